From an optimization exercise on the open Yosys and OpenROAD flow, aimed at small area and few clock cycles; shortcuts taken in it are not production practice.
Only simulation tests tie the RTL to the original design; equivalence was not proved.
Runs are listed by start time; runs that overlapped did not see each other's results, and the first one shown may already differ from the original design.
Not every run is shown, and edits may drop behaviour that the tests do not exercise.
Power and IR drop assume default switching activity.

==> design.v <==
module gc9106_spi (
    input  wire       clk,
    input  wire       rst,
    input  wire       start,      
    input  wire       start_dc,   
    input  wire [7:0] start_byte,
    output reg        busy,
    output wire       done,       
    output reg        sclk,
    output reg        mosi,
    output reg        dc
);
    reg [7:0] shreg;
    reg [2:0] bitcnt;
    assign done = busy && sclk && (bitcnt == 3'd7);
    always @(posedge clk) begin
        if (rst) begin
            busy   <= 1'b0;
            sclk   <= 1'b0;
            mosi   <= 1'b0;
            dc     <= 1'b0;
            shreg  <= 8'd0;
            bitcnt <= 3'd0;
        end else if (!busy) begin
            if (start) begin
                busy   <= 1'b1;
                dc     <= start_dc;
                shreg  <= start_byte;
                mosi   <= start_byte[7];
                bitcnt <= 3'd0;
                sclk   <= 1'b0;
            end
        end else begin
            if (!sclk) begin
                sclk <= 1'b1;
            end else begin
                sclk <= 1'b0;
                if (bitcnt == 3'd7) begin
                    busy <= 1'b0;
                end else begin
                    bitcnt <= bitcnt + 3'd1;
                    shreg  <= {shreg[6:0], 1'b0};
                    mosi   <= shreg[6];
                end
            end
        end
    end
endmodule
module gc9106_pixconv (
    input  wire [23:0] rgb,
    output wire [7:0]  q332,
    output wire [15:0] q565,
    input  wire [7:0]  p332,
    output wire [15:0] x565
);
    wire [7:0] r8 = rgb[23:16];
    wire [7:0] g8 = rgb[15:8];
    wire [7:0] b8 = rgb[7:0];
    assign q332 = {r8[7:5], g8[7:5], b8[7:6]};
    assign q565 = {r8[7:3], g8[7:2], b8[7:3]};
    wire [15:0] r_mul = 16'd255 * p332[7:5];
    wire [15:0] g_mul = 16'd255 * p332[4:2];
    wire [15:0] b_mul = 16'd255 * p332[1:0];
    wire [15:0] r_exp = r_mul / 16'd7;
    wire [15:0] g_exp = g_mul / 16'd7;
    wire [15:0] b_exp = b_mul / 16'd3;
    wire [7:0] re = r_exp[7:0];
    wire [7:0] ge = g_exp[7:0];
    wire [7:0] be = b_exp[7:0];
    assign x565 = {re[7:3], ge[7:2], be[7:3]};
endmodule
module gc9106_engine (
    input  wire        clk,
    input  wire        rst,           
    input  wire        host_we,
    input  wire [5:0]  host_addr,     
    input  wire [31:0] host_wdata,
    output reg  [31:0] host_rdata,    
    input  wire        tick_ms,
    output wire [15:0] rom_addr,
    input  wire [7:0]  rom_data,
    input  wire [15:0] rom_len,       
    output reg  [13:0] fb_addr,
    output reg         fb_we,
    output reg  [1:0]  fb_be,         
    output reg  [15:0] fb_wdata,
    input  wire [15:0] fb_rdata,
    output reg         lcd_cs_n,
    output wire        lcd_dc,
    output wire        lcd_sclk,
    output wire        lcd_mosi,
    output reg         lcd_rst_n
);
    localparam [31:0] PHYS_COLS = 32'd132;
    localparam [31:0] PHYS_ROWS = 32'd162;
    localparam [32:0] BUF_BYTES = 33'd32768;
    localparam [7:0] CMD_CASET  = 8'h2A;
    localparam [7:0] CMD_RASET  = 8'h2B;
    localparam [7:0] CMD_RAMWR  = 8'h2C;
    localparam [7:0] CMD_MADCTL = 8'h36;
    localparam [7:0] CMD_INVON  = 8'h21;
    localparam [2:0] ST_UNINIT   = 3'd0;
    localparam [2:0] ST_RESET    = 3'd1;
    localparam [2:0] ST_PLAY     = 3'd2;
    localparam [2:0] ST_CONFIG   = 3'd3;
    localparam [2:0] ST_READY    = 3'd4;
    localparam [2:0] ST_TRANSMIT = 3'd5;
    localparam [2:0] ST_FAILED   = 3'd6;
    localparam [5:0] S_IDLE       = 6'd0;
    localparam [5:0] S_V_GEOM     = 6'd1;
    localparam [5:0] S_V_LEN      = 6'd2;
    localparam [5:0] S_V_N_WAIT   = 6'd3;
    localparam [5:0] S_V_N        = 6'd4;
    localparam [5:0] S_V_LOOP     = 6'd5;
    localparam [5:0] S_V_CF_WAIT  = 6'd6;
    localparam [5:0] S_V_CF       = 6'd7;
    localparam [5:0] S_RST0       = 6'd8;
    localparam [5:0] S_RST_LOW    = 6'd9;
    localparam [5:0] S_RST_HIGH   = 6'd10;
    localparam [5:0] S_WAIT       = 6'd11;
    localparam [5:0] S_PLAY       = 6'd12;
    localparam [5:0] S_P_N_WAIT   = 6'd13;
    localparam [5:0] S_P_N        = 6'd14;
    localparam [5:0] S_P_REC      = 6'd15;
    localparam [5:0] S_P_OPC_WAIT = 6'd16;
    localparam [5:0] S_P_OPC      = 6'd17;
    localparam [5:0] S_P_CF_WAIT  = 6'd18;
    localparam [5:0] S_P_CF       = 6'd19;
    localparam [5:0] S_P_ARG      = 6'd20;
    localparam [5:0] S_P_ARG_WAIT = 6'd21;
    localparam [5:0] S_P_ARG_SEND = 6'd22;
    localparam [5:0] S_P_DESEL    = 6'd23;
    localparam [5:0] S_P_DLY_WAIT = 6'd24;
    localparam [5:0] S_P_DLY      = 6'd25;
    localparam [5:0] S_P_NEXT     = 6'd26;
    localparam [5:0] S_GEOM       = 6'd27;
    localparam [5:0] S_M_DAT      = 6'd28;
    localparam [5:0] S_M_DESEL    = 6'd29;
    localparam [5:0] S_I_SEL      = 6'd30;
    localparam [5:0] S_I_DESEL    = 6'd31;
    localparam [5:0] S_CLR        = 6'd32;
    localparam [5:0] S_SEND       = 6'd33;
    localparam [5:0] S_SEND_BUSY  = 6'd34;
    localparam [5:0] S_U_HDR      = 6'd35;
    localparam [5:0] S_U_PIX      = 6'd36;
    localparam [5:0] S_U_RD_WAIT  = 6'd37;
    localparam [5:0] S_U_RD       = 6'd38;
    localparam [5:0] S_U_LO       = 6'd39;
    localparam [5:0] S_U_NEXT     = 6'd40;
    localparam [5:0] S_U_END      = 6'd41;
    localparam [5:0] S_FAIL_CFG   = 6'd42;
    localparam [5:0] S_FAIL_SCR   = 6'd43;
    reg [2:0]  state;
    reg [4:0]  err;           
    reg [15:0] cfg_width, cfg_height, cfg_colstart, cfg_rowstart;
    reg [5:0]  cfg_mode;
    reg [15:0] geom_width, geom_height, geom_colstart, geom_rowstart;
    reg [15:0] pix_x, pix_y;
    reg [23:0] pix_color;
    wire busy = (state == ST_RESET) || (state == ST_PLAY) ||
                (state == ST_CONFIG) || (state == ST_TRANSMIT);
    wire fmt8        = cfg_mode[0];
    wire mode_bgr    = cfg_mode[1];
    wire mode_invert = cfg_mode[2];
    wire mode_mx     = cfg_mode[3];
    wire mode_my     = cfg_mode[4];
    wire rst_present = cfg_mode[5];
    wire [7:0] mode_byte = {mode_my, mode_mx, 2'b00, mode_bgr, 3'b000};
    wire [15:0] res_w  = (cfg_width    == 16'd0) ? 16'd80  : cfg_width;
    wire [15:0] res_h  = (cfg_height   == 16'd0) ? 16'd160 : cfg_height;
    wire [15:0] res_cs = (cfg_colstart == 16'd0) ? 16'd24  : cfg_colstart;
    wire [15:0] res_rs = cfg_rowstart;
    wire [31:0] res_area  = res_w * res_h;
    wire [32:0] res_bytes = fmt8 ? {1'b0, res_area} : {res_area, 1'b0};
    wire [31:0] res_xend  = {16'd0, res_cs} + {16'd0, res_w};
    wire [31:0] res_yend  = {16'd0, res_rs} + {16'd0, res_h};
    wire        geom_ok   = (res_xend <= PHYS_COLS) && (res_yend <= PHYS_ROWS) &&
                            (res_bytes <= BUF_BYTES);
    wire [31:0] npix   = geom_width * geom_height;
    wire [32:0] nbytes = fmt8 ? {1'b0, npix} : {npix, 1'b0};
    wire [31:0] nwords = nbytes[32:1] + {31'd0, nbytes[0]};
    wire [15:0] win_x2 = geom_colstart + geom_width  - 16'd1;
    wire [15:0] win_y2 = geom_rowstart + geom_height - 16'd1;
    wire signed [31:0] px = {{16{pix_x[15]}}, pix_x};
    wire signed [31:0] py = {{16{pix_y[15]}}, pix_y};
    wire in_range = (px >= 0) && (px < $signed({16'd0, geom_width})) &&
                    (py >= 0) && (py < $signed({16'd0, geom_height}));
    wire [31:0] pix_index = px + py * $signed({16'd0, geom_width});
    wire [7:0]  c332;
    wire [15:0] c565;
    wire [7:0]  stream332;
    wire [15:0] stream565;
    gc9106_pixconv u_conv (
        .rgb  (pix_color),
        .q332 (c332),
        .q565 (c565),
        .p332 (stream332),
        .x565 (stream565)
    );
    reg        spi_start;
    reg        tx_dc;
    reg  [7:0] tx_byte;
    wire       spi_busy;
    wire       spi_done;
    gc9106_spi u_spi (
        .clk        (clk),
        .rst        (rst),
        .start      (spi_start),
        .start_dc   (tx_dc),
        .start_byte (tx_byte),
        .busy       (spi_busy),
        .done       (spi_done),
        .sclk       (lcd_sclk),
        .mosi       (lcd_mosi),
        .dc         (lcd_dc)
    );
    reg [5:0]  seq;
    reg [5:0]  wait_ret;
    reg [5:0]  tx_ret;
    reg [9:0]  wait_cnt;
    reg [15:0] rom_ptr;
    reg [16:0] vaddr;        
    reg [7:0]  rec_left;
    reg [15:0] pc;
    reg [7:0]  cf;
    reg [6:0]  arg_i;
    reg [31:0] cnt;          
    reg [3:0]  u_step;
    reg [15:0] pix_word;
    assign rom_addr = rom_ptr;
    wire [6:0]  cf_k   = cf[6:0];
    wire        cf_d   = cf[7];
    wire [7:0]  cur_cf = rom_data;
    wire [16:0] rec_len = 17'd2 + {10'd0, cur_cf[6:0]} + {16'd0, cur_cf[7]};
    wire [9:0]  dly_ms  = (rom_data == 8'hFF) ? 10'd500 : {2'd0, rom_data};
    assign stream332 = cnt[0] ? fb_rdata[7:0] : fb_rdata[15:8];
    reg       hdr_dc;
    reg [7:0] hdr_byte;
    always @(*) begin
        hdr_dc   = 1'b1;
        hdr_byte = 8'h00;
        case (u_step)
            4'd0:  begin hdr_dc = 1'b0; hdr_byte = CMD_CASET; end
            4'd1:  hdr_byte = geom_colstart[15:8];
            4'd2:  hdr_byte = geom_colstart[7:0];
            4'd3:  hdr_byte = win_x2[15:8];
            4'd4:  hdr_byte = win_x2[7:0];
            4'd5:  begin hdr_dc = 1'b0; hdr_byte = CMD_RASET; end
            4'd6:  hdr_byte = geom_rowstart[15:8];
            4'd7:  hdr_byte = geom_rowstart[7:0];
            4'd8:  hdr_byte = win_y2[15:8];
            4'd9:  hdr_byte = win_y2[7:0];
            default: begin hdr_dc = 1'b0; hdr_byte = CMD_RAMWR; end
        endcase
    end
    wire [3:0] widx   = host_addr[5:2];
    wire       wr_cmd = host_we && (widx == 4'h0);
    wire       wr_cfg = host_we && (widx >= 4'h2) && (widx <= 4'h6);
    wire [7:0] op     = host_wdata[7:0];
    wire       op_valid = (op == 8'h01) || (op == 8'h02) || (op == 8'h03);
    always @(posedge clk) begin
        if (rst) begin
            state         <= ST_UNINIT;
            err           <= 5'd0;
            cfg_width     <= 16'd0;
            cfg_height    <= 16'd0;
            cfg_colstart  <= 16'd0;
            cfg_rowstart  <= 16'd0;
            cfg_mode      <= 6'd0;
            geom_width    <= 16'd0;
            geom_height   <= 16'd0;
            geom_colstart <= 16'd0;
            geom_rowstart <= 16'd0;
            pix_x         <= 16'd0;
            pix_y         <= 16'd0;
            pix_color     <= 24'd0;
            lcd_cs_n      <= 1'b1;
            lcd_rst_n     <= 1'b1;
            fb_addr       <= 14'd0;
            fb_we         <= 1'b0;
            fb_be         <= 2'b00;
            fb_wdata      <= 16'd0;
            seq           <= S_IDLE;
            wait_ret      <= S_IDLE;
            tx_ret        <= S_IDLE;
            wait_cnt      <= 10'd0;
            rom_ptr       <= 16'd0;
            vaddr         <= 17'd0;
            rec_left      <= 8'd0;
            pc            <= 16'd0;
            cf            <= 8'd0;
            arg_i         <= 7'd0;
            cnt           <= 32'd0;
            u_step        <= 4'd0;
            pix_word      <= 16'd0;
            spi_start     <= 1'b0;
            tx_dc         <= 1'b0;
            tx_byte       <= 8'd0;
        end else begin
            spi_start <= 1'b0;
            fb_we     <= 1'b0;
            if (host_we) begin
                case (widx)
                    4'h2: if (state == ST_UNINIT) cfg_width    <= host_wdata[15:0];
                    4'h3: if (state == ST_UNINIT) cfg_height   <= host_wdata[15:0];
                    4'h4: if (state == ST_UNINIT) cfg_colstart <= host_wdata[15:0];
                    4'h5: if (state == ST_UNINIT) cfg_rowstart <= host_wdata[15:0];
                    4'h6: if (state == ST_UNINIT) cfg_mode     <= host_wdata[5:0];
                    4'hB: pix_x     <= host_wdata[15:0];
                    4'hC: pix_y     <= host_wdata[15:0];
                    4'hD: pix_color <= host_wdata[23:0];
                    default: ;
                endcase
            end
            if (wr_cfg && (state != ST_UNINIT))
                err[2] <= 1'b1;
            if (wr_cmd) begin
                if (busy) begin
                    err[3] <= 1'b1;
                end else if (!op_valid) begin
                    err[4] <= 1'b1;
                end else if ((op == 8'h01) && (state != ST_UNINIT)) begin
                    err[2] <= 1'b1;
                end else if ((op != 8'h01) && (state != ST_READY)) begin
                    err[2] <= 1'b1;
                end else if (op == 8'h01) begin
                    state <= ST_RESET;
                    seq   <= S_V_GEOM;
                end else if (op == 8'h02) begin
                    state    <= ST_TRANSMIT;
                    lcd_cs_n <= 1'b0;
                    u_step   <= 4'd0;
                    seq      <= S_U_HDR;
                end else begin
                    if (in_range) begin
                        fb_we <= 1'b1;
                        if (fmt8) begin
                            fb_addr  <= pix_index[14:1];
                            fb_be    <= pix_index[0] ? 2'b01 : 2'b10;
                            fb_wdata <= {c332, c332};
                        end else begin
                            fb_addr  <= pix_index[13:0];
                            fb_be    <= 2'b11;
                            fb_wdata <= c565;
                        end
                    end
                end
            end
            case (seq)
                S_IDLE: ;
                S_V_GEOM: begin
                    if (!geom_ok) seq <= S_FAIL_CFG;
                    else          seq <= S_V_LEN;
                end
                S_V_LEN: begin
                    if (rom_len == 16'd0) begin
                        seq <= S_FAIL_SCR;
                    end else begin
                        rom_ptr <= 16'd0;
                        seq     <= S_V_N_WAIT;
                    end
                end
                S_V_N_WAIT: seq <= S_V_N;
                S_V_N: begin
                    rec_left <= rom_data;
                    vaddr    <= 17'd1;
                    seq      <= S_V_LOOP;
                end
                S_V_LOOP: begin
                    if (rec_left == 8'd0) begin
                        if (vaddr == {1'b0, rom_len}) seq <= S_RST0;
                        else                          seq <= S_FAIL_SCR;
                    end else if (vaddr + 17'd1 >= {1'b0, rom_len}) begin
                        seq <= S_FAIL_SCR;
                    end else begin
                        rom_ptr <= vaddr[15:0] + 16'd1;
                        seq     <= S_V_CF_WAIT;
                    end
                end
                S_V_CF_WAIT: seq <= S_V_CF;
                S_V_CF: begin
                    if (vaddr + rec_len > {1'b0, rom_len}) begin
                        seq <= S_FAIL_SCR;
                    end else begin
                        vaddr    <= vaddr + rec_len;
                        rec_left <= rec_left - 8'd1;
                        seq      <= S_V_LOOP;
                    end
                end
                S_FAIL_CFG: begin
                    state  <= ST_FAILED;
                    err[0] <= 1'b1;
                    seq    <= S_IDLE;
                end
                S_FAIL_SCR: begin
                    state  <= ST_FAILED;
                    err[1] <= 1'b1;
                    seq    <= S_IDLE;
                end
                S_RST0: begin
                    if (rst_present) begin
                        wait_cnt <= 10'd1;
                        wait_ret <= S_RST_LOW;
                    end else begin
                        wait_cnt <= 10'd100;
                        wait_ret <= S_PLAY;
                    end
                    seq <= S_WAIT;
                end
                S_RST_LOW: begin
                    lcd_rst_n <= 1'b0;
                    wait_cnt  <= 10'd10;
                    wait_ret  <= S_RST_HIGH;
                    seq       <= S_WAIT;
                end
                S_RST_HIGH: begin
                    lcd_rst_n <= 1'b1;
                    wait_cnt  <= 10'd100;
                    wait_ret  <= S_PLAY;
                    seq       <= S_WAIT;
                end
                S_WAIT: begin
                    if (wait_cnt == 10'd0)
                        seq <= wait_ret;
                    else if (tick_ms)
                        wait_cnt <= wait_cnt - 10'd1;
                end
                S_PLAY: begin
                    state   <= ST_PLAY;
                    rom_ptr <= 16'd0;
                    seq     <= S_P_N_WAIT;
                end
                S_P_N_WAIT: seq <= S_P_N;
                S_P_N: begin
                    rec_left <= rom_data;
                    pc       <= 16'd1;
                    seq      <= S_P_REC;
                end
                S_P_REC: begin
                    if (rec_left == 8'd0) begin
                        seq <= S_GEOM;
                    end else begin
                        rom_ptr <= pc;
                        seq     <= S_P_OPC_WAIT;
                    end
                end
                S_P_OPC_WAIT: begin
                    rom_ptr <= pc + 16'd1;
                    seq     <= S_P_OPC;
                end
                S_P_OPC: begin
                    tx_byte <= rom_data;
                    tx_dc   <= 1'b0;
                    seq     <= S_P_CF_WAIT;
                end
                S_P_CF_WAIT: seq <= S_P_CF;
                S_P_CF: begin
                    cf       <= rom_data;
                    lcd_cs_n <= 1'b0;
                    arg_i    <= 7'd0;
                    tx_ret   <= S_P_ARG;
                    seq      <= S_SEND;
                end
                S_P_ARG: begin
                    if (arg_i == cf_k) begin
                        seq <= S_P_DESEL;
                    end else begin
                        rom_ptr <= pc + 16'd2 + {9'd0, arg_i};
                        seq     <= S_P_ARG_WAIT;
                    end
                end
                S_P_ARG_WAIT: seq <= S_P_ARG_SEND;
                S_P_ARG_SEND: begin
                    tx_byte <= rom_data;
                    tx_dc   <= 1'b1;
                    arg_i   <= arg_i + 7'd1;
                    tx_ret  <= S_P_ARG;
                    seq     <= S_SEND;
                end
                S_P_DESEL: begin
                    lcd_cs_n <= 1'b1;
                    if (cf_d) begin
                        rom_ptr <= pc + 16'd2 + {9'd0, cf_k};
                        seq     <= S_P_DLY_WAIT;
                    end else begin
                        seq <= S_P_NEXT;
                    end
                end
                S_P_DLY_WAIT: seq <= S_P_DLY;
                S_P_DLY: begin
                    wait_cnt <= dly_ms;
                    wait_ret <= S_P_NEXT;
                    seq      <= S_WAIT;
                end
                S_P_NEXT: begin
                    pc       <= pc + 16'd2 + {9'd0, cf_k} + {15'd0, cf_d};
                    rec_left <= rec_left - 8'd1;
                    seq      <= S_P_REC;
                end
                S_GEOM: begin
                    geom_width    <= res_w;
                    geom_height   <= res_h;
                    geom_colstart <= res_cs;
                    geom_rowstart <= res_rs;
                    state         <= ST_CONFIG;
                    lcd_cs_n      <= 1'b0;
                    tx_byte       <= CMD_MADCTL;
                    tx_dc         <= 1'b0;
                    tx_ret        <= S_M_DAT;
                    seq           <= S_SEND;
                end
                S_M_DAT: begin
                    tx_byte <= mode_byte;
                    tx_dc   <= 1'b1;
                    tx_ret  <= S_M_DESEL;
                    seq     <= S_SEND;
                end
                S_M_DESEL: begin
                    lcd_cs_n <= 1'b1;
                    cnt      <= 32'd0;
                    if (mode_invert) seq <= S_I_SEL;
                    else             seq <= S_CLR;
                end
                S_I_SEL: begin
                    lcd_cs_n <= 1'b0;
                    tx_byte  <= CMD_INVON;
                    tx_dc    <= 1'b0;
                    tx_ret   <= S_I_DESEL;
                    seq      <= S_SEND;
                end
                S_I_DESEL: begin
                    lcd_cs_n <= 1'b1;
                    seq      <= S_CLR;
                end
                S_CLR: begin
                    if (cnt == nwords) begin
                        state <= ST_READY;
                        seq   <= S_IDLE;
                    end else begin
                        fb_we    <= 1'b1;
                        fb_addr  <= cnt[13:0];
                        fb_wdata <= 16'd0;
                        if (nbytes[0] && (cnt == nwords - 32'd1))
                            fb_be <= 2'b10;
                        else
                            fb_be <= 2'b11;
                        cnt <= cnt + 32'd1;
                    end
                end
                S_SEND: begin
                    spi_start <= 1'b1;
                    seq       <= S_SEND_BUSY;
                end
                S_SEND_BUSY: begin
                    if (spi_done) seq <= tx_ret;
                end
                S_U_HDR: begin
                    if (u_step == 4'd11) begin
                        cnt <= 32'd0;
                        seq <= S_U_PIX;
                    end else begin
                        tx_byte <= hdr_byte;
                        tx_dc   <= hdr_dc;
                        u_step  <= u_step + 4'd1;
                        tx_ret  <= S_U_HDR;
                        seq     <= S_SEND;
                    end
                end
                S_U_PIX: begin
                    if (cnt == npix) begin
                        seq <= S_U_END;
                    end else begin
                        fb_addr <= fmt8 ? cnt[14:1] : cnt[13:0];
                        seq     <= S_U_RD_WAIT;
                    end
                end
                S_U_RD_WAIT: seq <= S_U_RD;
                S_U_RD: begin
                    pix_word <= fmt8 ? stream565 : fb_rdata;
                    tx_byte  <= fmt8 ? stream565[15:8] : fb_rdata[15:8];
                    tx_dc    <= 1'b1;
                    tx_ret   <= S_U_LO;
                    seq      <= S_SEND;
                end
                S_U_LO: begin
                    tx_byte <= pix_word[7:0];
                    tx_dc   <= 1'b1;
                    tx_ret  <= S_U_NEXT;
                    seq     <= S_SEND;
                end
                S_U_NEXT: begin
                    cnt <= cnt + 32'd1;
                    seq <= S_U_PIX;
                end
                S_U_END: begin
                    lcd_cs_n <= 1'b1;
                    state    <= ST_READY;
                    seq      <= S_IDLE;
                end
                default: seq <= S_IDLE;
            endcase
        end
    end
    always @(*) begin
        case (host_addr[5:2])
            4'h1: host_rdata = {23'd0, err, busy, state};
            4'h2: host_rdata = {16'd0, cfg_width};
            4'h3: host_rdata = {16'd0, cfg_height};
            4'h4: host_rdata = {16'd0, cfg_colstart};
            4'h5: host_rdata = {16'd0, cfg_rowstart};
            4'h6: host_rdata = {26'd0, cfg_mode};
            4'h7: host_rdata = {16'd0, geom_width};
            4'h8: host_rdata = {16'd0, geom_height};
            4'h9: host_rdata = {16'd0, geom_colstart};
            4'hA: host_rdata = {16'd0, geom_rowstart};
            4'hB: host_rdata = {16'd0, pix_x};
            4'hC: host_rdata = {16'd0, pix_y};
            4'hD: host_rdata = {8'd0, pix_color};
            default: host_rdata = 32'd0;
        endcase
    end
endmodule
==> run.sh <==
#!/bin/bash
# synth_recipe.tcl (not shown) runs the flow's synth.tcl, then flattens the netlist and writes it again
# the make line also repeats each setting of config.mk as NAME=value (left out here)
make -C /OpenROAD-flow-scripts/flow DESIGN_CONFIG=/design/flow/config.mk WORK_HOME=/design/flow/orfs CLKGATE_MAP_FILE= SYNTH_SCRIPT=/design/flow/synth_recipe.tcl finish
==> config.mk <==
export PLATFORM = sky130hd
export DESIGN_NAME = gc9106_engine
export DESIGN_NICKNAME = gc9106_engine
export VERILOG_FILES = /design/flow/design.v
export SDC_FILE = /design/flow/constraint.sdc
export NUM_CORES = 4
export LEC_CHECK = 0
export CAP_MARGIN = 20
export CORE_MARGIN = 2
export CORE_UTILIZATION = 40
export SLEW_MARGIN = 20
==> constraint.sdc <==
create_clock -name core_clock -period 12.0 [get_ports {clk}]
set_input_delay 2.4000 -clock core_clock [delete_from_list [all_inputs] [get_ports {clk}]]
set_output_delay 2.4000 -clock core_clock [all_outputs]
set_load 0.01 [all_outputs]
==> summary.txt, run 1 <==
- For the worst setup path, the data required time is 12.56 ns.
- The clock period minus worst slack is 10.77 ns.
- At the later pin of the worst-skew pair, clock insertion delay measures 0.69 ns.
- Detailed placement ended at an HPWL of 143 mm.
- The total track usage is 27.5%.
- After detailed routing, the total wire length is 190 mm.
- The register with the most flip-flops in the layout has 32 of them.
- Once the floorplan was initialized, standard cells occupied 40.3% of the core.
- From synthesis to final layout, the design area changed by 9.10%.
- After detailed placement, the total cell area comes to 56000 um2.
- The number of instances in the placed design is 8493.
- The count of TritonRoute iterations in the first routing pass is 8.
- The mean area per synthesized cell is 7.65 um2.
- The largest registers in the layout are cnt: 32 flops, pix_color: 24 flops, vaddr: 17 flops.
- For the worst flop-to-flop path, the logic depth is 30.
- Power spread over the standard cell area amounts to 70.5 nW/um2.
- Buffers inserted during clock tree synthesis total 48.
- Of the cells placed in the final design, the portion with a size suffix greater than 1 is 4.57%.
- The most frequently used flop master after synthesis is dfxtp_1.
- Setup violations remaining at the end of the flow were counted as 0.
- The setup slack after layout is 1.23 ns.
- Sorting the synthesized cells by area gives the leading types as fa_1 (18%), dfxtp_1 (15%), ha_1 (11%).
- The maximum number of pins on one net before global-route repair is 105.
- The first global-routing pass estimated 291 mm of wire.
- The total negative slack is 0 ns.
- The number of standard cells in the final layout excluding fillers is 8581.
- After synthesis, the share of flip-flops with an asynchronous set or reset is 0%.
- TritonCTS built the clock tree.
- The remaining antenna violation count is 0.
- The boundary pin count is 168.
- For this run, the share of the core covered by cells in the final layout is 44.0%.
- Hold is met by 0.448 ns.
- The count of fill cells added during filler insertion is 13300.
- The slack of the worst reg-to-reg path is 1.23 ns.
- Summing all flip-flop and latch instances after layout gives 8010 um2.
- The die is 368 um tall.
- Counting along the longest clock path gives a buffer depth of 3.
- Between clock sinks in the finished design, the worst skew comes to 0.0594 ns.
- The final layout contains 7810 nets.
- The largest fanout of any net on the critical path is 16.
- The count of different cell masters after synthesis is 103.
- The TritonCTS sink count is 400.
- In this run the tightest slew margin relative to its limit is 25.8%.
- The Yosys step of the flow raised 2 warnings.
- After clock tree synthesis, the repair step resized 0 gates.
- The count of standard-cell rows is 133.
- The data arrival time at the worst-slack endpoint is 11.33 ns.
- The static power due to leakage is 23.8 nW.
- STA classifies the critical path startpoint as a flop.
- After detailed routing, the average wire length per cell comes to 22.1 um.
- After clock tree synthesis, the flow added hold-fix buffers numbering 0.
- The run finished with no timing, DRC or antenna violations.
- The number of H-tree levels is 2.
- The number of antenna violations at the first check in global routing came to 8.
- More flip-flops sit in one register than any other, and that register is cnt.
- fa_1 takes more of the synthesized area than any other cell.
- Setup repair after global routing left no endpoint under its margin.
- Counting instances, the worst hold path has a depth of 2.
- Counting flops with a built-in enable in the synthesized netlist gives 0.
- Overall power consumption after layout is estimated at 4.08 mW.
- The synthesized netlist occupies a cell area of 53000 um2.
- The clock transition at the registers of the reported paths is 0.06 ns.
- The delay of the slowest cell on the worst path is 0.82 ns.
- The number of setup buffers added after CTS is 0.
- After synthesis the netlist holds a flip-flop and latch count of 400.
- In this run, the number of DRC markers left after iteration 0 of detailed routing was 4928.
- After synthesis, the largest area contributor takes up 18.0% of total cell area.
- VDD sags by at most 107 uV.
- The core region is 131000 um2.
- In this design, the critical path's most frequently occurring cell is fa_1.
- The maximum clock frequency is 92.9 MHz.
- The global placer's final weighted congestion is 0.985.
- The clock tree root driver cell is clkbuf_16.
- The multi-input logic area is 40300 um2.
- Measured along the x axis, the die boundary spans 368 um.
- After routing the design area is 57800 um2.
- The average via count per standard cell is 5.80.
- The cell count after synthesis is 6921.
- Port buffering added 149 buffers.
- The setup path with the least slack is of type reg -> reg.
- The post-placement worst setup slack is 1.30 ns.
- The slowest cell on the critical path is dfxtp_1.
- The area of the die is 135000 um2.
- The worst path uses 89.7% of the clock period.
- After global routing the overflow that remains totals 0.
- The kind of end point of the critical path is a flop.
- The share of synthesized area occupied by flip-flops and latches is 15.1%.
- The most common cell after layout, fill and taps aside is nand2_1.
- The hold violation total from the final report is 0.
- For this run, design rule violations remaining after detail routing come to 0.
- The number of max-slew violations in the final report was 0.
- The transition time of the tightest slew-check pin is 1.10 ns.
- The type of the worst min-delay path is reg -> reg.
- The number of global-route vias before repair came to 48100.
- The number of maximum-capacitance constraint violations is 0.
- In the layout the commonest cells are nand2_1 (1073), inv_1 (779), a21oi_1 (479).
- For this block, the via count after detailed routing is 49700.
==> critical path: cells and delay by family, from the launching register on <==
kind / cells / cell delay (ns)
AND/OR/NAND/NOR: 8 / 2.52
buffers and inverters: 7 / 1.31
XOR/XNOR: 2 / 0.65
flip-flops: 1 / 0.82
adder cells (fa/ha/maj): 7 / 3.15
AO/OA/AOI/OAI: 5 / 1.78
multiplexers: 1 / 0.43
==> area by class of cell <==
class | instances | area share [%]
Tap cell | 1755 | 3.80
Timing Repair Buffer | 287 | 4.42
Multi-Input combinational cell | 5263 | 69.8
Sequential cell | 400 | 13.9
Inverter | 789 | 5.12
Clock inverter | 27 | 0.812
Clock buffer | 59 | 2.22
Antenna cell | 1 | 0.00433
==> power breakdown <==
group	total, mW	internal, mW	switching, mW
sequential	1.44	1.38	0.0567
combinational	0.983	0.341	0.642
clock	1.65	0.966	0.686
==> logic make-up (layout without fill, tap and decap cells) <==
group | Yosys count | in the layout | synth area share [%]
adders and majority gates | 939 | 939 | 28.9
other | 1 | 9 | 0.00708
DFF | 400 | 400 | 15.1
AOI/OAI and AO/OA | 1416 | 1416 | 17.8
and+or+nand+nor | 2470 | 2470 | 21.5
buffers and inverters | 1265 | 1162 | 9.07
xor gates and xnor gates | 341 | 341 | 5.82
muxes | 89 | 89 | 1.71
==> routing by layer <==
layer | routed length, um | GRT usage (%) | vias up
li1 | - | - | 23000
met1 | 79300 | 36.3 | 24100
met2 | 84300 | 43.3 | 2084
met3 | 16300 | 5.50 | 479
met4 | 9710 | 12.1 | 10
met5 | 65 | 0 | -
==> worst paths after layout <==
kind,start,to
setup / recovery,geom_height[11]$_SDFFE_PP0P_,fb_addr[13]$_SDFF_PP0_
hold / removal,pix_color[16]$_SDFFE_PP0P_,pix_color[16]$_SDFFE_PP0P_
setup reg to reg,geom_height[11]$_SDFFE_PP0P_,fb_addr[13]$_SDFF_PP0_
hold reg to reg,pix_color[16]$_SDFFE_PP0P_,pix_color[16]$_SDFFE_PP0P_
==> Yosys cell counts, types with 57 or more instances <==
| library cell | number |
|---|---|
| and2_1 | 238 |
| inv_1 | 780 |
| a31oi_1 | 57 |
| a21o_1 | 81 |
| fa_1 | 475 |
| o21ai_0 | 174 |
| dfxtp_1 | 400 |
| a22oi_1 | 61 |
| ha_1 | 464 |
| xnor2_1 | 243 |
| a221oi_1 | 62 |
| nand3_1 | 154 |
| xor2_1 | 91 |
| a211oi_1 | 77 |
| nand4_1 | 74 |
| mux2i_1 | 79 |
| nor4_1 | 62 |
| clkbuf_1 | 435 |
| a21oi_1 | 480 |
| nor2_1 | 477 |
| nand2_1 | 1074 |
| nor3_1 | 124 |
Testbench counts, summed over its fixed seeds: cycles 3,434,748.
==> inputs of run 2 (changes only) <==
==> design.v (replaced) <==
module gc9106_spi (
    input  wire       clk,
    input  wire       rst,
    input  wire       ld,         
    input  wire       ld_dc,      
    input  wire [7:0] ld_byte,
    output wire       last,       
    output wire       sclk,
    output wire       mosi,
    output reg        dc
);
    reg [7:0] shreg;
    reg [3:0] bc;
    reg       act;
    assign last = act & (bc == 4'd15);
    assign sclk = act & bc[0];
    assign mosi = shreg[7];
    always @(posedge clk) begin
        if (rst)
            act <= 1'b0;
        else if (ld)
            act <= 1'b1;
        else if (last)
            act <= 1'b0;
    end
    always @(posedge clk) begin
        if (ld) begin
            shreg <= ld_byte;
            dc    <= ld_dc;
            bc    <= 4'd0;
        end else begin
            bc <= bc + 4'd1;
            if (bc[0])
                shreg <= {shreg[6:0], 1'b0};
        end
    end
endmodule
module gc9106_pixconv (
    input  wire [23:0] rgb,
    output wire [7:0]  q332,
    output wire [15:0] q565,
    input  wire [7:0]  p332,
    output wire [15:0] x565
);
    assign q332 = {rgb[23:21], rgb[15:13], rgb[7:6]};
    assign q565 = {rgb[23:19], rgb[15:10], rgb[7:3]};
    assign x565 = {p332[7:5], p332[7:6],                
                   p332[4:2], p332[4:2],                
                   p332[1:0], p332[1:0], p332[1]};      
endmodule
module gc9106_engine (
    input  wire        clk,
    input  wire        rst,           
    input  wire        host_we,
    input  wire [5:0]  host_addr,     
    input  wire [31:0] host_wdata,
    output reg  [31:0] host_rdata,    
    input  wire        tick_ms,
    output wire [15:0] rom_addr,
    input  wire [7:0]  rom_data,
    input  wire [15:0] rom_len,       
    output wire [13:0] fb_addr,
    output wire        fb_we,
    output wire [1:0]  fb_be,         
    output wire [15:0] fb_wdata,
    input  wire [15:0] fb_rdata,
    output reg         lcd_cs_n,
    output wire        lcd_dc,
    output wire        lcd_sclk,
    output wire        lcd_mosi,
    output reg         lcd_rst_n
);
    function [16:0] add16;               
        input [15:0] a;
        input [15:0] b;
        input        ci;
        integer i;
        reg c;
        begin
            c = ci;
            for (i = 0; i < 16; i = i + 1) begin
                add16[i] = a[i] ^ b[i] ^ c;
                c = (a[i] & b[i]) | (c & (a[i] ^ b[i]));
            end
            add16[16] = c;
        end
    endfunction
    function [8:0] add8;                 
        input [7:0] a;
        input [7:0] b;
        input       ci;
        integer i;
        reg c;
        begin
            c = ci;
            for (i = 0; i < 8; i = i + 1) begin
                add8[i] = a[i] ^ b[i] ^ c;
                c = (a[i] & b[i]) | (c & (a[i] ^ b[i]));
            end
            add8[8] = c;
        end
    endfunction
    function lt8;                        
        input [7:0] a;
        input [7:0] b;
        integer i;
        reg c;
        begin
            c = 1'b1;
            for (i = 0; i < 8; i = i + 1)
                c = (a[i] & ~b[i]) | (c & ~(a[i] ^ b[i]));
            lt8 = ~c;
        end
    endfunction
    function [8:0] dec9;
        input [8:0] a;
        integer i;
        reg b;
        begin
            b = 1'b1;
            for (i = 0; i < 9; i = i + 1) begin
                dec9[i] = a[i] ^ b;
                b = b & ~a[i];
            end
        end
    endfunction
    function [7:0] dec8;
        input [7:0] a;
        integer i;
        reg b;
        begin
            b = 1'b1;
            for (i = 0; i < 8; i = i + 1) begin
                dec8[i] = a[i] ^ b;
                b = b & ~a[i];
            end
        end
    endfunction
    localparam [2:0] ST_UNINIT   = 3'd0;
    localparam [2:0] ST_RESET    = 3'd1;
    localparam [2:0] ST_PLAY     = 3'd2;
    localparam [2:0] ST_CONFIG   = 3'd3;
    localparam [2:0] ST_READY    = 3'd4;
    localparam [2:0] ST_TRANSMIT = 3'd5;
    localparam [2:0] ST_FAILED   = 3'd6;
    localparam [4:0] S_IDLE  = 5'd0;
    localparam [4:0] S_VGX   = 5'd1;    
    localparam [4:0] S_VGY   = 5'd2;    
    localparam [4:0] S_VN    = 5'd3;    
    localparam [4:0] S_VLOOP = 5'd4;    
    localparam [4:0] S_VCF   = 5'd5;    
    localparam [4:0] S_VCF2  = 5'd6;    
    localparam [4:0] S_RST0  = 5'd7;    
    localparam [4:0] S_RSTL  = 5'd8;    
    localparam [4:0] S_PN0   = 5'd9;    
    localparam [4:0] S_PN    = 5'd10;   
    localparam [4:0] S_PW    = 5'd11;   
    localparam [4:0] S_REC   = 5'd12;   
    localparam [4:0] S_R1    = 5'd13;
    localparam [4:0] S_R2    = 5'd14;   
    localparam [4:0] S_ARG   = 5'd15;   
    localparam [4:0] S_DSL   = 5'd16;   
    localparam [4:0] S_MD    = 5'd17;   
    localparam [4:0] S_ME    = 5'd18;
    localparam [4:0] S_MDS   = 5'd19;
    localparam [4:0] S_INV   = 5'd20;
    localparam [4:0] S_IE    = 5'd21;
    localparam [4:0] S_IDS   = 5'd22;
    localparam [4:0] S_HDR   = 5'd23;
    localparam [4:0] S_PIX   = 5'd24;
    localparam [4:0] S_UEND  = 5'd25;
    localparam [4:0] S_UDS   = 5'd26;
    reg [2:0]  state;
    reg [4:0]  err;           
    reg [15:0] cfg_width, cfg_height, cfg_colstart, cfg_rowstart;
    reg [5:0]  cfg_mode;
    reg        geom_vld;
    reg [15:0] pix_x, pix_y;
    reg [23:0] pix_color;
    wire busy = state[0] | (state[1] & ~state[2]);
    wire fmt8        = cfg_mode[0];
    wire mode_invert = cfg_mode[2];
    wire rst_present = cfg_mode[5];
    wire [7:0] mode_byte = {cfg_mode[4], cfg_mode[3], 2'b00, cfg_mode[1], 3'b000};
    wire w_def = (cfg_width    == 16'd0);
    wire h_def = (cfg_height   == 16'd0);
    wire c_def = (cfg_colstart == 16'd0);
    wire [15:0] res_w  = w_def ? 16'd80  : cfg_width;
    wire [15:0] res_h  = h_def ? 16'd160 : cfg_height;
    wire [15:0] res_cs = c_def ? 16'd24  : cfg_colstart;
    wire [15:0] res_rs = cfg_rowstart;
    wire [7:0] W8  = res_w[7:0];
    wire [7:0] H8  = res_h[7:0];
    wire [7:0] CS8 = res_cs[7:0];
    wire [7:0] RS8 = res_rs[7:0];
    reg [4:0]  seq;
    reg [15:0] ptr;          
    reg [7:0]  nrec;         
    reg [8:0]  cnt;          
    reg        cf_d;         
    reg        hi;           
    reg        clearing;
    reg        sp_pend;      
    assign rom_addr = ptr;
    wire [7:0]  mul_a = sp_pend ? pix_y[7:0] : H8;
    wire [14:0] mul_b = sp_pend ? {7'd0, pix_x[7:0]} : 15'h7FFF;
    wire [14:0] P     = W8 * mul_a + mul_b;
    wire [14:0] M     = P;
    wire       sel_y = (seq == S_VGY) | ((seq == S_HDR) & (cnt[3:0] < 4'd5));
    wire [7:0] wa    = sel_y ? RS8 : CS8;
    wire [7:0] wb    = sel_y ? H8  : W8;
    wire [8:0] wsum0 = add8(wa, wb, 1'b0);
    wire [8:0] wsum  = {dec9(wsum0)};
    wire x_hi_ok = (res_cs[15:8] == 8'd0) & (res_w[15:8] == 8'd0);
    wire y_hi_ok = (res_rs[15:8] == 8'd0) & (res_h[15:8] == 8'd0);
    wire x_ok    = x_hi_ok & ~lt8(8'd131, wsum[7:0]) & ~wsum[8];
    wire y_ok    = y_hi_ok & ~lt8(8'd161, wsum[7:0]) & ~wsum[8] & (fmt8 | ~M[14]);
    wire in_range = (pix_x[15:8] == 8'd0) & lt8(pix_x[7:0], W8) &
                    (pix_y[15:8] == 8'd0) & lt8(pix_y[7:0], H8);
    wire [7:0]  c332;
    wire [15:0] c565;
    wire [7:0]  p332 = ptr[0] ? fb_rdata[7:0] : fb_rdata[15:8];
    wire [15:0] x565;
    gc9106_pixconv u_conv (
        .rgb  (pix_color),
        .q332 (c332),
        .q565 (c565),
        .p332 (p332),
        .x565 (x565)
    );
    wire        step2 = clearing & fmt8;
    reg  [7:0]  pa;
    reg         pc;
    always @(*) begin
        pa = 8'd0;
        pc = 1'b1;
        if (seq == S_VCF) begin
            pa = {1'b0, rom_data[6:0]};
            pc = rom_data[7];
        end else if (seq == S_VCF2) begin
            pa = {6'd0, nrec != 8'd0, nrec == 8'd0};
            pc = 1'b0;
        end else if (step2) begin
            pa = 8'd2;
            pc = 1'b0;
        end
    end
    wire [15:0] ptr_add = add16(ptr, {8'd0, pa}, pc);
    wire eq_h     = (ptr[14:1] == M[14:1]);
    wire eq_0     = (ptr[0] == M[0]);
    wire last_pix = eq_h & eq_0;
    wire last_clr = eq_h & (fmt8 | eq_0);
    wire [14:0] fa = sp_pend ? P : ptr[14:0];
    assign fb_addr  = fmt8 ? fa[14:1] : fa[13:0];
    assign fb_we    = clearing | (sp_pend & in_range);
    assign fb_wdata = clearing ? 16'd0 : (fmt8 ? {c332, c332} : c565);
    assign fb_be    = clearing ? {1'b1, ~(fmt8 & last_clr & ~M[0])}
                               : (fmt8 ? {~P[0], P[0]} : 2'b11);
    reg        ld;
    reg        ld_dc;
    reg  [7:0] ld_byte;
    wire       slot_last;
    gc9106_spi u_spi (
        .clk     (clk),
        .rst     (rst),
        .ld      (ld),
        .ld_dc   (ld_dc),
        .ld_byte (ld_byte),
        .last    (slot_last),
        .sclk    (lcd_sclk),
        .mosi    (lcd_mosi),
        .dc      (lcd_dc)
    );
    reg [7:0] hdr_byte;
    always @(*) begin
        case (cnt[3:0])
            4'd8:    hdr_byte = CS8;
            4'd6:    hdr_byte = wsum[7:0];
            4'd5:    hdr_byte = 8'h2B;
            4'd3:    hdr_byte = RS8;
            4'd1:    hdr_byte = wsum[7:0];
            4'd0:    hdr_byte = 8'h2C;
            default: hdr_byte = 8'h00;
        endcase
    end
    wire [3:0] widx   = host_addr[5:2];
    wire       wr_cmd = host_we & (widx == 4'h0);
    wire       wr_cfg = host_we & (widx >= 4'h2) & (widx <= 4'h6);
    wire [7:0] op     = host_wdata[7:0];
    wire       op_setup  = (op == 8'h01);
    wire       op_update = (op == 8'h02);
    wire       op_pixel  = (op == 8'h03);
    wire       op_valid  = op_setup | op_update | op_pixel;
    wire       st_uninit = (state == ST_UNINIT);
    wire       st_ready  = (state == ST_READY);
    wire       acc       = wr_cmd & ~busy & op_valid &
                           (op_setup ? st_uninit : st_ready);
    wire [8:0] dly_ms = (rom_data == 8'hFF) ? 9'd500 : {1'b0, rom_data};
    wire       cnt_z  = (cnt == 9'd0);
    wire       tick_en = tick_ms & ~cnt_z & (state == ST_RESET || state == ST_PLAY) &
                         (seq != S_ARG);
    wire [8:0] cnt_dec = dec9(cnt);
    always @(*) begin
        ld      = 1'b0;
        ld_dc   = 1'b1;
        ld_byte = rom_data;
        if (acc & op_update) begin
            ld = 1'b1; ld_dc = 1'b0; ld_byte = 8'h2A;
        end else begin
            case (seq)
                S_REC: if (cnt_z) begin
                    ld = 1'b1; ld_dc = 1'b0;
                    if (nrec == 8'd0) ld_byte = 8'h36;
                end
                S_ARG: if (slot_last & ~cnt_z) ld = 1'b1;
                S_MD:  if (slot_last) begin ld = 1'b1; ld_byte = mode_byte; end
                S_INV: begin ld = 1'b1; ld_dc = 1'b0; ld_byte = 8'h21; end
                S_HDR: if (slot_last) begin
                    ld = 1'b1;
                    ld_dc = ~((cnt[3:0] == 4'd5) | (cnt[3:0] == 4'd0));
                    ld_byte = hdr_byte;
                end
                S_PIX: if (slot_last) begin
                    ld = 1'b1;
                    if (fmt8) ld_byte = hi ? x565[15:8] : x565[7:0];
                    else      ld_byte = hi ? fb_rdata[15:8] : fb_rdata[7:0];
                end
                default: ;
            endcase
        end
    end
    always @(posedge clk) begin
        if (rst) begin
            state        <= ST_UNINIT;
            err          <= 5'd0;
            cfg_width    <= 16'd0;
            cfg_height   <= 16'd0;
            cfg_colstart <= 16'd0;
            cfg_rowstart <= 16'd0;
            cfg_mode     <= 6'd0;
            geom_vld     <= 1'b0;
            pix_x        <= 16'd0;
            pix_y        <= 16'd0;
            pix_color    <= 24'd0;
            lcd_cs_n     <= 1'b1;
            lcd_rst_n    <= 1'b1;
            seq          <= S_IDLE;
            clearing     <= 1'b0;
            sp_pend      <= 1'b0;
        end else begin
            sp_pend <= 1'b0;
            if (host_we) begin
                case (widx)
                    4'h2: if (st_uninit) cfg_width    <= host_wdata[15:0];
                    4'h3: if (st_uninit) cfg_height   <= host_wdata[15:0];
                    4'h4: if (st_uninit) cfg_colstart <= host_wdata[15:0];
                    4'h5: if (st_uninit) cfg_rowstart <= host_wdata[15:0];
                    4'h6: if (st_uninit) cfg_mode     <= host_wdata[5:0];
                    4'hB: pix_x     <= host_wdata[15:0];
                    4'hC: pix_y     <= host_wdata[15:0];
                    4'hD: pix_color <= host_wdata[23:0];
                    default: ;
                endcase
            end
            if (wr_cfg & ~st_uninit)
                err[2] <= 1'b1;
            if (wr_cmd) begin
                if (busy)
                    err[3] <= 1'b1;
                else if (!op_valid)
                    err[4] <= 1'b1;
                else if (!acc)
                    err[2] <= 1'b1;
            end
            if (acc) begin
                if (op_setup) begin
                    state <= ST_RESET;
                    seq   <= S_VGX;
                    ptr   <= 16'd0;
                    cnt   <= rst_present ? 9'd1 : 9'd100;
                end else if (op_update) begin
                    state    <= ST_TRANSMIT;
                    lcd_cs_n <= 1'b0;
                    cnt      <= 9'd9;
                    ptr      <= 16'd0;
                    hi       <= 1'b1;
                    seq      <= S_HDR;
                end else begin
                    sp_pend  <= 1'b1;
                end
            end
            if (tick_en)
                cnt <= cnt_dec;
            if (clearing) begin
                if (last_clr) begin
                    clearing <= 1'b0;
                    ptr      <= 16'd0;
                end else
                    ptr      <= ptr_add;
            end
            case (seq)
                S_IDLE: ;
                S_VGX: if (x_ok) seq <= S_VGY;
                       else begin
                           state  <= ST_FAILED;
                           err[0] <= 1'b1;
                           seq    <= S_IDLE;
                       end
                S_VGY: if (!y_ok) begin
                           state  <= ST_FAILED;
                           err[0] <= 1'b1;
                           seq    <= S_IDLE;
                       end else if (rom_len == 16'd0) begin
                           state  <= ST_FAILED;
                           err[1] <= 1'b1;
                           seq    <= S_IDLE;
                       end else
                           seq <= S_VN;
                S_VN: begin
                    nrec <= rom_data;
                    ptr  <= (rom_data == 8'd0) ? 16'd1 : 16'd2;
                    seq  <= S_VLOOP;
                end
                S_VLOOP: begin
                    if (nrec == 8'd0) begin
                        if (ptr == rom_len) begin
                            ptr      <= 16'd0;
                            clearing <= 1'b1;
                            seq      <= S_RST0;
                        end else begin
                            state  <= ST_FAILED;
                            err[1] <= 1'b1;
                            seq    <= S_IDLE;
                        end
                    end else
                        seq <= S_VCF;
                end
                S_VCF: begin
                    ptr  <= ptr_add;
                    nrec <= dec8(nrec);
                    seq  <= S_VCF2;
                end
                S_VCF2: begin
                    ptr  <= ptr_add;
                    seq  <= S_VLOOP;
                end
                S_RST0: if (!rst_present) seq <= S_PN0;
                        else if (cnt_z) begin
                            lcd_rst_n <= 1'b0;
                            cnt       <= 9'd10;
                            seq       <= S_RSTL;
                        end
                S_RSTL: if (cnt_z) begin
                            lcd_rst_n <= 1'b1;
                            cnt       <= 9'd100;
                            seq       <= S_PN0;
                        end
                S_PN0: if (!clearing) seq <= S_PN;
                S_PN: begin
                    state <= ST_PLAY;
                    nrec  <= rom_data;
                    ptr   <= 16'd1;
                    seq   <= S_PW;
                end
                S_PW: seq <= S_REC;
                S_REC: if (cnt_z) begin
                    lcd_cs_n <= 1'b0;
                    if (nrec == 8'd0) begin
                        state    <= ST_CONFIG;
                        geom_vld <= 1'b1;
                        seq      <= S_MD;
                    end else begin
                        ptr  <= ptr_add;
                        nrec <= dec8(nrec);
                        seq  <= S_R1;
                    end
                end
                S_R1: seq <= S_R2;
                S_R2: begin
                    cnt  <= {2'd0, rom_data[6:0]};
                    cf_d <= rom_data[7];
                    ptr  <= ptr_add;
                    seq  <= S_ARG;
                end
                S_ARG: if (slot_last) begin
                    if (cnt_z)
                        seq <= S_DSL;
                    else begin
                        cnt <= cnt_dec;
                        ptr <= ptr_add;
                    end
                end
                S_DSL: begin
                    lcd_cs_n <= 1'b1;
                    if (cf_d) begin
                        cnt <= dly_ms;
                        ptr <= ptr_add;
                    end
                    seq <= S_PW;
                end
                S_MD:  if (slot_last) seq <= S_ME;
                S_ME:  if (slot_last) seq <= S_MDS;
                S_MDS: begin
                    lcd_cs_n <= 1'b1;
                    if (mode_invert)
                        seq <= S_INV;
                    else begin
                        state <= ST_READY;
                        seq   <= S_IDLE;
                    end
                end
                S_INV: begin
                    lcd_cs_n <= 1'b0;
                    seq      <= S_IE;
                end
                S_IE:  if (slot_last) seq <= S_IDS;
                S_IDS: begin
                    lcd_cs_n <= 1'b1;
                    state    <= ST_READY;
                    seq      <= S_IDLE;
                end
                S_HDR: if (slot_last) begin
                    cnt <= cnt_dec;
                    if (cnt_z) seq <= S_PIX;
                end
                S_PIX: if (slot_last) begin
                    hi <= ~hi;
                    if (!hi) begin
                        if (last_pix) seq <= S_UEND;
                        else          ptr <= ptr_add;
                    end
                end
                S_UEND: if (slot_last) seq <= S_UDS;
                S_UDS: begin
                    lcd_cs_n <= 1'b1;
                    state    <= ST_READY;
                    seq      <= S_IDLE;
                end
                default: seq <= S_IDLE;
            endcase
        end
    end
    always @(*) begin
        case (host_addr[5:2])
            4'h1: host_rdata = {23'd0, err, busy, state};
            4'h2: host_rdata = {16'd0, cfg_width};
            4'h3: host_rdata = {16'd0, cfg_height};
            4'h4: host_rdata = {16'd0, cfg_colstart};
            4'h5: host_rdata = {16'd0, cfg_rowstart};
            4'h6: host_rdata = {26'd0, cfg_mode};
            4'h7: host_rdata = {16'd0, geom_vld ? res_w  : 16'd0};
            4'h8: host_rdata = {16'd0, geom_vld ? res_h  : 16'd0};
            4'h9: host_rdata = {16'd0, geom_vld ? res_cs : 16'd0};
            4'hA: host_rdata = {16'd0, geom_vld ? res_rs : 16'd0};
            4'hB: host_rdata = {16'd0, pix_x};
            4'hC: host_rdata = {16'd0, pix_y};
            4'hD: host_rdata = {8'd0, pix_color};
            default: host_rdata = 32'd0;
        endcase
    end
endmodule
==> summary.txt, run 2 <==
- The most common cell after layout, fill and taps aside is nand2_1 (unchanged).
- The hold violation total from the final report was 0 (unchanged).
- The starting density of the core is 40.5% (was 40.3%).
- The vias after detailed routing is 16700 (was 49700).
- Status: timing/DRC/antenna clean (unchanged).
- Commonest non-fill, non-tap cells in the layout: nand2_1 (392), a21oi_1 (255), nor2_1 (158) (was nand2_1 (1073), inv_1 (779), a21oi_1 (479)).
- The count of standard-cell rows was 74 (was 133).
- The element type at the critical path start is a flop (unchanged).
- Unrepaired setup endpoints after global routing: no (unchanged).
- The number of max-slew violations in the final report was 0 (unchanged).
- The boundary pin count is 168 (unchanged).
- The post-place instance area was 18300 um2 (was 56000 um2).
- The clock period minus worst slack came to 10.12 ns (was 10.77 ns).
- The area of the die is 42900 um2 (was 135000 um2).
- The post-route clock period utilization came to 84.3% (was 89.7%).
- The share of synthesized area occupied by flip-flops and latches is 26.1% (was 15.1%).
- The number of antenna violations at the first check in global routing is 1 (was 8).
- The mean area per synthesized cell is 7.65 um2 (about the same).
- The total of buffers placed on input and output ports is 149 (unchanged).
- The average via count per standard cell came to 6.08 (was 5.80).
- The standard cell core area is 40700 um2 (was 131000 um2).
- The total track usage is 28.6% (was 27.5%).
- The worst relative slew slack is 21.0% (was 25.8%).
- The post-route clock skew is 0.0189 ns (was 0.0594 ns).
- The required arrival time at the worst endpoint was 9.60 ns (was 12.56 ns).
- The number of H-tree levels is 4 (was 2).
- The most frequently used flop master after synthesis is dfxtp_1 (unchanged).
- The proportion of layout cells with a drive suffix above 1 is 5.94% (was 4.57%).
- The kind of end point of the critical path is a primary output (was flop).
- The number of maximum-capacitance constraint violations is 0 (unchanged).
- The data arrival time at the worst-slack endpoint is 7.72 ns (was 11.33 ns).
- The final worst hold slack was 0.461 ns (was 0.448 ns).
- The final antenna diode count is 0 (was 1).
- The routed wire length was 62.4 mm (was 190 mm).
- The die extent in y is 207 um (was 368 um).
- Top cells by count, synth: nand2_1 (392), a21oi_1 (256), nor2_1 (158) (was nand2_1 (1074), inv_1 (780), a21oi_1 (480)).
- The violation count after the first detailed-route iteration is 1807 (was 4928).
- The final-stage net count was 2433 (was 7810).
- The total DRC errors in the routed layout is 0 (unchanged).
- The count of different cell masters after synthesis is 96 (was 103).
- The post-cts resize count came to 0 (unchanged).
- The TritonCTS sink count is 193 (was 400).
- The count of TritonRoute iterations in the first routing pass is 6 (was 8).
- The transition time of the tightest slew-check pin is 1.18 ns (was 1.10 ns).
- The number of global-route vias before repair is 16300 (was 48100).
- The number of flip-flops in the largest register is 24 (was 32).
- The startpoint of the most critical setup path was cfg_height[8]$_SDFFE_PP0P_ (was geom_height[11]$_SDFFE_PP0P_).
- The number of hold buffers added after cts is 0 (unchanged).
- The final cell area excluding filler cells is 18800 um2 (was 57800 um2).
- The maximum number of pins on one net before global-route repair came to 77 (was 105).
- The cell type with the highest aggregate area in the netlist was dfxtp_1 (was fa_1).
- The number of standard cells in the final layout excluding fillers is 2754 (was 8581).
- The power density over cell area is 90.6 nW/um2 (was 70.5 nW/um2).
- The number of instances in the placed design was 2722 (was 8493).
- The static power due to leakage is 7.02 nW (was 23.8 nW).
- The cell count after synthesis came to 2156 (was 6921).
- The count of fill cells added during filler insertion is 4125 (was 13300).
- The synthesis-to-finish area growth was 14.2% (was 9.10%).
- The netlist area before placement is 16500 um2 (was 53000 um2).
- Synth top area cells: dfxtp_1 (18%), nand2_1 (8.9%), edfxtp_1 (8.0%) (was fa_1 (18%), dfxtp_1 (15%), ha_1 (11%)).
- The maximum clock frequency was 98.8 MHz (was 92.9 MHz).
- The buffer depth of the longest clock path is 2 (was 3).
- The slack of the worst reg-to-reg path is 4.02 ns (was 1.23 ns).
- The startpoint of the worst hold path was pix_color[16]$_SDFFE_PP0P_ (unchanged).
- The maximum vdd drop is 94.3 uV (was 107 uV).
- The detailed-route wire length per cell is 22.6 um (was 22.1 um).
- The flop and latch count out of synthesis is 193 (was 400).
- The largest fanout of any net on the critical path is 8 (was 16).
- The most frequently used cell type in the post-synthesis netlist is nand2_1 (unchanged).
- The number of buffers inserted during clock tree synthesis is 17 (was 48).
- The total setup violations reported at the end of the flow is 0 (unchanged).
- The TritonCTS clock tree was built (unchanged).
- The clock latency reported for the late side of the worst-skew pair was 0.47 ns (was 0.69 ns).
- The number of setup buffers added after CTS is 0 (unchanged).
- The register bank with the most flops was pix_color (was cnt).
- The remaining global-route overflow is 0 (unchanged).
- The total power of the final layout is 1.71 mW (was 4.08 mW).
- The share of Yosys cell area claimed by the top area cell type is 18.1% (was 18.0%).
- The class of the most critical setup path is reg -> out (was reg -> reg).
- The remaining antenna violation count came to 0 (unchanged).
- The async set or reset register ratio after synthesis is 0% (unchanged).
- The clock transition at the registers of the reported paths is 0.08 ns (was 0.06 ns).
- The total negative slack is 0 ns (unchanged).
- The number of flops mapped to enable cells by yosys is 44 (was 0).
- The half-perimeter wire length after detailed placement is 45.9 mm (was 143 mm).
- The clock tree root driver cell is clkbuf_16 (unchanged).
- The global placer's final weighted congestion came to 0.952 (was 0.985).
- The width of the chip is 207 um (was 368 um).
- The type of the worst min-delay path is reg -> reg (unchanged).
- The launch instance of the worst register-to-register path is seq[1]$_SDFF_PP0_ (was geom_height[11]$_SDFFE_PP0P_).
- The number of warnings issued by yosys was 2 (unchanged).
- The global-route wire length before repair is 96.6 mm (was 291 mm).
[run 2: per-stage QoR]
stage	setup slack [ns]	utilization [%]
final	1.88	46.3
after global routing	1.36	46.3
after CTS	1.89	46.2
after detailed placement	2.39	44.8
after global placement	2.53	44.8
after floorplan	3.84	-
[run 2: metal layers]
layer	global-route usage (%)	share of wire [%]	routed length (um)	vias up
met1	37.9	42	26400	8048
met3	4.58	7.4	4620	143
met2	46.5	46	28800	829
met5	0	0	0	-
met4	11.4	4.1	2530	0
li1	-	-	-	7715
[run 2: cell type report]
cell class	count	area (um2)	area share, %
clock buffer	19	443	2.35
clock inverter	13	120	0.637
inverter	123	462	2.45
multi-input combinational	1692	11100	59.0
sequential	193	4310	22.9
tap	532	666	3.53
timing repair buffer	182	1740	9.22
[run 2: power by group]
part           switching [mW]  internal [mW]
Sequential             0.0209          0.674
Clock                   0.301          0.280
Combinational           0.264          0.168
[run 2: cells by family after synthesis]
kind of cell / synth area share [%]
XOR/XNOR: 2.95
AO/OA/AOI/OAI: 23.2
flip-flops: 26.1
adder cells (fa/ha/maj): 13.6
other: 0.0227
multiplexers: 4.44
buffers and inverters: 6.95
AND/OR/NAND/NOR: 22.7
[run 2: worst paths after layout]
path / end / cells after the start
max reg2reg: state[1]$_SDFF_PP0_ / 24
min: pix_color[16]$_SDFFE_PP0P_ / 2
max: fb_be[0] / 20
min reg2reg: pix_color[16]$_SDFFE_PP0P_ / 2
[run 2: critical path, stage by stage (launching register included)]
cell and delay, ns:
dfxtp_1 0.35, nor4_1 0.64, nand4_1 0.36, or2b_1 0.34, mux2_2 0.28, nand2_1 0.11, fa_1 0.60, fa_1 0.43
fa_1 0.46, fa_1 0.49, inv_1 0.04, ha_1 0.24, or2_2 0.35, a2111oi_0 0.44, a21oi_1 0.14, xnor2_1 0.56
xor2_1 0.48, nand3_1 0.13, nand2_1 0.13, nand3b_1 0.15, clkdlybuf4s50_1 0.53
Testbench counts for the RTL of run 2, summed over its fixed seeds: cycles 2,684,657.
==> inputs of run 3 (changes only) <==
--- a/design.v
+++ b/design.v
@@ -3,18 +3,17 @@
     input  wire       rst,
     input  wire       ld,         
     input  wire       ld_dc,      
-    input  wire [7:0] ld_byte,
+    input  wire [7:0] byte_in,
     output wire       last,       
     output wire       sclk,
     output wire       mosi,
     output reg        dc
 );
-    reg [7:0] shreg;
     reg [3:0] bc;
     reg       act;
     assign last = act & (bc == 4'd15);
     assign sclk = act & bc[0];
-    assign mosi = shreg[7];
+    assign mosi = byte_in[~bc[3:1]];
     always @(posedge clk) begin
         if (rst)
             act <= 1'b0;
@@ -25,13 +24,10 @@
     end
     always @(posedge clk) begin
         if (ld) begin
-            shreg <= ld_byte;
-            dc    <= ld_dc;
-            bc    <= 4'd0;
+            dc <= ld_dc;
+            bc <= 4'd0;
         end else begin
             bc <= bc + 4'd1;
-            if (bc[0])
-                shreg <= {shreg[6:0], 1'b0};
         end
     end
 endmodule
@@ -153,23 +149,23 @@
     localparam [4:0] S_RST0  = 5'd7;    
     localparam [4:0] S_RSTL  = 5'd8;    
     localparam [4:0] S_PN0   = 5'd9;    
-    localparam [4:0] S_PN    = 5'd10;   
-    localparam [4:0] S_PW    = 5'd11;   
-    localparam [4:0] S_REC   = 5'd12;   
-    localparam [4:0] S_R1    = 5'd13;
-    localparam [4:0] S_R2    = 5'd14;   
+    localparam [4:0] S_REC   = 5'd10;   
+    localparam [4:0] S_C1    = 5'd11;
+    localparam [4:0] S_C2    = 5'd12;   
+    localparam [4:0] S_C3    = 5'd13;   
+    localparam [4:0] S_OPC   = 5'd14;   
     localparam [4:0] S_ARG   = 5'd15;   
     localparam [4:0] S_DSL   = 5'd16;   
-    localparam [4:0] S_MD    = 5'd17;   
-    localparam [4:0] S_ME    = 5'd18;
-    localparam [4:0] S_MDS   = 5'd19;
-    localparam [4:0] S_INV   = 5'd20;
-    localparam [4:0] S_IE    = 5'd21;
-    localparam [4:0] S_IDS   = 5'd22;
-    localparam [4:0] S_HDR   = 5'd23;
-    localparam [4:0] S_PIX   = 5'd24;
-    localparam [4:0] S_UEND  = 5'd25;
-    localparam [4:0] S_UDS   = 5'd26;
+    localparam [4:0] S_D2    = 5'd18;   
+    localparam [4:0] S_MD    = 5'd19;   
+    localparam [4:0] S_ME    = 5'd20;   
+    localparam [4:0] S_MDS   = 5'd21;   
+    localparam [4:0] S_INV0  = 5'd22;   
+    localparam [4:0] S_INV   = 5'd23;   
+    localparam [4:0] S_IDS   = 5'd24;   
+    localparam [4:0] S_HDR   = 5'd25;   
+    localparam [4:0] S_PIX   = 5'd26;   
+    localparam [4:0] S_UDS   = 5'd27;   
     reg [2:0]  state;
     reg [4:0]  err;           
     reg [15:0] cfg_width, cfg_height, cfg_colstart, cfg_rowstart;
@@ -195,22 +191,44 @@
     wire [7:0] RS8 = res_rs[7:0];
     reg [4:0]  seq;
     reg [15:0] ptr;          
-    reg [7:0]  nrec;         
     reg [8:0]  cnt;          
     reg        cf_d;         
     reg        hi;           
     reg        clearing;
     reg        sp_pend;      
     assign rom_addr = ptr;
+    wire cnt_z   = (cnt == 9'd0);
+    wire ptr_end = (ptr == rom_len);
     wire [7:0]  mul_a = sp_pend ? pix_y[7:0] : H8;
     wire [14:0] mul_b = sp_pend ? {7'd0, pix_x[7:0]} : 15'h7FFF;
-    wire [14:0] P     = W8 * mul_a + mul_b;
-    wire [14:0] M     = P;
+    reg  [14:0] P;
+    reg  [14:0] m_s, m_c, m_pp, m_ns, m_nc;
+    reg         m_cy;
+    integer     mi, mj;
+    always @(*) begin
+        m_s = mul_b;
+        m_c = 15'd0;
+        for (mi = 0; mi < 8; mi = mi + 1) begin
+            m_pp = ({7'd0, W8 & {8{mul_a[mi]}}}) << mi;
+            for (mj = 0; mj < 15; mj = mj + 1) begin
+                m_ns[mj] = m_s[mj] ^ m_c[mj] ^ m_pp[mj];
+                m_nc[mj] = (m_s[mj] & m_c[mj]) | (m_s[mj] & m_pp[mj]) | (m_c[mj] & m_pp[mj]);
+            end
+            m_s = m_ns;
+            m_c = {m_nc[13:0], 1'b0};
+        end
+        m_cy = 1'b0;
+        for (mj = 0; mj < 15; mj = mj + 1) begin
+            P[mj] = m_s[mj] ^ m_c[mj] ^ m_cy;
+            m_cy  = (m_s[mj] & m_c[mj]) | (m_cy & (m_s[mj] ^ m_c[mj]));
+        end
+    end
+    wire [14:0] M = P;
     wire       sel_y = (seq == S_VGY) | ((seq == S_HDR) & (cnt[3:0] < 4'd5));
     wire [7:0] wa    = sel_y ? RS8 : CS8;
     wire [7:0] wb    = sel_y ? H8  : W8;
     wire [8:0] wsum0 = add8(wa, wb, 1'b0);
-    wire [8:0] wsum  = {dec9(wsum0)};
+    wire [8:0] wsum  = dec9(wsum0);
     wire x_hi_ok = (res_cs[15:8] == 8'd0) & (res_w[15:8] == 8'd0);
     wire y_hi_ok = (res_rs[15:8] == 8'd0) & (res_h[15:8] == 8'd0);
     wire x_ok    = x_hi_ok & ~lt8(8'd131, wsum[7:0]) & ~wsum[8];
@@ -228,24 +246,20 @@
         .p332 (p332),
         .x565 (x565)
     );
-    wire        step2 = clearing & fmt8;
     reg  [7:0]  pa;
     reg         pc;
     always @(*) begin
         pa = 8'd0;
         pc = 1'b1;
-        if (seq == S_VCF) begin
-            pa = {1'b0, rom_data[6:0]};
-            pc = rom_data[7];
-        end else if (seq == S_VCF2) begin
-            pa = {6'd0, nrec != 8'd0, nrec == 8'd0};
-            pc = 1'b0;
-        end else if (step2) begin
-            pa = 8'd2;
-            pc = 1'b0;
-        end
+        case (seq)
+            S_VCF:  begin pa = {1'b0, rom_data[6:0]}; pc = rom_data[7]; end
+            S_VCF2: begin pa = {6'd0, ~cnt_z, cnt_z}; pc = 1'b0; end
+            S_C2:   begin pa = 8'hFF; pc = 1'b0; end
+            S_OPC:  pa = 8'd1;
+            default: if (clearing & fmt8) begin pa = 8'd2; pc = 1'b0; end
+        endcase
     end
-    wire [15:0] ptr_add = add16(ptr, {8'd0, pa}, pc);
+    wire [15:0] ptr_add = add16(ptr, {{8{pa[7]}}, pa}, pc);
     wire eq_h     = (ptr[14:1] == M[14:1]);
     wire eq_0     = (ptr[0] == M[0]);
     wire last_pix = eq_h & eq_0;
@@ -258,14 +272,14 @@
                                : (fmt8 ? {~P[0], P[0]} : 2'b11);
     reg        ld;
     reg        ld_dc;
-    reg  [7:0] ld_byte;
+    reg  [7:0] cur_byte;
     wire       slot_last;
     gc9106_spi u_spi (
         .clk     (clk),
         .rst     (rst),
         .ld      (ld),
         .ld_dc   (ld_dc),
-        .ld_byte (ld_byte),
+        .byte_in (cur_byte),
         .last    (slot_last),
         .sclk    (lcd_sclk),
         .mosi    (lcd_mosi),
@@ -274,6 +288,7 @@
     reg [7:0] hdr_byte;
     always @(*) begin
         case (cnt[3:0])
+            4'd10:   hdr_byte = 8'h2A;
             4'd8:    hdr_byte = CS8;
             4'd6:    hdr_byte = wsum[7:0];
             4'd5:    hdr_byte = 8'h2B;
@@ -283,6 +298,17 @@
             default: hdr_byte = 8'h00;
         endcase
     end
+    always @(*) begin
+        case (seq)
+            S_MD:    cur_byte = 8'h36;
+            S_ME:    cur_byte = mode_byte;
+            S_INV:   cur_byte = 8'h21;
+            S_HDR:   cur_byte = hdr_byte;
+            S_PIX:   cur_byte = fmt8 ? (hi ? x565[15:8] : x565[7:0])
+                                     : (hi ? fb_rdata[15:8] : fb_rdata[7:0]);
+            default: cur_byte = rom_data;
+        endcase
+    end
     wire [3:0] widx   = host_addr[5:2];
     wire       wr_cmd = host_we & (widx == 4'h0);
     wire       wr_cfg = host_we & (widx >= 4'h2) & (widx <= 4'h6);
@@ -295,36 +321,27 @@
     wire       st_ready  = (state == ST_READY);
     wire       acc       = wr_cmd & ~busy & op_valid &
                            (op_setup ? st_uninit : st_ready);
-    wire [8:0] dly_ms = (rom_data == 8'hFF) ? 9'd500 : {1'b0, rom_data};
-    wire       cnt_z  = (cnt == 9'd0);
+    wire [8:0] dly_ms  = (rom_data == 8'hFF) ? 9'd500 : {1'b0, rom_data};
     wire       tick_en = tick_ms & ~cnt_z & (state == ST_RESET || state == ST_PLAY) &
-                         (seq != S_ARG);
+                         (seq > S_VCF2) & ~((seq >= S_C3) & (seq <= S_ARG));
     wire [8:0] cnt_dec = dec9(cnt);
     always @(*) begin
-        ld      = 1'b0;
-        ld_dc   = 1'b1;
-        ld_byte = rom_data;
+        ld    = 1'b0;
+        ld_dc = 1'b1;
         if (acc & op_update) begin
-            ld = 1'b1; ld_dc = 1'b0; ld_byte = 8'h2A;
+            ld = 1'b1; ld_dc = 1'b0;
         end else begin
             case (seq)
-                S_REC: if (cnt_z) begin
-                    ld = 1'b1; ld_dc = 1'b0;
-                    if (nrec == 8'd0) ld_byte = 8'h36;
-                end
-                S_ARG: if (slot_last & ~cnt_z) ld = 1'b1;
-                S_MD:  if (slot_last) begin ld = 1'b1; ld_byte = mode_byte; end
-                S_INV: begin ld = 1'b1; ld_dc = 1'b0; ld_byte = 8'h21; end
-                S_HDR: if (slot_last) begin
-                    ld = 1'b1;
-                    ld_dc = ~((cnt[3:0] == 4'd5) | (cnt[3:0] == 4'd0));
-                    ld_byte = hdr_byte;
-                end
-                S_PIX: if (slot_last) begin
-                    ld = 1'b1;
-                    if (fmt8) ld_byte = hi ? x565[15:8] : x565[7:0];
-                    else      ld_byte = hi ? fb_rdata[15:8] : fb_rdata[7:0];
+                S_REC:  if (cnt_z & ptr_end) begin ld = 1'b1; ld_dc = 1'b0; end
+                S_C3:   begin ld = 1'b1; ld_dc = 1'b0; end
+                S_OPC, S_ARG: ld = slot_last & ~cnt_z;
+                S_MD:   ld = slot_last;
+                S_INV0: begin ld = 1'b1; ld_dc = 1'b0; end
+                S_HDR:  begin
+                    ld    = slot_last;
+                    ld_dc = ~((cnt[3:0] == 4'd6) | (cnt[3:0] == 4'd1));
                 end
+                S_PIX:  ld = slot_last & (hi | ~last_pix);
                 default: ;
             endcase
         end
@@ -377,11 +394,10 @@
                     state <= ST_RESET;
                     seq   <= S_VGX;
                     ptr   <= 16'd0;
-                    cnt   <= rst_present ? 9'd1 : 9'd100;
                 end else if (op_update) begin
                     state    <= ST_TRANSMIT;
                     lcd_cs_n <= 1'b0;
-                    cnt      <= 9'd9;
+                    cnt      <= 9'd10;
                     ptr      <= 16'd0;
                     hi       <= 1'b1;
                     seq      <= S_HDR;
@@ -394,7 +410,7 @@
             if (clearing) begin
                 if (last_clr) begin
                     clearing <= 1'b0;
-                    ptr      <= 16'd0;
+                    ptr      <= 16'd1;
                 end else
                     ptr      <= ptr_add;
             end
@@ -417,15 +433,16 @@
                        end else
                            seq <= S_VN;
                 S_VN: begin
-                    nrec <= rom_data;
-                    ptr  <= (rom_data == 8'd0) ? 16'd1 : 16'd2;
-                    seq  <= S_VLOOP;
+                    cnt <= {1'b0, rom_data};
+                    ptr <= (rom_data == 8'd0) ? 16'd1 : 16'd2;
+                    seq <= S_VLOOP;
                 end
                 S_VLOOP: begin
-                    if (nrec == 8'd0) begin
-                        if (ptr == rom_len) begin
+                    if (cnt_z) begin
+                        if (ptr_end) begin
                             ptr      <= 16'd0;
                             clearing <= 1'b1;
+                            cnt      <= rst_present ? 9'd1 : 9'd100;
                             seq      <= S_RST0;
                         end else begin
                             state  <= ST_FAILED;
@@ -436,13 +453,13 @@
                         seq <= S_VCF;
                 end
                 S_VCF: begin
-                    ptr  <= ptr_add;
-                    nrec <= dec8(nrec);
-                    seq  <= S_VCF2;
+                    ptr <= ptr_add;
+                    cnt <= cnt_dec;
+                    seq <= S_VCF2;
                 end
                 S_VCF2: begin
-                    ptr  <= ptr_add;
-                    seq  <= S_VLOOP;
+                    ptr <= ptr_add;
+                    seq <= S_VLOOP;
                 end
                 S_RST0: if (!rst_present) seq <= S_PN0;
                         else if (cnt_z) begin
@@ -455,65 +472,68 @@
                             cnt       <= 9'd100;
                             seq       <= S_PN0;
                         end
-                S_PN0: if (!clearing) seq <= S_PN;
-                S_PN: begin
+                S_PN0: if (!clearing) begin
                     state <= ST_PLAY;
-                    nrec  <= rom_data;
-                    ptr   <= 16'd1;
-                    seq   <= S_PW;
+                    seq   <= S_REC;
                 end
-                S_PW: seq <= S_REC;
                 S_REC: if (cnt_z) begin
-                    lcd_cs_n <= 1'b0;
-                    if (nrec == 8'd0) begin
+                    if (ptr_end) begin
+                        lcd_cs_n <= 1'b0;
                         state    <= ST_CONFIG;
                         geom_vld <= 1'b1;
                         seq      <= S_MD;
                     end else begin
-                        ptr  <= ptr_add;
-                        nrec <= dec8(nrec);
-                        seq  <= S_R1;
+                        ptr <= ptr_add;
+                        seq <= S_C1;
                     end
                 end
-                S_R1: seq <= S_R2;
-                S_R2: begin
+                S_C1: seq <= S_C2;
+                S_C2: begin
                     cnt  <= {2'd0, rom_data[6:0]};
                     cf_d <= rom_data[7];
                     ptr  <= ptr_add;
-                    seq  <= S_ARG;
+                    seq  <= S_C3;
+                end
+                S_C3: begin
+                    lcd_cs_n <= 1'b0;
+                    seq      <= S_OPC;
                 end
-                S_ARG: if (slot_last) begin
+                S_OPC, S_ARG: if (slot_last) begin
+                    ptr <= ptr_add;
                     if (cnt_z)
                         seq <= S_DSL;
                     else begin
                         cnt <= cnt_dec;
-                        ptr <= ptr_add;
+                        seq <= S_ARG;
                     end
                 end
                 S_DSL: begin
                     lcd_cs_n <= 1'b1;
+                    seq      <= S_D2;
+                end
+                S_D2: begin
                     if (cf_d) begin
                         cnt <= dly_ms;
                         ptr <= ptr_add;
                     end
-                    seq <= S_PW;
+                    seq <= S_REC;
                 end
                 S_MD:  if (slot_last) seq <= S_ME;
                 S_ME:  if (slot_last) seq <= S_MDS;
                 S_MDS: begin
                     lcd_cs_n <= 1'b1;
                     if (mode_invert)
-                        seq <= S_INV;
+                        seq <= S_INV0;
                     else begin
                         state <= ST_READY;
                         seq   <= S_IDLE;
                     end
                 end
-                S_INV: begin
+                S_INV0: begin
                     lcd_cs_n <= 1'b0;
-                    seq      <= S_IE;
+                    seq      <= S_INV;
                 end
-                S_IE:  if (slot_last) seq <= S_IDS;
+                S_INV: if (slot_last) seq <= S_IDS;
                 S_IDS: begin
                     lcd_cs_n <= 1'b1;
                     state    <= ST_READY;
@@ -526,11 +546,10 @@
                 S_PIX: if (slot_last) begin
                     hi <= ~hi;
                     if (!hi) begin
-                        if (last_pix) seq <= S_UEND;
+                        if (last_pix) seq <= S_UDS;
                         else          ptr <= ptr_add;
                     end
                 end
-                S_UEND: if (slot_last) seq <= S_UDS;
                 S_UDS: begin
                     lcd_cs_n <= 1'b1;
                     state    <= ST_READY;
@@ -540,22 +559,23 @@
             endcase
         end
     end
+    wire [3:0] ra   = host_addr[5:2];
+    wire       t_w  = (ra == 4'h2) | ((ra == 4'h7) & geom_vld);
+    wire       t_h  = (ra == 4'h3) | ((ra == 4'h8) & geom_vld);
+    wire       t_cs = (ra == 4'h4) | ((ra == 4'h9) & geom_vld);
+    wire       t_rs = (ra == 4'h5) | ((ra == 4'hA) & geom_vld);
+    wire       d_w  = (ra == 4'h7) & geom_vld & w_def;
+    wire       d_h  = (ra == 4'h8) & geom_vld & h_def;
+    wire       d_cs = (ra == 4'h9) & geom_vld & c_def;
     always @(*) begin
-        case (host_addr[5:2])
-            4'h1: host_rdata = {23'd0, err, busy, state};
-            4'h2: host_rdata = {16'd0, cfg_width};
-            4'h3: host_rdata = {16'd0, cfg_height};
-            4'h4: host_rdata = {16'd0, cfg_colstart};
-            4'h5: host_rdata = {16'd0, cfg_rowstart};
-            4'h6: host_rdata = {26'd0, cfg_mode};
-            4'h7: host_rdata = {16'd0, geom_vld ? res_w  : 16'd0};
-            4'h8: host_rdata = {16'd0, geom_vld ? res_h  : 16'd0};
-            4'h9: host_rdata = {16'd0, geom_vld ? res_cs : 16'd0};
-            4'hA: host_rdata = {16'd0, geom_vld ? res_rs : 16'd0};
-            4'hB: host_rdata = {16'd0, pix_x};
-            4'hC: host_rdata = {16'd0, pix_y};
-            4'hD: host_rdata = {8'd0, pix_color};
-            default: host_rdata = 32'd0;
-        endcase
+        host_rdata = {16'd0,
+                      ({16{t_w}}  & cfg_width)    | ({16{t_h}} & cfg_height) |
+                      ({16{t_cs}} & cfg_colstart) | ({16{t_rs}} & cfg_rowstart) |
+                      ({16{ra == 4'hB}} & pix_x)  | ({16{ra == 4'hC}} & pix_y) |
+                      ({16{ra == 4'hD}} & pix_color[15:0]) |
+                      {8'd0, d_h, d_w, d_h, d_w | d_cs, d_cs, 3'd0}}
+                   | {8'd0, {8{ra == 4'hD}} & pix_color[23:16], 16'd0}
+                   | {23'd0, {9{ra == 4'h1}} & {err, busy, state}}
+                   | {26'd0, {6{ra == 4'h6}} & cfg_mode};
     end
 endmodule
--- a/config.mk
+++ b/config.mk
@@ -8,4 +8,6 @@
 export CAP_MARGIN = 20
 export CORE_MARGIN = 2
 export CORE_UTILIZATION = 40
+export CTS_BUF_LIST = sky130_fd_sc_hd__clkbuf_8
+export CTS_CLUSTER_SIZE = 25
 export SLEW_MARGIN = 20
==> summary.txt, run 3 <==
- The TritonCTS sink count is 177 (was 193).
- The detailed-route wire length per cell is 22.9 um (was 22.6 um).
- The final cell area excluding filler cells is 17500 um2 (was 18800 um2).
- The power density over cell area was 120 nW/um2 (was 90.6 nW/um2).
- The violation count after the first detailed-route iteration is 1475 (was 1807).
- The count of standard-cell rows was 71 (was 74).
- The proportion of layout cells with a drive suffix above 1 came to 7.68% (was 5.94%).
- The boundary pin count is 168 (unchanged).
- The starting density of the core is 40.3% (was 40.5%).
- The post-place instance area is 17000 um2 (was 18300 um2).
- The most common cell after layout, fill and taps aside is nand2_1 (unchanged).
- The netlist area before placement is 15000 um2 (was 16500 um2).
- The number of buffers inserted during clock tree synthesis is 17 (unchanged).
- The type of the worst min-delay path is reg -> reg (unchanged).
- The maximum clock frequency is 86.3 MHz (was 98.8 MHz).
- The number of flip-flops in the largest register came to 24 (unchanged).
- The number of standard cells in the final layout excluding fillers is 2543 (was 2754).
- The largest fanout of any net on the critical path is 3 (was 8).
- The share of synthesized area occupied by flip-flops and latches was 25.4% (was 26.1%).
- Status: timing/DRC/antenna clean (unchanged).
- The total setup violations reported at the end of the flow is 0 (unchanged).
- Commonest non-fill, non-tap cells in the layout: nand2_1 (382), a21oi_1 (234), clkdlybuf4s50_1 (148) (was nand2_1 (392), a21oi_1 (255), nor2_1 (158)).
- The half-perimeter wire length after detailed placement is 44.3 mm (was 45.9 mm).
- The total track usage came to 29.6% (was 28.6%).
- The number of instances in the placed design is 2510 (was 2722).
- Unrepaired setup endpoints after global routing: no (unchanged).
- The area of the die is 39200 um2 (was 42900 um2).
- The total power of the final layout is 2.10 mW (was 1.71 mW).
- The data arrival time at the worst-slack endpoint is 9.19 ns (was 7.72 ns).
- The number of global-route vias before repair is 14600 (was 16300).
- The total DRC errors in the routed layout is 0 (unchanged).
- The clock tree root driver cell was clkbuf_8 (was clkbuf_16).
- The count of different cell masters after synthesis is 88 (was 96).
- The number of max-slew violations in the final report is 0 (unchanged).
- The kind of end point of the critical path is a primary output (unchanged).
- The class of the most critical setup path is reg -> out (unchanged).
- The post-route clock skew is 0.0197 ns (was 0.0189 ns).
- The final-stage net count came to 2263 (was 2433).
- The standard cell core area was 37300 um2 (was 40700 um2).
- The number of antenna violations at the first check in global routing is 0 (was 1).
- The transition time of the tightest slew-check pin is 1.02 ns (was 1.18 ns).
- The clock period minus worst slack is 11.59 ns (was 10.12 ns).
- The number of H-tree levels is 4 (unchanged).
- The slowest cell on the critical path is fa_2 (was nor4_1).
- The flop and latch count out of synthesis is 177 (was 193).
- The global placer's final weighted congestion is 0.970 (was 0.952).
- The count of TritonRoute iterations in the first routing pass is 6 (unchanged).
- The global-route wire length before repair came to 88.1 mm (was 96.6 mm).
- The delay of the slowest cell on the worst path is 0.59 ns (was 0.64 ns).
- The cell count after synthesis is 1970 (was 2156).
- The number of hold buffers added after cts is 0 (unchanged).
- The number of flops mapped to enable cells by yosys is 28 (was 44).
- The width of the chip is 198 um (was 207 um).
- The TritonCTS clock tree is built (unchanged).
- The total negative slack is 0 ns (unchanged).
- The mean area per synthesized cell is 7.63 um2 (was 7.65 um2).
- The worst relative slew slack is 31.6% (was 21.0%).
- The cell type with the highest aggregate area in the netlist is dfxtp_1 (unchanged).
- The async set or reset register ratio after synthesis is 0% (unchanged).
- The clock transition at the registers of the reported paths is 0.11 ns (was 0.08 ns).
- The most frequently used flop master after synthesis is dfxtp_1 (unchanged).
- The register bank with the most flops is pix_color (unchanged).
- The required arrival time at the worst endpoint is 9.60 ns (about the same).
- Synth top area cells: dfxtp_1 (20%), fa_1 (11%), nand2_1 (9.5%) (was dfxtp_1 (18%), nand2_1 (8.9%), edfxtp_1 (8.0%)).
- The share of Yosys cell area claimed by the top area cell type came to 19.8% (was 18.1%).
- The final antenna diode count was 0 (unchanged).
- The synthesis-to-finish area growth is 16.4% (was 14.2%).
- The average via count per standard cell is 6.00 (was 6.08).
- The most frequently used cell type in the post-synthesis netlist is nand2_1 (unchanged).
- The maximum vdd drop came to 88.3 uV (was 94.3 uV).
- The routed wire length is 58.4 mm (was 62.4 mm).
- The static power due to leakage came to 6.26 nW (was 7.02 nW).
- The clock latency reported for the late side of the worst-skew pair was 0.52 ns (was 0.47 ns).
- The hold violation total from the final report is 0 (unchanged).
- The buffer depth of the longest clock path was 2 (unchanged).
- The maximum number of pins on one net before global-route repair was 82 (was 77).
- The die extent in y is 198 um (was 207 um).
- The remaining antenna violation count is 0 (unchanged).
- The post-route clock period utilization is 96.6% (was 84.3%).
- The total of buffers placed on input and output ports is 149 (unchanged).
- The number of maximum-capacitance constraint violations is 0 (unchanged).
- Top cells by count, synth: nand2_1 (382), a21oi_1 (234), dfxtp_1 (149) (was nand2_1 (392), a21oi_1 (256), nor2_1 (158)).
- The number of warnings issued by yosys is 2 (unchanged).
- The remaining global-route overflow is 0 (unchanged).
- The element type at the critical path start is a flop (unchanged).
- The vias after detailed routing is 15300 (was 16700).
==> run 3: cell count changes after synthesis, moves of 14 or more <==
cell | previous run | this run
a21oi_1 | 256 | 234
a22oi_1 | 65 | 25
clkbuf_1 | 126 | 112
edfxtp_1 | 44 | 28
fa_1 | 63 | 82
ha_1 | 79 | 42
nand2b_1 | 27 | 43
nand3_1 | 50 | 26
nor2_1 | 158 | 129
==> run 3: path summary, 6_finish.rpt <==
| check | depth (start not counted) | endpoint | from | slack [ns] |
|---|---|---|---|---|
| max | 30 | fb_be[0] | cfg_width[8]$_SDFFE_PP0P_ | 0.41 |
| min | 2 | pix_color[16]$_SDFFE_PP0P_ | pix_color[16]$_SDFFE_PP0P_ | 0.47 |
| max reg2reg | 31 | ptr[15]$_DFFE_PN_ | cnt[0]$_DFFE_PN_ | 1.85 |
| min reg2reg | 2 | pix_color[16]$_SDFFE_PP0P_ | pix_color[16]$_SDFFE_PP0P_ | 0.47 |
==> run 3: power by group <==
group	total [mW]	switching (mW)	internal (mW)
sequential	0.730	0.0786	0.651
clock	0.453	0.264	0.189
combinational	0.922	0.539	0.382
==> run 3: logic make-up after synthesis <==
family / count (synthesis) / synth area share (%)
other: 1 / 0.0249
adder cells (fa/ha/maj): 124 / 14.4
AND/OR/NAND/NOR: 771 / 23.8
AO/OA/AOI/OAI: 541 / 23.0
buffers and inverters: 257 / 6.72
multiplexers: 53 / 3.87
flip-flops: 177 / 25.4
XOR/XNOR: 46 / 2.73
==> run 3: layout make-up <==
cell class | count | area [um2]
fillers | 3760 | 19800
multi-input cells | 1543 | 10400
flip-flops and latches | 177 | 3830
repair buffers | 199 | 1860
well taps | 474 | 593
inverters | 119 | 447
clock buffers | 20 | 275
clock inverters | 11 | 139
==> run 3: worst max-delay path: cells and delay by family, from the launching register on <==
family,cells,cell delay (ns)
xor+xnor,1,0.08
compound gates,2,0.22
fa+ha+maj,14,5.61
flops,1,0.35
buf+inv,7,0.96
simple gates,6,1.45
==> run 3: what timing repair did <==
| action | in CTS | in global routing |
|---|---|---|
| resized for setup | 5 | 14 |
| setup buffers | 1 | 1 |
| pin swaps | 1 | 8 |
| endpoints found under the setup margin | 2 | 2 |
==> run 3: metrics by stage <==
step,setup WS (ns),util (%),hold slack [ns]
after detailed placement,0.282,45.5,0.447
after floorplan,1.19,-,0.426
after global routing,0.0281,46.9,0.481
after global placement,0.356,45.5,0.443
after CTS,0.00947,46.7,0.462
final,0.414,46.9,0.468
==> run 3: metal layers <==
metal  wire, um  global-route usage [%]  up-vias
li1           -                       -     7078
met1      24700                    38.6     7387
met2      27300                    49.2      671
met3       3820                    3.53      127
met4       2520                    13.6        0
met5          0                       0        -
Testbench counts for the RTL of run 3, summed over its fixed seeds: cycles 2,684,843.
==> inputs of run 4 (changes only) <==
==> flow/run.sh (new file) <==
#!/bin/bash
# Standard layout; port buffers use the smallest buffer cell.
set -euo pipefail
bash standard.sh BUFFER_PORTS_ARGS="-buffer_cell sky130_fd_sc_hd__buf_1" finish > standard.log 2>&1
==> standard.sh (new file) <==
#!/bin/bash
# synth_recipe.tcl (not shown) runs the flow's synth.tcl, then flattens the netlist and writes it again
# the make line also repeats each setting of config.mk as NAME=value (left out here)
make -C /OpenROAD-flow-scripts/flow DESIGN_CONFIG=/design/flow/config.mk WORK_HOME=/design/flow/orfs CLKGATE_MAP_FILE= SYNTH_SCRIPT=/design/flow/synth_recipe.tcl "${@:-finish}"
--- a/config.mk
+++ b/config.mk
@@ -8,6 +8,4 @@
 export CAP_MARGIN = 20
 export CORE_MARGIN = 2
 export CORE_UTILIZATION = 40
-export CTS_BUF_LIST = sky130_fd_sc_hd__clkbuf_8
-export CTS_CLUSTER_SIZE = 25
 export SLEW_MARGIN = 20
removed: run.sh
==> summary.txt, run 4 <==
- Status: timing/DRC/antenna clean (unchanged).
- The number of antenna violations at the first check in global routing came to 0 (unchanged).
- The mean area per synthesized cell is 7.63 um2 (unchanged).
- Among the stages of the critical path, the cell type that occurs most often is fa_1.
- The number of global-route vias before repair is 14500 (was 14600).
- The share of synthesized area occupied by flip-flops and latches is 25.4% (unchanged).
- The clock period minus worst slack is 11.58 ns (was 11.59 ns).
- The die extent in y is 198 um (unchanged).
- The boundary pin count is 168 (unchanged).
- The async set or reset register ratio after synthesis is 0% (unchanged).
- The required arrival time at the worst endpoint is 9.60 ns (about the same).
- The average via count per standard cell came to 6.05 (was 6.00).
- The global placer's final weighted congestion is 0.978 (was 0.970).
- The remaining global-route overflow came to 0 (unchanged).
- The share of synthesized area spent on multiplexers came to 3.87% (unchanged).
- The number of maximum-capacitance constraint violations was 0 (unchanged).
- The detailed-route wire length per cell is 22.5 um (was 22.9 um).
- The half-perimeter wire length after detailed placement is 43.3 mm (was 44.3 mm).
- The number of hold buffers added after cts was 0 (unchanged).
- The cell depth of the worst hold path is 2 (unchanged).
- The maximum number of pins on one net before global-route repair is 71 (was 82).
- The netlist area before placement is 15000 um2 (unchanged).
- Commonest non-fill, non-tap cells in the layout: nand2_1 (382), a21oi_1 (234), buf_1 (148) (was nand2_1 (382), a21oi_1 (234), clkdlybuf4s50_1 (148)).
- Top cells by count, synth: nand2_1 (382), a21oi_1 (234), dfxtp_1 (149) (unchanged).
- The cell count after synthesis is 1970 (unchanged).
- The setup slack after layout is 0.422 ns (was 0.414 ns).
- The TritonCTS clock tree is built (unchanged).
- The standard cell core area is 37300 um2 (unchanged).
- The clock tree root driver cell is clkbuf_16 (was clkbuf_8).
- The number of H-tree levels is 4 (unchanged).
- The most frequently used flop master after synthesis was dfxtp_1 (unchanged).
- The vias after detailed routing came to 15400 (was 15300).
- The kind of end point of the critical path is a primary output (unchanged).
- The total track usage is 29.1% (was 29.6%).
- The most frequently used cell type in the post-synthesis netlist is nand2_1 (unchanged).
- The proportion of layout cells with a drive suffix above 1 is 6.97% (was 7.68%).
- The share of synthesized cell area in full adder, half adder and majority cells is 14.4% (unchanged).
- The transition time of the tightest slew-check pin was 1.17 ns (was 1.02 ns).
- The post-route clock skew is 0.0159 ns (was 0.0197 ns).
- The final antenna diode count is 0 (unchanged).
- The total DRC errors in the routed layout came to 0 (unchanged).
- The starting density of the core is 40.3% (unchanged).
- The width of the chip is 198 um (unchanged).
- The clock transition at the registers of the reported paths was 0.07 ns (was 0.11 ns).
- The TritonCTS sink count is 177 (unchanged).
- The number of buffers inserted during clock tree synthesis was 17 (unchanged).
- The share of synthesized cell area in and, or, nand and nor gates is 23.8% (unchanged).
- The buffer depth of the longest clock path was 2 (unchanged).
- The static power due to leakage is 5.96 nW (was 6.26 nW).
- The xor and xnor fraction of the mapped netlist area is 2.73% (unchanged).
- The class of the most critical setup path is reg -> out (unchanged).
- The number of max-slew violations in the final report is 0 (unchanged).
- The routed wire length was 57.2 mm (was 58.4 mm).
- The slowest cell on the critical path is or4_1 (was fa_2).
- The total negative slack is 0 ns (unchanged).
- The post-route clock period utilization was 96.5% (was 96.6%).
- The global-route wire length before repair was 86.9 mm (was 88.1 mm).
- The total setup violations reported at the end of the flow is 0 (unchanged).
- The number of warnings issued by yosys is 2 (unchanged).
- The logic depth of the worst register-to-register path was 31 (unchanged).
- The power density over cell area is 132 nW/um2 (was 120 nW/um2).
- The count of TritonRoute iterations in the first routing pass was 6 (unchanged).
- The total of buffers placed on input and output ports is 149 (unchanged).
- The element type at the critical path start is a flop (unchanged).
- Synth top area cells: dfxtp_1 (20%), fa_1 (11%), nand2_1 (9.5%) (unchanged).
- The share of Yosys cell area claimed by the top area cell type came to 19.8% (unchanged).
- The count of different cell masters after synthesis is 88 (unchanged).
- The type of the worst min-delay path is reg -> reg (unchanged).
- The clock latency reported for the late side of the worst-skew pair is 0.46 ns (was 0.52 ns).
- The remaining antenna violation count is 0 (unchanged).
- Unrepaired setup endpoints after global routing: no (unchanged).
- The number of standard cells in the final layout excluding fillers is 2540 (was 2543).
- The final-stage net count is 2259 (was 2263).
- The register bank with the most flops is pix_color (unchanged).
- The worst relative slew slack is 21.7% (was 31.6%).
- The number of flops mapped to enable cells by yosys is 28 (unchanged).
- The largest fanout of any net on the critical path is 9 (was 3).
- The cell type with the highest aggregate area in the netlist is dfxtp_1 (unchanged).
- The hold violation total from the final report came to 0 (unchanged).
- The largest family of logic cells by synthesized area is simple AND/OR/NAND/NOR gates (unchanged).
- The maximum vdd drop is 112 uV (was 88.3 uV).
- The maximum clock frequency came to 86.4 MHz (was 86.3 MHz).
- The violation count after the first detailed-route iteration is 1414 (was 1475).
- The count of standard-cell rows was 71 (unchanged).
- The most common cell after layout, fill and taps aside is nand2_1 (unchanged).
- The post-placement worst setup slack is 0.347 ns (was 0.282 ns).
- The delay of the slowest cell on the worst path came to 0.58 ns (was 0.59 ns).
- The flop and latch count out of synthesis was 177 (unchanged).
- The synthesis-to-finish area growth came to 11.2% (was 16.4%).
- The synthesized-area fraction occupied by ao, oa, aoi and oai cells is 23.0% (unchanged).
- The number of instances in the placed design is 2505 (was 2510).
- The total power of the final layout was 2.21 mW (was 2.10 mW).
- The number of flip-flops in the largest register is 24 (unchanged).
- The data arrival time at the worst-slack endpoint was 9.18 ns (was 9.19 ns).
- The area of the die was 39200 um2 (unchanged).
==> run 4: cell types whose count changed in the layout (fill, tap and decap cells not counted), sizes merged <==
cell           delta
clkbuf            -1
buf             +143
inv               +2
bufinv            +2
clkdlybuf4s50   -148
clkinv            -1
==> run 4: timing repair <==
action | in CTS | in global routing
endpoints found under the hold margin | 0 | 0
resized for setup | 2 | 4
pin swaps | 0 | 2
setup buffers | 0 | 1
endpoints found under the setup margin | 1 | 1
==> run 4: logic make-up after synthesis <==
logic type / Yosys count
XOR/XNOR: 46
AND/OR/NAND/NOR: 771
buffers and inverters: 257
AO/OA/AOI/OAI: 541
adder cells (fa/ha/maj): 124
other: 1
flip-flops: 177
multiplexers: 53
==> run 4: worst paths after layout <==
check                                                start                          to  slack [ns]
worst min-delay path            pix_color[16]$_SDFFE_PP0P_  pix_color[16]$_SDFFE_PP0P_        0.45
worst max-delay path            cfg_width[12]$_SDFFE_PP0P_                    fb_be[0]        0.42
worst min register to register  pix_color[16]$_SDFFE_PP0P_  pix_color[16]$_SDFFE_PP0P_        0.45
worst max register to register            cnt[0]$_DFFE_PN_           ptr[15]$_DFFE_PN_        1.77
==> run 4: worst max-delay path, delay by kind of cell, from the launching register on <==
family	cells	cell delay [ns]
AOI/OAI and AO/OA	2	0.33
xor gates and xnor gates	3	0.73
adders and majority gates	13	5.64
buffers and inverters	6	0.62
DFF	1	0.32
and+or+nand+nor	4	1.09
==> run 4: per-layer routing <==
layer / wire [um] / track usage (%)
met2: 27000 / 48.2
met1: 23900 / 38.3
met3: 4300 / 4.31
met5: 0 / 0
met4: 1940 / 10.9
==> run 4: power by group <==
| group | switching (mW) | internal, mW | total [mW] |
|---|---|---|---|
| Combinational | 0.525 | 0.331 | 0.856 |
| Sequential | 0.0818 | 0.651 | 0.733 |
| Clock | 0.284 | 0.342 | 0.626 |
==> run 4: stage by stage <==
stage | hold WS [ns] | cell area [um2] | utilization [%]
after floorplan | 0.426 | 15100 | -
final | 0.452 | 16700 | 44.8
after detailed placement | 0.444 | 16000 | 43.0
after global placement | 0.445 | 16000 | 43.0
after global routing | 0.482 | 16700 | 44.8
after CTS | 0.454 | 16700 | 44.7
==> run 4: layout make-up <==
type | count | area [um2]
Fill cell | 3873 | 20600
Multi-Input combinational cell | 1543 | 10300
Sequential cell | 177 | 3830
Timing Repair Buffer | 195 | 912
Tap cell | 474 | 593
Inverter | 119 | 447
Clock buffer | 18 | 439
Clock inverter | 14 | 193
==> inputs of run 5 (changes only) <==
==> flow/run.sh (replaced) <==
#!/bin/bash
# Standard layout (standard.sh) with two changes:
#  - ABC maps for area: a copy of the ORFS scripts whose abc_speed.script
#    ends with rounds of "dch; map -a" (flow/abc_speed.script);
#  - port buffers use the smallest buffer cell.
# Registers, their names and cell types are those of the standard synthesis.
set -euo pipefail
rm -rf scripts_abc
cp -r "$FLOW_HOME/scripts" scripts_abc
cp flow/abc_speed.script scripts_abc/abc_speed.script
bash standard.sh SCRIPTS_DIR="$PWD/scripts_abc" \
    BUFFER_PORTS_ARGS="-buffer_cell sky130_fd_sc_hd__buf_1" finish > standard.log 2>&1
==> flow/abc_speed.script (new file) <==
&get -n
&st
&dch
&nf -R 1000 -p
&st
&syn2
&if -g -K 6
&synch2
&nf -R 1000 -p
&st
&syn2
&if -g -K 6
&synch2
&nf -R 1000 -p
&st
&syn2
&if -g -K 6
&synch2
&nf -R 1000 -p
&st
&syn2
&if -g -K 6
&synch2
&nf -R 1000 -p
&st
&syn2
&if -g -K 6
&synch2
&nf -R 1000 -p
&put
strash
dch -f
map -a
strash
dch -f
map -a
strash
dch -f
map -a
strash
dch -f
map -a
topo
==> summary.txt, run 5 <==
- The global-route wire length before repair is 83.0 mm (was 86.9 mm).
- The clock period minus worst slack is 11.57 ns (was 11.58 ns).
- The required arrival time at the worst endpoint is 9.60 ns (about the same).
- The number of flops mapped to enable cells by yosys is 28 (unchanged).
- The number of antenna violations at the first check in global routing is 0 (unchanged).
- The most frequently used cell type in the post-synthesis netlist is clkinv_1 (was nand2_1).
- The total negative slack is 0 ns (unchanged).
- The static power due to leakage came to 5.37 nW (was 5.96 nW).
- The kind of end point of the critical path is a primary output (unchanged).
- The clock transition at the registers of the reported paths is 0.07 ns (about the same).
- The net switching power was 0.514 mW (was 0.891 mW).
- The remaining antenna violation count is 0 (unchanged).
- The remaining global-route overflow came to 0 (unchanged).
- The count of different cell masters after synthesis came to 45 (was 88).
- The cell depth of the worst hold path is 2 (unchanged).
- The detailed-route wire length per cell is 21.9 um (was 22.5 um).
- The width of the chip was 187 um (was 198 um).
- The final cell area excluding filler cells is 15500 um2 (was 16700 um2).
- Synth top area cells: dfxtp_1 (22%), fa_1 (12%), o21ai_0 (8.4%) (was dfxtp_1 (20%), fa_1 (11%), nand2_1 (9.5%)).
- The final antenna diode count was 0 (unchanged).
- The average via count per standard cell is 5.85 (was 6.05).
- The starting density of the core was 40.3% (about the same).
- The count of TritonRoute iterations in the first routing pass is 6 (unchanged).
- The cell type with the highest aggregate area in the netlist is dfxtp_1 (unchanged).
- The cell repeated most along the worst path is fa_1 (unchanged).
- Commonest non-fill, non-tap cells in the layout: clkinv_1 (299), nor2_1 (239), o21ai_0 (221) (was nand2_1 (382), a21oi_1 (234), buf_1 (148)).
- The number of standard cells in the final layout excluding fillers was 2486 (was 2540).
- The data arrival time at the worst-slack endpoint is 9.17 ns (was 9.18 ns).
- The final-stage net count is 2231 (was 2259).
- The wire length on met1 was 22.8 mm (was 23.9 mm).
- The delay of the slowest cell on the worst path is 0.64 ns (was 0.58 ns).
- The number of global-route vias before repair was 13700 (was 14500).
- The half-perimeter wire length after detailed placement was 42.5 mm (was 43.3 mm).
- The standard cell core area came to 33300 um2 (was 37300 um2).
- The number of buffers inserted during clock tree synthesis came to 17 (unchanged).
- The maximum vdd drop is 113 uV (was 112 uV).
- The count of standard-cell rows came to 67 (was 71).
- The internal power contribution is 1.08 mW (was 1.32 mW).
- The share of synthesized area occupied by flip-flops and latches is 28.5% (was 25.4%).
- The clock tree root driver cell is clkbuf_16 (unchanged).
- The number of flip-flops in the largest register is 24 (unchanged).
- The routed wire length is 54.4 mm (was 57.2 mm).
- The netlist area before placement is 13400 um2 (was 15000 um2).
- The number of hold buffers added after cts is 0 (unchanged).
- The top routing layer in use is met4 (unchanged).
- Unrepaired setup endpoints after global routing: no (unchanged).
- The share of total power consumed by net switching is 32.2% (was 40.2%).
- The total setup violations reported at the end of the flow was 0 (unchanged).
- The total power of the final layout was 1.60 mW (was 2.21 mW).
- The transition time of the tightest slew-check pin was 1.14 ns (was 1.17 ns).
- The TritonCTS clock tree was built (unchanged).
- The maximum clock frequency is 86.4 MHz (about the same).
- The number of H-tree levels is 4 (unchanged).
- The utilization after layout is 46.6% (was 44.8%).
- The hold violation total from the final report came to 0 (unchanged).
- The most frequently used flop master after synthesis is dfxtp_1 (unchanged).
- The boundary pin count is 168 (unchanged).
- The mean area per synthesized cell is 7.36 um2 (was 7.63 um2).
- The maximum number of pins on one net before global-route repair is 103 (was 71).
- The setup slack after layout is 0.427 ns (was 0.422 ns).
- The number of instances in the placed design was 2451 (was 2505).
- The post-route clock period utilization is 96.4% (was 96.5%).
- The fraction of power consumed by sequential logic is 39.9% (was 33.1%).
- The element type at the critical path start is a flop (unchanged).
- The most common cell after layout, fill and taps aside is clkinv_1 (was nand2_1).
- The die extent in y is 187 um (was 198 um).
- The sum of met3 wire segment lengths after detailed routing is 4.20 mm (was 4.30 mm).
- The number of maximum-capacitance constraint violations is 0 (unchanged).
- The total of buffers placed on input and output ports is 149 (unchanged).
- The total track usage is 31.0% (was 29.1%).
- The post-route clock skew is 0.0126 ns (was 0.0159 ns).
- The class of the most critical setup path is reg -> out (unchanged).
- The clock latency reported for the late side of the worst-skew pair was 0.45 ns (was 0.46 ns).
- The number of warnings issued by yosys is 2 (unchanged).
- The largest fanout of any net on the critical path came to 4 (was 9).
- The area of the die is 35000 um2 (was 39200 um2).
- Top cells by count, synth: clkinv_1 (300), nor2_1 (245), o21ai_0 (225) (was nand2_1 (382), a21oi_1 (234), dfxtp_1 (149)).
- The flop and latch count out of synthesis came to 177 (unchanged).
- The slack of the worst reg-to-reg path was 2.07 ns (was 1.77 ns).
- The post-placement worst setup slack is 0.129 ns (was 0.347 ns).
- The number of max-slew violations in the final report is 0 (unchanged).
- The register bank with the most flops is pix_color (unchanged).
- The async set or reset register ratio after synthesis came to 0% (unchanged).
- The post-place instance area is 14800 um2 (was 16000 um2).
- The power density over cell area was 103 nW/um2 (was 132 nW/um2).
- The total DRC errors in the routed layout is 0 (unchanged).
- The buffer depth of the longest clock path is 2 (unchanged).
- The synthesis-to-finish area growth is 15.5% (was 11.2%).
- The TritonCTS sink count is 177 (unchanged).
- The violation count after the first detailed-route iteration is 1443 (was 1414).
- The cell count after synthesis came to 1822 (was 1970).
- The clock group share of total power was 38.2% (was 28.3%).
- The slowest cell on the critical path was fa_2 (was or4_1).
- The combinational cell fraction of total power was 21.9% (was 38.7%).
- The type of the worst min-delay path is reg -> reg (unchanged).
- The global placer's final weighted congestion is 1.03 (was 0.978).
- The worst relative slew slack is 23.5% (was 21.7%).
- The vias after detailed routing is 14500 (was 15400).
- The logic depth of the worst register-to-register path was 39 (was 31).
- The proportion of layout cells with a drive suffix above 1 is 4.91% (was 6.97%).
- The share of Yosys cell area claimed by the top area cell type is 22.2% (was 19.8%).
- Status: timing/DRC/antenna clean (unchanged).
- The total met2 wirelength after detailed routing was 24.6 mm (was 27.0 mm).
- The final worst hold slack is 0.449 ns (was 0.452 ns).
run 5: changes by cell type after synthesis, sizes merged, moves of 24 or more:
cell / previous run / this run
and2: 24 / 0
clkbuf: 115 / 0
clkinv: 3 / 300
inv: 116 / 0
nand2: 383 / 179
nand2b: 43 / 0
nor2: 130 / 245
nor2b: 29 / 0
o21ai: 71 / 225
run 5: power groups by stage:
stage | clock network [mW] | logic [mW] | registers, mW
2_1_floorplan | 0 | 0.208 | 0.644
3_3_place_gp | 0 | 0.323 | 0.649
5_1_grt | 0.638 | 0.385 | 0.638
3_5_place_dp | 0 | 0.328 | 0.649
6_report | 0.610 | 0.350 | 0.636
4_1_cts | 0.617 | 0.331 | 0.635
run 5: kinds of logic after synthesis:
family / Yosys count / share of synthesized area, %
AOI/OAI and AO/OA: 636 / 27.6
and+or+nand+nor: 549 / 17.0
buffers and inverters: 308 / 8.84
DFF: 177 / 28.5
adders and majority gates: 124 / 16.2
xor gates and xnor gates: 20 / 1.31
muxes: 7 / 0.522
other: 1 / 0.0280
run 5: critical path, delay by kind of cell, from the launching register on:
kind / cells / cell delay (ns)
flip-flops: 1 / 0.35
adder cells (fa/ha/maj): 14 / 5.81
AO/OA/AOI/OAI: 3 / 0.47
buffers and inverters: 7 / 0.72
AND/OR/NAND/NOR: 9 / 1.36
run 5: repair_timing:
action                                  CTS  global route
gates resized for setup                   6            13
setup buffers                             1             2
endpoints found under the setup margin    2             2
pin swaps                                 2             7
run 5: worst paths after layout:
kind / startpoint / end
hold / removal: pix_color[16]$_SDFFE_PP0P_ / pix_color[16]$_SDFFE_PP0P_
setup reg to reg: cfg_width[15]$_SDFFE_PP0P_ / ptr[14]$_DFFE_PN_
hold reg to reg: pix_color[16]$_SDFFE_PP0P_ / pix_color[16]$_SDFFE_PP0P_
setup / recovery: cfg_width[15]$_SDFFE_PP0P_ / fb_be[0]
run 5: cell type report:
cell class | instances | area [um2]
fillers | 3452 | 17800
inverters | 300 | 1130
clock inverters | 13 | 174
well taps | 448 | 561
clock buffers | 19 | 443
flip-flops and latches | 177 | 3820
multi-input cells | 1344 | 8530
repair buffers | 185 | 837
run 5: per-layer routing:
metal  vias up  GRT usage (%)
met5         -              0
met3       158           5.12
met2       746           49.2
li1       6795              -
met1      6838           40.6
met4         0           16.5
==> inputs of run 6 (changes only) <==
--- a/config.mk
+++ b/config.mk
@@ -7,5 +7,5 @@
 export LEC_CHECK = 0
 export CAP_MARGIN = 20
 export CORE_MARGIN = 2
-export CORE_UTILIZATION = 40
+export CORE_UTILIZATION = 60
 export SLEW_MARGIN = 20
==> summary.txt, run 6 <==
- The detailed-route wire length per cell is 21.5 um (was 21.9 um).
- The register bank with the most flops was pix_color (unchanged).
- The boundary pin count is 168 (unchanged).
- The hold violation total from the final report was 0 (unchanged).
- The maximum clock frequency is 85.9 MHz (was 86.4 MHz).
- The net switching power is 0.561 mW (was 0.514 mW).
- The largest fanout of any net on the critical path is 4 (unchanged).
- The clock period minus worst slack was 11.64 ns (was 11.57 ns).
- The share of Yosys cell area claimed by the top area cell type is 22.2% (unchanged).
- The final-stage net count is 2217 (was 2231).
- The number of max-slew violations in the final report is 0 (unchanged).
- Synth top area cells: dfxtp_1 (22%), fa_1 (12%), o21ai_0 (8.4%) (unchanged).
- The post-route clock skew came to 0.0173 ns (was 0.0126 ns).
- The number of standard cells in the final layout excluding fillers was 2304 (was 2486).
- The standard cell core area is 21900 um2 (was 33300 um2).
- The final worst hold slack is 0.443 ns (was 0.449 ns).
- The netlist area before placement came to 13400 um2 (unchanged).
- The average via count per standard cell is 6.51 (was 5.85).
- The count of fill cells added during filler insertion is 1934 (was 3452).
- The synthesis-to-finish area growth is 13.2% (was 15.5%).
- The flop and latch count out of synthesis is 177 (unchanged).
- The half-perimeter wire length after detailed placement is 37.5 mm (was 42.5 mm).
- The transition time of the tightest slew-check pin is 1.23 ns (was 1.14 ns).
- The number of global-route vias before repair is 14000 (was 13700).
- The mean area per synthesized cell is 7.36 um2 (unchanged).
- The setup slack after layout is 0.356 ns (was 0.427 ns).
- The startpoint of the most critical setup path is cfg_width[12]$_SDFFE_PP0P_ (was cfg_width[15]$_SDFFE_PP0P_).
- The total DRC errors in the routed layout is 0 (unchanged).
- The clock group share of total power was 38.7% (was 38.2%).
- The power density over cell area is 105 nW/um2 (was 103 nW/um2).
- The maximum number of pins on one net before global-route repair is 86 (was 103).
- The number of buffers inserted during clock tree synthesis came to 17 (unchanged).
- The most common cell after layout, fill and taps aside is clkinv_1 (unchanged).
- The starting density of the core is 61.3% (was 40.3%).
- The width of the chip is 154 um (was 187 um).
- The remaining global-route overflow was 0 (unchanged).
- The remaining antenna violation count is 0 (unchanged).
- The total of buffers placed on input and output ports is 149 (unchanged).
- The total power of the final layout is 1.59 mW (was 1.60 mW).
- The async set or reset register ratio after synthesis is 0% (unchanged).
- The cell type group with the largest total delay on the critical path is adder cells (unchanged).
- The share of synthesized area occupied by flip-flops and latches is 28.5% (unchanged).
- The global-route wire length before repair is 77.0 mm (was 83.0 mm).
- The die extent in y was 154 um (was 187 um).
- The startpoint of the worst hold path is pix_color[18]$_SDFFE_PP0P_ (was pix_color[16]$_SDFFE_PP0P_).
- The global placer's final weighted congestion is 1.02 (was 1.03).
- The required arrival time at the worst endpoint is 9.60 ns (about the same).
- The area of the die is 23600 um2 (was 35000 um2).
- The share of total power consumed by net switching is 35.2% (was 32.2%).
- The utilization after layout is 69.4% (was 46.6%).
- The internal power contribution was 1.03 mW (was 1.08 mW).
- The element type at the critical path start is a flop (unchanged).
- The post-placement worst setup slack is 0.212 ns (was 0.129 ns).
- The violation count after the first detailed-route iteration is 1956 (was 1443).
- The worst relative slew slack is 17.3% (was 23.5%).
- The final cell area excluding filler cells came to 15200 um2 (was 15500 um2).
- The TritonCTS sink count is 177 (unchanged).
- The count of TritonRoute iterations in the first routing pass was 9 (was 6).
- The TritonCTS clock tree is built (unchanged).
- The proportion of layout cells with a drive suffix above 1 is 4.20% (was 4.91%).
- The maximum vdd drop was 76.6 uV (was 113 uV).
- The count of standard-cell rows is 54 (was 67).
- The total track usage is 41.6% (was 31.0%).
- The vias after detailed routing came to 15000 (was 14500).
- The final antenna diode count is 0 (unchanged).
- The number of antenna violations at the first check in global routing is 0 (unchanged).
- The total setup violations reported at the end of the flow is 0 (unchanged).
- The launch instance of the worst register-to-register path is cfg_width[12]$_SDFFE_PP0P_ (was cfg_width[15]$_SDFFE_PP0P_).
- The number of instances in the placed design came to 2270 (was 2451).
- The post-route clock period utilization is 97.0% (was 96.4%).
- The kind of end point of the critical path is a primary output (unchanged).
- The clock latency reported for the late side of the worst-skew pair is 0.46 ns (was 0.45 ns).
- The number of flops mapped to enable cells by yosys was 28 (unchanged).
- The number of warnings issued by yosys is 2 (unchanged).
- The number of H-tree levels came to 4 (unchanged).
- The slowest cell on the critical path was fa_2 (unchanged).
- Top cells by count, synth: clkinv_1 (300), nor2_1 (245), o21ai_0 (225) (unchanged).
- The most frequently used flop master after synthesis is dfxtp_1 (unchanged).
- The count of buffer and inverter cells on the critical path came to 7 (unchanged).
- The combinational cell fraction of total power was 21.4% (was 21.9%).
- The clock transition at the registers of the reported paths is 0.09 ns (was 0.07 ns).
- The count of different cell masters after synthesis came to 45 (unchanged).
- Status: timing/DRC/antenna clean (unchanged).
- The total negative slack is 0 ns (unchanged).
- The number of flip-flops in the largest register is 24 (unchanged).
- The buffer depth of the longest clock path is 2 (unchanged).
- The number of maximum-capacitance constraint violations was 0 (unchanged).
- Commonest non-fill, non-tap cells in the layout: clkinv_1 (297), nor2_1 (239), o21ai_0 (222) (was clkinv_1 (299), nor2_1 (239), o21ai_0 (221)).
- The clock tree root driver cell is clkbuf_16 (unchanged).
- The data arrival time at the worst-slack endpoint came to 9.24 ns (was 9.17 ns).
- The static power due to leakage is 5.30 nW (was 5.37 nW).
- The cell count after synthesis is 1822 (unchanged).
- The type of the worst min-delay path was reg -> reg (unchanged).
- The post-place instance area is 14500 um2 (was 14800 um2).
- The delay of the slowest cell on the worst path is 0.64 ns (about the same).
- The cell type with the highest aggregate area in the netlist is dfxtp_1 (unchanged).
- The cell repeated most along the worst path is fa_1 (unchanged).
- The fraction of power consumed by sequential logic is 39.9% (about the same).
- The most frequently used cell type in the post-synthesis netlist is clkinv_1 (unchanged).
- The class of the most critical setup path is reg -> out (unchanged).
- The routed wire length is 49.6 mm (was 54.4 mm).
## run 6: cell count changes in the layout (fill, tap and decap cells not counted), moves of 2 or more
cell       previous run  this run
fa_2                  5         3
buf_4                35        21
fa_1                 77        79
clkinv_8              0         3
clkinv_2              2         0
nor2_4                1         3
inv_8                 2         4
bufinv_16             3         0
inv_6                 4         1
clkinv_1            299       297
inv_12                0         6
nor2_2                5         3
## run 6: what timing repair did
action	CTS	global route
endpoints found under the setup margin	1	2
pin swaps	1	1
cloned	0	0
hold endpoints to repair	0	0
setup buffers	2	0
resized for setup	3	13
hold buffers	0	0
## run 6: worst reg2reg max path: cells and delay by family, from the launching register on
| kind | cells | cell delay (ns) |
|---|---|---|
| buf+inv | 10 | 1.38 |
| flops | 1 | 0.36 |
| simple gates | 10 | 1.53 |
| xor+xnor | 2 | 0.37 |
| compound gates | 3 | 0.63 |
| fa+ha+maj | 14 | 5.65 |
## run 6: final cells by class
type	instances	area, um2	area share, %
repair buffers	171	732	4.82
clock inverters	15	209	1.38
inverters	300	1130	7.45
well taps	280	350	2.31
flip-flops and latches	177	3830	25.2
multi-input cells	1344	8520	56.1
clock buffers	17	425	2.80
## run 6: final timing paths
path / end / slack [ns] / cells after the start
setup reg to reg: ptr[9]$_DFFE_PN_ / 1.90 / 39
setup / recovery: fb_be[0] / 0.36 / 33
hold / removal: pix_color[18]$_SDFFE_PP0P_ / 0.44 / 2
hold reg to reg: pix_color[18]$_SDFFE_PP0P_ / 0.44 / 2
## run 6: routing by layer
| layer | wire length (um) | track usage, % |
|---|---|---|
| met5 | 0 | 0 |
| met4 | 2950 | 20.8 |
| met1 | 19100 | 55.8 |
| met2 | 21600 | 64.2 |
| met3 | 5940 | 8.57 |
## run 6: cells by family (layout without fill, tap and decap cells)
logic type,Yosys count,in the layout,synth area share (%)
AO/OA/AOI/OAI,636,636,27.6
flip-flops,177,177,28.5
buffers and inverters,308,503,8.84
XOR/XNOR,20,20,1.31
multiplexers,7,7,0.522
other,1,8,0.0280
AND/OR/NAND/NOR,549,549,17.0
adder cells (fa/ha/maj),124,124,16.2
## run 6: power by group through the flow
stage,Clock [mW],Sequential [mW],Combinational [mW]
floorplan,0,0.644,0.208
global placement,0,0.648,0.307
detailed placement,0,0.649,0.320
CTS,0.611,0.635,0.324
global route,0.634,0.637,0.376
finish,0.617,0.636,0.341
==> inputs of run 7 (changes only) <==
--- a/config.mk
+++ b/config.mk
@@ -7,5 +7,6 @@
 export LEC_CHECK = 0
 export CAP_MARGIN = 20
 export CORE_MARGIN = 2
-export CORE_UTILIZATION = 60
+export CORE_UTILIZATION = 40
+export CTS_BUF_LIST = sky130_fd_sc_hd__clkbuf_16 sky130_fd_sc_hd__clkbuf_8
 export SLEW_MARGIN = 20
==> summary.txt, run 7 <==
- Status: timing/DRC/antenna clean (unchanged).
- The TritonCTS sink count came to 177 (unchanged).
- The number of global-route vias before repair is 13700 (was 14000).
- The half-perimeter wire length after detailed placement is 42.5 mm (was 37.5 mm).
- The kind of end point of the critical path was a primary output (unchanged).
- The width of the chip came to 187 um (was 154 um).
- The hold violation total from the final report is 0 (unchanged).
- The clock latency reported for the late side of the worst-skew pair is 0.45 ns (was 0.46 ns).
- Synth top area cells: dfxtp_1 (22%), fa_1 (12%), o21ai_0 (8.4%) (unchanged).
- The most common cell after layout, fill and taps aside is clkinv_1 (unchanged).
- The vias after detailed routing is 14500 (was 15000).
- The count of different cell masters after synthesis came to 45 (unchanged).
- The number of maximum-capacitance constraint violations came to 0 (unchanged).
- The number of standard cells in the final layout excluding fillers is 2486 (was 2304).
- The number of warnings issued by yosys is 2 (unchanged).
- The global placer's final weighted congestion is 1.03 (was 1.02).
- The number of H-tree levels is 4 (unchanged).
- The class of the most critical setup path is reg -> out (unchanged).
- The violation count after the first detailed-route iteration came to 1447 (was 1956).
- Top cells by count, synth: clkinv_1 (300), nor2_1 (245), o21ai_0 (225) (unchanged).
- Setup repair after global routing left no endpoint under its margin.
- The total negative slack is 0 ns (unchanged).
- The transition time of the tightest slew-check pin is 1.13 ns (was 1.23 ns).
- The count of fill cells added during filler insertion was 3452 (was 1934).
- The type of the worst min-delay path is reg -> reg (unchanged).
- The maximum vdd drop is 113 uV (was 76.6 uV).
- The die extent in y came to 187 um (was 154 um).
- The element type at the critical path start is a flop (unchanged).
- The cell type group with the largest total delay on the critical path is adder cells (unchanged).
- The cell repeated most along the worst path is fa_1 (unchanged).
- The clock tree root driver cell is clkbuf_16 (unchanged).
- The starting density of the core is 40.3% (was 61.3%).
- The async set or reset register ratio after synthesis came to 0% (unchanged).
- The remaining global-route overflow is 0 (unchanged).
- The average via count per standard cell is 5.85 (was 6.51).
- The boundary pin count is 168 (unchanged).
- The static power due to leakage came to 5.37 nW (was 5.30 nW).
- The clock transition at the registers of the reported paths came to 0.07 ns (was 0.09 ns).
- The post-route clock period utilization is 96.6% (was 97.0%).
- The register bank with the most flops is pix_color (unchanged).
- The data arrival time at the worst-slack endpoint came to 9.19 ns (was 9.24 ns).
- The final antenna diode count is 0 (unchanged).
- The number of flip-flops in the largest register is 24 (unchanged).
- The proportion of layout cells with a drive suffix above 1 is 4.91% (was 4.20%).
- The most frequently used cell type in the post-synthesis netlist is clkinv_1 (unchanged).
- The total track usage is 31.0% (was 41.6%).
- The clock period minus worst slack is 11.59 ns (was 11.64 ns).
- The number of instances in the placed design came to 2451 (was 2270).
- The buffer depth of the longest clock path came to 2 (unchanged).
- The multi-input logic area is 8530 um2 (was 8520 um2).
- The worst relative slew slack is 24.0% (was 17.3%).
- The area of the die was 35000 um2 (was 23600 um2).
- The cell count after synthesis was 1822 (unchanged).
- The number of max-slew violations in the final report is 0 (unchanged).
- The count of standard-cell rows came to 67 (was 54).
- The count of buffer and inverter cells on the critical path is 7 (unchanged).
- The TritonCTS clock tree was built (unchanged).
- The required arrival time at the worst endpoint is 9.60 ns (about the same).
- The number of buffers inserted during clock tree synthesis is 17 (unchanged).
- The detailed-route wire length per cell is 21.9 um (was 21.5 um).
- The utilization after layout came to 46.6% (was 69.4%).
- The maximum clock frequency was 86.3 MHz (was 85.9 MHz).
- The routed wire length is 54.5 mm (was 49.6 mm).
- The share of synthesized area occupied by flip-flops and latches is 28.5% (unchanged).
- The netlist area before placement is 13400 um2 (unchanged).
- The largest fanout of any net on the critical path came to 4 (unchanged).
- The power density over cell area is 103 nW/um2 (was 105 nW/um2).
- The remaining antenna violation count was 0 (unchanged).
- The count of TritonRoute iterations in the first routing pass is 6 (was 9).
- The delay of the slowest cell on the worst path came to 0.64 ns (about the same).
- The share of Yosys cell area claimed by the top area cell type is 22.2% (unchanged).
- The maximum number of pins on one net before global-route repair is 103 (was 86).
- The total of buffers placed on input and output ports was 149 (unchanged).
- The synthesis-to-finish area growth is 15.5% (was 13.2%).
- The post-route clock skew came to 0.0126 ns (was 0.0173 ns).
- The most frequently used flop master after synthesis is dfxtp_1 (unchanged).
- The number of antenna violations at the first check in global routing is 0 (unchanged).
- The mean area per synthesized cell is 7.36 um2 (unchanged).
- The final-stage net count is 2231 (was 2217).
- The total DRC errors in the routed layout is 0 (unchanged).
- The cell type with the highest aggregate area in the netlist is dfxtp_1 (unchanged).
- The global-route wire length before repair is 83.0 mm (was 77.0 mm).
- The total setup violations reported at the end of the flow is 0 (unchanged).
- The flop and latch count out of synthesis is 177 (unchanged).
- The sequential cell area is 3820 um2 (was 3830 um2).
- The standard cell core area is 33300 um2 (was 21900 um2).
- The number of flops mapped to enable cells by yosys is 28 (unchanged).
- The slowest cell on the critical path is fa_2 (unchanged).
- Commonest non-fill, non-tap cells in the layout: clkinv_1 (299), nor2_1 (239), o21ai_0 (221) (was clkinv_1 (297), nor2_1 (239), o21ai_0 (222)).
## run 7: changes by cell type in the layout (fill, tap and decap cells not counted), sizes merged
| cell | delta |
|---|---|
| inv | -5 |
| bufinv | +3 |
| clkbuf | +1 |
| clkinv | +1 |
| buf | +14 |
## run 7: worst min-delay path, delay by kind of cell (launching register included)
kind                   cells  cell delay, ns
buffers and inverters      1            0.05
DFF                        1            0.30
AOI/OAI and AO/OA          1            0.05
## run 7: path summary, 6_finish.rpt
kind                         startpoint                    endpoint  slack (ns)  cells after the start
max reg2reg  cfg_width[15]$_SDFFE_PP0P_           ptr[15]$_DFFE_PN_        2.07                     39
min          pix_color[16]$_SDFFE_PP0P_  pix_color[16]$_SDFFE_PP0P_        0.45                      2
max          cfg_width[15]$_SDFFE_PP0P_                    fb_be[0]        0.41                     33
min reg2reg  pix_color[16]$_SDFFE_PP0P_  pix_color[16]$_SDFFE_PP0P_        0.45                      2
## run 7: cells by family after synthesis
group                    count (synthesis)  share of synthesized area (%)
AO/OA/AOI/OAI                          636                           27.6
other                                    1                         0.0280
XOR/XNOR                                20                           1.31
buffers and inverters                  308                           8.84
flip-flops                             177                           28.5
AND/OR/NAND/NOR                        549                           17.0
adder cells (fa/ha/maj)                124                           16.2
multiplexers                             7                          0.522
## run 7: report_power, final
part	internal (mW)	leakage, nW	total, mW	switching [mW]
combinational	0.126	3.59	0.350	0.225
sequential	0.617	1.48	0.636	0.0190
clock	0.338	0.307	0.609	0.271
total	1.08	5.37	1.60	0.515
## run 7: layer usage
metal  up-vias  track usage [%]  wire, um
li1       6795                -         -
met1      6844             40.6     22800
met2       737             49.2     24600
met3       161             5.12      4190
met4         0             16.5      2840
met5         -                0         0
## run 7: final cells by class
type / count / share of cell area, %
multi-input cells: 1344 / 55.0
clock buffers: 18 / 2.83
flip-flops and latches: 177 / 24.7
repair buffers: 185 / 5.40
clock inverters: 14 / 1.15
well taps: 448 / 3.62
inverters: 300 / 7.28
## run 7: timing repair
item                                    in CTS  in global routing
setup buffers                                1                  2
hold buffers                                 0                  0
hold endpoints to repair                     0                  0
pin swaps                                    2                  7
endpoints found under the setup margin       2                  2
gates resized for setup                      6                 13
## run 7: per-stage QoR
stage	hold WS (ns)	cell area, um2	total power [mW]	setup slack, ns
finish	0.448	15500	1.60	0.411
global route	0.466	15500	1.66	0.00807
CTS	0.452	15400	1.58	0.000231
detailed placement	0.441	14800	0.976	0.129
global placement	0.431	14800	0.972	0.234
floorplan	0.421	13400	0.852	0.304
==> inputs of run 8 (changes only) <==
--- a/design.v
+++ b/design.v
@@ -140,40 +140,38 @@
     localparam [2:0] ST_TRANSMIT = 3'd5;
     localparam [2:0] ST_FAILED   = 3'd6;
     localparam [4:0] S_IDLE  = 5'd0;
-    localparam [4:0] S_VGX   = 5'd1;    
-    localparam [4:0] S_VGY   = 5'd2;    
-    localparam [4:0] S_VN    = 5'd3;    
-    localparam [4:0] S_VLOOP = 5'd4;    
-    localparam [4:0] S_VCF   = 5'd5;    
-    localparam [4:0] S_VCF2  = 5'd6;    
-    localparam [4:0] S_RST0  = 5'd7;    
-    localparam [4:0] S_RSTL  = 5'd8;    
-    localparam [4:0] S_PN0   = 5'd9;    
-    localparam [4:0] S_REC   = 5'd10;   
-    localparam [4:0] S_C1    = 5'd11;
-    localparam [4:0] S_C2    = 5'd12;   
+    localparam [4:0] S_VGX   = 5'd16;    
+    localparam [4:0] S_VGY   = 5'd17;    
+    localparam [4:0] S_VN    = 5'd18;    
+    localparam [4:0] S_VLOOP = 5'd19;    
+    localparam [4:0] S_VCF   = 5'd20;    
+    localparam [4:0] S_VCF2  = 5'd21;    
+    localparam [4:0] S_RST0  = 5'd22;    
+    localparam [4:0] S_RSTL  = 5'd23;    
+    localparam [4:0] S_PN0   = 5'd24;    
+    localparam [4:0] S_REC   = 5'd8;   
+    localparam [4:0] S_C1    = 5'd9;
+    localparam [4:0] S_C2    = 5'd10;   
     localparam [4:0] S_C3    = 5'd13;   
     localparam [4:0] S_OPC   = 5'd14;   
     localparam [4:0] S_ARG   = 5'd15;   
-    localparam [4:0] S_DSL   = 5'd16;   
-    localparam [4:0] S_D2    = 5'd18;   
-    localparam [4:0] S_MD    = 5'd19;   
-    localparam [4:0] S_ME    = 5'd20;   
-    localparam [4:0] S_MDS   = 5'd21;   
-    localparam [4:0] S_INV0  = 5'd22;   
-    localparam [4:0] S_INV   = 5'd23;   
-    localparam [4:0] S_IDS   = 5'd24;   
+    localparam [4:0] S_DSL   = 5'd11;   
+    localparam [4:0] S_D2    = 5'd12;   
+    localparam [4:0] S_MD    = 5'd1;   
+    localparam [4:0] S_ME    = 5'd2;   
+    localparam [4:0] S_MDS   = 5'd3;   
+    localparam [4:0] S_INV0  = 5'd4;   
+    localparam [4:0] S_INV   = 5'd5;   
+    localparam [4:0] S_IDS   = 5'd6;   
     localparam [4:0] S_HDR   = 5'd25;   
     localparam [4:0] S_PIX   = 5'd26;   
     localparam [4:0] S_UDS   = 5'd27;   
-    reg [2:0]  state;
+    reg [1:0]  fin;           
     reg [4:0]  err;           
     reg [15:0] cfg_width, cfg_height, cfg_colstart, cfg_rowstart;
     reg [5:0]  cfg_mode;
-    reg        geom_vld;
     reg [15:0] pix_x, pix_y;
     reg [23:0] pix_color;
-    wire busy = state[0] | (state[1] & ~state[2]);
     wire fmt8        = cfg_mode[0];
     wire mode_invert = cfg_mode[2];
     wire rst_present = cfg_mode[5];
@@ -190,6 +188,15 @@
     wire [7:0] CS8 = res_cs[7:0];
     wire [7:0] RS8 = res_rs[7:0];
     reg [4:0]  seq;
+    wire       s_idle = (seq == 5'd0);
+    wire       s_tx   = seq[4] & seq[3] & (seq[2:0] != 3'd0);
+    wire       s_rst  = seq[4] & ~s_tx;
+    wire       s_play = ~seq[4] & seq[3];
+    wire       s_cfg  = ~seq[4] & ~seq[3] & ~s_idle;
+    wire       busy   = ~s_idle;
+    wire [2:0] state  = s_idle ? {fin[0] | fin[1], fin[1], 1'b0} :
+                        {s_tx, s_play | s_cfg, s_rst | s_cfg | s_tx};
+    wire       geom_vld = (s_idle & fin[0]) | s_cfg | s_tx;
     reg [15:0] ptr;          
     reg [8:0]  cnt;          
     reg        cf_d;         
@@ -317,13 +324,14 @@
     wire       op_update = (op == 8'h02);
     wire       op_pixel  = (op == 8'h03);
     wire       op_valid  = op_setup | op_update | op_pixel;
-    wire       st_uninit = (state == ST_UNINIT);
-    wire       st_ready  = (state == ST_READY);
+    wire       st_uninit = s_idle & (fin == 2'd0);
+    wire       st_ready  = s_idle & fin[0];
     wire       acc       = wr_cmd & ~busy & op_valid &
                            (op_setup ? st_uninit : st_ready);
     wire [8:0] dly_ms  = (rom_data == 8'hFF) ? 9'd500 : {1'b0, rom_data};
-    wire       tick_en = tick_ms & ~cnt_z & (state == ST_RESET || state == ST_PLAY) &
-                         (seq > S_VCF2) & ~((seq >= S_C3) & (seq <= S_ARG));
+    wire       tick_en = tick_ms & ~cnt_z &
+                         ((s_play & ~(seq[2] & (seq[1] | seq[0]))) |
+                          (seq == S_RST0) | (seq == S_RSTL) | (seq == S_PN0));
     wire [8:0] cnt_dec = dec9(cnt);
     always @(*) begin
         ld    = 1'b0;
@@ -348,14 +356,13 @@
     end
     always @(posedge clk) begin
         if (rst) begin
-            state        <= ST_UNINIT;
+            fin          <= 2'd0;
             err          <= 5'd0;
             cfg_width    <= 16'd0;
             cfg_height   <= 16'd0;
             cfg_colstart <= 16'd0;
             cfg_rowstart <= 16'd0;
             cfg_mode     <= 6'd0;
-            geom_vld     <= 1'b0;
             pix_x        <= 16'd0;
             pix_y        <= 16'd0;
             pix_color    <= 24'd0;
@@ -391,11 +398,9 @@
             end
             if (acc) begin
                 if (op_setup) begin
-                    state <= ST_RESET;
                     seq   <= S_VGX;
                     ptr   <= 16'd0;
                 end else if (op_update) begin
-                    state    <= ST_TRANSMIT;
                     lcd_cs_n <= 1'b0;
                     cnt      <= 9'd10;
                     ptr      <= 16'd0;
@@ -418,16 +423,16 @@
                 S_IDLE: ;
                 S_VGX: if (x_ok) seq <= S_VGY;
                        else begin
-                           state  <= ST_FAILED;
+                           fin    <= 2'd2;
                            err[0] <= 1'b1;
                            seq    <= S_IDLE;
                        end
                 S_VGY: if (!y_ok) begin
-                           state  <= ST_FAILED;
+                           fin    <= 2'd2;
                            err[0] <= 1'b1;
                            seq    <= S_IDLE;
                        end else if (rom_len == 16'd0) begin
-                           state  <= ST_FAILED;
+                           fin    <= 2'd2;
                            err[1] <= 1'b1;
                            seq    <= S_IDLE;
                        end else
@@ -445,7 +450,7 @@
                             cnt      <= rst_present ? 9'd1 : 9'd100;
                             seq      <= S_RST0;
                         end else begin
-                            state  <= ST_FAILED;
+                            fin    <= 2'd2;
                             err[1] <= 1'b1;
                             seq    <= S_IDLE;
                         end
@@ -473,14 +478,11 @@
                             seq       <= S_PN0;
                         end
                 S_PN0: if (!clearing) begin
-                    state <= ST_PLAY;
                     seq   <= S_REC;
                 end
                 S_REC: if (cnt_z) begin
                     if (ptr_end) begin
                         lcd_cs_n <= 1'b0;
-                        state    <= ST_CONFIG;
-                        geom_vld <= 1'b1;
                         seq      <= S_MD;
                     end else begin
                         ptr <= ptr_add;
@@ -525,7 +527,7 @@
                     if (mode_invert)
                         seq <= S_INV0;
                     else begin
-                        state <= ST_READY;
+                        fin   <= 2'd1;
                         seq   <= S_IDLE;
                     end
                 end
@@ -536,7 +538,7 @@
                 S_INV: if (slot_last) seq <= S_IDS;
                 S_IDS: begin
                     lcd_cs_n <= 1'b1;
-                    state    <= ST_READY;
+                    fin      <= 2'd1;
                     seq      <= S_IDLE;
                 end
                 S_HDR: if (slot_last) begin
@@ -552,7 +554,7 @@
                 end
                 S_UDS: begin
                     lcd_cs_n <= 1'b1;
-                    state    <= ST_READY;
+                    fin      <= 2'd1;
                     seq      <= S_IDLE;
                 end
                 default: seq <= S_IDLE;
--- a/config.mk
+++ b/config.mk
@@ -8,5 +8,4 @@
 export CAP_MARGIN = 20
 export CORE_MARGIN = 2
 export CORE_UTILIZATION = 40
-export CTS_BUF_LIST = sky130_fd_sc_hd__clkbuf_16 sky130_fd_sc_hd__clkbuf_8
 export SLEW_MARGIN = 20
==> summary.txt, run 8 <==
- Status: timing/DRC/antenna clean (unchanged).
- The routed wire length is 50.4 mm (was 54.5 mm).
- The detailed-route wire length per cell is 20.8 um (was 21.9 um).
- The clock tree root driver cell was clkbuf_16 (unchanged).
- The synthesized-area fraction occupied by ao, oa, aoi and oai cells was 26.4% (was 27.6%).
- The count of standard-cell rows is 66 (was 67).
- The number of buffers inserted during clock tree synthesis is 17 (unchanged).
- The count of different cell masters after synthesis is 50 (was 45).
- The share of synthesized area spent on multiplexers came to 0.455% (was 0.522%).
- The kind of end point of the critical path is a primary output (unchanged).
- The number of flops mapped to enable cells by yosys is 28 (unchanged).
- The half-perimeter wire length after detailed placement is 38.8 mm (was 42.5 mm).
- The cell type with the highest aggregate area in the netlist is dfxtp_1 (unchanged).
- The post-route clock period utilization is 96.4% (was 96.6%).
- The flop and latch count out of synthesis is 175 (was 177).
- The slowest cell on the critical path is fa_2 (unchanged).
- The share of total power consumed by net switching is 33.2% (was 32.3%).
- The post-place instance area came to 14600 um2 (was 14800 um2).
- Unrepaired setup endpoints after global routing: no (unchanged).
- The element type at the critical path start is a flop (unchanged).
- The number of global-route vias before repair was 13300 (was 13700).
- The delay of the slowest cell on the worst path is 0.55 ns (was 0.64 ns).
- The worst relative slew slack is 23.9% (was 24.0%).
- The utilization after layout came to 46.7% (was 46.6%).
- The TritonCTS clock tree is built (unchanged).
- The boundary pin count is 168 (unchanged).
- The number of antenna violations at the first check in global routing is 0 (unchanged).
- The count of buffer and inverter cells on the critical path is 6 (was 7).
- The net switching power is 0.517 mW (was 0.515 mW).
- The multi-input logic area was 8450 um2 (was 8530 um2).
- The power density over cell area is 102 nW/um2 (was 103 nW/um2).
- The largest family of logic cells by synthesized area is compound AO/OA/AOI/OAI gates (unchanged).
- The most frequently used flop master after synthesis is dfxtp_1 (unchanged).
- The maximum number of pins on one net before global-route repair came to 73 (was 103).
- The TritonCTS sink count came to 175 (was 177).
- The total track usage came to 29.6% (was 31.0%).
- The die extent in y is 186 um (was 187 um).
- The remaining global-route overflow was 0 (unchanged).
- The static power due to leakage is 5.25 nW (was 5.37 nW).
- The final-stage net count is 2176 (was 2231).
- The most frequently used cell type in the post-synthesis netlist is clkinv_1 (unchanged).
- The post-route clock skew is 0.00899 ns (was 0.0126 ns).
- The register bank with the most flops is pix_color (unchanged).
- The number of standard cells in the final layout excluding fillers is 2425 (was 2486).
- The maximum vdd drop is 94.7 uV (was 113 uV).
- The cell count after synthesis is 1770 (was 1822).
- The number of max-slew violations in the final report was 0 (unchanged).
- The area of the die is 34500 um2 (was 35000 um2).
- The buffer depth of the longest clock path is 2 (unchanged).
- The count of TritonRoute iterations in the first routing pass was 5 (was 6).
- The cell type group with the largest total delay on the critical path is adder cells (unchanged).
- The total DRC errors in the routed layout was 0 (unchanged).
- The type of the worst min-delay path is reg -> reg (unchanged).
- The fraction of power consumed by sequential logic is 40.8% (was 39.9%).
- The clock group share of total power is 36.6% (was 38.2%).
- Top cells by count, synth: clkinv_1 (273), nor2_1 (231), o21ai_0 (219) (was clkinv_1 (300), nor2_1 (245), o21ai_0 (225)).
- The netlist area before placement came to 13200 um2 (was 13400 um2).
- The class of the most critical setup path is reg -> out (unchanged).
- The mean area per synthesized cell is 7.46 um2 (was 7.36 um2).
- The average via count per standard cell is 5.80 (was 5.85).
- Commonest non-fill, non-tap cells in the layout: clkinv_1 (270), nor2_1 (225), o21ai_0 (215) (was clkinv_1 (299), nor2_1 (239), o21ai_0 (221)).
- The total setup violations reported at the end of the flow is 0 (unchanged).
- The hold violation total from the final report is 0 (unchanged).
- The xor and xnor fraction of the mapped netlist area is 1.73% (was 1.31%).
- The largest fanout of any net on the critical path came to 3 (was 4).
- The clock transition at the registers of the reported paths is 0.07 ns (about the same).
- The data arrival time at the worst-slack endpoint came to 9.17 ns (was 9.19 ns).
- The share of synthesized area occupied by flip-flops and latches is 28.7% (was 28.5%).
- The global placer's final weighted congestion was 0.958 (was 1.03).
- The sequential cell area is 3780 um2 (was 3820 um2).
- The transition time of the tightest slew-check pin is 1.13 ns (about the same).
- The share of synthesized cell area in and, or, nand and nor gates is 18.1% (was 17.0%).
- The share of Yosys cell area claimed by the top area cell type came to 22.3% (was 22.2%).
- The width of the chip is 186 um (was 187 um).
- The number of H-tree levels came to 4 (unchanged).
- The internal power contribution is 1.04 mW (was 1.08 mW).
- The clock latency reported for the late side of the worst-skew pair was 0.45 ns (about the same).
- The global-route wire length before repair is 77.4 mm (was 83.0 mm).
- The final cell area excluding filler cells is 15200 um2 (was 15500 um2).
- The number of flip-flops in the largest register was 24 (unchanged).
- The total negative slack is 0 ns (unchanged).
- The final antenna diode count is 0 (unchanged).
- The clock period minus worst slack is 11.57 ns (was 11.59 ns).
- The number of warnings issued by yosys came to 2 (unchanged).
- The maximum clock frequency came to 86.4 MHz (was 86.3 MHz).
- The synthesis-to-finish area growth is 15.2% (was 15.5%).
- The violation count after the first detailed-route iteration is 1355 (was 1447).
- The combinational cell fraction of total power came to 22.7% (was 22.0%).
- The remaining antenna violation count is 0 (unchanged).
- The count of fill cells added during filler insertion came to 3379 (was 3452).
- The share of synthesized cell area in full adder, half adder and majority cells is 16.4% (was 16.2%).
- Synth top area cells: dfxtp_1 (22%), fa_1 (12%), o21ai_0 (8.3%) (was dfxtp_1 (22%), fa_1 (12%), o21ai_0 (8.4%)).
- The async set or reset register ratio after synthesis is 0% (unchanged).
- The required arrival time at the worst endpoint is 9.60 ns (about the same).
- The number of maximum-capacitance constraint violations is 0 (unchanged).
- The starting density of the core came to 40.6% (was 40.3%).
- The total of buffers placed on input and output ports is 149 (unchanged).
- The vias after detailed routing is 14100 (was 14500).
- The number of instances in the placed design is 2392 (was 2451).
- The most common cell after layout, fill and taps aside is clkinv_1 (unchanged).
- The proportion of layout cells with a drive suffix above 1 is 5.65% (was 4.91%).
- The standard cell core area was 32500 um2 (was 33300 um2).
run 8: cell type report:
type	count	share of cell area, %
clock inverters	12	0.839
inverters	273	6.75
flip-flops and latches	175	24.9
repair buffers	182	5.37
clock buffers	20	2.94
well taps	442	3.64
multi-input cells	1321	55.6
run 8: cells by family (layout without fill, tap and decap cells):
logic type	after synthesis	after routing
compound gates	589	589
xor+xnor	26	26
fa+ha+maj	124	124
buf+inv	281	487
flops	175	175
mux	6	6
other cells	1	8
simple gates	568	568
run 8: final timing paths:
path	startpoint	endpoint	slack, ns	cells after the start
setup / recovery	cfg_width[15]$_SDFFE_PP0P_	fb_be[0]	0.43	35
hold / removal	pix_color[17]$_SDFFE_PP0P_	pix_color[17]$_SDFFE_PP0P_	0.45	2
setup reg to reg	cfg_width[15]$_SDFFE_PP0P_	ptr[11]$_DFFE_PN_	1.36	34
hold reg to reg	pix_color[17]$_SDFFE_PP0P_	pix_color[17]$_SDFFE_PP0P_	0.45	2
run 8: layer usage:
| metal | part of all wire (%) | up-vias | global-route usage, % | wire length, um |
|---|---|---|---|---|
| li1 | - | 6578 | - | - |
| met1 | 43 | 6694 | 39.9 | 21500 |
| met2 | 45 | 694 | 48.0 | 22900 |
| met3 | 8.2 | 106 | 4.30 | 4130 |
| met4 | 3.6 | 0 | 11.1 | 1810 |
| met5 | 0 | - | 0 | 0 |
run 8: tightest hold or removal path, delay by kind of cell (launching register included):
family | cells | cell delay (ns)
DFF | 1 | 0.30
AOI/OAI and AO/OA | 1 | 0.05
buffers and inverters | 1 | 0.05
run 8: repair_timing:
item | in CTS | in global routing
pin swaps | 0 | 4
setup endpoints to repair | 1 | 2
setup buffers | 0 | 1
hold buffers | 0 | 0
resized for setup | 2 | 16
run 8: power groups by stage:
stage               Sequential, mW  Clock, mW  Combinational, mW
floorplan                    0.640          0              0.221
global placement             0.647          0              0.331
detailed placement           0.647          0              0.336
CTS                          0.634      0.572              0.340
global route                 0.636      0.597              0.395
finish                       0.634      0.568              0.352
run 8: per-stage QoR:
step / setup WS (ns) / hold WS (ns) / power [mW]
after floorplan: 0.131 / 0.415 / 0.861
after detailed placement: 0.393 / 0.437 / 0.983
final: 0.428 / 0.447 / 1.56
after CTS: 0.0775 / 0.448 / 1.55
after global routing: 0.0356 / 0.463 / 1.63
after global placement: 0.432 / 0.430 / 0.977
Testbench counts for the RTL of run 8, summed over its fixed seeds: cycles 2,684,843.
==> inputs of run 9 (changes only) <==
--- a/design.v
+++ b/design.v
@@ -1,6 +1,7 @@
 module gc9106_spi (
     input  wire       clk,
     input  wire       rst,
+    input  wire       act,        
     input  wire       ld,         
     input  wire       ld_dc,      
     input  wire [7:0] byte_in,
@@ -10,19 +11,10 @@
     output reg        dc
 );
     reg [3:0] bc;
-    reg       act;
     assign last = act & (bc == 4'd15);
     assign sclk = act & bc[0];
     assign mosi = byte_in[~bc[3:1]];
     always @(posedge clk) begin
-        if (rst)
-            act <= 1'b0;
-        else if (ld)
-            act <= 1'b1;
-        else if (last)
-            act <= 1'b0;
-    end
-    always @(posedge clk) begin
         if (ld) begin
             dc <= ld_dc;
             bc <= 4'd0;
@@ -281,9 +273,12 @@
     reg        ld_dc;
     reg  [7:0] cur_byte;
     wire       slot_last;
+    wire       byte_st = (seq == S_OPC) | (seq == S_ARG) | (seq == S_MD) | (seq == S_ME) |
+                         (seq == S_INV) | (seq == S_HDR) | (seq == S_PIX);
     gc9106_spi u_spi (
         .clk     (clk),
         .rst     (rst),
+        .act     (byte_st),
         .ld      (ld),
         .ld_dc   (ld_dc),
         .byte_in (cur_byte),
--- a/config.mk
+++ b/config.mk
@@ -7,5 +7,5 @@
 export LEC_CHECK = 0
 export CAP_MARGIN = 20
 export CORE_MARGIN = 2
-export CORE_UTILIZATION = 40
+export CORE_UTILIZATION = 60
 export SLEW_MARGIN = 20
==> summary.txt, run 9 <==
- The maximum number of pins on one net before global-route repair was 101 (was 73).
- The TritonCTS clock tree was built (unchanged).
- The remaining global-route overflow is 0 (unchanged).
- The internal power contribution is 1.02 mW (was 1.04 mW).
- The slack of the worst reg-to-reg path is 2.00 ns (was 1.36 ns).
- The mean area per synthesized cell is 7.47 um2 (was 7.46 um2).
- The width of the chip is 152 um (was 186 um).
- Status: timing/DRC/antenna clean (unchanged).
- The total DRC errors in the routed layout was 0 (unchanged).
- The transition time of the tightest slew-check pin is 1.10 ns (was 1.13 ns).
- The netlist area before placement is 13100 um2 (was 13200 um2).
- The most common cell after layout, fill and taps aside is clkinv_1 (unchanged).
- The count of TritonRoute iterations in the first routing pass came to 7 (was 5).
- The clock group share of total power is 38.8% (was 36.6%).
- The data arrival time at the worst-slack endpoint was 9.11 ns (was 9.17 ns).
- The share of Yosys cell area claimed by the top area cell type came to 22.3% (about the same).
- The net switching power is 0.544 mW (was 0.517 mW).
- The proportion of layout cells with a drive suffix above 1 was 5.50% (was 5.65%).
- The global-route wire length before repair is 73.2 mm (was 77.4 mm).
- The global placer's final weighted congestion is 1.05 (was 0.958).
- The number of buffers inserted during clock tree synthesis was 17 (unchanged).
- The number of flip-flops in the largest register is 24 (unchanged).
- The clock tree root driver cell was clkbuf_16 (unchanged).
- The total track usage is 41.6% (was 29.6%).
- The launch instance of the worst register-to-register path is seq[3]$_SDFF_PP0_ (was cfg_width[15]$_SDFFE_PP0P_).
- The cell repeated most along the worst path is fa_1.
- The power density over cell area was 105 nW/um2 (was 102 nW/um2).
- The half-perimeter wire length after detailed placement came to 36.0 mm (was 38.8 mm).
- The kind of end point of the critical path is a primary output (unchanged).
- The share of synthesized area occupied by flip-flops and latches was 28.8% (was 28.7%).
- The delay of the slowest cell on the worst path is 0.55 ns (about the same).
- The end of the worst register-to-register path is ptr[15]$_DFFE_PN_ (was ptr[11]$_DFFE_PN_).
- The cell depth of the worst hold path came to 2 (unchanged).
- The buffer depth of the longest clock path is 2 (unchanged).
- The final-stage net count is 2155 (was 2176).
- The startpoint of the worst hold path is pix_color[18]$_SDFFE_PP0P_ (was pix_color[17]$_SDFFE_PP0P_).
- The count of different cell masters after synthesis came to 43 (was 50).
- The flop and latch count out of synthesis is 174 (was 175).
- The combinational cell fraction of total power is 21.2% (was 22.7%).
- The die extent in y is 152 um (was 186 um).
- The maximum vdd drop is 85.4 uV (was 94.7 uV).
- The starting density of the core is 60.5% (was 40.6%).
- The worst relative slew slack is 26.0% (was 23.9%).
- The most frequently used flop master after synthesis is dfxtp_1 (unchanged).
- The clock latency reported for the late side of the worst-skew pair is 0.45 ns (about the same).
- The detailed-route wire length per cell is 21.0 um (was 20.8 um).
- The number of flops mapped to enable cells by yosys was 28 (unchanged).
- The post-route clock period utilization is 96.0% (was 96.4%).
- The hold violation total from the final report is 0 (unchanged).
- Top cells by count, synth: clkinv_1 (266), nor2_1 (244), nand2_1 (203) (was clkinv_1 (273), nor2_1 (231), o21ai_0 (219)).
- The element type at the critical path start is a flop (unchanged).
- The slowest cell on the critical path is fa_2 (unchanged).
- The number of antenna violations at the first check in global routing is 0 (unchanged).
- The class of the most critical setup path is reg -> out (unchanged).
- The clock transition at the registers of the reported paths is 0.08 ns (was 0.07 ns).
- The cell type with the highest aggregate area in the netlist was dfxtp_1 (unchanged).
- The number of global-route vias before repair came to 13300 (about the same).
- The number of H-tree levels was 4 (unchanged).
- The async set or reset register ratio after synthesis is 0% (unchanged).
- The average via count per standard cell was 6.35 (was 5.80).
- The vias after detailed routing is 14200 (was 14100).
- The standard cell core area came to 21600 um2 (was 32500 um2).
- The largest fanout of any net on the critical path is 4 (was 3).
- The most frequently used cell type in the post-synthesis netlist is clkinv_1 (unchanged).
- The terminating pin of the worst hold path is pix_color[18]$_SDFFE_PP0P_ (was pix_color[17]$_SDFFE_PP0P_).
- The count of standard-cell rows is 54 (was 66).
- The total setup violations reported at the end of the flow is 0 (unchanged).
- The sequential cell area is 3760 um2 (was 3780 um2).
- The total negative slack came to 0 ns (unchanged).
- The startpoint of the most critical setup path is cfg_width[11]$_SDFFE_PP0P_ (was cfg_width[15]$_SDFFE_PP0P_).
- The number of maximum-capacitance constraint violations was 0 (unchanged).
- The boundary pin count is 168 (unchanged).
- The multi-input logic area came to 8390 um2 (was 8450 um2).
- The routed wire length came to 47.2 mm (was 50.4 mm).
- The total of buffers placed on input and output ports is 149 (unchanged).
- The required arrival time at the worst endpoint is 9.60 ns (about the same).
- The type of the worst min-delay path is reg -> reg (unchanged).
- The cell count after synthesis is 1752 (was 1770).
- The clock period minus worst slack is 11.51 ns (was 11.57 ns).
- The share of total power consumed by net switching is 34.7% (was 33.2%).
- The count of fill cells added during filler insertion came to 1862 (was 3379).
- Commonest non-fill, non-tap cells in the layout: clkinv_1 (262), nor2_1 (238), nand2_1 (202) (was clkinv_1 (270), nor2_1 (225), o21ai_0 (215)).
- The logic depth of the worst register-to-register path is 34 (unchanged).
- The area of the die is 23000 um2 (was 34500 um2).
- The final cell area excluding filler cells was 14900 um2 (was 15200 um2).
- The number of max-slew violations in the final report is 0 (unchanged).
- The register bank with the most flops is pix_color (unchanged).
- The maximum clock frequency is 86.8 MHz (was 86.4 MHz).
- The fraction of power consumed by sequential logic is 40.0% (was 40.8%).
- The static power due to leakage is 5.21 nW (was 5.25 nW).
- The synthesis-to-finish area growth is 14.2% (was 15.2%).
- The remaining antenna violation count came to 0 (unchanged).
- The final antenna diode count came to 0 (unchanged).
- The post-place instance area was 14200 um2 (was 14600 um2).
- Synth top area cells: dfxtp_1 (22%), fa_1 (13%), clkinv_1 (7.6%) (was dfxtp_1 (22%), fa_1 (12%), o21ai_0 (8.3%)).
- The violation count after the first detailed-route iteration is 1631 (was 1355).
- The number of warnings issued by yosys is 2 (unchanged).
- The utilization after layout is 69.1% (was 46.7%).
- The TritonCTS sink count was 174 (was 175).
- The post-route clock skew was 0.0227 ns (was 0.00899 ns).
==> run 9: changes by cell type after synthesis, sizes merged, moves of 4 or more <==
cell / previous run / this run
nor3: 33 / 26
o21ai: 219 / 184
nor2: 231 / 244
nor4: 25 / 33
a21oi: 175 / 169
xor2: 13 / 8
a2111oi: 4 / 0
o211ai: 16 / 10
clkinv: 273 / 266
a32oi: 0 / 5
a211oi: 32 / 36
o31ai: 1 / 5
o22ai: 20 / 29
nand3: 44 / 52
==> run 9: how the worst max path moves through the flow <==
stage	to	slack, ns	cells past startpoint
after floorplan	fb_be[0]	0.28	32
after global placement	fb_be[0]	0.49	35
after detailed placement	fb_be[0]	0.38	35
after CTS	fb_be[0]	0.003	35
after global routing	fb_be[0]	-0.02	35
final	fb_be[0]	0.49	35
==> run 9: metrics by stage <==
| step | setup slack [ns] | hold WS (ns) | power (mW) | std cells |
|---|---|---|---|---|
| finish | 0.485 | 0.447 | 1.56 | 2242 |
| floorplan | 0.280 | 0.419 | 0.843 | 1759 |
| detailed placement | 0.376 | 0.435 | 0.952 | 2208 |
| global placement | 0.485 | 0.427 | 0.942 | 2207 |
| CTS | 0.00292 | 0.448 | 1.54 | 2240 |
| global route | -0.0246 | 0.468 | 1.62 | 2242 |
==> run 9: layout make-up <==
type / instances / area share [%]
tap: 280 / 2.34
multi-input combinational: 1311 / 56.2
inverter: 266 / 6.69
sequential: 174 / 25.2
timing repair buffer: 179 / 5.34
clock buffer: 17 / 2.85
clock inverter: 15 / 1.42
==> run 9: timing repair <==
action	in CTS	in global routing
hold buffers	0	0
resized for setup	1	19
setup buffers	0	2
pin swaps	1	7
setup endpoints to repair	1	2
==> run 9: critical path: cells and delay by family (launching register included) <==
kind | cells | cell delay, ns
buffers and inverters | 8 | 0.66
AOI/OAI and AO/OA | 1 | 0.06
xor gates and xnor gates | 3 | 0.62
and+or+nand+nor | 9 | 1.45
adders and majority gates | 14 | 5.54
DFF | 1 | 0.34
==> run 9: cell families (layout without fill, tap and decap cells) <==
group,count (synthesis),count (layout),share of synthesized area (%)
and+or+nand+nor,595,595,19.3
AOI/OAI and AO/OA,553,553,25.1
buffers and inverters,274,477,8.09
DFF,174,174,28.8
adders and majority gates,124,124,16.6
xor gates and xnor gates,23,23,1.54
muxes,8,8,0.622
other,1,8,0.0287
==> run 9: layer usage <==
layer | GRT usage (%) | wire, um | vias up
li1 | - | - | 6542
met1 | 56.1 | 18500 | 6533
met2 | 65.1 | 21100 | 970
met3 | 6.74 | 5000 | 196
met4 | 21.0 | 2600 | 0
met5 | 0 | 0 | -
==> run 9: power groups by stage <==
stage | Clock, mW | Combinational, mW | Sequential (mW)
after floorplan | 0 | 0.209 | 0.634
after global placement | 0 | 0.304 | 0.637
after detailed placement | 0 | 0.315 | 0.638
after CTS | 0.602 | 0.316 | 0.624
after global routing | 0.629 | 0.369 | 0.627
final | 0.607 | 0.332 | 0.625
Testbench counts for the RTL of run 9, summed over its fixed seeds: cycles 2,684,843.

==> afterwards: timing with drivers on the ports <==
In the flow no input, the clock included, has a driving cell. The finished layouts below were timed again as built, in two steps.
Step 1 sets driving cells, clkbuf_16 on the clock port and buf_2 on the other inputs (assumed; they add their load-dependent delay and slew).
Step 2 moves the port delays by t, midway between the first and last clock arrival at a register: inputs arrive t later, outputs are due t later. That takes back most of the time a late clock gives input paths.
a / b / c = ideal / step 1 / step 2; a / b = the first two.
| run | t (ns) | setup slack, ns | worst setup path after step 2 |
|---|---|---|---|
| run 1 | 0.730 | 1.231 / 1.231 / 1.231 | register to register |
| run 2 | 0.514 | 1.883 / 1.828 / 2.343 | register to output |
| run 3 | 0.559 | 0.414 / 0.363 / 0.522 | input to register |
| run 4 | 0.508 | 0.422 / 0.367 / 0.876 | register to output |
| run 5 | 0.495 | 0.427 / 0.378 / 0.873 | register to output |
| run 6 | 0.502 | 0.356 / 0.307 / 0.808 | register to output |
| run 7 | 0.495 | 0.411 / 0.361 / 0.857 | register to output |
| run 8 | 0.491 | 0.428 / 0.381 / 0.873 | register to output |
| run 9 | 0.493 | 0.485 / 0.435 / 0.928 | register to output |
After both steps every run listed still meets setup and hold.
